From an optimization exercise on the open Yosys and OpenROAD flow, aimed at small area, a short achievable clock period and few clock cycles per item; shortcuts taken in it are not production practice. At most, simulation tests tie the RTL to the original design; equivalence was not proved. The runs stand in the order in which they began. Some may have run side by side, so a run need not build on the results above it, and the first need not be the original design. Not every run is shown, and edits may drop behaviour that the tests do not exercise. No functional check of the RTL was part of runs 2, 3 and 9 to 12. Power figures rest on the tool's default switching activity, not on a simulated workload.

## design/flow/run.sh

```bash
#!/bin/bash
# synth_recipe.tcl (not shown) runs the flow's synth.tcl, then flattens the netlist and writes it again
# the make line also repeats each setting of config.mk as NAME=value (left out here)
make -C /OpenROAD-flow-scripts/flow DESIGN_CONFIG=/design/flow/config.mk WORK_HOME=/design/flow/orfs CLKGATE_MAP_FILE= SYNTH_SCRIPT=/design/flow/synth_recipe.tcl finish
```

## design/flow/config.mk

```make
export PLATFORM = sky130hd
export DESIGN_NAME = ats_sensor_scan
export DESIGN_NICKNAME = ats_sensor_scan
export VERILOG_FILES = /design/flow/design.v
export SDC_FILE = /design/flow/constraint.sdc
export NUM_CORES = 4
export LEC_CHECK = 0
export CAP_MARGIN = 20
export CORE_MARGIN = 2
export CORE_UTILIZATION = 40
export SLEW_MARGIN = 20
```

## design/flow/constraint.sdc

```tcl
create_clock -name core_clock -period 17.0 [get_ports {clk}]
set_input_delay 3.4000 -clock core_clock [delete_from_list [all_inputs] [get_ports {clk}]]
set_output_delay 3.4000 -clock core_clock [all_outputs]
set_load 0.01 [all_outputs]
```

## design/flow/design.v

```verilog
module ats_sensor_scan (
    input  wire        clk,
    input  wire        rst,           
    input  wire        start,         
    input  wire [15:0] now,           
    input  wire [7:0]  max_temp,      
    input  wire [7:0]  dis_temp,      
    output wire        ready,
    output reg  [7:0]  adc_en,        
    input  wire [15:0] adc_raw,       
    output reg         done,          
    output wire [63:0] readings,      
    output reg  [7:0]  max_reading,
    output reg         overheat
);
    localparam [15:0] DC_THRESHOLD = 16'd1000;    
    localparam [15:0] SC_THRESHOLD = 16'd64000;   
    localparam [15:0] DC_TIMEOUT   = 16'd100;
    localparam [15:0] SC_TIMEOUT   = 16'd100;
    localparam [15:0] OVH_DELAY    = 16'd100;     
    localparam [7:0] DISCONNECTED   = 8'h7F;      
    localparam [7:0] SHORT_CIRCUIT  = 8'h80;      
    localparam [7:0] OTHER_ERROR    = 8'h81;      
    localparam [7:0] LIMIT_DISABLED = 8'h80;
    localparam [7:0] SMALLEST_VALUE = 8'hD7;      
    localparam [7:0] HIGHEST_VALUE  = 8'h79;      
    localparam K = 17;                            
    function [15:0] lut_raw(input [4:0] j);
        case (j)
            5'd0:  lut_raw = 16'd63944;
            5'd1:  lut_raw = 16'd62417;
            5'd2:  lut_raw = 16'd59855;
            5'd3:  lut_raw = 16'd55932;
            5'd4:  lut_raw = 16'd50511;
            5'd5:  lut_raw = 16'd43816;
            5'd6:  lut_raw = 16'd36454;
            5'd7:  lut_raw = 16'd29202;
            5'd8:  lut_raw = 16'd22706;
            5'd9:  lut_raw = 16'd17306;
            5'd10: lut_raw = 16'd13049;
            5'd11: lut_raw = 16'd9807;
            5'd12: lut_raw = 16'd7387;
            5'd13: lut_raw = 16'd5596;
            5'd14: lut_raw = 16'd4273;
            5'd15: lut_raw = 16'd3293;
            default: lut_raw = 16'd2563;
        endcase
    endfunction
    function [7:0] lut_temp(input [4:0] j);
        case (j)
            5'd0:  lut_temp = -8'sd40;
            5'd1:  lut_temp = -8'sd30;
            5'd2:  lut_temp = -8'sd20;
            5'd3:  lut_temp = -8'sd10;
            5'd4:  lut_temp = 8'sd0;
            5'd5:  lut_temp = 8'sd10;
            5'd6:  lut_temp = 8'sd20;
            5'd7:  lut_temp = 8'sd30;
            5'd8:  lut_temp = 8'sd40;
            5'd9:  lut_temp = 8'sd50;
            5'd10: lut_temp = 8'sd60;
            5'd11: lut_temp = 8'sd70;
            5'd12: lut_temp = 8'sd80;
            5'd13: lut_temp = 8'sd90;
            5'd14: lut_temp = 8'sd100;
            5'd15: lut_temp = 8'sd110;
            default: lut_temp = 8'sd120;
        endcase
    endfunction
    localparam [2:0] S_IDLE   = 3'd0,
                     S_SAMPLE = 3'd1,
                     S_SETUP  = 3'd2,
                     S_DIV    = 3'd3,
                     S_WRITE  = 3'd4,
                     S_GUARD  = 3'd5,
                     S_DONE   = 3'd6;
    reg [2:0]  state;
    reg [2:0]  ch;
    reg [15:0] now_q;
    reg [7:0]  hi_q, lo_q;
    reg [15:0] raw_q;
    reg        dc_pend [0:7];
    reg        dc_lat  [0:7];
    reg [15:0] dc_since[0:7];
    reg        sc_pend [0:7];
    reg        sc_lat  [0:7];
    reg [15:0] sc_since[0:7];
    reg [7:0]  last_valid[0:7];
    reg [7:0]  rd[0:7];
    reg        ovh_pend;
    reg [15:0] ovh_since;
    reg [7:0]  base_temp;
    reg [23:0] dividend;
    reg [15:0] divisor;
    reg [16:0] rem;
    reg [23:0] quot;
    reg [4:0]  div_cnt;
    assign ready = (state == S_IDLE);
    genvar gi;
    generate
        for (gi = 0; gi < 8; gi = gi + 1) begin : g_rd
            assign readings[8*gi +: 8] = rd[gi];
        end
    endgenerate
    wire dc_cond = (adc_raw < DC_THRESHOLD);
    wire sc_cond = (adc_raw > SC_THRESHOLD);
    wire [15:0] dc_start = dc_pend[ch] ? dc_since[ch] : now_q;
    wire [15:0] sc_start = sc_pend[ch] ? sc_since[ch] : now_q;
    wire [15:0] dc_elapsed = now_q - dc_start;
    wire [15:0] sc_elapsed = now_q - sc_start;
    wire dc_lat_n  = dc_lat[ch] | (dc_cond & (dc_elapsed >= DC_TIMEOUT));
    wire dc_pend_n = ~dc_lat_n & dc_cond;
    wire sc_lat_n  = sc_lat[ch] | (sc_cond & (sc_elapsed >= SC_TIMEOUT));
    wire sc_pend_n = ~sc_lat_n & sc_cond;
    reg [4:0] seg;            
    integer   j;
    always @(*) begin
        seg = 5'd0;
        for (j = K - 1; j >= 1; j = j - 1)
            if (raw_q >= lut_raw(j[4:0]))
                seg = j[4:0];
    end
    reg signed [7:0] m;
    integer k;
    always @(*) begin
        m = rd[0];
        for (k = 1; k < 8; k = k + 1)
            if ($signed(rd[k]) > m)
                m = rd[k];
    end
    wire raise_req = (hi_q != LIMIT_DISABLED) && (m > $signed(hi_q));
    wire lower_req = (lo_q != LIMIT_DISABLED) && (m < $signed(lo_q));
    wire [15:0] ovh_start   = ovh_pend ? ovh_since : now_q;
    wire [15:0] ovh_elapsed = now_q - ovh_start;
    wire [15:0] seg_raw_off  = lut_raw(seg - 5'd1) - raw_q;
    wire [15:0] seg_raw_span = lut_raw(seg - 5'd1) - lut_raw(seg);
    wire [7:0]  seg_temp_inc = lut_temp(seg) - lut_temp(seg - 5'd1);
    wire [16:0] rem_shift = {rem[15:0], dividend[23]};
    integer i;
    always @(posedge clk) begin
        if (rst) begin
            state       <= S_IDLE;
            ch          <= 3'd0;
            now_q       <= 16'd0;
            hi_q        <= 8'd0;
            lo_q        <= 8'd0;
            raw_q       <= 16'd0;
            adc_en      <= 8'd0;
            done        <= 1'b0;
            max_reading <= 8'd0;
            overheat    <= 1'b0;
            ovh_pend    <= 1'b0;
            ovh_since   <= 16'd0;
            base_temp   <= 8'd0;
            dividend    <= 24'd0;
            divisor     <= 16'd0;
            rem         <= 17'd0;
            quot        <= 24'd0;
            div_cnt     <= 5'd0;
            for (i = 0; i < 8; i = i + 1) begin
                dc_pend[i]    <= 1'b0;
                dc_lat[i]     <= 1'b0;
                dc_since[i]   <= 16'd0;
                sc_pend[i]    <= 1'b0;
                sc_lat[i]     <= 1'b0;
                sc_since[i]   <= 16'd0;
                last_valid[i] <= OTHER_ERROR;
                rd[i]         <= 8'd0;
            end
        end else begin
            done <= 1'b0;
            case (state)
                S_IDLE: begin
                    if (start) begin
                        now_q  <= now;
                        hi_q   <= max_temp;
                        lo_q   <= dis_temp;
                        ch     <= 3'd0;
                        adc_en <= 8'd1;
                        state  <= S_SAMPLE;
                    end
                end
                S_SAMPLE: begin
                    raw_q        <= adc_raw;
                    adc_en       <= 8'd0;
                    dc_lat[ch]   <= dc_lat_n;
                    dc_pend[ch]  <= dc_pend_n;
                    dc_since[ch] <= dc_start;
                    sc_lat[ch]   <= sc_lat_n;
                    sc_pend[ch]  <= sc_pend_n;
                    sc_since[ch] <= sc_start;
                    if (dc_lat_n) begin
                        rd[ch] <= DISCONNECTED;
                        state  <= S_WRITE;
                    end else if (sc_lat_n) begin
                        rd[ch] <= SHORT_CIRCUIT;
                        state  <= S_WRITE;
                    end else if (dc_pend_n || sc_pend_n) begin
                        rd[ch] <= last_valid[ch];
                        state  <= S_WRITE;
                    end else begin
                        state  <= S_SETUP;
                    end
                end
                S_SETUP: begin
                    if (raw_q > lut_raw(5'd0)) begin
                        rd[ch]         <= SMALLEST_VALUE;
                        last_valid[ch] <= SMALLEST_VALUE;
                        state          <= S_WRITE;
                    end else if (seg == 5'd0) begin
                        rd[ch]         <= HIGHEST_VALUE;
                        last_valid[ch] <= HIGHEST_VALUE;
                        state          <= S_WRITE;
                    end else begin
                        base_temp <= lut_temp(seg - 5'd1);
                        dividend  <= seg_raw_off * seg_temp_inc;
                        divisor   <= seg_raw_span;
                        rem       <= 17'd0;
                        quot      <= 24'd0;
                        div_cnt   <= 5'd0;
                        state     <= S_DIV;
                    end
                end
                S_DIV: begin
                    if (rem_shift >= {1'b0, divisor}) begin
                        rem  <= rem_shift - {1'b0, divisor};
                        quot <= {quot[22:0], 1'b1};
                    end else begin
                        rem  <= rem_shift;
                        quot <= {quot[22:0], 1'b0};
                    end
                    dividend <= {dividend[22:0], 1'b0};
                    div_cnt  <= div_cnt + 5'd1;
                    if (div_cnt == 5'd23) begin
                        state <= S_WRITE;
                    end
                end
                S_WRITE: begin
                    if (div_cnt == 5'd24) begin
                        rd[ch]         <= base_temp + quot[7:0];
                        last_valid[ch] <= base_temp + quot[7:0];
                        div_cnt        <= 5'd0;
                    end
                    if (ch == 3'd7) begin
                        state <= S_GUARD;
                    end else begin
                        ch     <= ch + 3'd1;
                        adc_en <= 8'd1 << (ch + 3'd1);
                        state  <= S_SAMPLE;
                    end
                end
                S_GUARD: begin
                    max_reading <= m;
                    if (lower_req) begin
                        overheat <= 1'b0;
                        ovh_pend <= 1'b0;
                    end else if (raise_req) begin
                        if (overheat) begin
                            ovh_pend <= 1'b0;
                        end else if (ovh_elapsed >= OVH_DELAY) begin
                            overheat <= 1'b1;
                            ovh_pend <= 1'b0;
                        end else begin
                            ovh_pend  <= 1'b1;
                            ovh_since <= ovh_start;
                        end
                    end
                    done  <= 1'b1;
                    state <= S_DONE;
                end
                default: begin    
                    state <= S_IDLE;
                end
            endcase
        end
    end
endmodule
```

==> results.sh, run 1 <==
export IMPL_ys_flop_type="edfxtp_1"
export IMPL_detail_route_antenna_nets=0
export IMPL_fp_dieW_um=307
export IMPL_skew_ns=0.0414
export IMPL_hpwl_um=72300
export IMPL_place_inst=4938
export IMPL_hold_violations=0
export IMPL_synthToLayoutAreaGrowth_pct=15.0
export IMPL_core_um2=91200
export IMPL_htreeDepth=3
export IMPL_fin_util_pct=46.2
export IMPL_arrival_ns=16.50
export IMPL_fillers=8518
export IMPL_rows=111
export IMPL_crit_path_end_kind="flip-flop"
export IMPL_ys_async_sr_fraction_pct=0
export IMPL_grt_pass1_vias=27225
export IMPL_relSlewSlack_pct=26.0
export IMPL_crit_top_cell="inv_1"
export IMPL_via_count=28127
export IMPL_cts_root_buf="clkbuf_16"
export IMPL_tritoncts="done"
export IMPL_cp_max_fo=8
export IMPL_synth_seq_cells=583
export IMPL_grt_ovfl_total=0
export IMPL_synthCells=3717
export IMPL_syn_nets=4086
export IMPL_antenna_found_initial=4
export IMPL_syn_avg_cell_area_um2=9.87
export IMPL_fin_area_um2=42200
export IMPL_critPathMaxStageDelay_ns=0.41
export IMPL_vias_per_cell=5.54
export IMPL_die_h_um=307
export IMPL_globalplace_congestion=0.908
export IMPL_cts_sinks=583
export IMPL_clkTransAtPathRegs_ns=0.06
export IMPL_max_cap_violations=0
export IMPL_max_freq_ghz=0.0624
export IMPL_insertion_delay_ns=0.62
export IMPL_synth_edf_count=416
export IMPL_num_io_pins=134
export IMPL_drtIter0Drc=2431
export IMPL_status="finished clean"
export IMPL_routed_wl_um=104000
export IMPL_setup_viol=0
export IMPL_cts_path_max_buffers=3
export IMPL_crit_slowest_cell="edfxtp_1"
export IMPL_synth_cell_type_count=95
export IMPL_period_needed_ns=16.01
export IMPL_numPortBuffers=133
export IMPL_worstSetupPathType="reg2reg"
export IMPL_grt_pass1_wl_um=161000
export IMPL_worstPathRequired_ns=17.49
export IMPL_grt_max_degree=89
export IMPL_drc=0
export IMPL_worst_hold_path_type="reg2reg"
export IMPL_ctsHoldBuffers=0
export IMPL_initial_core_util_pct=40.2
export IMPL_drv_slew=0
export IMPL_firstDrtPassIters=5
export IMPL_drive_gt1_share_pct=10.6
export IMPL_placed_area_um2=39500
export IMPL_routedWlPerCell_um=20.5
export IMPL_setup_worst_path_start_class="flip-flop"
export IMPL_yosysWarnings=1
export IMPL_grtUsageTotal_pct=21.9
export IMPL_numCtsBuffers=67
export IMPL_final_nets=4207
export IMPL_die_area_um2=94100
export IMPL_hold_depth=2
export IMPL_layout_cells_non_filler=5075
export IMPL_seq_area_frac_synth_pct=43.2
export IMPL_worst_pin_slew_ns=1.11
export IMPL_rr_worst_depth=92
export IMPL_fin_crit_sh_pct=94.2
export IMPL_syn_area_um2=36700
==> sequential cells by signal (all words and copies together), names as in the netlist, 3 cells and up, named ones only <==
name,count
ch,3
sc_since,128
div_cnt,5
dividend,23
sc_lat,8
sc_pend,8
max_reading,8
quot,8
dc_pend,8
lo_q,8
base_temp,7
state,3
hi_q,8
last_valid,64
raw_q,16
adc_en,8
ovh_since,16
dc_since,128
rd,64
dc_lat,8
divisor,16
now_q,16
rem,16
==> cells in the final DEF (no fill, tap or decap), drive strengths merged, types with 93 or more instances in the layout <==
cell	instances
buf	96
ha	240
mux2i	93
dfxtp	167
a21oi	239
nor2	675
edfxtp	416
nand2	361
clkdlybuf4s50	132
inv	245
o21ai	134
==> cell usage after synthesis, drive strengths merged (5+ instances only) <==
cell type  number  area (um^2)
nand4          25          163
a21o           66          495
dfxtp         167         3340
mux2i          93          935
a211oi         33          278
nand2b         56          350
nor4           13         81.3
a2111oi         9         86.3
or3            12         75.1
clkbuf        158          593
nor3           55          280
and2           13         81.3
o21a           17          128
nand3b         10         75.1
mux4           89         2000
a21boi         20          154
xor2           28          245
buf            19         88.8
xnor2          73          639
a21oi         239         1220
a221oi          6         52.6
ha            240         3000
nor2          675         2530
o211a           5         50.1
o31ai           7         52.6
a22oi           6         45.0
mux2           27          338
fa             78         1560
o211ai         38          290
a211o           9         80.1
a311oi         11         96.3
and3           21          131
nor2b          57          357
edfxtp        416        12500
or2            12         75.1
nand3          68          340
inv           242          908
o21ai         134          686
nand2         361         1360
a31oi          14          103
nor3b           7         57.6
o21bai         25          188
==> critical path, delay by kind of cell, from the launching register on <==
family                   cells  cell delay, ns
AND/OR/NAND/NOR             30            4.11
multiplexers                 9            2.57
adder cells (fa/ha/maj)      9            2.43
flip-flops                   1            0.41
AO/OA/AOI/OAI               30            4.54
buffers and inverters       14            1.75
==> cell type report <==
class / count / area, um^2 / share of cell area (%)
Antenna cell: 2 / 5.00 / 0.0119
Clock buffer: 81 / 1790 / 4.24
Clock inverter: 37 / 409 / 0.970
Inverter: 245 / 920 / 2.18
Multi-Input combinational cell: 2712 / 19600 / 46.5
Sequential cell: 583 / 15800 / 37.6
Tap cell: 1186 / 1480 / 3.52
Timing Repair Buffer: 229 / 2100 / 4.99
==> routing by layer <==
layer	part of all wire [%]	GRT usage, %	vias to the layer above
met5	0.012	0	-
met3	6.8	3.27	128
met1	46	31.4	13759
li1	-	-	13357
met2	45	34.8	881
met4	1.8	5.16	2
==> cells by family after synthesis <==
| logic type | after synthesis | share of synthesized area, % |
|---|---|---|
| and+or+nand+nor | 1399 | 16.6 |
| muxes | 209 | 8.93 |
| xor gates and xnor gates | 101 | 2.41 |
| adders and majority gates | 322 | 12.6 |
| AOI/OAI and AO/OA | 681 | 12.0 |
| buffers and inverters | 422 | 4.37 |
| DFF | 583 | 43.2 |
==> final timing paths <==
path / from / endpoint / slack, ns
worst max-delay path: rd[0][6] / ovh_since[4] / 0.99
worst min-delay path: divisor[13] / divisor[13] / 0.45
worst min register to register: divisor[13] / divisor[13] / 0.45
worst max register to register: rd[0][6] / ovh_since[4] / 0.99
==> stage by stage <==
stage,setup TNS (ns),setup WS (ns),hold slack [ns]
floorplan,0,0.288,0.432
global placement,0,0.102,0.441
detailed placement,-3.08,-0.243,0.445
CTS,0,0.0564,0.453
global route,-1.30,-0.108,0.479
finish,0,0.986,0.454
==> what timing repair did <==
item	4_1_cts	5_1_grt
gates cloned	0	1
setup buffers	0	16
endpoints found under the setup margin	15	18
gates resized for setup	5	58
pin swaps	0	15
Testbench counts, summed over its fixed seeds: cycles 532,433, scans 3,200.
Power of run 1 is left out: the tool's default activity adds up to more than one toggle a clock period on the data nets, which glitch-free logic cannot reach.
==> run 2, diff against run 1 <==
==> design/flow/design.v (replaced) <==
module ats_sensor_scan (
    input  wire        clk,
    input  wire        rst,           
    input  wire        start,         
    input  wire [15:0] now,           
    input  wire [7:0]  max_temp,      
    input  wire [7:0]  dis_temp,      
    output reg         ready,
    output reg  [7:0]  adc_en,        
    input  wire [15:0] adc_raw,       
    output reg         done,          
    output wire [63:0] readings,      
    output reg  [7:0]  max_reading,
    output reg         overheat
);
    localparam [15:0] DC_THRESHOLD = 16'd1000;
    localparam [15:0] SC_THRESHOLD = 16'd64000;
    localparam [15:0] TIMEOUT      = 16'd100;     
    localparam [7:0] DISCONNECTED   = 8'h7F;
    localparam [7:0] SHORT_CIRCUIT  = 8'h80;
    localparam [7:0] OTHER_ERROR    = 8'h81;
    localparam [7:0] LIMIT_DISABLED = 8'h80;
    reg  [3:0] cnt;               
    reg        proc;              
    reg  [2:0] chan;              
    reg        fresh;
    wire accept = start & ready;
    reg  [3:0] cnt_n;
    always @(*) begin
        if (accept)               cnt_n = 4'd1;
        else if (cnt == 4'd11)    cnt_n = 4'd0;
        else if (cnt != 4'd0)     cnt_n = cnt + 4'd1;
        else                      cnt_n = 4'd0;
    end
    wire [2:0] chan_rd = chan + 3'd2;     
    reg [15:0] now_q;
    reg [7:0]  hi_q, lo_q;
    reg [15:0] raw_q;
    always @(posedge clk) begin
        raw_q <= adc_raw;
        if (accept) begin
            now_q <= now;
            hi_q  <= max_temp;
            lo_q  <= dis_temp;
        end
        if (rst) begin
            cnt    <= 4'd0;
            ready  <= 1'b1;
            adc_en <= 8'd0;
            proc   <= 1'b0;
            done   <= 1'b0;
            chan   <= 3'd0;
            fresh  <= 1'b1;
        end else begin
            cnt    <= cnt_n;
            ready  <= (cnt_n == 4'd0) | (cnt_n == 4'd11);
            adc_en <= (accept | (cnt != 4'd0 && cnt < 4'd8)) ? (8'd1 << chan_rd) : 8'd0;
            proc   <= (adc_en != 8'd0);
            done   <= (cnt == 4'd10);
            chan   <= chan + 3'd1;
            if (done) fresh <= 1'b0;
        end
    end
    reg [7:0]  rd [0:7];
    reg        r_pdc   [0:7];
    reg        r_psc   [0:7];
    reg [15:0] r_since [0:7];
    genvar gi;
    generate
        for (gi = 0; gi < 8; gi = gi + 1) begin : g_rd
            assign readings[8*gi +: 8] = rd[gi];
        end
    endgenerate
    wire [7:0]  rd_old  = fresh ? OTHER_ERROR : rd[chan];
    wire        pdc     = ~fresh & r_pdc[0];
    wire        psc     = ~fresh & r_psc[0];
    wire [15:0] since   = r_since[0];
    wire dc_cond = (raw_q < DC_THRESHOLD);
    wire sc_cond = (raw_q > SC_THRESHOLD);
    wire dc_lat  = (rd_old == DISCONNECTED);
    wire sc_lat  = (rd_old == SHORT_CIRCUIT);
    wire [15:0] elapsed = now_q - since;
    wire expired = (elapsed >= TIMEOUT);
    wire dc_lat_n  = dc_lat | (dc_cond & pdc & expired);
    wire sc_lat_n  = sc_lat | (sc_cond & psc & expired);
    wire pdc_n     = ~dc_lat_n & dc_cond;
    wire psc_n     = ~sc_lat_n & sc_cond;
    wire keep_since = (dc_cond & pdc) | (sc_cond & psc);
    wire [15:0] since_n = keep_since ? since : now_q;
    wire [15:0] cv_raw = raw_q;
    wire [16:0] c_gt;
    assign c_gt[0] = (cv_raw > 16'd63944);
    assign c_gt[1] = (cv_raw > 16'd62417);
    assign c_gt[2] = (cv_raw > 16'd59855);
    assign c_gt[3] = (cv_raw > 16'd55932);
    assign c_gt[4] = (cv_raw > 16'd50511);
    assign c_gt[5] = (cv_raw > 16'd43816);
    assign c_gt[6] = (cv_raw > 16'd36454);
    assign c_gt[7] = (cv_raw > 16'd29202);
    assign c_gt[8] = (cv_raw > 16'd22706);
    assign c_gt[9] = (cv_raw > 16'd17306);
    assign c_gt[10] = (cv_raw > 16'd13049);
    assign c_gt[11] = (cv_raw > 16'd9807);
    assign c_gt[12] = (cv_raw > 16'd7387);
    assign c_gt[13] = (cv_raw > 16'd5596);
    assign c_gt[14] = (cv_raw > 16'd4273);
    assign c_gt[15] = (cv_raw > 16'd3293);
    assign c_gt[16] = (cv_raw > 16'd2563);
    wire c_le2562 = (cv_raw < 16'd2563);
    wire [16:1] c_seg;
    assign c_seg[1] = c_gt[1] & ~c_gt[0];
    assign c_seg[2] = c_gt[2] & ~c_gt[1];
    assign c_seg[3] = c_gt[3] & ~c_gt[2];
    assign c_seg[4] = c_gt[4] & ~c_gt[3];
    assign c_seg[5] = c_gt[5] & ~c_gt[4];
    assign c_seg[6] = c_gt[6] & ~c_gt[5];
    assign c_seg[7] = c_gt[7] & ~c_gt[6];
    assign c_seg[8] = c_gt[8] & ~c_gt[7];
    assign c_seg[9] = c_gt[9] & ~c_gt[8];
    assign c_seg[10] = c_gt[10] & ~c_gt[9];
    assign c_seg[11] = c_gt[11] & ~c_gt[10];
    assign c_seg[12] = c_gt[12] & ~c_gt[11];
    assign c_seg[13] = c_gt[13] & ~c_gt[12];
    assign c_seg[14] = c_gt[14] & ~c_gt[13];
    assign c_seg[15] = c_gt[15] & ~c_gt[14];
    assign c_seg[16] = c_gt[16] & ~c_gt[15];
    reg [15:0] c_th1;
    reg [15:0] c_th2;
    reg [15:0] c_th3;
    reg [15:0] c_th4;
    reg [15:0] c_th5;
    reg [15:0] c_th6;
    reg [15:0] c_th7;
    reg [15:0] c_th8;
    reg [15:0] c_th9;
    always @(*) begin
        c_th1 = 16'd0;
        c_th2 = 16'd0;
        c_th3 = 16'd0;
        c_th4 = 16'd0;
        c_th5 = 16'd0;
        c_th6 = 16'd0;
        c_th7 = 16'd0;
        c_th8 = 16'd0;
        c_th9 = 16'd0;
        case (1'b1)
            c_seg[1]: begin c_th1 = 16'd63791; c_th2 = 16'd63638; c_th3 = 16'd63485; c_th4 = 16'd63333; c_th5 = 16'd63180; c_th6 = 16'd63027; c_th7 = 16'd62875; c_th8 = 16'd62722; c_th9 = 16'd62569; end
            c_seg[2]: begin c_th1 = 16'd62160; c_th2 = 16'd61904; c_th3 = 16'd61648; c_th4 = 16'd61392; c_th5 = 16'd61136; c_th6 = 16'd60879; c_th7 = 16'd60623; c_th8 = 16'd60367; c_th9 = 16'd60111; end
            c_seg[3]: begin c_th1 = 16'd59462; c_th2 = 16'd59070; c_th3 = 16'd58678; c_th4 = 16'd58285; c_th5 = 16'd57893; c_th6 = 16'd57501; c_th7 = 16'd57108; c_th8 = 16'd56716; c_th9 = 16'd56324; end
            c_seg[4]: begin c_th1 = 16'd55389; c_th2 = 16'd54847; c_th3 = 16'd54305; c_th4 = 16'd53763; c_th5 = 16'd53221; c_th6 = 16'd52679; c_th7 = 16'd52137; c_th8 = 16'd51595; c_th9 = 16'd51053; end
            c_seg[5]: begin c_th1 = 16'd49841; c_th2 = 16'd49172; c_th3 = 16'd48502; c_th4 = 16'd47833; c_th5 = 16'd47163; c_th6 = 16'd46494; c_th7 = 16'd45824; c_th8 = 16'd45155; c_th9 = 16'd44485; end
            c_seg[6]: begin c_th1 = 16'd43079; c_th2 = 16'd42343; c_th3 = 16'd41607; c_th4 = 16'd40871; c_th5 = 16'd40135; c_th6 = 16'd39398; c_th7 = 16'd38662; c_th8 = 16'd37926; c_th9 = 16'd37190; end
            c_seg[7]: begin c_th1 = 16'd35728; c_th2 = 16'd35003; c_th3 = 16'd34278; c_th4 = 16'd33553; c_th5 = 16'd32828; c_th6 = 16'd32102; c_th7 = 16'd31377; c_th8 = 16'd30652; c_th9 = 16'd29927; end
            c_seg[8]: begin c_th1 = 16'd28552; c_th2 = 16'd27902; c_th3 = 16'd27253; c_th4 = 16'd26603; c_th5 = 16'd25954; c_th6 = 16'd25304; c_th7 = 16'd24654; c_th8 = 16'd24005; c_th9 = 16'd23355; end
            c_seg[9]: begin c_th1 = 16'd22166; c_th2 = 16'd21626; c_th3 = 16'd21086; c_th4 = 16'd20546; c_th5 = 16'd20006; c_th6 = 16'd19466; c_th7 = 16'd18926; c_th8 = 16'd18386; c_th9 = 16'd17846; end
            c_seg[10]: begin c_th1 = 16'd16880; c_th2 = 16'd16454; c_th3 = 16'd16028; c_th4 = 16'd15603; c_th5 = 16'd15177; c_th6 = 16'd14751; c_th7 = 16'd14326; c_th8 = 16'd13900; c_th9 = 16'd13474; end
            c_seg[11]: begin c_th1 = 16'd12724; c_th2 = 16'd12400; c_th3 = 16'd12076; c_th4 = 16'd11752; c_th5 = 16'd11428; c_th6 = 16'd11103; c_th7 = 16'd10779; c_th8 = 16'd10455; c_th9 = 16'd10131; end
            c_seg[12]: begin c_th1 = 16'd9565; c_th2 = 16'd9323; c_th3 = 16'd9081; c_th4 = 16'd8839; c_th5 = 16'd8597; c_th6 = 16'd8355; c_th7 = 16'd8113; c_th8 = 16'd7871; c_th9 = 16'd7629; end
            c_seg[13]: begin c_th1 = 16'd7207; c_th2 = 16'd7028; c_th3 = 16'd6849; c_th4 = 16'd6670; c_th5 = 16'd6491; c_th6 = 16'd6312; c_th7 = 16'd6133; c_th8 = 16'd5954; c_th9 = 16'd5775; end
            c_seg[14]: begin c_th1 = 16'd5463; c_th2 = 16'd5331; c_th3 = 16'd5199; c_th4 = 16'd5066; c_th5 = 16'd4934; c_th6 = 16'd4802; c_th7 = 16'd4669; c_th8 = 16'd4537; c_th9 = 16'd4405; end
            c_seg[15]: begin c_th1 = 16'd4175; c_th2 = 16'd4077; c_th3 = 16'd3979; c_th4 = 16'd3881; c_th5 = 16'd3783; c_th6 = 16'd3685; c_th7 = 16'd3587; c_th8 = 16'd3489; c_th9 = 16'd3391; end
            c_seg[16]: begin c_th1 = 16'd3220; c_th2 = 16'd3147; c_th3 = 16'd3074; c_th4 = 16'd3001; c_th5 = 16'd2928; c_th6 = 16'd2855; c_th7 = 16'd2782; c_th8 = 16'd2709; c_th9 = 16'd2636; end
            default: ;
        endcase
    end
    wire [3:0] c_q = {3'd0, (cv_raw <= c_th1)} + {3'd0, (cv_raw <= c_th2)} + {3'd0, (cv_raw <= c_th3)} + {3'd0, (cv_raw <= c_th4)} + {3'd0, (cv_raw <= c_th5)} + {3'd0, (cv_raw <= c_th6)} + {3'd0, (cv_raw <= c_th7)} + {3'd0, (cv_raw <= c_th8)} + {3'd0, (cv_raw <= c_th9)};
    reg [7:0] c_base;
    always @(*) begin
        c_base = 8'd0;
        case (1'b1)
            c_seg[1]: c_base = 8'd216;
            c_seg[2]: c_base = 8'd226;
            c_seg[3]: c_base = 8'd236;
            c_seg[4]: c_base = 8'd246;
            c_seg[5]: c_base = 8'd0;
            c_seg[6]: c_base = 8'd10;
            c_seg[7]: c_base = 8'd20;
            c_seg[8]: c_base = 8'd30;
            c_seg[9]: c_base = 8'd40;
            c_seg[10]: c_base = 8'd50;
            c_seg[11]: c_base = 8'd60;
            c_seg[12]: c_base = 8'd70;
            c_seg[13]: c_base = 8'd80;
            c_seg[14]: c_base = 8'd90;
            c_seg[15]: c_base = 8'd100;
            c_seg[16]: c_base = 8'd110;
            default: ;
        endcase
    end
    wire [7:0] cv_out = c_gt[0]    ? 8'hD7 :
                        c_le2562   ? 8'h79 :
                        ~c_gt[16]  ? 8'h78 :
                        c_base + {4'd0, c_q};
    wire [7:0] r_new = dc_lat_n          ? DISCONNECTED :
                       sc_lat_n          ? SHORT_CIRCUIT :
                       (pdc_n | psc_n)   ? rd_old :
                                           cv_out;
    reg [7:0] r_q;
    integer i;
    always @(posedge clk) begin
        r_q <= r_new;
        for (i = 0; i < 8; i = i + 1)
            if (proc && chan == i[2:0])
                rd[i] <= r_new;
        for (i = 0; i < 7; i = i + 1) begin
            r_pdc[i]   <= r_pdc[i+1];
            r_psc[i]   <= r_psc[i+1];
            r_since[i] <= r_since[i+1];
        end
        if (proc) begin
            r_pdc[7]   <= pdc_n;
            r_psc[7]   <= psc_n;
            r_since[7] <= since_n;
        end else begin
            r_pdc[7]   <= r_pdc[0];
            r_psc[7]   <= r_psc[0];
            r_since[7] <= r_since[0];
        end
    end
    reg        g_pend;
    reg [15:0] g_since;
    wire rq_gt_m  = ($signed(r_q) > $signed(max_reading));
    wire hi_en    = (hi_q != LIMIT_DISABLED);
    wire lo_en    = (lo_q != LIMIT_DISABLED);
    wire raise_req = hi_en & (($signed(max_reading) > $signed(hi_q)) | ($signed(r_q) > $signed(hi_q)));
    wire lower_req = lo_en & (($signed(max_reading) < $signed(lo_q)) & ($signed(r_q) < $signed(lo_q)));
    wire [15:0] g_elapsed = now_q - g_since;
    wire g_expired = (g_elapsed >= TIMEOUT);
    always @(posedge clk) begin
        if (cnt == 4'd3 || rq_gt_m)
            max_reading <= r_q;
        if (rst) begin
            overheat <= 1'b0;
            g_pend   <= 1'b0;
        end else if (cnt == 4'd10) begin
            if (lower_req) begin
                overheat <= 1'b0;
                g_pend   <= 1'b0;
            end else if (raise_req) begin
                if (overheat) begin
                    g_pend <= 1'b0;
                end else if (g_pend && g_expired) begin
                    overheat <= 1'b1;
                    g_pend   <= 1'b0;
                end else if (!g_pend) begin
                    g_pend  <= 1'b1;
                    g_since <= now_q;
                end
            end
        end
    end
endmodule
==> run 2 against run 1 <==
Compared with the run above: flip-flop and latch count is 274 lower; register-to-register slack better by 6.5 ns; synthesized area down 53%; final cell count fell by 50%; hold slack lost 0.14 ns; first-iteration DRC count decreased by 44%; still clean on timing, DRC and antenna.
==> results.sh, run 2 <==
export IMPL_yosysWarnings=5
export IMPL_setup_viol=0
export IMPL_drc=0
export IMPL_skew_ns=0.0295
export IMPL_relSlewSlack_pct=23.0
export IMPL_final_nets=2187
export IMPL_die_area_um2=45200
export IMPL_worstSetupPathType="reg2reg"
export IMPL_arrival_ns=9.68
export IMPL_cp_max_fo=26
export IMPL_top_register="r_since"
export IMPL_via_count=14957
export IMPL_peakVddDrop_mv=0.0919
export IMPL_largest_register_ffs=128
export IMPL_ctsHoldBuffers=0
export IMPL_seq_area_frac_synth_pct=42.5
export IMPL_antenna_found_initial=4
export IMPL_ys_async_sr_fraction_pct=0
export IMPL_fin_crit_sh_pct=55.9
export IMPL_yosys_top_cells_count="ha_1 (211), dfxtp_1 (189), nand2_1 (128)"
export IMPL_drv_slew=0
export IMPL_rows=76
export IMPL_grt_pass1_vias=14509
export IMPL_cts_sinks=309
export IMPL_max_freq_ghz=0.105
export IMPL_core_um2=43000
export IMPL_drtIter0Drc=1362
export IMPL_syn_area_um2=17400
export IMPL_routed_wl_um=63200
export IMPL_grt_pass1_wl_um=93100
export IMPL_cts_path_max_buffers=3
export IMPL_firstDrtPassIters=6
export IMPL_hpwl_um=47200
export IMPL_crit_slowest_cell="dfxtp_1"
export IMPL_crit_path_end_kind="flip-flop"
export IMPL_fillers=4053
export IMPL_critPathMaxStageDelay_ns=1.08
export IMPL_reg_top3="r_since (128), rd (64)"
export IMPL_ys_flop_type="dfxtp_1"
export IMPL_crit_top_cell="o21a_1"
export IMPL_hold_violations=0
export IMPL_insertion_delay_ns=0.54
export IMPL_num_io_pins=134
export IMPL_routedWlPerCell_um=25.0
export IMPL_post_cts_buffers=0
export IMPL_grtUsageTotal_pct=27.8
export IMPL_grt_max_degree=38
export IMPL_clkTransAtPathRegs_ns=0.07
export IMPL_multiInputGateArea_um2=9380
export IMPL_synth_area_leader_cell="dfxtp_1"
export IMPL_vias_per_cell=5.92
export IMPL_tritoncts="done"
export IMPL_final_cell_mix="ha_1 (211), dfxtp_1 (189), clkdlybuf4s50_1 (133)"
export IMPL_synthToLayoutAreaGrowth_pct=18.0
export IMPL_p_leak_nw=8.56
export IMPL_cts_root_buf="clkbuf_16"
export IMPL_synth_most_common_cell="ha_1"
export IMPL_htreeDepth=2
export IMPL_cp_num_buf_inv=2
export IMPL_finalSetupTns_ns=0
export IMPL_period_needed_ns=9.50
export IMPL_synth_edf_count=120
export IMPL_worst_slack_ns=7.50
export IMPL_grt_ovfl_total=0
export IMPL_fp_dieW_um=213
export IMPL_synthCells=1777
export IMPL_max_cap_violations=0
export IMPL_regArea_um2=7390
export IMPL_globalplace_congestion=1.03
export IMPL_cts_resized_gates=0
export IMPL_status="finished clean"
export IMPL_numPortBuffers=133
export IMPL_yosys_area_top_type_share_pct=21.7
export IMPL_initial_core_util_pct=40.5
export IMPL_worst_hold_path_type="reg2reg"
export IMPL_numCtsBuffers=34
export IMPL_place_ws_ns=7.79
export IMPL_worst_pin_slew_ns=1.15
export IMPL_synth_seq_cells=309
export IMPL_drive_gt1_share_pct=7.98
export IMPL_worstPathRequired_ns=17.17
export IMPL_setup_worst_path_start_class="flip-flop"
export IMPL_ys_top_cells_by_area="dfxtp_1 (22%), edfxtp_1 (21%), ha_1 (15%), nand2_1 (2.8%), nor3_1 (2.6%)"
export IMPL_syn_nets=2046
export IMPL_syn_avg_cell_area_um2=9.79
export IMPL_detail_route_antenna_nets=0
export IMPL_synth_cell_type_count=95
export IMPL_mostFrequentLayoutCell="ha_1"
export IMPL_die_h_um=213
export IMPL_path_delay_family="compound AO/OA/AOI/OAI gates"
export IMPL_rsz0062_at_grt="false"
export IMPL_power_density_nw_per_um2=134
[run 2: changes by cell type after synthesis, moves of 126 or more]
cell and change:
edfxtp_1 -296, inv_1 -151, nor2_1 -568, a21oi_1 -155
clkbuf_1 -126, nand2_1 -233
[run 2: stage by stage]
| stage | util [%] | hold slack, ns | power [mW] | area, um^2 | std cells |
|---|---|---|---|---|---|
| floorplan | - | 0.310 | 1.69 | 17400 | 1777 |
| global placement | 45.2 | 0.310 | 2.02 | 19400 | 2467 |
| detailed placement | 45.3 | 0.312 | 2.04 | 19500 | 2467 |
| CTS | 47.8 | 0.321 | 2.77 | 20500 | 2527 |
| global route | 47.8 | 0.330 | 2.92 | 20500 | 2527 |
| finish | 47.8 | 0.316 | 2.76 | 20500 | 2528 |
[run 2: worst paths after layout]
| check | from | end | slack [ns] | cells past startpoint |
|---|---|---|---|---|
| setup reg to reg | raw_q[8] | rd[6][5] | 7.50 | 29 |
| hold / removal | r_since[4][9] | r_since[3][9] | 0.32 | 0 |
| setup / recovery | raw_q[8] | rd[6][5] | 7.50 | 29 |
| hold reg to reg | r_since[4][9] | r_since[3][9] | 0.32 | 0 |
[run 2: worst reg2reg max path: cells and delay by family, from the launching register on]
family / cells / cell delay [ns]
compound gates: 15 / 3.37
fa+ha+maj: 5 / 2.25
simple gates: 6 / 2.08
flops: 1 / 1.08
mux: 1 / 0.23
buf+inv: 2 / 0.11
[run 2: metal layers]
metal  global-route usage (%)  vias up  part of all wire (%)
li1                         -     6922                     -
met1                     37.2     7185                    44
met3                     4.59      155                   7.2
met2                     43.6      695                    44
met4                     13.3        0                   4.9
met5                        0        -                     0
[run 2: cell families (layout without fill, tap and decap cells)]
group | Yosys count | count (layout) | synth area share, %
buffers and inverters | 157 | 322 | 3.94
flip-flops | 309 | 309 | 42.5
multiplexers | 12 | 12 | 0.777
adder cells (fa/ha/maj) | 218 | 218 | 16.0
XOR/XNOR | 16 | 16 | 0.805
other | 0 | 1 | 0
AND/OR/NAND/NOR | 661 | 661 | 20.1
AO/OA/AOI/OAI | 404 | 404 | 16.0
[run 2: layout make-up]
| cell class | instances | area share, % |
|---|---|---|
| Antenna cell | 1 | 0.0122 |
| Sequential cell | 309 | 36.0 |
| Clock buffer | 48 | 4.86 |
| Timing Repair Buffer | 170 | 7.83 |
| Inverter | 92 | 1.68 |
| Tap cell | 585 | 3.56 |
| Multi-Input combinational cell | 1311 | 45.7 |
| Clock inverter | 12 | 0.414 |
[run 2: where the power goes]
part           internal (mW)  leakage, nW  switching (mW)
combinational          0.365         5.33           0.575
sequential              1.02         2.69          0.0794
clock                  0.414        0.545           0.302
==> run 3: too many edits to list; what changed since run 2 <==
design/flow/design.v: 252 -> 1582 lines; modules unchanged: 0
  ats_sensor_scan: edited, 252 -> 1582 lines, shown in part
==> module ats_sensor_scan as of run 3, first 54 of 1582 lines <==
module ats_sensor_scan (
    input  wire        clk,
    input  wire        rst,           
    input  wire        start,         
    input  wire [15:0] now,           
    input  wire [7:0]  max_temp,      
    input  wire [7:0]  dis_temp,      
    output reg         ready,
    output reg  [7:0]  adc_en,        
    input  wire [15:0] adc_raw,       
    output reg         done,          
    output wire [63:0] readings,      
    output reg  [7:0]  max_reading,
    output reg         overheat
);
    localparam [15:0] DC_THRESHOLD = 16'd1000;
    localparam [15:0] SC_THRESHOLD = 16'd64000;
    localparam [15:0] TIMEOUT      = 16'd100;     
    localparam [7:0] DISCONNECTED   = 8'h7F;
    localparam [7:0] SHORT_CIRCUIT  = 8'h80;
    localparam [7:0] OTHER_ERROR    = 8'h81;
    localparam [7:0] LIMIT_DISABLED = 8'h80;
    reg  [3:0] cnt;               
    reg        proc;              
    reg  [2:0] chan;              
    reg        fresh;
    wire accept = start & ready;
    reg  [3:0] cnt_n;
    always @(*) begin
        if (accept)               cnt_n = 4'd1;
        else if (cnt == 4'd11)    cnt_n = 4'd0;
        else if (cnt != 4'd0)     cnt_n = cnt + 4'd1;
        else                      cnt_n = 4'd0;
    end
    wire [2:0] chan_rd = chan + 3'd2;     
    reg [15:0] now_q;
    reg [7:0]  hi_q, lo_q;
    reg [15:0] raw_q;
    always @(posedge clk) begin
        raw_q <= adc_raw;
        if (ready) begin
            now_q <= now;
            hi_q  <= max_temp;
            lo_q  <= dis_temp;
        end
        if (rst) begin
            cnt    <= 4'd0;
            ready  <= 1'b1;
            adc_en <= 8'd0;
            proc   <= 1'b0;
            done   <= 1'b0;
            chan   <= 3'd0;
            fresh  <= 1'b1;
        end else begin
==> run 3 against run 2 <==
Compared with the run above: still clean on timing, DRC and antenna; flip-flop and latch count is the same; clock skew shrank 0.0081 ns; fmax grew 55%; sequential share of layout area grew 5.6 points; die area shrank 14%; total power shrank 22%; routed wire length shrank 9.4%.
==> results.sh, run 3 <==
export IMPL_status="finished clean"
export IMPL_firstDrtPassIters=8
export IMPL_setup_viol=0
export IMPL_grt_pass1_vias=12660
export IMPL_numCtsBuffers=31
export IMPL_ys_top_cells_by_area="dfxtp_1 (25%), edfxtp_1 (24%), ha_1 (3.3%), nor2_1 (2.8%), nand2_1 (2.3%)"
export IMPL_die_h_um=197
export IMPL_grt_pass1_wl_um=83000
export IMPL_insertion_delay_ns=0.58
export IMPL_fin_crit_sh_pct=36.0
export IMPL_tritoncts="done"
export IMPL_syn_area_um2=14900
export IMPL_synth_edf_count=120
export IMPL_globalplace_congestion=1.13
export IMPL_hold_start="r_since[5][5]"
export IMPL_drive_gt1_share_pct=8.00
export IMPL_drc=0
export IMPL_mostFrequentLayoutCell="dfxtp_1"
export IMPL_cts_resized_gates=0
export IMPL_yosys_top_cells_count="dfxtp_1 (189), edfxtp_1 (120), nor2_1 (110)"
export IMPL_ctsHoldBuffers=0
export IMPL_antenna_found_initial=0
export IMPL_post_cts_buffers=0
export IMPL_final_nets=1693
export IMPL_num_io_pins=134
export IMPL_cp_max_fo=39
export IMPL_crit_path_end_kind="flip-flop"
export IMPL_yosysWarnings=5
export IMPL_rr_worst_depth=14
export IMPL_final_cell_mix="dfxtp_1 (187), clkdlybuf4s50_1 (133), edfxtp_1 (120)"
export IMPL_n_antenna_cell=0
export IMPL_grtUsageTotal_pct=28.8
export IMPL_reg2reg_from="raw_q[11]"
export IMPL_skew_ns=0.0214
export IMPL_synth_cell_type_count=93
export IMPL_die_area_um2=38800
export IMPL_synth_seq_cells=309
export IMPL_worstSetupPathType="reg2reg"
export IMPL_synthToLayoutAreaGrowth_pct=19.1
export IMPL_power_density_nw_per_um2=122
export IMPL_syn_nets=1567
export IMPL_reg_top3="r_since (128), rd (64)"
export IMPL_synthCells=1475
export IMPL_via_count=12935
export IMPL_core_um2=36700
export IMPL_yosys_area_top_type_share_pct=25.4
export IMPL_max_freq_ghz=0.163
export IMPL_grt_max_degree=40
export IMPL_period_needed_ns=6.12
export IMPL_setup_worst_path_start_class="flip-flop"
export IMPL_peakVddDrop_mv=0.106
export IMPL_initial_core_util_pct=40.6
export IMPL_drtIter0Drc=1421
export IMPL_rr_endpoint="rd[2][0]"
export IMPL_largest_register_ffs=128
export IMPL_place_ws_ns=10.59
export IMPL_routedWlPerCell_um=27.3
export IMPL_max_cap_violations=0
export IMPL_worstPathRequired_ns=17.25
export IMPL_hold_depth=0
export IMPL_seq_area_frac_synth_pct=49.5
export IMPL_p_leak_nw=6.82
export IMPL_finalSetupTns_ns=0
export IMPL_cts_sinks=309
export IMPL_worst_pin_slew_ns=1.14
export IMPL_cts_path_max_buffers=3
export IMPL_relSlewSlack_pct=22.9
export IMPL_worst_slack_ns=10.88
export IMPL_drv_slew=0
export IMPL_detail_route_antenna_nets=0
export IMPL_worst_hold_path_type="reg2reg"
export IMPL_rsz0062_at_grt="false"
export IMPL_synth_area_leader_cell="dfxtp_1"
export IMPL_fp_dieW_um=197
export IMPL_syn_avg_cell_area_um2=10.1
export IMPL_htreeDepth=1
export IMPL_routed_wl_um=57200
export IMPL_hpwl_um=44600
export IMPL_numPortBuffers=133
export IMPL_clkTransAtPathRegs_ns=0.06
export IMPL_ys_flop_type="dfxtp_1"
export IMPL_rows=70
export IMPL_grt_ovfl_total=0
export IMPL_arrival_ns=6.37
export IMPL_top_register="r_since"
export IMPL_synth_most_common_cell="dfxtp_1"
export IMPL_vias_per_cell=6.18
export IMPL_whs_endpoint="r_since[4][5]"
export IMPL_hold_violations=0
export IMPL_ys_async_sr_fraction_pct=0
export IMPL_r2r_setup_slack_ns=10.88
export IMPL_cts_root_buf="clkbuf_16"
run 3: logic make-up after synthesis:
logic type / Yosys count / synth area share, %
muxes: 33 / 2.42
adders and majority gates: 75 / 5.82
xor gates and xnor gates: 20 / 1.17
AOI/OAI and AO/OA: 355 / 17.4
and+or+nand+nor: 542 / 19.3
DFF: 309 / 49.5
buffers and inverters: 141 / 4.28
run 3: area by class of cell:
| cell class | count | area, um^2 |
|---|---|---|
| tap | 468 | 586 |
| clock inverter | 17 | 174 |
| timing repair buffer | 156 | 1500 |
| clock buffer | 41 | 900 |
| fill | 3417 | 18900 |
| multi-input combinational | 1025 | 6910 |
| sequential | 309 | 7390 |
| inverter | 78 | 293 |
run 3: worst max path at each step:
stage,end,cells after the start,slack (ns),from
2_1_floorplan,g_since[0],3,12.31,rst
3_3_place_gp,rd[3][3],12,10.71,raw_q[7]
3_5_place_dp,rd[3][3],12,10.59,raw_q[7]
4_1_cts,rd[5][3],12,10.57,raw_q[7]
5_1_grt,rd[5][3],13,10.71,raw_q[7]
6_report,rd[2][0],14,10.88,raw_q[11]
run 3: through the flow:
step	cell area, um^2	hold slack, ns	utilization [%]	total power [mW]	instances
6_report	17800	0.318	48.4	2.16	2094
5_1_grt	17800	0.328	48.4	2.25	2094
4_1_cts	17800	0.323	48.4	2.17	2094
3_5_place_dp	16700	0.312	45.5	1.47	2036
3_3_place_gp	16700	0.310	45.4	1.46	2036
2_1_floorplan	14900	0.310	-	1.28	1475
run 3: where the power goes:
| group | internal [mW] | switching (mW) |
|---|---|---|
| Combinational | 0.188 | 0.292 |
| Sequential | 0.924 | 0.0577 |
| Clock | 0.407 | 0.288 |
run 3: metal layers:
metal | vias up | GRT usage [%] | share of wire (%)
li1 | 5858 | - | -
met1 | 6261 | 36.0 | 41
met2 | 635 | 46.4 | 45
met3 | 181 | 5.89 | 7.3
met4 | 0 | 16.8 | 6.6
met5 | - | 0 | 0
run 3: critical path: stages (launching register included):
cell and delay [ns]:
dfxtp_1 0.30, buf_4 0.39, nand3_1 0.37, a31oi_1 0.76, a2111o_1 0.45, nand3_1 0.34
nor4_1 0.92, nand2_1 0.14, nor4_1 0.44, buf_4 0.26, o221a_2 0.19, o211ai_1 0.08
nand3_1 0.18, xnor2_1 0.12, o311ai_1 0.85
## Run 4: large edit since run 3, in outline
design/flow/design.v: 1582 -> 5217 lines; modules unchanged: 0
  ats_sensor_scan: edited, 1582 -> 5217 lines, shown in part
==> module ats_sensor_scan, changes in run 4, first 57 of 5526 lines <==
@@ -24,6 +24,7 @@
     reg        proc;              
     reg  [2:0] chan;              
     reg        fresh;
+    reg        ld;                
     wire accept = start & ready;
     reg  [3:0] cnt_n;
     always @(*) begin
@@ -33,19 +34,23 @@
         else                      cnt_n = 4'd0;
     end
     wire [2:0] chan_rd = chan + 3'd2;     
-    reg [15:0] now_q;
+    reg [15:0] now_q;             
+    reg [15:0] t_prev;            
     reg [7:0]  hi_q, lo_q;
     reg [15:0] raw_q;
     always @(posedge clk) begin
         raw_q <= adc_raw;
-        if (ready) begin
-            now_q <= now;
-            hi_q  <= max_temp;
-            lo_q  <= dis_temp;
+        if (ld) begin
+            now_q  <= now;
+            hi_q   <= max_temp;
+            lo_q   <= dis_temp;
         end
+        if (cnt == 4'd10)
+            t_prev <= now_q;
         if (rst) begin
             cnt    <= 4'd0;
             ready  <= 1'b1;
+            ld     <= 1'b1;
             adc_en <= 8'd0;
             proc   <= 1'b0;
             done   <= 1'b0;
@@ -54,6 +59,7 @@
         end else begin
             cnt    <= cnt_n;
             ready  <= ~accept & (ready | (cnt == 4'd10));
+            ld     <= (cnt_n == 4'd0) | (cnt_n == 4'd11);
             adc_en <= (accept | (cnt != 4'd0 && cnt < 4'd8)) ? (8'd1 << chan_rd) : 8'd0;
             proc   <= (adc_en != 8'd0);
             done   <= (cnt == 4'd10);
@@ -64,7 +70,7 @@
     reg [7:0]  rd [0:7];
     reg        r_pdc   [0:7];
     reg        r_psc   [0:7];
-    reg [15:0] r_since [0:7];
+    reg [6:0]  r_wait  [0:7];
     genvar gi;
     generate
         for (gi = 0; gi < 8; gi = gi + 1) begin : g_rd
@@ -74,33 +80,44 @@
     wire [7:0]  rd_old  = fresh ? OTHER_ERROR : rd[chan];
     wire        pdc     = ~fresh & r_pdc[0];
removed: design/flow/run.sh
==> design/flow/flow/run.sh (new file) <==
#!/bin/bash
# Own flow: the standard layout (standard.sh, unchanged synthesis), with
#  - the port buffers made of plain buffers.
# The whole make output goes to flow.log in the work folder; ORFS keeps each
# step's own log under orfs/logs/.
set -euo pipefail
export SETUP_SLACK_MARGIN="${SETUP_SLACK_MARGIN_OWN:-12}"
export TNS_END_PERCENT=100
export BUFFER_PORTS_ARGS="-buffer_cell sky130_fd_sc_hd__buf_2"
bash standard.sh > flow.log 2>&1
==> design/flow/standard.sh (new file) <==
#!/bin/bash
# synth_recipe.tcl (not shown) runs the flow's synth.tcl, then flattens the netlist and writes it again
# the make line also repeats each setting of config.mk as NAME=value (left out here)
make -C /OpenROAD-flow-scripts/flow DESIGN_CONFIG=/design/flow/config.mk WORK_HOME=/design/flow/orfs CLKGATE_MAP_FILE= SYNTH_SCRIPT=/design/flow/synth_recipe.tcl "${@:-finish}"
--- a/design/flow/config.mk
+++ b/design/flow/config.mk
@@ -5,7 +5,7 @@
 export SDC_FILE = /design/flow/constraint.sdc
 export NUM_CORES = 4
 export LEC_CHECK = 0
-export CAP_MARGIN = 20
+export CAP_MARGIN = 30
 export CORE_MARGIN = 2
 export CORE_UTILIZATION = 40
 export SLEW_MARGIN = 20
==> run 4 against run 3 <==
Compared with the run above: critical endpoint is now max_reading[5]; clock power is 8.3% lower; flip-flop and latch count fell by 46; critical path depth down 13; still clean on timing, DRC and antenna; first-iteration DRC count up 34%; count of clock-buffer cells in the layout down 7; die area down 0.96%; routed wire length grew 15%; fmax is 31% higher; synthesized area shrank 0.98%; combinational power shrank 22%; worst setup slack better by 1.5 ns.
==> results.sh, run 4 <==
export IMPL_power_density_nw_per_um2=107
export IMPL_seq_area_frac_synth_pct=44.9
export IMPL_synth_most_common_cell="edfxtp_1"
export IMPL_worst_hold_path_type="reg2reg"
export IMPL_insertion_delay_ns=0.60
export IMPL_via_count=14696
export IMPL_drtIter0Drc=1910
export IMPL_relSlewSlack_pct=29.4
export IMPL_syn_avg_cell_area_um2=9.27
export IMPL_die_h_um=196
export IMPL_drive_gt1_share_pct=15.6
export IMPL_synthToLayoutAreaGrowth_pct=15.0
export IMPL_hold_violations=0
export IMPL_max_freq_ghz=0.214
export IMPL_arrival_ns=1.27
export IMPL_core_um2=36500
export IMPL_crit_slowest_cell="edfxtp_1"
export IMPL_status="finished clean"
export IMPL_critPathMaxStageDelay_ns=0.50
export IMPL_finalSetupTns_ns=0
export IMPL_antenna_found_initial=1
export IMPL_max_cap_violations=0
export IMPL_synth_cell_type_count=90
export IMPL_drv_slew=0
export IMPL_globalplace_congestion=1.07
export IMPL_detail_route_antenna_nets=0
export IMPL_path_delay_family="flip-flops"
export IMPL_initial_core_util_pct=40.4
export IMPL_setup_worst_path_start_class="flip-flop"
export IMPL_top_register="rd"
export IMPL_ctsHoldBuffers=0
export IMPL_ys_flop_type="edfxtp_1"
export IMPL_htreeDepth=1
export IMPL_r2r_setup_slack_ns=12.41
export IMPL_period_needed_ns=4.67
export IMPL_place_inst=2127
export IMPL_final_nets=1794
export IMPL_grt_ovfl_total=0
export IMPL_yosys_area_top_type_share_pct=27.7
export IMPL_reg2reg_from="chan[2]"
export IMPL_largest_register_ffs=64
export IMPL_hold_start="r_pdc[4]"
export IMPL_syn_nets=1693
export IMPL_grtUsageTotal_pct=33.6
export IMPL_peakVddDrop_mv=0.0839
export IMPL_synthCells=1593
export IMPL_ys_top_cells_by_area="edfxtp_1 (28%), dfxtp_1 (17%), a21oi_1 (3.9%), ha_1 (3.9%), o21ai_0 (2.6%)"
export IMPL_grt_pass1_vias=13824
export IMPL_worstSetupPathType="reg2out"
export IMPL_tritoncts="done"
export IMPL_hold_ws_ns=0.320
export IMPL_fin_crit_sh_pct=27.5
export IMPL_vias_per_cell=6.72
export IMPL_syn_area_um2=14800
export IMPL_yosysWarnings=5
export IMPL_setup_viol=0
export IMPL_die_area_um2=38500
export IMPL_final_cell_mix="edfxtp_1 (136), buf_2 (136), dfxtp_1 (124)"
export IMPL_cp_cell_sequence="buf_2"
export IMPL_synth_edf_count=136
export IMPL_p_leak_nw=6.46
export IMPL_worstPathRequired_ns=13.60
export IMPL_yosys_top_cells_count="edfxtp_1 (136), dfxtp_1 (127), a21oi_1 (116)"
export IMPL_numCtsBuffers=29
export IMPL_ys_async_sr_fraction_pct=0
export IMPL_clkTransAtPathRegs_ns=0.07
export IMPL_num_io_pins=134
export IMPL_drc=0
export IMPL_routedWlPerCell_um=30.2
export IMPL_numPortBuffers=133
export IMPL_firstDrtPassIters=7
export IMPL_rsz0062_at_grt="false"
export IMPL_fillers=3525
export IMPL_cts_sinks=263
export IMPL_grt_max_degree=64
export IMPL_routed_wl_um=66100
export IMPL_rr_worst_depth=11
export IMPL_synth_area_leader_cell="edfxtp_1"
export IMPL_hold_depth=0
export IMPL_fp_dieW_um=196
export IMPL_cp_num_buf_inv=1
export IMPL_whs_endpoint="r_pdc[3]"
export IMPL_rows=70
export IMPL_cts_path_max_buffers=3
export IMPL_cts_root_buf="clkbuf_16"
export IMPL_cp_max_fo=5
export IMPL_layout_cells_non_filler=2186
export IMPL_worst_pin_slew_ns=1.06
export IMPL_grt_pass1_wl_um=94600
export IMPL_synth_seq_cells=263
export IMPL_reg_top3="rd (64), r_wait (56)"
export IMPL_rr_endpoint="rd[3][6]"
export IMPL_crit_path_end_kind="primary output"
export IMPL_hpwl_um=48000
export IMPL_skew_ns=0.0232
-- run 4: power breakdown --
| group | internal (mW) | switching (mW) |
|---|---|---|
| clock network | 0.359 | 0.279 |
| logic | 0.130 | 0.243 |
| registers | 0.760 | 0.0493 |
| total | 1.25 | 0.571 |
-- run 4: how the worst max path moves through the flow --
stage / startpoint / end / depth (start not counted)
floorplan: rst / g_since[0] / 2
global placement: rst / g_since[0] / 2
detailed placement: rst / g_since[2] / 2
CTS: max_reading[5] / max_reading[5] / 1
global route: chan[2] / rd[0][6] / 11
finish: max_reading[5] / max_reading[5] / 1
-- run 4: repair_timing --
action,CTS,global route
setup endpoints to repair,0,8
setup buffers,0,0
resized for setup,0,1
-- run 4: worst register-to-register path, cell delays in order, from the launching register on --
cell	delay, ns
dfxtp_1	0.91
inv_1	0.16
ha_1	0.39
or4_1	0.44
a21oi_1	0.54
a222oi_1	0.18
a21oi_1	0.33
nor3_1	0.11
nand4_1	0.15
o41ai_2	0.12
buf_2	0.21
o21ai_1	0.72
-- run 4: cells by family (layout without fill, tap and decap cells) --
logic type               count (synthesis)  count (layout)  share of synthesized area (%)
AO/OA/AOI/OAI                          584             584                           27.0
AND/OR/NAND/NOR                        453             453                           15.9
flip-flops                             263             263                           44.9
buffers and inverters                  203             327                           5.27
adder cells (fa/ha/maj)                 64              64                           5.38
XOR/XNOR                                22              22                           1.30
multiplexers                             4               4                          0.280
other                                    0               1                              0
-- run 4: area by class of cell --
class	count	area, um^2	share of cell area [%]
antenna	1	2.50	0.0147
clock buffer	34	828	4.88
clock inverter	20	166	0.980
inverter	95	357	2.10
multi-input combinational	1127	7410	43.6
sequential	263	6630	39.0
tap	468	586	3.45
timing repair buffer	178	1000	5.90
-- run 4: layer usage --
layer | wire length [um] | part of all wire [%] | global-route usage (%)
met1 | 26500 | 40 | 44.0
met2 | 28600 | 43 | 50.9
met5 | 0 | 0 | 0
met3 | 6620 | 10 | 7.55
met4 | 4450 | 6.7 | 19.6
-- run 4: per-stage QoR --
step / total power [mW] / setup slack, ns / utilization [%] / cell area, um^2
final: 1.82 / 12.33 / 46.5 / 17000
after detailed placement: 1.18 / 12.13 / 43.7 / 15900
after floorplan: 1.04 / 12.00 / - / 14800
after global placement: 1.18 / 12.17 / 43.6 / 15900
after global routing: 1.89 / 12.10 / 46.5 / 17000
after CTS: 1.82 / 12.31 / 46.4 / 16900
Testbench counts for the RTL of run 4, summed over its fixed seeds: cycles 35,208, scans 3,200.
==> run 5, diff against run 4 <==
==> design/flow/run.sh (new file) <==
#!/bin/bash
# synth_recipe.tcl (not shown) runs the flow's synth.tcl, then flattens the netlist and writes it again
# the make line also repeats each setting of config.mk as NAME=value (left out here)
make -C /OpenROAD-flow-scripts/flow DESIGN_CONFIG=/design/flow/config.mk WORK_HOME=/design/flow/orfs CLKGATE_MAP_FILE= SYNTH_SCRIPT=/design/flow/synth_recipe.tcl finish
--- a/design/flow/config.mk
+++ b/design/flow/config.mk
@@ -5,7 +5,7 @@
 export SDC_FILE = /design/flow/constraint.sdc
 export NUM_CORES = 4
 export LEC_CHECK = 0
-export CAP_MARGIN = 30
+export CAP_MARGIN = 20
 export CORE_MARGIN = 2
 export CORE_UTILIZATION = 40
 export SLEW_MARGIN = 20
removed: design/flow/flow/run.sh
removed: design/flow/standard.sh
==> run 5 against run 4 <==
Compared with the run above: via count rose by 0.67%; flip-flop and latch count did not move; design area rose by 3.9%; largest power group unchanged; sequential power barely moved; die area did not move; global-route usage rose by 0.53 points; critical path type unchanged; final cell count barely moved; count of clock-buffer cells in the layout rose by 4; hold slack improved by 0.0058 ns.
==> results.sh, run 5 <==
export IMPL_worst_pin_slew_ns=1.14
export IMPL_detail_route_antenna_nets=0
export IMPL_power_switching_mw=0.569
export IMPL_htreeDepth=1
export IMPL_finalSetupTns_ns=0
export IMPL_status="finished clean"
export IMPL_routed_wl_um=67300
export IMPL_ys_async_sr_fraction_pct=0
export IMPL_worstPathRequired_ns=13.60
export IMPL_fp_dieW_um=196
export IMPL_p_clk_share_pct=34.4
export IMPL_cts_sinks=263
export IMPL_cts_path_max_buffers=3
export IMPL_p_sw_share_pct=31.1
export IMPL_synthCells=1593
export IMPL_cp_max_fo=5
export IMPL_hpwl_um=48800
export IMPL_cp_cell_sequence="clkdlybuf4s50_1"
export IMPL_power_frac_comb_pct=21.4
export IMPL_drive_gt1_share_pct=7.86
export IMPL_synthToLayoutAreaGrowth_pct=19.5
export IMPL_numCtsBuffers=29
export IMPL_crit_slowest_cell="clkdlybuf4s50_1"
export IMPL_mostFrequentLayoutCell="edfxtp_1"
export IMPL_rsz0062_at_grt="false"
export IMPL_power_density_nw_per_um2=104
export IMPL_setup_worst_path_start_class="flip-flop"
export IMPL_max_cap_violations=0
export IMPL_final_cell_mix="edfxtp_1 (136), clkdlybuf4s50_1 (133), dfxtp_1 (122)"
export IMPL_antenna_found_initial=0
export IMPL_max_freq_ghz=0.200
export IMPL_setup_viol=0
export IMPL_routedWlPerCell_um=30.8
export IMPL_intPower_mw=1.26
export IMPL_yosysWarnings=5
export IMPL_core_um2=36500
export IMPL_num_io_pins=134
export IMPL_clkTransAtPathRegs_ns=0.06
export IMPL_relSlewSlack_pct=23.7
export IMPL_ys_top_cells_by_area="edfxtp_1 (28%), dfxtp_1 (17%), a21oi_1 (3.9%), ha_1 (3.9%), o21ai_0 (2.6%)"
export IMPL_grt_pass1_wl_um=96500
export IMPL_final_nets=1795
export IMPL_synth_area_leader_cell="edfxtp_1"
export IMPL_syn_nets=1693
export IMPL_path_delay_family="buffers and inverters"
export IMPL_fin_crit_sh_pct=29.4
export IMPL_synth_edf_count=136
export IMPL_critPathMaxStageDelay_ns=0.60
export IMPL_syn_avg_cell_area_um2=9.27
export IMPL_ys_flop_type="edfxtp_1"
export IMPL_drv_slew=0
export IMPL_insertion_delay_ns=0.58
export IMPL_p_leak_nw=6.43
export IMPL_crit_path_end_kind="primary output"
export IMPL_numPortBuffers=133
export IMPL_via_count=14795
export IMPL_cp_num_buf_inv=1
export IMPL_largest_register_ffs=64
export IMPL_rows=70
export IMPL_worstSetupPathType="reg2out"
export IMPL_drc=0
export IMPL_synth_most_common_cell="edfxtp_1"
export IMPL_synth_seq_cells=263
export IMPL_hold_ws_ns=0.326
export IMPL_vias_per_cell=6.76
export IMPL_synth_cell_type_count=90
export IMPL_top_register="rd"
export IMPL_die_area_um2=38500
export IMPL_globalplace_congestion=1.04
export IMPL_grtUsageTotal_pct=34.1
export IMPL_syn_area_um2=14800
export IMPL_arrival_ns=1.60
export IMPL_drtIter0Drc=2227
export IMPL_period_needed_ns=5.00
export IMPL_hold_violations=0
export IMPL_firstDrtPassIters=9
export IMPL_post_cts_buffers=0
export IMPL_reg_top3="rd (64), r_wait (56)"
export IMPL_die_h_um=196
export IMPL_grt_ovfl_total=0
export IMPL_grt_max_degree=56
export IMPL_initial_core_util_pct=40.4
export IMPL_skew_ns=0.0142
export IMPL_cts_root_buf="clkbuf_16"
export IMPL_cts_resized_gates=0
export IMPL_worst_hold_path_type="reg2reg"
export IMPL_seq_area_frac_synth_pct=44.9
export IMPL_yosys_area_top_type_share_pct=27.7
export IMPL_p_seq_share_pct=44.2
export IMPL_tritoncts="done"
export IMPL_fillers=3425
export IMPL_ctsHoldBuffers=0
export IMPL_peakVddDrop_mv=0.0893
export IMPL_yosys_top_cells_count="edfxtp_1 (136), dfxtp_1 (127), a21oi_1 (116)"
export IMPL_grt_pass1_vias=14109
==> run 5: kinds of logic (layout without fill, tap and decap cells) <==
| logic type | count (synthesis) | count (layout) | share of synthesized area (%) |
|---|---|---|---|
| flops | 263 | 263 | 44.9 |
| fa+ha+maj | 64 | 64 | 5.38 |
| other cells | 0 | 1 | 0 |
| mux | 4 | 4 | 0.280 |
| compound gates | 584 | 584 | 27.0 |
| simple gates | 453 | 453 | 15.9 |
| xor+xnor | 22 | 22 | 1.30 |
| buf+inv | 203 | 328 | 5.27 |
==> run 5: final cells by class <==
| type | count | area [um^2] | share of cell area (%) |
|---|---|---|---|
| Multi-Input combinational cell | 1127 | 7410 | 42.0 |
| Sequential cell | 263 | 6630 | 37.6 |
| Timing Repair Buffer | 179 | 1680 | 9.50 |
| Clock buffer | 38 | 842 | 4.77 |
| Tap cell | 468 | 586 | 3.32 |
| Inverter | 95 | 357 | 2.02 |
| Clock inverter | 16 | 138 | 0.780 |
| Antenna cell | 1 | 2.50 | 0.0142 |
==> run 5: power by group through the flow <==
stage | Clock (mW) | Sequential (mW) | Combinational (mW)
2_1_floorplan | 0 | 0.805 | 0.239
3_3_place_gp | 0 | 0.817 | 0.378
3_5_place_dp | 0 | 0.819 | 0.377
4_1_cts | 0.643 | 0.809 | 0.379
5_1_grt | 0.668 | 0.817 | 0.416
6_report | 0.629 | 0.808 | 0.392
==> run 5: per-layer routing <==
layer	vias up	GRT usage, %	share of wire, %
li1	6333	-	-
met1	7185	44.7	40
met2	986	52.4	43
met3	291	6.58	9.4
met4	0	20.1	7.1
met5	-	0	0
==> run 5: path summary, 6_finish.rpt <==
kind | cells past startpoint | slack [ns] | startpoint | end
max reg2reg | 11 | 12.34 | raw_q[11] | rd[5][1]
min | 0 | 0.33 | r_wait[6][4] | r_wait[5][4]
min reg2reg | 0 | 0.33 | r_wait[6][4] | r_wait[5][4]
max | 1 | 12.00 | max_reading[7] | max_reading[7]
==> run 5: worst reg2reg max path: stages, from the launching register on <==
cell       delay, ns
dfxtp_2         0.55
buf_4           0.57
nand3_1         0.82
nor2_1          0.45
nand2_1         0.09
o21bai_1        0.16
nand3_1         0.17
a2111oi_0       0.79
buf_4           0.24
nand4_1         0.07
nor3_1          0.20
o31ai_1         0.22
==> run 5: per-stage QoR <==
step | cell area (um^2) | setup slack [ns] | power [mW] | utilization [%] | cells
after floorplan | 14800 | 11.35 | 1.04 | - | 1593
after global placement | 16700 | 12.02 | 1.19 | 45.6 | 2132
after detailed placement | 16700 | 11.99 | 1.20 | 45.6 | 2132
after CTS | 17600 | 11.97 | 1.83 | 48.3 | 2186
after global routing | 17600 | 11.95 | 1.90 | 48.3 | 2186
final | 17600 | 12.00 | 1.83 | 48.3 | 2187
==> run 6, diff against run 5 <==
--- a/design/flow/design.v
+++ b/design/flow/design.v
@@ -22,7 +22,8 @@
     localparam [7:0] LIMIT_DISABLED = 8'h80;
     reg  [3:0] cnt;               
     reg        proc;              
-    reg  [2:0] chan;              
+    reg  [7:0] chan;              
+    reg        wr;                
     reg        fresh;
     reg        ld;                
     wire accept = start & ready;
@@ -33,7 +34,7 @@
         else if (cnt != 4'd0)     cnt_n = cnt + 4'd1;
         else                      cnt_n = 4'd0;
     end
-    wire [2:0] chan_rd = chan + 3'd2;     
+    wire [7:0] chan_rd = {chan[5:0], chan[7:6]};    
     reg [15:0] now_q;             
     reg [15:0] t_prev;            
     reg [7:0]  hi_q, lo_q;
@@ -54,16 +55,18 @@
             adc_en <= 8'd0;
             proc   <= 1'b0;
             done   <= 1'b0;
-            chan   <= 3'd0;
+            chan   <= 8'd1;
+            wr     <= 1'b0;
             fresh  <= 1'b1;
         end else begin
             cnt    <= cnt_n;
             ready  <= ~accept & (ready | (cnt == 4'd10));
             ld     <= (cnt_n == 4'd0) | (cnt_n == 4'd11);
-            adc_en <= (accept | (cnt != 4'd0 && cnt < 4'd8)) ? (8'd1 << chan_rd) : 8'd0;
+            adc_en <= (accept | (cnt != 4'd0 && cnt < 4'd8)) ? chan_rd : 8'd0;
             proc   <= (adc_en != 8'd0);
             done   <= (cnt == 4'd10);
-            chan   <= chan + 3'd1;
+            chan   <= {chan[6:0], chan[7]};
+            wr     <= proc;
             if (done) fresh <= 1'b0;
         end
     end
@@ -77,7 +80,14 @@
             assign readings[8*gi +: 8] = rd[gi];
         end
     endgenerate
-    wire [7:0]  rd_old  = fresh ? OTHER_ERROR : rd[chan];
+    reg  [7:0]  rd_cur;
+    integer j;
+    always @(*) begin
+        rd_cur = 8'd0;
+        for (j = 0; j < 8; j = j + 1)
+            rd_cur = rd_cur | ({8{chan[j]}} & rd[j]);
+    end
+    wire [7:0]  rd_old  = fresh ? OTHER_ERROR : rd_cur;
     wire        pdc     = ~fresh & r_pdc[0];
     wire        psc     = ~fresh & r_psc[0];
     wire [6:0]  waited  = r_wait[0];
@@ -5146,8 +5156,8 @@
     always @(posedge clk) begin
         r_q <= r_new;
         for (i = 0; i < 8; i = i + 1)
-            if (proc && chan == i[2:0])
-                rd[i] <= r_new;
+            if (wr && chan[(i + 1) % 8])
+                rd[i] <= r_q;
         for (i = 0; i < 7; i = i + 1) begin
             r_pdc[i]   <= r_pdc[i+1];
             r_psc[i]   <= r_psc[i+1];
==> design/flow/flow/run.sh (new file) <==
#!/bin/bash
# Own flow: the standard layout (standard.sh, unchanged synthesis), with
#  - the port buffers made of plain buffers.
# The whole make output goes to flow.log in the work folder; ORFS keeps each
# step's own log under orfs/logs/.
set -euo pipefail
export SETUP_SLACK_MARGIN="${SETUP_SLACK_MARGIN_OWN:-12}"
export TNS_END_PERCENT=100
export BUFFER_PORTS_ARGS="-buffer_cell sky130_fd_sc_hd__buf_2"
bash standard.sh > flow.log 2>&1
==> design/flow/standard.sh (new file) <==
#!/bin/bash
# synth_recipe.tcl (not shown) runs the flow's synth.tcl, then flattens the netlist and writes it again
# the make line also repeats each setting of config.mk as NAME=value (left out here)
make -C /OpenROAD-flow-scripts/flow DESIGN_CONFIG=/design/flow/config.mk WORK_HOME=/design/flow/orfs CLKGATE_MAP_FILE= SYNTH_SCRIPT=/design/flow/synth_recipe.tcl "${@:-finish}"
--- a/design/flow/config.mk
+++ b/design/flow/config.mk
@@ -5,7 +5,9 @@
 export SDC_FILE = /design/flow/constraint.sdc
 export NUM_CORES = 4
 export LEC_CHECK = 0
-export CAP_MARGIN = 20
+export CAP_MARGIN = 30
 export CORE_MARGIN = 2
 export CORE_UTILIZATION = 40
+export CTS_CLUSTER_DIAMETER = 150
+export CTS_CLUSTER_SIZE = 30
 export SLEW_MARGIN = 20
removed: design/flow/run.sh
==> run 6 against run 5 <==
Compared with the run above: combinational power down 13%; fmax grew 8.6%; count of clock-buffer cells in the layout decreased by 19; flip-flop and latch count increased by 6; clock power decreased by 43%; still clean on timing, DRC and antenna; design area down 5.8%; first-iteration DRC count decreased by 20%; critical path depth unchanged; via count is 2.0% lower; total power is 19% lower; highest routed layer is now met5.
==> results.sh, run 6 <==
export IMPL_status="finished clean"
export IMPL_power_frac_comb_pct=23.0
export IMPL_p_sw_share_pct=32.2
export IMPL_worst_hold_path_type="reg2reg"
export IMPL_p_seq_share_pct=52.7
export IMPL_die_area_um2=39400
export IMPL_peakVddDrop_mv=0.112
export IMPL_synth_xor_area_share_pct=1.27
export IMPL_crit_start="max_reading[7]"
export IMPL_via_count=14495
export IMPL_reg_top3="rd (64), r_wait (56)"
export IMPL_hpwl_um=48400
export IMPL_whs_endpoint="r_psc[1]"
export IMPL_hold_start="r_psc[2]"
export IMPL_power_density_nw_per_um2=88.8
export IMPL_top_register="rd"
export IMPL_routed_wl_um=66800
export IMPL_fin_crit_sh_pct=27.1
export IMPL_setup_worst_path_start_class="flip-flop"
export IMPL_grt_pass1_wl_um=95900
export IMPL_synthMuxAreaShare_pct=0.463
export IMPL_crit_slowest_cell="edfxtp_1"
export IMPL_cts_path_max_buffers=3
export IMPL_synth_most_common_cell="edfxtp_1"
export IMPL_worstSetupPathType="reg2out"
export IMPL_max_cap_violations=0
export IMPL_clkTransAtPathRegs_ns=0.11
export IMPL_syn_avg_cell_area_um2=9.60
export IMPL_cts_root_buf="clkbuf_16"
export IMPL_path_delay_family="flip-flops"
export IMPL_die_h_um=199
export IMPL_numPortBuffers=133
export IMPL_rows=71
export IMPL_synth_cell_type_count=105
export IMPL_hold_violations=0
export IMPL_ctsHoldBuffers=0
export IMPL_cts_sinks=269
export IMPL_grtUsageTotal_pct=33.5
export IMPL_synthToLayoutAreaGrowth_pct=9.76
export IMPL_grt_pass1_vias=14023
export IMPL_rr_worst_depth=10
export IMPL_routedWlPerCell_um=30.5
export IMPL_n_antenna_cell=0
export IMPL_globalplace_congestion=1.11
export IMPL_tritoncts="done"
export IMPL_cp_num_buf_inv=1
export IMPL_synth_comb_area_leader="compound AO/OA/AOI/OAI gates"
export IMPL_setup_viol=0
export IMPL_yosys_area_share_simple_pct=18.4
export IMPL_final_nets=1763
export IMPL_final_cell_mix="edfxtp_1 (136), buf_2 (134), dfxtp_1 (130)"
export IMPL_yosys_top_cells_count="edfxtp_1 (136), dfxtp_1 (133), a21oi_1 (106)"
export IMPL_cp_max_fo=6
export IMPL_hold_depth=0
export IMPL_synth_edf_count=136
export IMPL_syn_nets=1672
export IMPL_yosys_area_top_type_share_pct=27.0
export IMPL_rr_endpoint="r_q[1]"
export IMPL_finalSetupTns_ns=0
export IMPL_synth_seq_cells=269
export IMPL_power_switching_mw=0.475
export IMPL_grt_ovfl_total=0
export IMPL_largest_register_ffs=64
export IMPL_arrival_ns=1.20
export IMPL_vias_per_cell=6.63
export IMPL_p_leak_nw=6.11
export IMPL_synth_fa_ha_area_share_pct=4.48
export IMPL_synthCells=1578
export IMPL_mostFrequentLayoutCell="edfxtp_1"
export IMPL_rsz0062_at_grt="false"
export IMPL_drive_gt1_share_pct=15.4
export IMPL_core_um2=37500
export IMPL_worst_pin_slew_ns=1.10
export IMPL_fin_area_um2=16600
export IMPL_power_total_mw=1.48
export IMPL_worstPathRequired_ns=13.60
export IMPL_synth_compound_area_share_pct=25.0
export IMPL_critPathMaxStageDelay_ns=0.51
export IMPL_r2r_setup_slack_ns=12.83
export IMPL_period_needed_ns=4.60
export IMPL_cp_cell_sequence="buf_2"
export IMPL_antenna_found_initial=1
export IMPL_post_cts_buffers=0
export IMPL_fp_dieW_um=199
export IMPL_cts_resized_gates=0
export IMPL_htreeDepth=1
export IMPL_drtIter0Drc=1792
export IMPL_p_clk_share_pct=24.3
export IMPL_syn_area_um2=15100
export IMPL_reg2reg_from="raw_q[5]"
export IMPL_grt_max_degree=43
export IMPL_numCtsBuffers=13
export IMPL_insertion_delay_ns=0.52
export IMPL_num_io_pins=134
export IMPL_drc=0
export IMPL_firstDrtPassIters=6
export IMPL_yosysWarnings=5
export IMPL_ys_async_sr_fraction_pct=0
export IMPL_relSlewSlack_pct=24.8
export IMPL_ys_top_cells_by_area="edfxtp_1 (27%), dfxtp_1 (18%), a21oi_1 (3.5%), ha_1 (3.3%), o21ai_0 (2.5%)"
export IMPL_initial_core_util_pct=40.4
export IMPL_skew_ns=0.0258
export IMPL_seq_area_frac_synth_pct=44.5
export IMPL_intPower_mw=1.00
export IMPL_max_freq_ghz=0.217
export IMPL_ys_flop_type="edfxtp_1"
export IMPL_crit_path_end_kind="primary output"
export IMPL_placed_area_um2=16200
export IMPL_drv_slew=0
export IMPL_detail_route_antenna_nets=0
export IMPL_synth_area_leader_cell="edfxtp_1"
[run 6: layout make-up]
class / count / area, um^2
clock buffers: 19 / 348
clock inverters: 3 / 50.0
fillers: 3689 / 20900
inverters: 82 / 308
multi-input cells: 1126 / 7540
flip-flops and latches: 269 / 6750
well taps: 511 / 639
repair buffers: 177 / 997
[run 6: stage by stage]
step / hold WS [ns] / utilization [%] / setup WS [ns] / std cells
final: 0.325 / 44.4 / 12.40 / 2187
after global routing: 0.337 / 44.4 / 12.34 / 2187
after CTS: 0.325 / 44.3 / 12.37 / 2186
after detailed placement: 0.312 / 43.3 / 12.10 / 2164
after global placement: 0.310 / 43.2 / 11.78 / 2162
after floorplan: 0.310 / - / 12.37 / 1578
[run 6: logic make-up after synthesis]
logic type	Yosys count
AND/OR/NAND/NOR	512
buffers and inverters	183
adder cells (fa/ha/maj)	54
multiplexers	7
flip-flops	269
XOR/XNOR	22
AO/OA/AOI/OAI	531
[run 6: routing by layer]
metal | share of wire, % | vias to the layer above | routed length (um) | track usage [%]
met3 | 10 | 299 | 6900 | 7.60
met5 | 0.016 | - | 11 | 0
met1 | 39 | 6914 | 25800 | 42.9
met4 | 8.2 | 2 | 5490 | 22.5
li1 | - | 6246 | - | -
met2 | 43 | 1034 | 28600 | 50.6
[run 6: worst reg2reg max path: stages (launching register included)]
cell	delay, ns
dfxtp_1	0.31
buf_4	0.29
nor2_1	0.66
a41oi_2	0.50
o21ai_1	0.32
nor2_1	0.08
nor4_1	0.90
nand4_1	0.16
nor4_1	0.34
nand4_1	0.14
a311o_1	0.38
[run 6: worst max path at each step]
stage	slack (ns)	end	depth (start not counted)
after floorplan	12.37	g_since[0]	3
after global placement	11.78	g_since[0]	4
after detailed placement	12.10	g_since[3]	5
after CTS	12.37	max_reading[7]	1
after global routing	12.34	max_reading[7]	1
final	12.40	max_reading[7]	1
[run 6: power groups by stage]
stage / combinational [mW] / sequential (mW) / clock [mW]
floorplan: 0.219 / 0.777 / 0
global placement: 0.330 / 0.791 / 0
detailed placement: 0.326 / 0.792 / 0
CTS: 0.328 / 0.778 / 0.374
global route: 0.362 / 0.784 / 0.391
finish: 0.340 / 0.778 / 0.359
Testbench counts for the RTL of run 6, summed over its fixed seeds: cycles 35,208, scans 3,200.
==> run 7, diff against run 6 <==
--- a/design/flow/config.mk
+++ b/design/flow/config.mk
@@ -8,6 +8,4 @@
 export CAP_MARGIN = 30
 export CORE_MARGIN = 2
 export CORE_UTILIZATION = 40
-export CTS_CLUSTER_DIAMETER = 150
-export CTS_CLUSTER_SIZE = 30
 export SLEW_MARGIN = 20
==> run 7 against run 6 <==
Compared with the run above: still clean; non-clock buffer count grew 1; clock power grew 69%; first-iteration DRC count shrank 6.3%; sequential share of layout area shrank 1.3 points; synthesized area is the same; critical path depth is the same; core utilization grew 1.4 points; count of clock-buffer cells in the layout grew 17; die area is the same; flip-flop and latch count is the same; register-to-register slack lost 0.10 ns; critical endpoint unchanged.
==> results.sh, run 7 <==
export IMPL_p_leak_nw=6.38
export IMPL_tritoncts="done"
export IMPL_top_register="rd"
export IMPL_cp_max_fo=6
export IMPL_hold_violations=0
export IMPL_routedWlPerCell_um=30.5
export IMPL_arrival_ns=1.25
export IMPL_cts_resized_gates=0
export IMPL_grt_pass1_vias=14191
export IMPL_synth_edf_count=136
export IMPL_power_frac_comb_pct=19.8
export IMPL_insertion_delay_ns=0.57
export IMPL_cts_sinks=269
export IMPL_synth_comb_area_leader="compound AO/OA/AOI/OAI gates"
export IMPL_fillers=3636
export IMPL_ctsHoldBuffers=0
export IMPL_cp_cell_sequence="buf_2"
export IMPL_max_cap_violations=0
export IMPL_status="finished clean"
export IMPL_ys_flop_type="edfxtp_1"
export IMPL_yosys_area_share_simple_pct=18.4
export IMPL_numCtsBuffers=28
export IMPL_setup_worst_path_start_class="flip-flop"
export IMPL_synth_fa_ha_area_share_pct=4.48
export IMPL_power_total_mw=1.73
export IMPL_synthMuxAreaShare_pct=0.463
export IMPL_fp_dieW_um=199
export IMPL_worst_pin_slew_ns=1.09
export IMPL_grt_pass1_wl_um=96900
export IMPL_fin_crit_sh_pct=27.4
export IMPL_core_um2=37500
export IMPL_drc=0
export IMPL_ys_top_cells_by_area="edfxtp_1 (27%), dfxtp_1 (18%), a21oi_1 (3.5%), ha_1 (3.3%), o21ai_0 (2.5%)"
export IMPL_drv_slew=0
export IMPL_post_cts_buffers=0
export IMPL_max_freq_ghz=0.215
export IMPL_grtUsageTotal_pct=33.9
export IMPL_cp_num_buf_inv=1
export IMPL_drive_gt1_share_pct=16.9
export IMPL_detail_route_antenna_nets=0
export IMPL_synthToLayoutAreaGrowth_pct=13.3
export IMPL_synth_seq_cells=269
export IMPL_synth_area_leader_cell="edfxtp_1"
export IMPL_crit_path_end_kind="primary output"
export IMPL_crit_slowest_cell="edfxtp_1"
export IMPL_synth_most_common_cell="edfxtp_1"
export IMPL_drtIter0Drc=1679
export IMPL_n_antenna_cell=0
export IMPL_grt_ovfl_total=0
export IMPL_globalplace_congestion=1.11
export IMPL_place_ws_ns=12.10
export IMPL_syn_area_um2=15100
export IMPL_power_density_nw_per_um2=101
export IMPL_yosys_top_cells_count="edfxtp_1 (136), dfxtp_1 (133), a21oi_1 (106)"
export IMPL_clkTransAtPathRegs_ns=0.06
export IMPL_setup_viol=0
export IMPL_reg_top3="rd (64), r_wait (56)"
export IMPL_cts_root_buf="clkbuf_16"
export IMPL_synth_compound_area_share_pct=25.0
export IMPL_synth_xor_area_share_pct=1.27
export IMPL_p_seq_share_pct=45.1
export IMPL_worst_hold_path_type="reg2reg"
export IMPL_final_nets=1779
export IMPL_path_delay_family="flip-flops"
export IMPL_htreeDepth=1
export IMPL_power_switching_mw=0.535
export IMPL_largest_register_ffs=64
export IMPL_finalSetupTns_ns=0
export IMPL_rows=71
export IMPL_period_needed_ns=4.65
export IMPL_firstDrtPassIters=7
export IMPL_antenna_found_initial=2
export IMPL_die_h_um=199
export IMPL_worst_slack_ns=12.35
export IMPL_final_cell_mix="edfxtp_1 (136), buf_2 (134), dfxtp_1 (130)"
export IMPL_intPower_mw=1.19
export IMPL_worstPathRequired_ns=13.60
export IMPL_grt_max_degree=43
export IMPL_routed_wl_um=67600
export IMPL_seq_area_frac_synth_pct=44.5
export IMPL_skew_ns=0.0119
export IMPL_initial_core_util_pct=40.4
export IMPL_rsz0062_at_grt="false"
export IMPL_vias_per_cell=6.60
export IMPL_yosys_area_top_type_share_pct=27.0
export IMPL_num_io_pins=134
export IMPL_critPathMaxStageDelay_ns=0.49
export IMPL_peakVddDrop_mv=0.0819
export IMPL_via_count=14648
export IMPL_synthCells=1578
export IMPL_relSlewSlack_pct=26.6
export IMPL_synth_cell_type_count=105
export IMPL_hpwl_um=48400
export IMPL_ys_async_sr_fraction_pct=0
export IMPL_mostFrequentLayoutCell="edfxtp_1"
export IMPL_p_sw_share_pct=31.0
export IMPL_die_area_um2=39400
export IMPL_p_clk_share_pct=35.1
export IMPL_worstSetupPathType="reg2out"
export IMPL_syn_avg_cell_area_um2=9.60
export IMPL_yosysWarnings=5
export IMPL_numPortBuffers=133
export IMPL_syn_nets=1672
export IMPL_cts_path_max_buffers=3
## run 7: path summary, 6_finish.rpt
path	startpoint	endpoint	slack, ns	cells after the start
worst min-delay path	r_wait[6][0]	r_wait[5][0]	0.32	0
worst min register to register	r_wait[6][0]	r_wait[5][0]	0.32	0
worst max-delay path	max_reading[7]	max_reading[7]	12.35	1
worst max register to register	raw_q[5]	r_q[1]	12.73	10
## run 7: final cells by class
cell class	instances	area, um^2	share of cell area, %
well taps	511	639	3.73
clock inverters	16	150	0.875
repair buffers	178	1000	5.85
flip-flops and latches	269	6750	39.3
clock buffers	36	772	4.50
multi-input cells	1126	7540	43.9
inverters	82	308	1.79
## run 7: power by group through the flow
stage / registers (mW) / logic (mW) / clock network [mW]
final: 0.780 / 0.343 / 0.606
after global routing: 0.785 / 0.363 / 0.640
after CTS: 0.780 / 0.329 / 0.620
after detailed placement: 0.792 / 0.326 / 0
after global placement: 0.791 / 0.330 / 0
after floorplan: 0.777 / 0.219 / 0
## run 7: kinds of logic (layout without fill, tap and decap cells)
group,after synthesis,in the layout
compound gates,531,531
xor+xnor,22,22
fa+ha+maj,54,54
buf+inv,183,312
flops,269,269
mux,7,7
simple gates,512,512
## run 7: metal layers
layer	GRT usage (%)	wire length (um)
met1	43.1	26300
met2	51.1	29100
met5	0	0
met3	7.61	6650
met4	23.3	5540
## run 7: stage by stage
step / util, % / std cells / hold WS [ns] / instance area [um^2]
after floorplan: - / 1578 / 0.310 / 15200
after global routing: 45.8 / 2218 / 0.330 / 17200
final: 45.8 / 2218 / 0.322 / 17200
after CTS: 45.7 / 2216 / 0.325 / 17100
after global placement: 43.2 / 2162 / 0.310 / 16200
after detailed placement: 43.3 / 2164 / 0.312 / 16200
==> run 8, diff against run 7 <==
--- a/design/flow/design.v
+++ b/design/flow/design.v
@@ -37,6 +37,8 @@
     wire [7:0] chan_rd = {chan[5:0], chan[7:6]};    
     reg [15:0] now_q;             
     reg [15:0] t_prev;            
+    reg        g_pend;            
+    reg [15:0] g_since;
     reg [7:0]  hi_q, lo_q;
     reg [15:0] raw_q;
     always @(posedge clk) begin
@@ -95,7 +97,8 @@
     wire sc_cond = (raw_q > SC_THRESHOLD);
     wire dc_lat  = (rd_old == DISCONNECTED);
     wire sc_lat  = (rd_old == SHORT_CIRCUIT);
-    wire [15:0] gap = now_q - t_prev;
+    wire [15:0] diff = now_q - ((cnt == 4'd10) ? g_since : t_prev);
+    wire [15:0] gap  = diff;
     reg  [6:0]  gap_lo;
     reg         gap_small, gap_wrap;
     always @(posedge clk) begin
@@ -5173,8 +5176,6 @@
             r_wait[7]  <= r_wait[0];
         end
     end
-    reg        g_pend;
-    reg [15:0] g_since;
     function sgt8(input [7:0] a, input [7:0] b);
         reg [7:0] g, l;
         reg [3:0] g1, l1;
@@ -5195,15 +5196,19 @@
         end
     endfunction
     wire rq_gt_m  = sgt8(r_q, max_reading);
+    wire rq_gt_hi = sgt8(r_q, hi_q);
+    wire rq_lt_lo = sgt8(lo_q, r_q);
+    reg  any_gt_hi, all_lt_lo;    
     wire hi_en    = (hi_q != LIMIT_DISABLED);
     wire lo_en    = (lo_q != LIMIT_DISABLED);
-    wire raise_req = hi_en & (sgt8(max_reading, hi_q) | sgt8(r_q, hi_q));
-    wire lower_req = lo_en & sgt8(lo_q, max_reading) & sgt8(lo_q, r_q);
-    wire [15:0] g_elapsed = now_q - g_since;
-    wire g_expired = (g_elapsed >= TIMEOUT);
+    wire raise_req = hi_en & (any_gt_hi | rq_gt_hi);
+    wire lower_req = lo_en & all_lt_lo & rq_lt_lo;
+    wire g_expired = (diff >= TIMEOUT);
     always @(posedge clk) begin
         if (cnt == 4'd3 || rq_gt_m)
             max_reading <= r_q;
+        any_gt_hi <= (cnt != 4'd3 && any_gt_hi) | rq_gt_hi;
+        all_lt_lo <= (cnt == 4'd3 || all_lt_lo) & rq_lt_lo;
         if (rst) begin
             overheat <= 1'b0;
             g_pend   <= 1'b0;
--- a/design/flow/config.mk
+++ b/design/flow/config.mk
@@ -8,4 +8,6 @@
 export CAP_MARGIN = 30
 export CORE_MARGIN = 2
 export CORE_UTILIZATION = 40
+export CTS_CLUSTER_DIAMETER = 150
+export CTS_CLUSTER_SIZE = 30
 export SLEW_MARGIN = 20
==> run 8 against run 7 <==
Compared with the run above: flip-flop and latch count is 2 higher; largest cell class is now registers; final cell count down 10%; sequential power up 0.8%; die area is 8.3% lower; fmax rose by 1.3%; clock skew is 0.020 ns higher; synthesized cell count is 8.9% lower.
==> results.sh, run 8 <==
export IMPL_synthCells=1437
export IMPL_detail_route_antenna_nets=0
export IMPL_fp_dieW_um=190
export IMPL_cp_cell_sequence="buf_2 -> or3_1 -> nor4_4 -> buf_4"
export IMPL_synth_cell_type_count=88
export IMPL_die_h_um=190
export IMPL_syn_nets=1515
export IMPL_setup_worst_path_start_class="input port"
export IMPL_cts_path_max_buffers=3
export IMPL_hold_start="r_wait[4][5]"
export IMPL_vias_per_cell=6.60
export IMPL_hold_depth=0
export IMPL_fin_crit_sh_pct=27.0
export IMPL_final_cell_mix="edfxtp_1 (136), buf_2 (135), dfxtp_1 (133)"
export IMPL_peakVddDrop_mv=0.109
export IMPL_cts_root_buf="clkbuf_16"
export IMPL_numPortBuffers=133
export IMPL_numCtsBuffers=13
export IMPL_whs_endpoint="r_wait[3][5]"
export IMPL_post_cts_buffers=0
export IMPL_ys_async_sr_fraction_pct=0
export IMPL_core_um2=34400
export IMPL_fillers=3332
export IMPL_synth_most_common_cell="edfxtp_1"
export IMPL_crit_path_end_kind="flip-flop"
export IMPL_mostFrequentLayoutCell="edfxtp_1"
export IMPL_relSlewSlack_pct=29.7
export IMPL_setup_viol=0
export IMPL_drive_gt1_share_pct=13.8
export IMPL_syn_avg_cell_area_um2=9.65
export IMPL_drv_slew=0
export IMPL_status="finished clean"
export IMPL_antenna_found_initial=2
export IMPL_p_leak_nw=5.54
export IMPL_worst_pin_slew_ns=1.05
export IMPL_rows=68
export IMPL_cts_sinks=271
export IMPL_routedWlPerCell_um=30.7
export IMPL_critPathMaxStageDelay_ns=0.45
export IMPL_drc=0
export IMPL_cts_resized_gates=0
export IMPL_max_cap_violations=0
export IMPL_grt_pass1_wl_um=87700
export IMPL_placed_area_um2=15000
export IMPL_cp_max_fo=23
export IMPL_syn_area_um2=13900
export IMPL_fin_area_um2=15500
export IMPL_seq_area_frac_synth_pct=48.9
export IMPL_hpwl_um=45100
export IMPL_drtIter0Drc=1857
export IMPL_hold_violations=0
export IMPL_worstSetupPathType="in2reg"
export IMPL_via_count=13177
export IMPL_grt_max_degree=53
export IMPL_worstPathRequired_ns=17.23
export IMPL_yosysWarnings=5
export IMPL_power_total_mw=1.43
export IMPL_max_freq_ghz=0.218
export IMPL_routed_wl_um=61200
export IMPL_synth_area_leader_cell="edfxtp_1"
export IMPL_synth_edf_count=136
export IMPL_globalplace_congestion=1.09
export IMPL_arrival_ns=4.82
export IMPL_crit_start="rst"
export IMPL_grtUsageTotal_pct=33.3
export IMPL_firstDrtPassIters=8
export IMPL_hold_ws_ns=0.328
export IMPL_grt_ovfl_total=0
export IMPL_skew_ns=0.0322
export IMPL_rsz0062_at_grt="false"
export IMPL_reg2reg_from="raw_q[7]"
export IMPL_finalSetupTns_ns=0
export IMPL_top_register="rd"
export IMPL_rr_endpoint="r_q[1]"
export IMPL_largest_register_ffs=64
export IMPL_ys_top_cells_by_area="edfxtp_1 (29%), dfxtp_1 (19%), a21oi_1 (3.1%), nor2_1 (3.0%), o21ai_0 (2.8%)"
export IMPL_power_density_nw_per_um2=92.8
export IMPL_ctsHoldBuffers=0
export IMPL_cp_num_buf_inv=2
export IMPL_r2r_setup_slack_ns=12.52
export IMPL_tritoncts="done"
export IMPL_ys_flop_type="edfxtp_1"
export IMPL_insertion_delay_ns=0.53
export IMPL_clkTransAtPathRegs_ns=0.11
export IMPL_worst_hold_path_type="reg2reg"
export IMPL_initial_core_util_pct=40.4
export IMPL_yosys_area_top_type_share_pct=29.4
export IMPL_synth_seq_cells=271
export IMPL_rr_worst_depth=10
export IMPL_die_area_um2=36200
export IMPL_htreeDepth=1
export IMPL_synthToLayoutAreaGrowth_pct=11.4
export IMPL_crit_slowest_cell="or3_1"
export IMPL_period_needed_ns=4.59
export IMPL_final_nets=1611
export IMPL_path_delay_family="simple AND/OR/NAND/NOR gates"
export IMPL_yosys_top_cells_count="edfxtp_1 (136), dfxtp_1 (135), nor2_1 (112)"
export IMPL_num_io_pins=134
export IMPL_grt_pass1_vias=12595
export IMPL_reg_top3="rd (64), r_wait (56)"
## run 8: cell count changes after synthesis, sizes merged, moves of 11 or more
cell	before	now
clkbuf	43	74
inv	82	48
nand4	36	16
buf	58	20
ha	40	25
a21oi	110	87
nor3b	17	6
nand2b	24	11
nor3	44	33
nor2	90	112
## run 8: cell type report
class	instances	area [um^2]	area share [%]
clock buffers	20	362	2.34
diodes	1	2.50	0.0162
multi-input cells	1024	6540	42.3
repair buffers	175	977	6.32
flip-flops and latches	271	6790	43.9
inverters	48	180	1.17
clock inverters	2	38.8	0.251
well taps	455	569	3.68
## run 8: power by group
| group | total [mW] | internal (mW) | switching (mW) |
|---|---|---|---|
| Sequential | 0.786 | 0.749 | 0.0367 |
| Clock | 0.357 | 0.154 | 0.204 |
| Combinational | 0.291 | 0.0944 | 0.196 |
| Total | 1.43 | 0.998 | 0.436 |
## run 8: logic make-up after synthesis
kind of cell | count (synthesis) | share of synthesized area [%]
fa+ha+maj | 35 | 3.13
simple gates | 456 | 16.6
mux | 17 | 1.23
xor+xnor | 17 | 1.07
compound gates | 499 | 24.9
buf+inv | 142 | 4.09
flops | 271 | 48.9
## run 8: worst max-delay path by stage
| stage | to | slack, ns | cells after the start |
|---|---|---|---|
| 2_1_floorplan | g_since[0] | 12.24 | 2 |
| 3_3_place_gp | g_since[13] | 11.59 | 3 |
| 3_5_place_dp | g_since[13] | 11.83 | 4 |
| 4_1_cts | g_since[13] | 12.38 | 4 |
| 5_1_grt | overheat | 12.20 | 16 |
| 6_report | g_since[13] | 12.41 | 4 |
## run 8: per-stage QoR
stage | utilization [%] | setup WS (ns) | cells
final | 45.0 | 12.41 | 1996
after global routing | 45.0 | 12.20 | 1995
after CTS | 44.9 | 12.38 | 1993
after detailed placement | 43.8 | 11.83 | 1971
after global placement | 43.7 | 11.59 | 1968
after floorplan | - | 12.24 | 1437
## run 8: worst register-to-register path: stages (launching register included)
cell and delay, ns:
dfxtp_1 0.32, buf_4 0.51, nand3_1 0.68, nor2_1 0.74
a21oi_1 0.24, nor2_1 0.65, nand2_1 0.16, nor4_1 0.42
nand4_1 0.22, nor3_1 0.29, o31ai_1 0.11
## run 8: layer usage
layer	track usage [%]	up-vias	share of wire (%)
li1	-	5716	-
met2	50.4	899	42
met1	44.2	6330	41
met5	0	-	0.038
met4	16.4	4	6.2
met3	8.65	228	10
Testbench counts for the RTL of run 8, summed over its fixed seeds: cycles 35,208, scans 3,200.
==> run 9, diff against run 8 <==
--- a/design/flow/design.v
+++ b/design/flow/design.v
@@ -6,7 +6,7 @@
     input  wire [7:0]  max_temp,      
     input  wire [7:0]  dis_temp,      
     output reg         ready,
-    output reg  [7:0]  adc_en,        
+    output wire [7:0]  adc_en,        
     input  wire [15:0] adc_raw,       
     output reg         done,          
     output wire [63:0] readings,      
@@ -34,7 +34,8 @@
         else if (cnt != 4'd0)     cnt_n = cnt + 4'd1;
         else                      cnt_n = 4'd0;
     end
-    wire [7:0] chan_rd = {chan[5:0], chan[7:6]};    
+    reg        rd_act;            
+    assign adc_en = {8{rd_act}} & {chan[6:0], chan[7]};
     reg [15:0] now_q;             
     reg [15:0] t_prev;            
     reg        g_pend;            
@@ -54,7 +55,7 @@
             cnt    <= 4'd0;
             ready  <= 1'b1;
             ld     <= 1'b1;
-            adc_en <= 8'd0;
+            rd_act <= 1'b0;
             proc   <= 1'b0;
             done   <= 1'b0;
             chan   <= 8'd1;
@@ -64,8 +65,8 @@
             cnt    <= cnt_n;
             ready  <= ~accept & (ready | (cnt == 4'd10));
             ld     <= (cnt_n == 4'd0) | (cnt_n == 4'd11);
-            adc_en <= (accept | (cnt != 4'd0 && cnt < 4'd8)) ? chan_rd : 8'd0;
-            proc   <= (adc_en != 8'd0);
+            rd_act <= accept | (cnt != 4'd0 && cnt < 4'd8);
+            proc   <= rd_act;
             done   <= (cnt == 4'd10);
             chan   <= {chan[6:0], chan[7]};
             wr     <= proc;
@@ -5207,6 +5208,8 @@
     always @(posedge clk) begin
         if (cnt == 4'd3 || rq_gt_m)
             max_reading <= r_q;
+        if (cnt == 4'd10 && !lower_req && raise_req && !overheat && !g_pend)
+            g_since <= now_q;
         any_gt_hi <= (cnt != 4'd3 && any_gt_hi) | rq_gt_hi;
         all_lt_lo <= (cnt == 4'd3 || all_lt_lo) & rq_lt_lo;
         if (rst) begin
@@ -5224,7 +5227,6 @@
                     g_pend   <= 1'b0;
                 end else if (!g_pend) begin
                     g_pend  <= 1'b1;
-                    g_since <= now_q;
                 end
             end
         end
--- a/design/flow/config.mk
+++ b/design/flow/config.mk
@@ -8,6 +8,6 @@
 export CAP_MARGIN = 30
 export CORE_MARGIN = 2
 export CORE_UTILIZATION = 40
-export CTS_CLUSTER_DIAMETER = 150
-export CTS_CLUSTER_SIZE = 30
+export CTS_CLUSTER_DIAMETER = 120
+export CTS_CLUSTER_SIZE = 24
 export SLEW_MARGIN = 20
==> run 9 against run 8 <==
Compared with the run above: flip-flop and latch count shrank 7; register-to-register slack gained 0.32 ns; synthesized cell count shrank 3.4%; hold slack lost 0.0025 ns; routed wire length shrank 4.5%; core utilization grew 0.56 points; still clean on timing, DRC and antenna; highest routed layer unchanged; clock power grew 6.4%; first-iteration DRC count shrank 7.8%; fmax shrank 6.2%; final cell count shrank 2.3%.
==> results.sh, run 9 <==
export IMPL_status="finished clean"
export IMPL_finalSetupTns_ns=0
export IMPL_rsz0062_at_grt="false"
export IMPL_place_ws_ns=12.52
export IMPL_core_um2=33400
export IMPL_ys_async_sr_fraction_pct=0
export IMPL_cp_max_fo=11
export IMPL_reg_top3="rd (64), r_wait (56)"
export IMPL_ys_top_cells_by_area="edfxtp_1 (30%), dfxtp_1 (19%), a21oi_1 (3.5%), o21ai_0 (3.4%), nor2_1 (2.6%)"
export IMPL_cts_path_max_buffers=3
export IMPL_synth_edf_count=136
export IMPL_worst_slack_ns=12.10
export IMPL_power_frac_comb_pct=18.4
export IMPL_worst_pin_slew_ns=1.01
export IMPL_drc=0
export IMPL_yosysWarnings=5
export IMPL_p_leak_nw=5.50
export IMPL_synthMuxAreaShare_pct=1.75
export IMPL_numCtsBuffers=15
export IMPL_power_density_nw_per_um2=89.6
export IMPL_grt_util_met2_pct=48.0
export IMPL_max_freq_ghz=0.204
export IMPL_grtUsageMet3_pct=9.66
export IMPL_grt_max_degree=43
export IMPL_synthToLayoutAreaGrowth_pct=12.4
export IMPL_rows=67
export IMPL_largest_register_ffs=64
export IMPL_insertion_delay_ns=0.52
export IMPL_skew_ns=0.0302
export IMPL_drv_slew=0
export IMPL_fin_crit_sh_pct=28.8
export IMPL_busiest_layer="met2"
export IMPL_synth_fa_ha_area_share_pct=3.41
export IMPL_drive_gt1_share_pct=15.5
export IMPL_globalplace_congestion=1.09
export IMPL_syn_nets=1466
export IMPL_top_register="rd"
export IMPL_numPortBuffers=133
export IMPL_relSlewSlack_pct=31.5
export IMPL_tritoncts="done"
export IMPL_synthCells=1388
export IMPL_hpwl_um=42900
export IMPL_cts_root_buf="clkbuf_16"
export IMPL_grt_ovfl_total=0
export IMPL_p_sw_share_pct=29.6
export IMPL_ys_flop_type="edfxtp_1"
export IMPL_max_cap_violations=0
export IMPL_syn_area_um2=13500
export IMPL_setup_worst_path_start_class="flip-flop"
export IMPL_yosys_area_top_type_share_pct=30.2
export IMPL_crit_path_end_kind="primary output"
export IMPL_grt_pass1_wl_um=83600
export IMPL_p_seq_share_pct=53.7
export IMPL_detail_route_antenna_nets=0
export IMPL_post_cts_buffers=0
export IMPL_worst_hold_path_type="reg2reg"
export IMPL_die_h_um=188
export IMPL_yosys_area_share_simple_pct=16.0
export IMPL_fp_dieW_um=188
export IMPL_firstDrtPassIters=6
export IMPL_antenna_found_initial=1
export IMPL_synth_cell_type_count=81
export IMPL_period_needed_ns=4.90
export IMPL_vias_per_cell=6.61
export IMPL_num_io_pins=134
export IMPL_seq_area_frac_synth_pct=49.2
export IMPL_p_clk_share_pct=27.9
export IMPL_htreeDepth=1
export IMPL_final_nets=1574
export IMPL_syn_avg_cell_area_um2=9.74
export IMPL_clkTransAtPathRegs_ns=0.09
export IMPL_power_switching_mw=0.404
export IMPL_synth_most_common_cell="edfxtp_1"
export IMPL_worstPathRequired_ns=13.60
export IMPL_grt_pass1_vias=12277
export IMPL_synth_seq_cells=264
export IMPL_routedWlPerCell_um=30.0
export IMPL_worstSetupPathType="reg2out"
export IMPL_rr_worst_depth=9
export IMPL_initial_core_util_pct=40.5
export IMPL_mostFrequentLayoutCell="edfxtp_1"
export IMPL_final_cell_mix="edfxtp_1 (136), buf_2 (134), dfxtp_1 (127)"
export IMPL_hold_ws_ns=0.325
export IMPL_hold_depth=0
export IMPL_ctsHoldBuffers=0
export IMPL_routed_wl_um=58500
export IMPL_gr_usage_met1_pct=42.9
export IMPL_cts_sinks=264
export IMPL_hold_violations=0
export IMPL_die_area_um2=35300
export IMPL_r2r_setup_slack_ns=12.84
export IMPL_cts_resized_gates=0
export IMPL_yosys_top_cells_count="edfxtp_1 (136), dfxtp_1 (128), nor2_1 (95)"
export IMPL_synth_compound_area_share_pct=24.6
export IMPL_synth_xor_area_share_pct=1.10
export IMPL_grtUsageTotal_pct=32.1
export IMPL_arrival_ns=1.50
export IMPL_peakVddDrop_mv=0.123
export IMPL_via_count=12903
export IMPL_drtIter0Drc=1713
export IMPL_intPower_mw=0.958
export IMPL_n_antenna_cell=0
export IMPL_setup_viol=0
export IMPL_synth_comb_area_leader="compound AO/OA/AOI/OAI gates"
export IMPL_synth_area_leader_cell="edfxtp_1"
## run 9: changes by cell type in the layout (fill, tap and decap cells not counted), moves of 7 or more
cell	before	now
nor2_1	112	92
o21ai_1	22	5
o21ai_0	77	91
a21oi_1	85	94
buf_4	38	46
nor4_1	28	20
and4_1	10	3
o211ai_1	24	31
## run 9: through the flow
step / area, um^2 / total power [mW] / utilization [%] / std cells
floorplan: 13500 / 0.883 / - / 1388
global placement: 14700 / 0.988 / 44.1 / 1925
detailed placement: 14700 / 0.984 / 44.2 / 1927
CTS: 15200 / 1.36 / 45.5 / 1951
global route: 15200 / 1.41 / 45.5 / 1951
finish: 15200 / 1.36 / 45.5 / 1951
## run 9: cell type report
class                           count  area [um^2]
Clock buffer                       22          412
Clock inverter                      2         38.8
Fill cell                        3283        18200
Inverter                           45          169
Multi-Input combinational cell    990         6350
Sequential cell                   264         6650
Tap cell                          448          561
Timing Repair Buffer              180         1020
## run 9: routing by layer
layer | share of wire [%] | routed length [um] | up-vias
met3 | 12 | 7010 | 212
met2 | 42 | 24600 | 908
met1 | 40 | 23600 | 6224
li1 | - | - | 5557
met5 | 0.022 | 13 | -
met4 | 5.5 | 3220 | 2
## run 9: worst paths after layout
check	startpoint	to
worst max-delay path	chan[4]	adc_en[5]
worst min-delay path	r_wait[4][2]	r_wait[3][2]
worst max register to register	raw_q[7]	r_q[2]
worst min register to register	r_wait[4][2]	r_wait[3][2]
## run 9: logic make-up after synthesis
family,after synthesis
AO/OA/AOI/OAI,487
AND/OR/NAND/NOR,426
flip-flops,264
buffers and inverters,134
adder cells (fa/ha/maj),37
multiplexers,23
XOR/XNOR,17
## run 9: worst max-delay path, stage by stage (launching register included)
cell,delay (ns)
dfxtp_1,0.66
and2_1,0.20
buf_2,0.12
## run 9: power groups by stage
stage / registers (mW) / logic, mW / clock network [mW]
after global placement: 0.744 / 0.244 / 0
after global routing: 0.735 / 0.262 / 0.411
final: 0.730 / 0.251 / 0.380
after detailed placement: 0.745 / 0.239 / 0
after CTS: 0.730 / 0.240 / 0.392
after floorplan: 0.738 / 0.145 / 0
==> run 10, diff against run 9 <==
==> design/flow/flow/run.sh (replaced) <==
#!/bin/bash
# Own flow: the standard layout (standard.sh, unchanged synthesis), with
#  - the port buffers made of plain buffers.
# The whole make output goes to flow.log in the work folder; ORFS keeps each
# step's own log under orfs/logs/.
set -euo pipefail
export SETUP_SLACK_MARGIN="${SETUP_SLACK_MARGIN_OWN:-0}"
export TNS_END_PERCENT=100
export BUFFER_PORTS_ARGS="-buffer_cell sky130_fd_sc_hd__buf_2"
bash standard.sh > flow.log 2>&1
==> run 10 against run 9 <==
Compared with the run above: final cell count did not move; sequential share of layout area did not move; design area did not move; routed wire length did not move; critical path type unchanged; die area did not move; largest cell class unchanged; critical path depth did not move.
==> results.sh, run 10 <==
export IMPL_status="finished clean"
export IMPL_finalSetupTns_ns=0
export IMPL_synthToLayoutAreaGrowth_pct=12.4
export IMPL_yosys_top_cells_count="edfxtp_1 (136), dfxtp_1 (128), nor2_1 (95)"
export IMPL_power_density_nw_per_um2=89.6
export IMPL_fin_util_pct=45.5
export IMPL_ctsHoldBuffers=0
export IMPL_numPortBuffers=133
export IMPL_post_cts_buffers=0
export IMPL_cts_resized_gates=0
export IMPL_setup_viol=0
export IMPL_final_cell_mix="edfxtp_1 (136), buf_2 (134), dfxtp_1 (127)"
export IMPL_worstSetupPathType="reg2out"
export IMPL_routedWlPerCell_um=30.0
export IMPL_worst_slack_ns=12.10
export IMPL_cp_max_fo=11
export IMPL_drive_gt1_share_pct=15.5
export IMPL_place_inst=1927
export IMPL_grt_pass1_vias=12277
export IMPL_grt_max_degree=43
export IMPL_rows=67
export IMPL_layout_cells_non_filler=1951
export IMPL_drv_slew=0
export IMPL_fin_crit_sh_pct=28.8
export IMPL_place_ws_ns=12.52
export IMPL_yosys_area_top_type_share_pct=30.2
export IMPL_grt_ovfl_total=0
export IMPL_initial_core_util_pct=40.5
export IMPL_core_um2=33400
export IMPL_reg_top3="rd (64), r_wait (56)"
export IMPL_final_nets=1574
export IMPL_largest_register_ffs=64
export IMPL_detail_route_antenna_nets=0
export IMPL_vias_per_cell=6.61
export IMPL_hpwl_um=42900
export IMPL_fillers=3283
export IMPL_relSlewSlack_pct=31.5
export IMPL_htreeDepth=1
export IMPL_die_h_um=188
export IMPL_grt_pass1_wl_um=83600
export IMPL_yosysWarnings=5
export IMPL_syn_avg_cell_area_um2=9.74
export IMPL_synth_most_common_cell="edfxtp_1"
export IMPL_synth_seq_cells=264
export IMPL_max_freq_ghz=0.204
export IMPL_grtUsageTotal_pct=32.1
export IMPL_via_count=12903
export IMPL_setup_worst_path_start_class="flip-flop"
export IMPL_firstDrtPassIters=6
export IMPL_peakVddDrop_mv=0.123
export IMPL_mostFrequentLayoutCell="edfxtp_1"
export IMPL_worst_pin_slew_ns=1.01
export IMPL_routed_wl_um=58500
export IMPL_cts_sinks=264
export IMPL_fp_dieW_um=188
export IMPL_ys_async_sr_fraction_pct=0
export IMPL_worstPathRequired_ns=13.60
export IMPL_hold_ws_ns=0.325
export IMPL_tritoncts="done"
export IMPL_globalplace_congestion=1.09
export IMPL_ys_flop_type="edfxtp_1"
export IMPL_crit_path_end_kind="primary output"
export IMPL_hold_violations=0
export IMPL_ys_top_cells_by_area="edfxtp_1 (30%), dfxtp_1 (19%), a21oi_1 (3.5%), o21ai_0 (3.4%), nor2_1 (2.6%)"
export IMPL_die_area_um2=35300
export IMPL_worst_hold_path_type="reg2reg"
export IMPL_syn_area_um2=13500
export IMPL_insertion_delay_ns=0.52
export IMPL_synthCells=1388
export IMPL_numCtsBuffers=15
export IMPL_synth_cell_type_count=81
export IMPL_period_needed_ns=4.90
export IMPL_synth_edf_count=136
export IMPL_clkTransAtPathRegs_ns=0.09
export IMPL_synth_area_leader_cell="edfxtp_1"
export IMPL_drtIter0Drc=1713
export IMPL_antenna_found_initial=1
export IMPL_seq_area_frac_synth_pct=49.2
export IMPL_p_leak_nw=5.50
export IMPL_max_cap_violations=0
export IMPL_cts_path_max_buffers=3
export IMPL_num_io_pins=134
export IMPL_arrival_ns=1.50
export IMPL_drc=0
export IMPL_rsz0062_at_grt="false"
export IMPL_cts_root_buf="clkbuf_16"
export IMPL_top_register="rd"
export IMPL_syn_nets=1466
export IMPL_n_antenna_cell=0
export IMPL_skew_ns=0.0302
==> run 10: cell counts after synthesis <==
No cell type changed its count.
==> run 10: cells by family (layout without fill, tap and decap cells) <==
group	after synthesis	in the layout	share of synthesized area [%]
adder cells (fa/ha/maj)	37	37	3.41
XOR/XNOR	17	17	1.10
AO/OA/AOI/OAI	487	487	24.6
flip-flops	264	264	49.2
AND/OR/NAND/NOR	426	426	16.0
buffers and inverters	134	249	3.95
multiplexers	23	23	1.75
==> run 10: power breakdown <==
part | internal (mW) | switching, mW | leakage, nW
combinational | 0.0794 | 0.171 | 2.99
clock | 0.174 | 0.206 | 0.215
sequential | 0.705 | 0.0258 | 2.29
total | 0.958 | 0.404 | 5.50
==> run 10: area by class of cell <==
cell class,count,area (um^2),share of cell area [%]
clock buffer,22,412,2.71
clock inverter,2,38.8,0.255
inverter,45,169,1.11
multi-input combinational,990,6350,41.8
sequential,264,6650,43.8
tap,448,561,3.69
timing repair buffer,180,1020,6.69
==> run 10: worst paths after layout <==
kind | start | to | slack [ns] | cells after the start
worst max-delay path | chan[4] | adc_en[5] | 12.10 | 2
worst min-delay path | r_wait[4][2] | r_wait[3][2] | 0.33 | 0
worst max register to register | raw_q[7] | r_q[2] | 12.84 | 9
worst min register to register | r_wait[4][2] | r_wait[3][2] | 0.33 | 0
==> run 10: per-layer routing <==
layer,up-vias,share of wire (%),GRT usage (%)
met3,212,12,9.66
li1,5557,-,-
met2,908,42,48.0
met1,6224,40,42.9
met4,2,5.5,14.2
met5,-,0.022,0
==> run 10: critical path, cell delays in order (launching register included) <==
cell,delay (ns)
dfxtp_1,0.66
and2_1,0.20
buf_2,0.12
==> run 10: through the flow <==
stage               cell area, um^2  power (mW)
finish                        15200        1.36
global route                  15200        1.41
CTS                           15200        1.36
detailed placement            14700       0.984
global placement              14700       0.988
floorplan                     13500       0.883
==> run 11, diff against run 10 <==
--- a/design/flow/design.v
+++ b/design/flow/design.v
@@ -6,7 +6,7 @@
     input  wire [7:0]  max_temp,      
     input  wire [7:0]  dis_temp,      
     output reg         ready,
-    output wire [7:0]  adc_en,        
+    output reg  [7:0]  adc_en,        
     input  wire [15:0] adc_raw,       
     output reg         done,          
     output wire [63:0] readings,      
@@ -34,8 +34,7 @@
         else if (cnt != 4'd0)     cnt_n = cnt + 4'd1;
         else                      cnt_n = 4'd0;
     end
-    reg        rd_act;            
-    assign adc_en = {8{rd_act}} & {chan[6:0], chan[7]};
+    wire [7:0] chan_rd = {chan[5:0], chan[7:6]};    
     reg [15:0] now_q;             
     reg [15:0] t_prev;            
     reg        g_pend;            
@@ -55,7 +54,7 @@
             cnt    <= 4'd0;
             ready  <= 1'b1;
             ld     <= 1'b1;
-            rd_act <= 1'b0;
+            adc_en <= 8'd0;
             proc   <= 1'b0;
             done   <= 1'b0;
             chan   <= 8'd1;
@@ -65,8 +64,8 @@
             cnt    <= cnt_n;
             ready  <= ~accept & (ready | (cnt == 4'd10));
             ld     <= (cnt_n == 4'd0) | (cnt_n == 4'd11);
-            rd_act <= accept | (cnt != 4'd0 && cnt < 4'd8);
-            proc   <= rd_act;
+            adc_en <= (accept | (cnt != 4'd0 && cnt < 4'd8)) ? chan_rd : 8'd0;
+            proc   <= (adc_en != 8'd0);
             done   <= (cnt == 4'd10);
             chan   <= {chan[6:0], chan[7]};
             wr     <= proc;
==> design/flow/flow/run.sh (replaced) <==
#!/bin/bash
# Own flow: the standard layout (standard.sh, unchanged synthesis), with
#  - the port buffers made of plain buffers.
# The whole make output goes to flow.log in the work folder; ORFS keeps each
# step's own log under orfs/logs/.
set -euo pipefail
export SETUP_SLACK_MARGIN="${SETUP_SLACK_MARGIN_OWN:-12}"
export TNS_END_PERCENT=100
export BUFFER_PORTS_ARGS="-buffer_cell sky130_fd_sc_hd__buf_2"
bash standard.sh > flow.log 2>&1
==> run 11 against run 10 <==
Compared with the run above: still clean; fmax is 7.8% higher; synthesized area is 5.5% higher; clock skew is 0.0063 ns lower; die area is 5.4% higher; combinational power is 22% higher; worst setup slack better by 0.35 ns; critical endpoint is now readings[0].
==> results.sh, run 11 <==
export IMPL_setup_worst_path_start_class="flip-flop"
export IMPL_cts_path_max_buffers=3
export IMPL_path_delay_family="flip-flops"
export IMPL_drc=0
export IMPL_worstSetupPathType="reg2out"
export IMPL_status="finished clean"
export IMPL_place_inst=2006
export IMPL_numCtsBuffers=15
export IMPL_insertion_delay_ns=0.52
export IMPL_rsz0062_at_grt="false"
export IMPL_routedWlPerCell_um=31.9
export IMPL_routed_wl_um=64900
export IMPL_tritoncts="done"
export IMPL_worst_pin_slew_ns=1.07
export IMPL_final_nets=1642
export IMPL_clkTransAtPathRegs_ns=0.10
export IMPL_cp_max_fo=2
export IMPL_relSlewSlack_pct=28.6
export IMPL_cts_root_buf="clkbuf_16"
export IMPL_p_sw_share_pct=30.5
export IMPL_grt_pass1_wl_um=92800
export IMPL_finalSetupTns_ns=0
export IMPL_fillers=3458
export IMPL_numPortBuffers=133
export IMPL_synthCells=1474
export IMPL_p_leak_nw=5.84
export IMPL_yosysWarnings=5
export IMPL_fp_dieW_um=193
export IMPL_num_io_pins=134
export IMPL_yosys_top_cells_count="edfxtp_1 (136), dfxtp_1 (135), nand2_1 (105)"
export IMPL_grt_max_degree=53
export IMPL_critPathMaxStageDelay_ns=0.46
export IMPL_crit_slowest_cell="edfxtp_1"
export IMPL_synth_area_leader_cell="edfxtp_1"
export IMPL_seq_area_frac_synth_pct=47.6
export IMPL_power_total_mw=1.48
export IMPL_max_freq_ghz=0.220
export IMPL_grt_ovfl_total=0
export IMPL_synth_edf_count=136
export IMPL_initial_core_util_pct=40.4
export IMPL_cp_num_buf_inv=1
export IMPL_intPower_mw=1.03
export IMPL_crit_path_end_kind="primary output"
export IMPL_power_switching_mw=0.452
export IMPL_fin_crit_sh_pct=26.7
export IMPL_die_area_um2=37200
export IMPL_htreeDepth=1
export IMPL_worst_slack_ns=12.46
export IMPL_regArea_um2=6800
export IMPL_fin_area_um2=15900
export IMPL_synthToLayoutAreaGrowth_pct=11.4
export IMPL_reg_top3="rd (64), r_wait (56)"
export IMPL_drv_slew=0
export IMPL_fin_util_pct=45.0
export IMPL_firstDrtPassIters=6
export IMPL_syn_avg_cell_area_um2=9.67
export IMPL_syn_area_um2=14300
export IMPL_core_um2=35300
export IMPL_layout_cells_non_filler=2032
export IMPL_cts_sinks=271
export IMPL_synth_most_common_cell="edfxtp_1"
export IMPL_grtUsageTotal_pct=34.9
export IMPL_p_seq_share_pct=53.3
export IMPL_setup_viol=0
export IMPL_ys_flop_type="edfxtp_1"
export IMPL_arrival_ns=1.14
export IMPL_power_density_nw_per_um2=93.2
export IMPL_hold_ws_ns=0.331
export IMPL_globalplace_congestion=1.13
export IMPL_vias_per_cell=6.74
export IMPL_power_frac_comb_pct=20.6
export IMPL_multiInputGateArea_um2=6850
export IMPL_grt_pass1_vias=13080
export IMPL_p_clk_share_pct=26.1
export IMPL_drive_gt1_share_pct=16.2
export IMPL_final_cell_mix="edfxtp_1 (136), buf_2 (136), dfxtp_1 (127)"
export IMPL_hpwl_um=47500
export IMPL_peakVddDrop_mv=0.125
export IMPL_skew_ns=0.0239
export IMPL_period_needed_ns=4.54
export IMPL_ctsHoldBuffers=0
export IMPL_hold_violations=0
export IMPL_synth_cell_type_count=98
export IMPL_post_cts_buffers=0
export IMPL_die_h_um=193
export IMPL_max_cap_violations=0
export IMPL_drtIter0Drc=1786
export IMPL_detail_route_antenna_nets=0
export IMPL_antenna_found_initial=4
export IMPL_place_ws_ns=12.51
export IMPL_cp_cell_sequence="buf_2"
export IMPL_top_register="rd"
export IMPL_worstPathRequired_ns=13.60
export IMPL_cts_resized_gates=0
export IMPL_ys_async_sr_fraction_pct=0
export IMPL_ys_top_cells_by_area="edfxtp_1 (29%), dfxtp_1 (19%), a21oi_1 (2.8%), nand2_1 (2.8%), nor2_1 (2.6%)"
export IMPL_rows=69
export IMPL_largest_register_ffs=64
export IMPL_syn_nets=1552
export IMPL_synth_seq_cells=271
export IMPL_yosys_area_top_type_share_pct=28.6
export IMPL_via_count=13700
export IMPL_n_antenna_cell=0
export IMPL_worst_hold_path_type="reg2reg"
export IMPL_placed_area_um2=15400
## run 11: layout make-up
class,instances,share of cell area [%]
well taps,461,3.63
clock inverters,1,0.102
clock buffers,23,2.71
inverters,45,1.06
flip-flops and latches,271,42.8
repair buffers,185,6.60
multi-input cells,1046,43.1
## run 11: path summary, 6_finish.rpt
path	endpoint	cells past startpoint	startpoint	slack, ns
setup / recovery	readings[0]	1	rd[0][0]	12.46
hold reg to reg	r_wait[3][4]	0	r_wait[4][4]	0.33
hold / removal	r_wait[3][4]	0	r_wait[4][4]	0.33
setup reg to reg	g_pend	18	cnt[0]	12.67
## run 11: power by group through the flow
stage,combinational (mW),clock (mW),sequential (mW)
4_1_cts,0.295,0.397,0.790
3_3_place_gp,0.297,0,0.803
3_5_place_dp,0.294,0,0.804
5_1_grt,0.322,0.421,0.796
6_report,0.305,0.386,0.789
2_1_floorplan,0.186,0,0.790
## run 11: cells by family (layout without fill, tap and decap cells)
| family | after synthesis | after routing | synth area share, % |
|---|---|---|---|
| simple gates | 477 | 477 | 17.5 |
| mux | 20 | 20 | 1.41 |
| buf+inv | 157 | 254 | 4.51 |
| xor+xnor | 15 | 15 | 0.921 |
| compound gates | 496 | 496 | 24.8 |
| flops | 271 | 271 | 47.6 |
| fa+ha+maj | 38 | 38 | 3.31 |
## run 11: per-layer routing
layer,track usage (%),up-vias,part of all wire (%)
met2,51.2,924,42
met5,0,-,0.080
met1,47.0,6683,41
met3,10.3,236,11
met4,16.3,8,5.7
li1,-,5849,-
==> run 12, diff against run 11 <==
--- a/design/flow/config.mk
+++ b/design/flow/config.mk
@@ -7,7 +7,7 @@
 export LEC_CHECK = 0
 export CAP_MARGIN = 30
 export CORE_MARGIN = 2
-export CORE_UTILIZATION = 40
+export CORE_UTILIZATION = 50
 export CTS_CLUSTER_DIAMETER = 120
 export CTS_CLUSTER_SIZE = 24
 export SLEW_MARGIN = 20
==> run 12 against run 11 <==
Compared with the run above: die area is 20% lower; flip-flop and latch count stayed put; worst setup slack worse by 0.029 ns; register-to-register slack worse by 0.24 ns; final cell count down 3.9%; routed wire length decreased by 2.7%; combinational power rose by 3%; sequential share of layout area increased by 0.34 points; synthesized cell count unchanged; hold slack got worse by 0.0071 ns; global-route usage is 5.9 points higher; count of clock-buffer cells in the layout grew 1; critical path type is now reg2reg; critical endpoint is now g_pend; largest cell class unchanged.
==> results.sh, run 12 <==
export IMPL_regArea_um2=6790
export IMPL_fp_dieW_um=173
export IMPL_cts_root_buf="clkbuf_16"
export IMPL_placed_area_um2=15300
export IMPL_synth_edf_count=136
export IMPL_fin_crit_sh_pct=26.9
export IMPL_routed_wl_um=63200
export IMPL_seq_area_frac_synth_pct=47.6
export IMPL_drv_slew=0
export IMPL_hold_violations=0
export IMPL_period_needed_ns=4.57
export IMPL_status="finished clean"
export IMPL_power_total_mw=1.49
export IMPL_skew_ns=0.0347
export IMPL_rows=61
export IMPL_drtIter0Drc=2489
export IMPL_numPortBuffers=133
export IMPL_worst_pin_slew_ns=1.00
export IMPL_critPathMaxStageDelay_ns=0.55
export IMPL_cp_num_buf_inv=4
export IMPL_ys_async_sr_fraction_pct=0
export IMPL_ctsHoldBuffers=0
export IMPL_max_freq_ghz=0.219
export IMPL_rsz0062_at_grt="false"
export IMPL_routedWlPerCell_um=32.4
export IMPL_hold_depth=0
export IMPL_core_um2=27900
export IMPL_rr_worst_depth=19
export IMPL_top_register="rd"
export IMPL_synth_cell_type_count=98
export IMPL_cp_cell_sequence="inv_1 -> ha_1 -> nand3b_1 -> buf_4 -> inv_1 -> buf_4 -> nand2_1 -> nand2_1 -> ha_1 -> fa_1 -> nor2b_4 -> o22ai_2 -> xnor2_1 -> or3_1 -> o2111a_1 -> a2111o_1 -> or4_4 -> and2_4 -> o32ai_2"
export IMPL_peakVddDrop_mv=0.0927
export IMPL_grtUsageTotal_pct=40.8
export IMPL_initial_core_util_pct=51.0
export IMPL_globalplace_congestion=1.13
export IMPL_largest_register_ffs=64
export IMPL_synth_seq_cells=271
export IMPL_grt_pass1_wl_um=91200
export IMPL_drive_gt1_share_pct=15.7
export IMPL_htreeDepth=1
export IMPL_worst_hold_path_type="reg2reg"
export IMPL_syn_area_um2=14300
export IMPL_clkTransAtPathRegs_ns=0.10
export IMPL_cts_path_max_buffers=3
export IMPL_tritoncts="done"
export IMPL_grt_pass1_vias=13536
export IMPL_cp_max_fo=20
export IMPL_path_delay_family="simple AND/OR/NAND/NOR gates"
export IMPL_arrival_ns=5.00
export IMPL_syn_avg_cell_area_um2=9.67
export IMPL_crit_slowest_cell="or4_4"
export IMPL_finalSetupTns_ns=0
export IMPL_syn_nets=1552
export IMPL_hpwl_um=45000
export IMPL_antenna_found_initial=2
export IMPL_post_cts_buffers=0
export IMPL_ys_flop_type="edfxtp_1"
export IMPL_synth_area_leader_cell="edfxtp_1"
export IMPL_drc=0
export IMPL_num_io_pins=134
export IMPL_relSlewSlack_pct=32.5
export IMPL_p_leak_nw=5.82
export IMPL_max_cap_violations=0
export IMPL_yosys_top_cells_count="edfxtp_1 (136), dfxtp_1 (135), nand2_1 (105)"
export IMPL_fin_area_um2=15800
export IMPL_grt_ovfl_total=0
export IMPL_cts_resized_gates=0
export IMPL_numCtsBuffers=15
export IMPL_crit_path_end_kind="flip-flop"
export IMPL_firstDrtPassIters=7
export IMPL_final_cell_mix="edfxtp_1 (136), buf_2 (136), dfxtp_1 (130)"
export IMPL_multiInputGateArea_um2=6840
export IMPL_setup_worst_path_start_class="flip-flop"
export IMPL_die_area_um2=29900
export IMPL_synth_most_common_cell="edfxtp_1"
export IMPL_synthToLayoutAreaGrowth_pct=10.5
export IMPL_vias_per_cell=7.25
export IMPL_yosysWarnings=5
export IMPL_worstSetupPathType="reg2reg"
export IMPL_via_count=14150
export IMPL_final_nets=1640
export IMPL_grt_max_degree=60
export IMPL_yosys_area_top_type_share_pct=28.6
export IMPL_power_density_nw_per_um2=94.5
export IMPL_reg_top3="rd (64), r_wait (56)"
export IMPL_cts_sinks=271
export IMPL_detail_route_antenna_nets=0
export IMPL_ys_top_cells_by_area="edfxtp_1 (29%), dfxtp_1 (19%), a21oi_1 (2.8%), nand2_1 (2.8%), nor2_1 (2.6%)"
export IMPL_cp_depth=19
export IMPL_fillers=2424
export IMPL_die_h_um=173
export IMPL_worstPathRequired_ns=17.43
export IMPL_hold_ws_ns=0.324
export IMPL_setup_viol=0
export IMPL_insertion_delay_ns=0.53
export IMPL_synthCells=1474
run 12: cell counts after synthesis:
No cell type changed its count.
run 12: logic make-up after synthesis:
group | after synthesis | synth area share (%)
buf+inv | 157 | 4.51
mux | 20 | 1.41
fa+ha+maj | 38 | 3.31
xor+xnor | 15 | 0.921
simple gates | 477 | 17.5
flops | 271 | 47.6
compound gates | 496 | 24.8
run 12: stage by stage:
stage | util (%) | std cells | worst slack (ns)
after floorplan | - | 1474 | 12.69
after detailed placement | 54.7 | 1920 | 12.44
final | 56.4 | 1952 | 12.43
after CTS | 56.3 | 1946 | 12.44
after global placement | 54.6 | 1916 | 12.50
after global routing | 56.4 | 1949 | 12.21
run 12: layer usage:
layer	share of wire (%)	wire, um	track usage, %
met3	13	7990	11.5
met4	8.1	5110	24.0
met5	0	0	0
met1	37	23100	52.1
met2	43	27000	61.9
run 12: layout make-up:
class,instances,share of cell area [%]
diodes,3,0.0477
clock inverters,2,0.183
multi-input cells,1046,43.4
repair buffers,183,6.52
well taps,378,3.00
flip-flops and latches,271,43.1
inverters,45,1.07
clock buffers,24,2.60
run 12: worst reg2reg max path, cell delays in order (launching register included):
cell and delay (ns):
dfxtp_1 0.39, inv_1 0.10, ha_1 0.20, nand3b_1 0.08, buf_4 0.30, inv_1 0.08
buf_4 0.23, nand2_1 0.11, nand2_1 0.05, ha_1 0.19, fa_1 0.44, nor2b_4 0.18
o22ai_2 0.10, xnor2_1 0.19, or3_1 0.39, o2111a_1 0.18, a2111o_1 0.36, or4_4 0.55
and2_4 0.18, o32ai_2 0.19
run 12: where the power goes:
group          switching [mW]  leakage, nW  internal, mW  total, mW
logic                   0.213         3.23        0.0998      0.313
clock network           0.214        0.210         0.172      0.386
registers              0.0398         2.37         0.750      0.790
total                   0.467         5.82          1.02       1.49
run 12: worst paths after layout:
kind / from / to / slack [ns]
worst max-delay path: cnt[0] / g_pend / 12.43
worst min-delay path: r_psc[5] / r_psc[4] / 0.32
worst max register to register: cnt[0] / g_pend / 12.43
worst min register to register: r_psc[5] / r_psc[4] / 0.32
==> run 13, diff against run 12 <==
--- a/design/flow/design.v
+++ b/design/flow/design.v
@@ -5207,8 +5207,6 @@
     always @(posedge clk) begin
         if (cnt == 4'd3 || rq_gt_m)
             max_reading <= r_q;
-        if (cnt == 4'd10 && !lower_req && raise_req && !overheat && !g_pend)
-            g_since <= now_q;
         any_gt_hi <= (cnt != 4'd3 && any_gt_hi) | rq_gt_hi;
         all_lt_lo <= (cnt == 4'd3 || all_lt_lo) & rq_lt_lo;
         if (rst) begin
@@ -5226,6 +5224,7 @@
                     g_pend   <= 1'b0;
                 end else if (!g_pend) begin
                     g_pend  <= 1'b1;
+                    g_since <= now_q;
                 end
             end
         end
==> run 13 against run 12 <==
Compared with the run above: synthesized area fell by 2.7%; critical path type is now in2reg; critical endpoint is now g_since[2]; final cell count down 2.4%; total power fell by 1.8%; sequential share of layout area rose by 1.2 points; routed wire length down 4.8%; via count fell by 1.6%; flip-flop and latch count did not move; design area fell by 2.7%; first-iteration DRC count decreased by 3.4%; clock power down 3%; combinational power fell by 4%; largest cell class is now registers; synthesized cell count fell by 2.5%.
==> results.sh, run 13 <==
export IMPL_cp_max_fo=23
export IMPL_synthCells=1437
export IMPL_placed_area_um2=14900
export IMPL_fin_crit_sh_pct=27.3
export IMPL_max_freq_ghz=0.216
export IMPL_grt_ovfl_total=0
export IMPL_grtUsageTotal_pct=40.9
export IMPL_fp_dieW_um=171
export IMPL_drive_gt1_share_pct=13.4
export IMPL_synth_edf_count=136
export IMPL_ctsHoldBuffers=0
export IMPL_cp_cell_sequence="buf_2 -> or3_1 -> nor4_4 -> buf_6"
export IMPL_skew_ns=0.0277
export IMPL_largest_register_ffs=64
export IMPL_synthToLayoutAreaGrowth_pct=10.5
export IMPL_regArea_um2=6790
export IMPL_routed_wl_um=60100
export IMPL_p_sw_share_pct=30.7
export IMPL_antenna_found_initial=0
export IMPL_arrival_ns=4.86
export IMPL_hold_violations=0
export IMPL_final_nets=1604
export IMPL_synth_xor_area_share_pct=1.07
export IMPL_ys_top_cells_by_area="edfxtp_1 (29%), dfxtp_1 (19%), a21oi_1 (3.1%), nor2_1 (3.0%), o21ai_0 (2.8%)"
export IMPL_synthMuxAreaShare_pct=1.23
export IMPL_insertion_delay_ns=0.51
export IMPL_detail_route_antenna_nets=0
export IMPL_critPathMaxStageDelay_ns=0.52
export IMPL_routedWlPerCell_um=31.5
export IMPL_max_cap_violations=0
export IMPL_cts_resized_gates=0
export IMPL_drc=0
export IMPL_cts_path_max_buffers=3
export IMPL_synth_comb_area_leader="compound AO/OA/AOI/OAI gates"
export IMPL_power_frac_comb_pct=20.5
export IMPL_crit_path_end_kind="flip-flop"
export IMPL_yosys_area_share_simple_pct=16.6
export IMPL_peakVddDrop_mv=0.0981
export IMPL_num_io_pins=134
export IMPL_power_density_nw_per_um2=95.4
export IMPL_setup_viol=0
export IMPL_rows=60
export IMPL_power_total_mw=1.46
export IMPL_initial_core_util_pct=51.2
export IMPL_yosys_top_cells_count="edfxtp_1 (136), dfxtp_1 (135), nor2_1 (112)"
export IMPL_syn_avg_cell_area_um2=9.65
export IMPL_multiInputGateArea_um2=6550
export IMPL_post_cts_buffers=0
export IMPL_htreeDepth=1
export IMPL_worstSetupPathType="in2reg"
export IMPL_syn_nets=1515
export IMPL_path_delay_family="simple AND/OR/NAND/NOR gates"
export IMPL_numCtsBuffers=15
export IMPL_synth_compound_area_share_pct=24.9
export IMPL_power_switching_mw=0.449
export IMPL_via_count=13921
export IMPL_worstPathRequired_ns=17.22
export IMPL_grt_pass1_wl_um=86900
export IMPL_hpwl_um=42200
export IMPL_cts_sinks=271
export IMPL_grt_pass1_vias=13208
export IMPL_synth_cell_type_count=88
export IMPL_place_ws_ns=11.84
export IMPL_synth_fa_ha_area_share_pct=3.13
export IMPL_finalSetupTns_ns=0
export IMPL_drtIter0Drc=2405
export IMPL_top_register="rd"
export IMPL_period_needed_ns=4.63
export IMPL_yosysWarnings=5
export IMPL_fillers=2362
export IMPL_numPortBuffers=133
export IMPL_die_area_um2=29100
export IMPL_vias_per_cell=7.30
export IMPL_core_um2=27100
export IMPL_ys_flop_type="edfxtp_1"
export IMPL_grt_max_degree=53
export IMPL_synth_seq_cells=271
export IMPL_globalplace_congestion=1.13
export IMPL_p_seq_share_pct=53.8
export IMPL_mostFrequentLayoutCell="edfxtp_1"
export IMPL_ys_async_sr_fraction_pct=0
export IMPL_die_h_um=171
export IMPL_cts_root_buf="clkbuf_16"
export IMPL_fin_area_um2=15300
export IMPL_crit_slowest_cell="nor4_4"
export IMPL_drv_slew=0
export IMPL_clkTransAtPathRegs_ns=0.09
export IMPL_hold_ws_ns=0.332
export IMPL_worst_slack_ns=12.37
export IMPL_p_clk_share_pct=25.7
export IMPL_cp_num_buf_inv=2
export IMPL_reg_top3="rd (64), r_wait (56)"
export IMPL_relSlewSlack_pct=27.9
export IMPL_rsz0062_at_grt="false"
export IMPL_setup_worst_path_start_class="input port"
export IMPL_intPower_mw=1.01
export IMPL_synth_most_common_cell="edfxtp_1"
export IMPL_p_leak_nw=5.51
export IMPL_worst_hold_path_type="reg2reg"
export IMPL_worst_pin_slew_ns=1.07
export IMPL_yosys_area_top_type_share_pct=29.4
export IMPL_seq_area_frac_synth_pct=48.9
export IMPL_firstDrtPassIters=8
export IMPL_n_antenna_cell=0
export IMPL_synth_area_leader_cell="edfxtp_1"
export IMPL_final_cell_mix="edfxtp_1 (136), dfxtp_1 (133), buf_2 (133)"
export IMPL_status="finished clean"
export IMPL_syn_area_um2=13900
export IMPL_tritoncts="done"
-- run 13: area by class of cell --
type / count / share of cell area (%)
Clock buffer: 23 / 2.65
Inverter: 48 / 1.18
Sequential cell: 271 / 44.3
Clock inverter: 2 / 0.163
Timing Repair Buffer: 166 / 5.96
Multi-Input combinational cell: 1024 / 42.7
Tap cell: 372 / 3.04
-- run 13: kinds of logic (layout without fill, tap and decap cells) --
family	count (synthesis)	in the layout
AO/OA/AOI/OAI	499	499
XOR/XNOR	17	17
adder cells (fa/ha/maj)	35	35
buffers and inverters	142	239
flip-flops	271	271
multiplexers	17	17
AND/OR/NAND/NOR	456	456
-- run 13: per-layer routing --
metal / routed length, um / vias to the layer above / GRT usage, %
met5: 0 / - / 0
met4: 4220 / 0 / 21.0
met3: 8440 / 332 / 14.5
met2: 25600 / 1297 / 61.6
met1: 21900 / 6574 / 51.8
li1: - / 5718 / -
-- run 13: worst paths after layout --
path                start            to  slack, ns  depth (start not counted)
max                   rst    g_since[2]      12.37                          4
min          r_wait[1][4]  r_wait[0][4]       0.33                          0
max reg2reg     raw_q[12]        r_q[0]      12.52                         10
min reg2reg  r_wait[1][4]  r_wait[0][4]       0.33                          0
-- run 13: power by group through the flow --
stage | registers [mW] | clock network [mW] | logic [mW]
after global routing | 0.793 | 0.402 | 0.311
after detailed placement | 0.800 | 0 | 0.279
final | 0.787 | 0.376 | 0.300
after CTS | 0.787 | 0.383 | 0.282
after global placement | 0.797 | 0 | 0.275
after floorplan | 0.789 | 0 | 0.176
-- run 13: worst register-to-register path, delay by kind of cell, from the launching register on --
family | cells | cell delay, ns
simple gates | 6 | 2.99
compound gates | 3 | 0.79
flops | 1 | 0.31
buf+inv | 1 | 0.26
-- run 13: stage by stage --
stage          instances  utilization (%)
2_1_floorplan       1437                -
3_3_place_gp        1878             54.8
3_5_place_dp        1881             54.9
4_1_cts             1906             56.5
5_1_grt             1906             56.5
6_report            1906             56.5
Testbench counts for the RTL of run 13, summed over its fixed seeds: cycles 35,208, scans 3,200.
==> run 14, diff against run 13 <==
--- a/design/flow/config.mk
+++ b/design/flow/config.mk
@@ -7,7 +7,7 @@
 export LEC_CHECK = 0
 export CAP_MARGIN = 30
 export CORE_MARGIN = 2
-export CORE_UTILIZATION = 50
+export CORE_UTILIZATION = 40
 export CTS_CLUSTER_DIAMETER = 120
 export CTS_CLUSTER_SIZE = 24
 export SLEW_MARGIN = 20
==> run 14 against run 13 <==
Compared with the run above: hold slack got worse by 0.010 ns; combinational power is 3% lower; critical endpoint is now g_since[10]; largest power group unchanged; largest cell class unchanged; register-to-register slack gained 0.05 ns.
==> results.sh, run 14 <==
export IMPL_period_needed_ns=4.61
export IMPL_gr_usage_met1_pct=43.5
export IMPL_vias_per_cell=6.63
export IMPL_grt_ovfl_total=0
export IMPL_peakVddDrop_mv=0.0916
export IMPL_initial_core_util_pct=40.4
export IMPL_fillers=3335
export IMPL_post_cts_buffers=0
export IMPL_numCtsBuffers=15
export IMPL_drtIter0Drc=1864
export IMPL_insertion_delay_ns=0.51
export IMPL_syn_avg_cell_area_um2=9.65
export IMPL_synth_cell_type_count=88
export IMPL_die_area_um2=36200
export IMPL_firstDrtPassIters=8
export IMPL_ys_flop_type="edfxtp_1"
export IMPL_mostFrequentLayoutCell="edfxtp_1"
export IMPL_hold_ws_ns=0.322
export IMPL_num_io_pins=134
export IMPL_largest_register_ffs=64
export IMPL_placed_area_um2=15000
export IMPL_grt_util_met2_pct=50.7
export IMPL_htreeDepth=1
export IMPL_busiest_layer="met2"
export IMPL_worstPathRequired_ns=17.21
export IMPL_ctsHoldBuffers=0
export IMPL_p_leak_nw=5.55
export IMPL_worst_hold_path_type="reg2reg"
export IMPL_via_count=13251
export IMPL_worstSetupPathType="in2reg"
export IMPL_yosys_top_cells_count="edfxtp_1 (136), dfxtp_1 (135), nor2_1 (112)"
export IMPL_drive_gt1_share_pct=13.7
export IMPL_skew_ns=0.0131
export IMPL_ys_async_sr_fraction_pct=0
export IMPL_synth_most_common_cell="edfxtp_1"
export IMPL_final_cell_mix="edfxtp_1 (136), buf_2 (134), dfxtp_1 (133)"
export IMPL_numPortBuffers=133
export IMPL_relSlewSlack_pct=35.0
export IMPL_fin_area_um2=15500
export IMPL_synthCells=1437
export IMPL_grt_pass1_wl_um=87900
export IMPL_synthToLayoutAreaGrowth_pct=11.7
export IMPL_setup_worst_path_start_class="input port"
export IMPL_status="finished clean"
export IMPL_grtUsageTotal_pct=33.3
export IMPL_routedWlPerCell_um=30.6
export IMPL_drv_slew=0
export IMPL_cp_max_fo=23
export IMPL_synth_seq_cells=271
export IMPL_yosys_area_top_type_share_pct=29.4
export IMPL_hold_violations=0
export IMPL_fp_dieW_um=190
export IMPL_power_density_nw_per_um2=93.9
export IMPL_cts_path_max_buffers=3
export IMPL_max_freq_ghz=0.217
export IMPL_globalplace_congestion=1.09
export IMPL_synth_edf_count=136
export IMPL_arrival_ns=4.81
export IMPL_cts_root_buf="clkbuf_16"
export IMPL_antenna_found_initial=2
export IMPL_routed_wl_um=61100
export IMPL_syn_area_um2=13900
export IMPL_reg_top3="rd (64), r_wait (56)"
export IMPL_drc=0
export IMPL_fin_crit_sh_pct=27.1
export IMPL_seq_area_frac_synth_pct=48.9
export IMPL_core_um2=34400
export IMPL_synth_area_leader_cell="edfxtp_1"
export IMPL_yosysWarnings=5
export IMPL_hpwl_um=45100
export IMPL_crit_path_end_kind="flip-flop"
export IMPL_syn_nets=1515
export IMPL_fin_util_pct=45.1
export IMPL_clkTransAtPathRegs_ns=0.10
export IMPL_detail_route_antenna_nets=0
export IMPL_setup_viol=0
export IMPL_finalSetupTns_ns=0
export IMPL_cts_resized_gates=0
export IMPL_cts_sinks=271
export IMPL_grt_pass1_vias=12690
export IMPL_ys_top_cells_by_area="edfxtp_1 (29%), dfxtp_1 (19%), a21oi_1 (3.1%), nor2_1 (3.0%), o21ai_0 (2.8%)"
export IMPL_rsz0062_at_grt="false"
export IMPL_grt_max_degree=53
export IMPL_die_h_um=190
export IMPL_rows=68
export IMPL_tritoncts="done"
export IMPL_final_nets=1612
export IMPL_grtUsageMet3_pct=9.29
export IMPL_worst_pin_slew_ns=0.975
export IMPL_top_register="rd"
export IMPL_max_cap_violations=0
==> run 14: cell count changes in the layout (fill, tap and decap cells not counted), sizes merged <==
cell    delta
diode      +1
buf        +7
clkbuf     +2
==> run 14: critical path, cell delays in order <==
cell,delay (ns)
buf_2,0.23
or3_1,0.45
nor4_4,0.42
buf_4,0.31
==> run 14: worst paths after layout <==
path	from	to	slack, ns	cells after the start
worst min register to register	r_wait[7][3]	r_wait[6][3]	0.32	0
worst max register to register	raw_q[7]	r_q[1]	12.57	10
worst max-delay path	rst	g_since[10]	12.39	4
worst min-delay path	r_wait[7][3]	r_wait[6][3]	0.32	0
==> run 14: report_power, final <==
group | internal [mW] | switching (mW)
Clock | 0.171 | 0.206
Sequential | 0.749 | 0.0367
Combinational | 0.0943 | 0.196
Total | 1.01 | 0.439
==> run 14: logic make-up after synthesis <==
kind of cell | Yosys count | synth area share (%)
fa+ha+maj | 35 | 3.13
buf+inv | 142 | 4.09
xor+xnor | 17 | 1.07
compound gates | 499 | 24.9
flops | 271 | 48.9
simple gates | 456 | 16.6
mux | 17 | 1.23
==> run 14: through the flow <==
stage | power, mW | worst slack [ns] | std cells
finish | 1.45 | 12.39 | 1999
global route | 1.51 | 12.20 | 1998
CTS | 1.46 | 12.38 | 1997
detailed placement | 1.08 | 11.83 | 1971
global placement | 1.08 | 11.59 | 1968
floorplan | 0.965 | 12.24 | 1437
==> run 14: layer usage <==
metal	wire [um]	part of all wire (%)	vias to the layer above
li1	-	-	5726
met3	6480	11	217
met1	25000	41	6415
met4	3610	5.9	2
met5	13	0.021	-
met2	26100	43	891
==> run 14: cell type report <==
class	instances	area (um^2)	share of cell area, %
inverters	48	180	1.16
flip-flops and latches	271	6790	43.8
multi-input cells	1024	6540	42.2
clock inverters	2	28.8	0.186
well taps	455	569	3.68
diodes	1	2.50	0.0162
repair buffers	174	972	6.28
clock buffers	24	409	2.64
==> run 15, diff against run 14 <==
--- a/design/flow/config.mk
+++ b/design/flow/config.mk
@@ -8,6 +8,7 @@
 export CAP_MARGIN = 30
 export CORE_MARGIN = 2
 export CORE_UTILIZATION = 40
-export CTS_CLUSTER_DIAMETER = 120
-export CTS_CLUSTER_SIZE = 24
+export CTS_CLUSTER_DIAMETER = 150
+export CTS_CLUSTER_SIZE = 30
+export PLACE_DENSITY = 0.72
 export SLEW_MARGIN = 20
==> run 15 against run 14 <==
Compared with the run above: die area is the same; worst setup slack gained 0.077 ns; combinational power increased by 4%; register-to-register slack got worse by 0.04 ns; clock power shrank 7.1%; sequential share of layout area barely moved; still clean; clock skew up 0.018 ns; critical endpoint is now g_since[7]; core utilization barely moved.
==> results.sh, run 15 <==
export IMPL_synth_cell_type_count=88
export IMPL_routed_wl_um=65000
export IMPL_hpwl_um=48200
export IMPL_power_density_nw_per_um2=92.8
export IMPL_max_freq_ghz=0.221
export IMPL_synth_edf_count=136
export IMPL_syn_area_um2=13900
export IMPL_fin_util_pct=45.1
export IMPL_ctsHoldBuffers=0
export IMPL_synthToLayoutAreaGrowth_pct=11.7
export IMPL_rr_worst_depth=16
export IMPL_globalplace_congestion=1.10
export IMPL_peakVddDrop_mv=0.105
export IMPL_reg2reg_from="cnt[0]"
export IMPL_grt_pass1_vias=12762
export IMPL_hold_ws_ns=0.325
export IMPL_cp_max_fo=23
export IMPL_finalSetupTns_ns=0
export IMPL_numPortBuffers=133
export IMPL_max_cap_violations=0
export IMPL_cts_sinks=271
export IMPL_post_cts_buffers=0
export IMPL_fp_dieW_um=190
export IMPL_status="finished clean"
export IMPL_relSlewSlack_pct=26.3
export IMPL_core_um2=34400
export IMPL_numCtsBuffers=13
export IMPL_die_h_um=190
export IMPL_worst_pin_slew_ns=1.10
export IMPL_fillers=3321
export IMPL_grt_pass1_wl_um=92000
export IMPL_top_register="rd"
export IMPL_die_area_um2=36200
export IMPL_cts_root_buf="clkbuf_16"
export IMPL_worst_hold_path_type="reg2reg"
export IMPL_grtUsageTotal_pct=35.3
export IMPL_yosysWarnings=5
export IMPL_clkTransAtPathRegs_ns=0.12
export IMPL_worstSetupPathType="in2reg"
export IMPL_cts_resized_gates=0
export IMPL_period_needed_ns=4.53
export IMPL_grt_max_degree=45
export IMPL_synthCells=1437
export IMPL_endpoint="g_since[7]"
export IMPL_routedWlPerCell_um=32.5
export IMPL_rr_endpoint="overheat"
export IMPL_synth_area_leader_cell="edfxtp_1"
export IMPL_grt_ovfl_total=0
export IMPL_tritoncts="done"
export IMPL_initial_core_util_pct=40.4
export IMPL_drive_gt1_share_pct=14.2
export IMPL_firstDrtPassIters=7
export IMPL_worstPathRequired_ns=17.22
export IMPL_mostFrequentLayoutCell="edfxtp_1"
export IMPL_synth_most_common_cell="edfxtp_1"
export IMPL_fin_crit_sh_pct=26.6
export IMPL_place_ws_ns=11.91
export IMPL_drc=0
export IMPL_largest_register_ffs=64
export IMPL_crit_start="rst"
export IMPL_vias_per_cell=6.72
export IMPL_hold_violations=0
export IMPL_num_io_pins=134
export IMPL_seq_area_frac_synth_pct=48.9
export IMPL_syn_avg_cell_area_um2=9.65
export IMPL_setup_viol=0
export IMPL_rsz0062_at_grt="false"
export IMPL_yosys_top_cells_count="edfxtp_1 (136), dfxtp_1 (135), nor2_1 (112)"
export IMPL_cts_path_max_buffers=3
export IMPL_r2r_setup_slack_ns=12.53
export IMPL_htreeDepth=1
export IMPL_ys_top_cells_by_area="edfxtp_1 (29%), dfxtp_1 (19%), a21oi_1 (3.1%), nor2_1 (3.0%), o21ai_0 (2.8%)"
export IMPL_final_cell_mix="edfxtp_1 (136), buf_2 (135), dfxtp_1 (131)"
export IMPL_drv_slew=0
export IMPL_p_leak_nw=5.55
export IMPL_power_switching_mw=0.443
export IMPL_detail_route_antenna_nets=0
export IMPL_layout_cells_non_filler=2001
export IMPL_drtIter0Drc=1749
export IMPL_power_frac_comb_pct=21.0
export IMPL_intPower_mw=0.994
export IMPL_antenna_found_initial=3
export IMPL_worst_slack_ns=12.47
export IMPL_arrival_ns=4.75
export IMPL_skew_ns=0.0307
export IMPL_ys_flop_type="edfxtp_1"
export IMPL_p_sw_share_pct=30.8
export IMPL_p_clk_share_pct=24.4
export IMPL_via_count=13449
export IMPL_setup_worst_path_start_class="input port"
export IMPL_place_inst=1976
export IMPL_insertion_delay_ns=0.51
export IMPL_yosys_area_top_type_share_pct=29.4
export IMPL_final_nets=1614
export IMPL_reg_top3="rd (64), r_wait (56)"
export IMPL_p_seq_share_pct=54.6
export IMPL_rows=68
export IMPL_synth_seq_cells=271
export IMPL_ys_async_sr_fraction_pct=0
export IMPL_crit_path_end_kind="flip-flop"
export IMPL_syn_nets=1515
## run 15: how the worst min path moves through the flow
stage / cells past startpoint / to / start / slack, ns
3_5_place_dp: 0 / r_wait[3][2] / r_wait[4][2] / 0.31
2_1_floorplan: 0 / r_pdc[0] / r_pdc[1] / 0.31
3_3_place_gp: 0 / r_wait[2][0] / r_wait[3][0] / 0.31
5_1_grt: 0 / r_wait[1][1] / r_wait[2][1] / 0.33
6_report: 0 / r_wait[1][1] / r_wait[2][1] / 0.32
4_1_cts: 0 / r_wait[1][1] / r_wait[2][1] / 0.33
## run 15: kinds of logic after synthesis
group           after synthesis  share of synthesized area [%]
compound gates              499                           24.9
xor+xnor                     17                           1.07
fa+ha+maj                    35                           3.13
buf+inv                     142                           4.09
flops                       271                           48.9
mux                          17                           1.23
simple gates                456                           16.6
## run 15: critical path: stages
cell and delay [ns]:
buf_2 0.23, or3_1 0.45, nor4_4 0.35, buf_4 0.31
## run 15: power groups by stage
stage / Combinational (mW) / Sequential [mW] / Clock (mW)
6_report: 0.301 / 0.785 / 0.351
5_1_grt: 0.318 / 0.791 / 0.385
4_1_cts: 0.289 / 0.785 / 0.364
3_5_place_dp: 0.288 / 0.800 / 0
3_3_place_gp: 0.289 / 0.797 / 0
2_1_floorplan: 0.176 / 0.789 / 0
## run 15: cell type report
type / count / area (um^2) / area share (%)
Multi-Input combinational cell: 1024 / 6550 / 42.3
Clock buffer: 19 / 348 / 2.24
Antenna cell: 3 / 7.51 / 0.0484
Tap cell: 455 / 569 / 3.67
Clock inverter: 3 / 42.5 / 0.275
Sequential cell: 271 / 6790 / 43.8
Inverter: 48 / 180 / 1.16
Timing Repair Buffer: 178 / 1000 / 6.47
## run 15: routing by layer
layer  GRT usage, %  up-vias  routed length, um
met2           52.8      931              27300
met1           47.1     6530              26900
met5              0        -                 57
li1               -     5740                  -
met4           19.3        6               4260
met3           8.19      242               6440
## run 15: per-stage QoR
step | instance area, um^2 | power, mW
finish | 15500 | 1.44
CTS | 15500 | 1.44
global route | 15500 | 1.49
global placement | 15100 | 1.09
floorplan | 13900 | 0.965
detailed placement | 15100 | 1.09
==> run 16, diff against run 15 <==
--- a/design/flow/design.v
+++ b/design/flow/design.v
@@ -25,7 +25,6 @@
     reg  [7:0] chan;              
     reg        wr;                
     reg        fresh;
-    reg        ld;                
     wire accept = start & ready;
     reg  [3:0] cnt_n;
     always @(*) begin
@@ -43,17 +42,15 @@
     reg [15:0] raw_q;
     always @(posedge clk) begin
         raw_q <= adc_raw;
-        if (ld) begin
+        if (accept) begin
             now_q  <= now;
             hi_q   <= max_temp;
             lo_q   <= dis_temp;
         end
-        if (cnt == 4'd10)
-            t_prev <= now_q;
+        t_prev <= now_q;
         if (rst) begin
             cnt    <= 4'd0;
             ready  <= 1'b1;
-            ld     <= 1'b1;
             adc_en <= 8'd0;
             proc   <= 1'b0;
             done   <= 1'b0;
@@ -63,7 +60,6 @@
         end else begin
             cnt    <= cnt_n;
             ready  <= ~accept & (ready | (cnt == 4'd10));
-            ld     <= (cnt_n == 4'd0) | (cnt_n == 4'd11);
             adc_en <= (accept | (cnt != 4'd0 && cnt < 4'd8)) ? chan_rd : 8'd0;
             proc   <= (adc_en != 8'd0);
             done   <= (cnt == 4'd10);
@@ -102,9 +98,11 @@
     reg  [6:0]  gap_lo;
     reg         gap_small, gap_wrap;
     always @(posedge clk) begin
-        gap_lo    <= gap[6:0];
-        gap_small <= (gap < TIMEOUT);
-        gap_wrap  <= (gap > 16'd65436);
+        if (cnt == 4'd1) begin
+            gap_lo    <= gap[6:0];
+            gap_small <= (gap < TIMEOUT);
+            gap_wrap  <= (gap > 16'd65436);
+        end
     end
     wire [7:0] wsum = {1'b0, waited} + {1'b0, gap_lo};
     wire expired = gap_small ? (wsum >= 8'd100) :
==> run 16 against run 15 <==
Compared with the run above: still clean; sequential power shrank 1%; die area fell by 1.1%; final cell count is 1.5% lower; global-route usage decreased by 2.3 points; synthesized area is 1.1% lower; combinational power shrank 7.6%.
==> results.sh, run 16 <==
export IMPL_cp_max_fo=2
export IMPL_synth_xor_area_share_pct=1.40
export IMPL_power_frac_comb_pct=19.7
export IMPL_reg2reg_from="raw_q[11]"
export IMPL_intPower_mw=0.982
export IMPL_rows=67
export IMPL_power_total_mw=1.41
export IMPL_synthCells=1425
export IMPL_setup_viol=0
export IMPL_reg_top3="rd (64), r_wait (56)"
export IMPL_crit_slowest_cell="edfxtp_1"
export IMPL_p_sw_share_pct=30.3
export IMPL_largest_register_ffs=64
export IMPL_synth_compound_area_share_pct=23.6
export IMPL_syn_avg_cell_area_um2=9.63
export IMPL_cts_root_buf="clkbuf_16"
export IMPL_ys_flop_type="dfxtp_1"
export IMPL_drtIter0Drc=2420
export IMPL_worst_pin_slew_ns=1.08
export IMPL_synth_comb_area_leader="compound AO/OA/AOI/OAI gates"
export IMPL_synth_most_common_cell="dfxtp_1"
export IMPL_initial_core_util_pct=40.8
export IMPL_worst_slack_ns=12.43
export IMPL_ys_async_sr_fraction_pct=0
export IMPL_globalplace_congestion=1.18
export IMPL_yosys_area_share_simple_pct=16.8
export IMPL_worst_hold_path_type="reg2reg"
export IMPL_antenna_found_initial=1
export IMPL_cp_depth=1
export IMPL_grt_pass1_vias=12685
export IMPL_period_needed_ns=4.57
export IMPL_worstPathRequired_ns=13.60
export IMPL_finalSetupTns_ns=0
export IMPL_cts_resized_gates=0
export IMPL_cts_path_max_buffers=3
export IMPL_die_area_um2=35800
export IMPL_hpwl_um=42300
export IMPL_fp_dieW_um=189
export IMPL_crit_start="rd[0][0]"
export IMPL_ys_top_cells_by_area="edfxtp_1 (28%), dfxtp_1 (21%), o21ai_0 (3.5%), a21oi_1 (3.4%), nor2_1 (2.6%)"
export IMPL_vias_per_cell=6.76
export IMPL_synth_edf_count=129
export IMPL_critPathMaxStageDelay_ns=0.47
export IMPL_rr_endpoint="r_q[0]"
export IMPL_synth_area_leader_cell="edfxtp_1"
export IMPL_synth_seq_cells=270
export IMPL_hold_violations=0
export IMPL_grt_pass1_wl_um=86900
export IMPL_synth_cell_type_count=82
export IMPL_synthMuxAreaShare_pct=1.32
export IMPL_die_h_um=189
export IMPL_p_clk_share_pct=25.3
export IMPL_r2r_setup_slack_ns=12.65
export IMPL_cp_cell_sequence="buf_2"
export IMPL_rsz0062_at_grt="false"
export IMPL_power_density_nw_per_um2=92.3
export IMPL_busiest_layer="met2"
export IMPL_max_cap_violations=0
export IMPL_post_cts_buffers=0
export IMPL_seq_area_frac_synth_pct=48.8
export IMPL_grt_max_degree=55
export IMPL_grt_util_met2_pct=48.2
export IMPL_hold_ws_ns=0.331
export IMPL_fin_crit_sh_pct=26.9
export IMPL_numCtsBuffers=13
export IMPL_num_io_pins=134
export IMPL_place_ws_ns=12.19
export IMPL_cts_sinks=270
export IMPL_arrival_ns=1.17
export IMPL_routed_wl_um=60700
export IMPL_crit_path_end_kind="primary output"
export IMPL_numPortBuffers=133
export IMPL_drv_slew=0
export IMPL_yosysWarnings=5
export IMPL_grt_ovfl_total=0
export IMPL_drc=0
export IMPL_p_seq_share_pct=55.0
export IMPL_syn_nets=1504
export IMPL_max_freq_ghz=0.219
export IMPL_synthToLayoutAreaGrowth_pct=11.3
export IMPL_final_nets=1594
export IMPL_path_delay_family="flip-flops"
export IMPL_firstDrtPassIters=9
export IMPL_ctsHoldBuffers=0
export IMPL_endpoint="readings[0]"
export IMPL_grtUsageTotal_pct=33.0
export IMPL_via_count=13327
export IMPL_cp_num_buf_inv=1
export IMPL_clkTransAtPathRegs_ns=0.11
export IMPL_final_cell_mix="dfxtp_1 (139), buf_2 (135), edfxtp_1 (129)"
export IMPL_p_leak_nw=5.53
export IMPL_core_um2=33600
export IMPL_fin_util_pct=45.4
export IMPL_yosys_top_cells_count="dfxtp_1 (141), edfxtp_1 (129), nor2_1 (96), o21ai_0 (96)"
export IMPL_detail_route_antenna_nets=0
export IMPL_worstSetupPathType="reg2out"
export IMPL_drive_gt1_share_pct=14.8
export IMPL_tritoncts="done"
export IMPL_status="finished clean"
export IMPL_top_register="rd"
export IMPL_syn_area_um2=13700
export IMPL_gr_usage_met1_pct=42.3
export IMPL_htreeDepth=1
export IMPL_power_switching_mw=0.427
export IMPL_mostFrequentLayoutCell="dfxtp_1"
export IMPL_routedWlPerCell_um=30.8
export IMPL_grtUsageMet3_pct=12.4
export IMPL_yosys_area_top_type_share_pct=28.2
export IMPL_setup_worst_path_start_class="flip-flop"
export IMPL_peakVddDrop_mv=0.128
export IMPL_rr_worst_depth=10
export IMPL_insertion_delay_ns=0.52
export IMPL_skew_ns=0.0395
export IMPL_relSlewSlack_pct=27.7
export IMPL_synth_fa_ha_area_share_pct=3.75
## run 16: worst min path at each step
stage	from	end	slack, ns	cells past startpoint
2_1_floorplan	r_pdc[1]	r_pdc[0]	0.31	0
3_3_place_gp	r_wait[7][6]	r_wait[6][6]	0.31	0
4_1_cts	r_wait[2][6]	r_wait[1][6]	0.34	0
6_report	r_wait[2][6]	r_wait[1][6]	0.33	0
3_5_place_dp	r_psc[4]	r_psc[3]	0.31	0
5_1_grt	r_wait[3][4]	r_wait[2][4]	0.34	0
## run 16: power by group through the flow
stage                     Sequential, mW  Combinational [mW]  Clock (mW)
after floorplan                    0.775               0.170           0
after global placement             0.788               0.259           0
after detailed placement           0.789               0.260           0
after CTS                          0.775               0.262       0.364
after global routing               0.782               0.290       0.386
final                              0.775               0.278       0.356
## run 16: per-stage QoR
step,cells,cell area [um^2]
detailed placement,1947,14900
floorplan,1425,13700
CTS,1968,15300
global route,1969,15300
finish,1970,15300
global placement,1942,14800
## run 16: routing by layer
layer,part of all wire (%),vias up,routed length [um]
met2,41,1074,25200
met1,39,6343,23400
met3,13,305,7980
met5,0.020,-,12
met4,6.8,2,4110
li1,-,5603,-
## run 16: area by class of cell
type                       instances  area, um^2
tap                              448         561
clock buffer                      19         348
fill                            3234       18300
inverter                          44         165
clock inverter                     2        38.8
timing repair buffer             176        1010
antenna                            1        2.50
multi-input combinational       1010        6440
sequential                       270        6700
## run 16: cell families after synthesis
logic type,count (synthesis)
fa+ha+maj,42
flops,270
simple gates,453
mux,18
compound gates,475
buf+inv,145
xor+xnor,22
Testbench counts for the RTL of run 16, summed over its fixed seeds: cycles 35,208, scans 3,200.
==> run 17, diff against run 16 <==
--- a/design/flow/config.mk
+++ b/design/flow/config.mk
@@ -11,4 +11,4 @@
 export CTS_CLUSTER_DIAMETER = 150
 export CTS_CLUSTER_SIZE = 30
 export PLACE_DENSITY = 0.72
-export SLEW_MARGIN = 20
+export SLEW_MARGIN = 5
==> run 17 against run 16 <==
Compared with the run above: clock power about the same; total power decreased by 0.24%; via count increased by 0.52%; fmax increased by 0.27%; routed wire length decreased by 0.99%; still clean on timing, DRC and antenna; core utilization about the same; synthesized cell count unchanged.
==> results.sh, run 17 <==
export IMPL_status="finished clean"
export IMPL_synthCells=1425
export IMPL_worstSetupPathType="reg2out"
export IMPL_power_density_nw_per_um2=92.1
export IMPL_synth_cell_type_count=82
export IMPL_grtUsageTotal_pct=32.7
export IMPL_cts_sinks=270
export IMPL_cp_num_buf_inv=1
export IMPL_mostFrequentLayoutCell="dfxtp_1"
export IMPL_routedWlPerCell_um=30.5
export IMPL_grt_pass1_vias=12622
export IMPL_die_h_um=189
export IMPL_arrival_ns=1.16
export IMPL_fin_crit_sh_pct=26.8
export IMPL_core_um2=33600
export IMPL_yosys_area_top_type_share_pct=28.2
export IMPL_detail_route_antenna_nets=0
export IMPL_synth_most_common_cell="dfxtp_1"
export IMPL_die_area_um2=35800
export IMPL_drv_slew=0
export IMPL_crit_slowest_cell="edfxtp_1"
export IMPL_synth_seq_cells=270
export IMPL_routed_wl_um=60100
export IMPL_synthToLayoutAreaGrowth_pct=11.3
export IMPL_ctsHoldBuffers=0
export IMPL_worstPathRequired_ns=13.60
export IMPL_hold_ws_ns=0.330
export IMPL_post_cts_buffers=0
export IMPL_ys_flop_type="dfxtp_1"
export IMPL_cts_resized_gates=0
export IMPL_yosysWarnings=5
export IMPL_drtIter0Drc=2527
export IMPL_rr_worst_depth=10
export IMPL_cp_max_fo=2
export IMPL_globalplace_congestion=1.18
export IMPL_fin_util_pct=45.4
export IMPL_gr_usage_met1_pct=42.1
export IMPL_syn_area_um2=13700
export IMPL_seq_area_frac_synth_pct=48.8
export IMPL_tritoncts="done"
export IMPL_syn_avg_cell_area_um2=9.63
export IMPL_htreeDepth=1
export IMPL_cts_path_max_buffers=3
export IMPL_synth_area_leader_cell="edfxtp_1"
export IMPL_top_register="rd"
export IMPL_setup_worst_path_start_class="flip-flop"
export IMPL_hpwl_um=41800
export IMPL_max_cap_violations=0
export IMPL_final_nets=1594
export IMPL_drive_gt1_share_pct=14.8
export IMPL_crit_path_end_kind="primary output"
export IMPL_peakVddDrop_mv=0.102
export IMPL_grtUsageMet3_pct=12.1
export IMPL_num_io_pins=134
export IMPL_rr_endpoint="r_q[0]"
export IMPL_skew_ns=0.0448
export IMPL_hold_start="r_wait[2][6]"
export IMPL_synth_edf_count=129
export IMPL_crit_start="rd[0][6]"
export IMPL_worst_hold_path_type="reg2reg"
export IMPL_busiest_layer="met2"
export IMPL_grt_ovfl_total=0
export IMPL_reg_top3="rd (64), r_wait (56)"
export IMPL_worst_pin_slew_ns=1.11
export IMPL_final_cell_mix="dfxtp_1 (139), buf_2 (135), edfxtp_1 (129)"
export IMPL_max_freq_ghz=0.219
export IMPL_syn_nets=1504
export IMPL_relSlewSlack_pct=25.2
export IMPL_antenna_found_initial=2
export IMPL_grt_pass1_wl_um=86300
export IMPL_grt_util_met2_pct=48.0
export IMPL_clkTransAtPathRegs_ns=0.11
export IMPL_yosys_top_cells_count="dfxtp_1 (141), edfxtp_1 (129), nor2_1 (96), o21ai_0 (96)"
export IMPL_grt_max_degree=55
export IMPL_setup_viol=0
export IMPL_cts_root_buf="clkbuf_16"
export IMPL_vias_per_cell=6.80
export IMPL_hold_violations=0
export IMPL_period_needed_ns=4.56
export IMPL_initial_core_util_pct=40.8
export IMPL_rsz0062_at_grt="false"
export IMPL_firstDrtPassIters=9
export IMPL_finalSetupTns_ns=0
export IMPL_largest_register_ffs=64
export IMPL_cp_cell_sequence="buf_2"
export IMPL_numCtsBuffers=13
export IMPL_critPathMaxStageDelay_ns=0.47
export IMPL_via_count=13396
export IMPL_p_leak_nw=5.54
export IMPL_whs_endpoint="r_wait[1][6]"
export IMPL_ys_top_cells_by_area="edfxtp_1 (28%), dfxtp_1 (21%), o21ai_0 (3.5%), a21oi_1 (3.4%), nor2_1 (2.6%)"
export IMPL_insertion_delay_ns=0.52
export IMPL_numPortBuffers=133
export IMPL_drc=0
export IMPL_rows=67
export IMPL_path_delay_family="flip-flops"
export IMPL_reg2reg_from="raw_q[11]"
export IMPL_ys_async_sr_fraction_pct=0
export IMPL_hold_depth=0
export IMPL_r2r_setup_slack_ns=12.61
export IMPL_fp_dieW_um=189
[run 17: worst max path at each step]
| stage | end | slack, ns | cells past startpoint |
|---|---|---|---|
| after floorplan | cnt[2] | 12.46 | 5 |
| after global placement | cnt[3] | 12.08 | 6 |
| after detailed placement | cnt[2] | 12.20 | 7 |
| after CTS | readings[29] | 12.44 | 1 |
| after global routing | readings[6] | 12.43 | 1 |
| final | readings[6] | 12.44 | 1 |
[run 17: layer usage]
layer | vias to the layer above | routed length, um
li1 | 5592 | -
met1 | 6395 | 22700
met2 | 1104 | 25100
met3 | 305 | 8400
met4 | 0 | 3960
met5 | - | 0
[run 17: metrics by stage]
stage / worst slack [ns] / power (mW) / instances / area [um^2]
5_1_grt: 12.43 / 1.45 / 1970 / 15300
3_5_place_dp: 12.20 / 1.05 / 1947 / 14900
4_1_cts: 12.44 / 1.40 / 1968 / 15300
3_3_place_gp: 12.08 / 1.05 / 1942 / 14800
6_report: 12.44 / 1.41 / 1971 / 15300
2_1_floorplan: 12.46 / 0.945 / 1425 / 13700
[run 17: cell families (layout without fill, tap and decap cells)]
kind of cell | after synthesis | after routing | synth area share, %
XOR/XNOR | 22 | 22 | 1.40
flip-flops | 270 | 270 | 48.8
AO/OA/AOI/OAI | 475 | 475 | 23.6
AND/OR/NAND/NOR | 453 | 453 | 16.8
other | 0 | 2 | 0
multiplexers | 18 | 18 | 1.32
adder cells (fa/ha/maj) | 42 | 42 | 3.75
buffers and inverters | 145 | 241 | 4.35
[run 17: area by class of cell]
class / count / area, um^2
antenna: 2 / 5.00
clock buffer: 18 / 344
clock inverter: 3 / 42.5
fill: 3158 / 18300
inverter: 44 / 165
multi-input combinational: 1010 / 6440
sequential: 270 / 6700
tap: 448 / 561
timing repair buffer: 176 / 1010
[run 17: power breakdown]
part | switching, mW | leakage (nW) | internal [mW]
sequential | 0.0342 | 2.35 | 0.741
clock | 0.205 | 0.187 | 0.149
combinational | 0.185 | 3.00 | 0.0915
total | 0.425 | 5.54 | 0.981
==> run 18, diff against run 17 <==
--- a/design/flow/config.mk
+++ b/design/flow/config.mk
@@ -10,5 +10,6 @@
 export CORE_UTILIZATION = 40
 export CTS_CLUSTER_DIAMETER = 150
 export CTS_CLUSTER_SIZE = 30
+export GPL_TIMING_DRIVEN = 0
 export PLACE_DENSITY = 0.72
-export SLEW_MARGIN = 5
+export SLEW_MARGIN = 20
==> run 18 against run 17 <==
Compared with the run above: sequential share of layout area shrank 0.69 points; global-route usage up 6.5 points; non-clock buffer count rose by 69; routed wire length increased by 18%; clock power rose by 2%; via count rose by 3.4%; design area is 1.5% higher; synthesized cell count is the same; critical endpoint is now r_q[0]; largest cell class unchanged; largest power group unchanged.
==> results.sh, run 18 <==
export IMPL_mostFrequentLayoutCell="buf_2"
export IMPL_tritoncts="done"
export IMPL_finalSetupTns_ns=0
export IMPL_hold_violations=0
export IMPL_fp_dieW_um=189
export IMPL_syn_area_um2=13700
export IMPL_yosysWarnings=5
export IMPL_ys_top_cells_by_area="edfxtp_1 (28%), dfxtp_1 (21%), o21ai_0 (3.5%), a21oi_1 (3.4%), nor2_1 (2.6%)"
export IMPL_detail_route_antenna_nets=0
export IMPL_cts_sinks=270
export IMPL_peakVddDrop_mv=0.0944
export IMPL_setup_worst_path_start_class="flip-flop"
export IMPL_num_io_pins=134
export IMPL_htreeDepth=1
export IMPL_cts_root_buf="clkbuf_16"
export IMPL_antenna_found_initial=1
export IMPL_insertion_delay_ns=0.52
export IMPL_syn_avg_cell_area_um2=9.63
export IMPL_skew_ns=0.0266
export IMPL_power_total_mw=1.43
export IMPL_place_inst=2014
export IMPL_grt_ovfl_total=0
export IMPL_max_freq_ghz=0.208
export IMPL_critPathMaxStageDelay_ns=0.72
export IMPL_ys_flop_type="dfxtp_1"
export IMPL_setup_viol=0
export IMPL_max_cap_violations=0
export IMPL_synth_cell_type_count=82
export IMPL_fin_crit_sh_pct=28.3
export IMPL_fin_area_um2=15500
export IMPL_rows=67
export IMPL_worstSetupPathType="reg2reg"
export IMPL_p_leak_nw=5.61
export IMPL_reg_top3="rd (64), r_wait (56)"
export IMPL_globalplace_congestion=1.09
export IMPL_rr_worst_depth=11
export IMPL_yosys_top_cells_count="dfxtp_1 (141), edfxtp_1 (129), nor2_1 (96), o21ai_0 (96)"
export IMPL_numPortBuffers=132
export IMPL_fillers=3169
export IMPL_firstDrtPassIters=6
export IMPL_seq_area_frac_synth_pct=48.8
export IMPL_status="finished clean"
export IMPL_cp_max_fo=10
export IMPL_worstPathRequired_ns=17.38
export IMPL_drtIter0Drc=1975
export IMPL_cp_num_buf_inv=2
export IMPL_clkTransAtPathRegs_ns=0.12
export IMPL_relSlewSlack_pct=24.6
export IMPL_worst_pin_slew_ns=1.13
export IMPL_cp_cell_sequence="buf_2 -> o21ai_0 -> clkbuf_1 -> o211ai_1 -> o211ai_1 -> nor3_1 -> nor4_1 -> nand4_1 -> or4_1 -> nor4_1 -> o31ai_1"
export IMPL_period_needed_ns=4.81
export IMPL_die_h_um=189
export IMPL_grt_pass1_wl_um=98900
export IMPL_cts_path_max_buffers=3
export IMPL_die_area_um2=35800
export IMPL_synth_seq_cells=270
export IMPL_routedWlPerCell_um=34.9
export IMPL_grt_max_degree=34
export IMPL_placed_area_um2=15100
export IMPL_arrival_ns=5.19
export IMPL_largest_register_ffs=64
export IMPL_grt_pass1_vias=13236
export IMPL_hold_depth=0
export IMPL_numCtsBuffers=13
export IMPL_synth_area_leader_cell="edfxtp_1"
export IMPL_place_ws_ns=12.09
export IMPL_final_nets=1663
export IMPL_drv_slew=0
export IMPL_drc=0
export IMPL_cp_depth=11
export IMPL_initial_core_util_pct=40.8
export IMPL_fin_util_pct=46.1
export IMPL_syn_nets=1504
export IMPL_crit_path_end_kind="flip-flop"
export IMPL_routed_wl_um=71100
export IMPL_worst_hold_path_type="reg2reg"
export IMPL_layout_cells_non_filler=2039
export IMPL_yosys_area_top_type_share_pct=28.2
export IMPL_drive_gt1_share_pct=15.5
export IMPL_grtUsageTotal_pct=39.2
export IMPL_top_register="rd"
export IMPL_synthCells=1425
export IMPL_vias_per_cell=6.80
export IMPL_crit_slowest_cell="clkbuf_1"
export IMPL_hold_ws_ns=0.318
export IMPL_worst_slack_ns=12.19
export IMPL_via_count=13858
export IMPL_ys_async_sr_fraction_pct=0
export IMPL_core_um2=33600
export IMPL_final_cell_mix="buf_2 (173), dfxtp_1 (141), edfxtp_1 (129)"
export IMPL_synth_edf_count=129
export IMPL_synthToLayoutAreaGrowth_pct=13.1
export IMPL_power_density_nw_per_um2=92.4
export IMPL_ctsHoldBuffers=0
export IMPL_hpwl_um=54000
export IMPL_rsz0062_at_grt="false"
export IMPL_path_delay_family="simple AND/OR/NAND/NOR gates"
export IMPL_synth_most_common_cell="dfxtp_1"
==> run 18: cell counts after synthesis <==
No cell type changed its count.
==> run 18: final cells by class <==
cell class	instances	area (um^2)	area share, %
Sequential cell	270	6700	43.2
Clock inverter	2	38.8	0.250
Clock buffer	19	348	2.24
Antenna cell	1	2.50	0.0161
Timing Repair Buffer	144	737	4.75
Multi-Input combinational cell	1010	6520	42.1
Inverter	44	165	1.07
Buffer	101	434	2.80
Tap cell	448	561	3.61
==> run 18: what timing repair did <==
item                                    4_1_cts  5_1_grt
endpoints found under the setup margin        0        3
setup buffers                                 0        0
resized for setup                             0        3
==> run 18: cell families after synthesis <==
family                     synth area share, %
and+or+nand+nor                           16.8
AOI/OAI and AO/OA                         23.6
DFF                                       48.8
muxes                                     1.32
buffers and inverters                     4.35
xor gates and xnor gates                  1.40
adders and majority gates                 3.75
==> run 18: final timing paths <==
path / startpoint / endpoint / slack, ns
worst max register to register: raw_q[6] / r_q[0] / 12.19
worst min register to register: r_pdc[2] / r_pdc[1] / 0.32
worst max-delay path: raw_q[6] / r_q[0] / 12.19
worst min-delay path: r_pdc[2] / r_pdc[1] / 0.32
==> run 18: layer usage <==
layer	track usage (%)	up-vias	wire length [um]
li1	-	5747	-
met1	47.8	6743	26300
met2	62.0	1074	31700
met3	10.3	292	7610
met4	23.7	2	5470
met5	1.10	-	54
==> run 18: where the power goes <==
part	switching [mW]	internal (mW)
clock network	0.210	0.149
logic	0.209	0.0922
registers	0.0310	0.741
total	0.451	0.983
==> run 19, diff against run 18 <==
==> design/flow/flow/run.sh (replaced) <==
#!/bin/bash
# Own flow: the standard layout (standard.sh, unchanged synthesis and
# settings from config.mk), except that the port buffers are plain
# sky130_fd_sc_hd__buf_2 cells (the standard flow picks a delay buffer,
# clkdlybuf4s50_1, which is both larger and slower). Every input and output
# port still gets its buffer. The whole make output goes to flow.log in the
# work folder; ORFS keeps each step's own log under orfs/logs/.
set -euo pipefail
export BUFFER_PORTS_ARGS="-buffer_cell sky130_fd_sc_hd__buf_2"
bash standard.sh > flow.log 2>&1
--- a/design/flow/config.mk
+++ b/design/flow/config.mk
@@ -10,6 +10,5 @@
 export CORE_UTILIZATION = 40
 export CTS_CLUSTER_DIAMETER = 150
 export CTS_CLUSTER_SIZE = 30
-export GPL_TIMING_DRIVEN = 0
 export PLACE_DENSITY = 0.72
 export SLEW_MARGIN = 20
==> run 19 against run 18 <==
Compared with the run above: still clean on timing, DRC and antenna; non-clock buffer count is 69 lower; clock skew is 0.013 ns higher; die area stayed put; register-to-register slack better by 0.46 ns; critical path depth is 10 lower; final cell count is 3.4% lower; fmax is 5.2% higher; global-route usage is 6.2 points lower; critical endpoint is now readings[0]; largest power group unchanged; highest routed layer unchanged.
==> results.sh, run 19 <==
export IMPL_status="finished clean"
export IMPL_reg_top3="rd (64), r_wait (56)"
export IMPL_tritoncts="done"
export IMPL_grt_pass1_wl_um=86900
export IMPL_yosys_top_cells_count="dfxtp_1 (141), edfxtp_1 (129), nor2_1 (96), o21ai_0 (96)"
export IMPL_routed_wl_met2_um=25200
export IMPL_grt_max_degree=55
export IMPL_path_delay_family="flip-flops"
export IMPL_largest_register_ffs=64
export IMPL_p_leak_nw=5.53
export IMPL_rr_endpoint="r_q[0]"
export IMPL_worstSetupPathType="reg2out"
export IMPL_initial_core_util_pct=40.8
export IMPL_cts_resized_gates=0
export IMPL_grt_ovfl_total=0
export IMPL_cts_root_buf="clkbuf_16"
export IMPL_die_h_um=189
export IMPL_firstDrtPassIters=9
export IMPL_reg2reg_from="raw_q[11]"
export IMPL_fin_util_pct=45.4
export IMPL_hold_depth=0
export IMPL_power_density_nw_per_um2=92.3
export IMPL_final_cell_mix="dfxtp_1 (139), buf_2 (135), edfxtp_1 (129)"
export IMPL_ys_async_sr_fraction_pct=0
export IMPL_final_nets=1594
export IMPL_synthToLayoutAreaGrowth_pct=11.3
export IMPL_whs_endpoint="r_wait[1][6]"
export IMPL_crit_slowest_cell="edfxtp_1"
export IMPL_cp_max_fo=2
export IMPL_synth_area_leader_cell="edfxtp_1"
export IMPL_intPower_mw=0.982
export IMPL_arrival_ns=1.17
export IMPL_finalSetupTns_ns=0
export IMPL_regArea_um2=6700
export IMPL_placed_area_um2=14900
export IMPL_drv_slew=0
export IMPL_numPortBuffers=133
export IMPL_htreeDepth=1
export IMPL_cts_sinks=270
export IMPL_hold_ws_ns=0.331
export IMPL_ys_top_cells_by_area="edfxtp_1 (28%), dfxtp_1 (21%), o21ai_0 (3.5%), a21oi_1 (3.4%), nor2_1 (2.6%)"
export IMPL_critPathMaxStageDelay_ns=0.47
export IMPL_num_io_pins=134
export IMPL_cts_path_max_buffers=3
export IMPL_ys_flop_type="dfxtp_1"
export IMPL_drtIter0Drc=2420
export IMPL_grtUsageTotal_pct=33.0
export IMPL_worst_hold_path_type="reg2reg"
export IMPL_rsz0062_at_grt="false"
export IMPL_hpwl_um=42300
export IMPL_syn_nets=1504
export IMPL_hold_violations=0
export IMPL_top_register="rd"
export IMPL_max_cap_violations=0
export IMPL_syn_avg_cell_area_um2=9.63
export IMPL_place_ws_ns=12.19
export IMPL_max_freq_ghz=0.219
export IMPL_synthCells=1425
export IMPL_cp_num_buf_inv=1
export IMPL_synth_cell_type_count=82
export IMPL_routedWlPerCell_um=30.8
export IMPL_antenna_found_initial=1
export IMPL_peakVddDrop_mv=0.128
export IMPL_p_clk_share_pct=25.3
export IMPL_wl_met1_um=23400
export IMPL_worstPathRequired_ns=13.60
export IMPL_worst_slack_ns=12.43
export IMPL_grt_pass1_vias=12685
export IMPL_globalplace_congestion=1.18
export IMPL_r2r_setup_slack_ns=12.65
export IMPL_hold_start="r_wait[2][6]"
export IMPL_fin_crit_sh_pct=26.9
export IMPL_clkTransAtPathRegs_ns=0.11
export IMPL_skew_ns=0.0395
export IMPL_drive_gt1_share_pct=14.8
export IMPL_rows=67
export IMPL_worst_pin_slew_ns=1.08
export IMPL_p_sw_share_pct=30.3
export IMPL_ctsHoldBuffers=0
export IMPL_setup_worst_path_start_class="flip-flop"
export IMPL_via_count=13327
export IMPL_multiInputGateArea_um2=6440
export IMPL_detail_route_antenna_nets=0
export IMPL_power_switching_mw=0.427
export IMPL_insertion_delay_ns=0.52
export IMPL_vias_per_cell=6.76
export IMPL_crit_path_end_kind="primary output"
export IMPL_top_layer_used="met5"
export IMPL_relSlewSlack_pct=27.7
export IMPL_power_frac_comb_pct=19.7
export IMPL_syn_area_um2=13700
export IMPL_numCtsBuffers=13
export IMPL_cp_cell_sequence="buf_2"
export IMPL_p_seq_share_pct=55.0
export IMPL_die_area_um2=35800
export IMPL_drc=0
export IMPL_seq_area_frac_synth_pct=48.8
export IMPL_period_needed_ns=4.57
export IMPL_fin_area_um2=15300
export IMPL_mostFrequentLayoutCell="dfxtp_1"
export IMPL_routed_wl_um=60700
export IMPL_fp_dieW_um=189
export IMPL_wl_met3_um=7980
export IMPL_core_um2=33600
export IMPL_setup_viol=0
export IMPL_fillers=3234
export IMPL_synth_seq_cells=270
export IMPL_yosysWarnings=5
export IMPL_synth_most_common_cell="dfxtp_1"
export IMPL_synth_edf_count=129
export IMPL_yosys_area_top_type_share_pct=28.2
export IMPL_post_cts_buffers=0
export IMPL_rr_worst_depth=10
[run 19: cells by family (layout without fill, tap and decap cells)]
family                   count (synthesis)  in the layout  share of synthesized area [%]
AO/OA/AOI/OAI                          475            475                           23.6
AND/OR/NAND/NOR                        453            453                           16.8
flip-flops                             270            270                           48.8
buffers and inverters                  145            241                           4.35
adder cells (fa/ha/maj)                 42             42                           3.75
XOR/XNOR                                22             22                           1.40
multiplexers                            18             18                           1.32
other                                    0              1                              0
[run 19: how the worst max path moves through the flow]
stage / slack (ns) / from / end / depth (start not counted)
2_1_floorplan: 12.46 / start / cnt[2] / 5
3_5_place_dp: 12.19 / start / cnt[2] / 7
4_1_cts: 12.44 / rd[0][0] / readings[0] / 1
6_report: 12.43 / rd[0][0] / readings[0] / 1
5_1_grt: 12.42 / rd[0][6] / readings[6] / 1
3_3_place_gp: 12.08 / start / cnt[3] / 6
[run 19: layer usage]
layer  track usage (%)  vias up
met5                 0        -
met4              17.7        2
met3              12.4      305
met2              48.2     1074
met1              42.3     6343
li1                  -     5603
[run 19: metrics by stage]
| stage | std cells | total power [mW] |
|---|---|---|
| after global placement | 1942 | 1.05 |
| after global routing | 1969 | 1.46 |
| after CTS | 1968 | 1.40 |
| after detailed placement | 1947 | 1.05 |
| final | 1970 | 1.41 |
| after floorplan | 1425 | 0.945 |
[run 19: cell type report]
cell class | count | share of cell area (%)
clock inverters | 2 | 0.254
multi-input cells | 1010 | 42.2
clock buffers | 19 | 2.28
well taps | 448 | 3.67
repair buffers | 176 | 6.62
inverters | 44 | 1.08
flip-flops and latches | 270 | 43.9
diodes | 1 | 0.0164
[run 19: power groups by stage]
| stage | registers (mW) | clock network (mW) | logic [mW] |
|---|---|---|---|
| 2_1_floorplan | 0.775 | 0 | 0.170 |
| 3_3_place_gp | 0.788 | 0 | 0.259 |
| 3_5_place_dp | 0.789 | 0 | 0.260 |
| 4_1_cts | 0.775 | 0.364 | 0.262 |
| 5_1_grt | 0.782 | 0.386 | 0.290 |
| 6_report | 0.775 | 0.356 | 0.278 |

## what the ideal ports hide
How much do the figures lean on ideal ports? The routed layouts below were timed once more, with nothing changed but the port constraints.
Step 1 sets driving cells, clkbuf_16 on the clock port and buf_2 on the other inputs (assumed; they add their load-dependent delay and slew).
Step 2 moves the port delays by t, midway between the first and last clock arrival at a register: inputs arrive t later, outputs are due t later. That takes back most of the time a late clock gives input paths.
a / b / c = ideal / step 1 / step 2; a / b = the first two.
run	t, ns	setup slack, ns	worst register clock-pin slew, ns	cell pins on the clock port's net
run 1	0.675	0.986 / 0.986 / 0.986	0.06 / 0.06	1
run 2	0.585	7.498 / 7.498 / 7.498	0.07 / 0.07	1
run 3	0.630	10.878 / 10.878 / 10.878	0.06 / 0.06	1
run 4	0.643	12.330 / 12.271 / 12.409	0.07 / 0.07	1
run 5	0.631	11.999 / 11.939 / 11.969	0.06 / 0.06	1
run 6	0.568	12.397 / 12.340 / 12.093	0.12 / 0.12	1
run 7	0.625	12.348 / 12.290 / 12.121	0.07 / 0.07	1
run 8	0.559	12.407 / 12.416 / 11.862	0.11 / 0.11	1
run 9	0.555	12.101 / 12.047 / 12.507	0.09 / 0.09	1
run 10	0.555	12.101 / 12.047 / 12.507	0.09 / 0.09	1
run 11	0.563	12.455 / 12.396 / 12.476	0.10 / 0.10	1
run 12	0.568	12.427 / 12.405 / 12.390	0.11 / 0.11	1
run 13	0.548	12.368 / 12.398 / 11.850	0.10 / 0.10	1
run 14	0.559	12.393 / 12.409 / 11.849	0.10 / 0.10	1
run 15	0.550	12.470 / 12.427 / 11.949	0.12 / 0.12	1
run 16	0.564	12.428 / 12.370 / 12.209	0.11 / 0.11	1
run 17	0.553	12.440 / 12.384 / 12.200	0.12 / 0.12	1
run 18	0.565	12.191 / 12.191 / 12.082	0.12 / 0.12	1
run 19	0.564	12.428 / 12.370 / 12.209	0.11 / 0.11	1
After both steps every run listed still meets setup and hold. For run 8, which loses most, drivers alone change the setup slack by +0.009 ns; drivers and shift together by -0.545 ns.
